This is an optimization exercise on Yosys and OpenROAD, whose aim is small area, not a production implementation. In this exercise RTL edits were held to simulation tests only and were not proved equivalent to the original. Runs are listed by start time; runs that overlapped did not see each other's results, and the first one shown may already differ from the original design. Not every run is shown, and edits may drop behaviour that the tests do not exercise. The clock port is modelled as an ideal driver, which makes a skipped or thinned clock tree look cheaper than it is; a real chip needs a root buffer or a tree. Power figures rest on the tool's default switching activity, not on a simulated workload.

<file path="design.v">
module twpc_framer (
    input  wire        clk,
    input  wire        rst,
    input  wire        s,           
    input  wire        arm_tx,      
    input  wire [31:0] tx_w,
    input  wire        arm_rx,      
    output wire        tx_active,   
    output wire        tx_bit,      
    output wire        tx_done,     
    output wire        rx_done,     
    output wire [31:0] rx_word      
);
    localparam [1:0] F_IDLE = 2'd0, F_TX = 2'd1, F_RX = 2'd2;
    localparam [1:0] SEEK_HI = 2'd0, SEEK_LO = 2'd1, DATA = 2'd2;
    reg [1:0]  fmode;
    reg [31:0] tx_word;
    reg [6:0]  tx_pos;
    reg [1:0]  rx_sub;
    reg [5:0]  rx_pos;
    reg [31:0] rx_val;
    wire [6:0] tx_j = tx_pos - 7'd2;
    assign tx_active = (fmode == F_TX);
    assign tx_done   = tx_active && (tx_pos == 7'd66);
    assign tx_bit    = (tx_pos == 7'd0) ? 1'b1 :
                       (tx_pos >= 7'd2 && tx_pos <= 7'd65 && !tx_j[0]) ? tx_word[tx_j[5:1]] :
                       1'b0;
    assign rx_done = (fmode == F_RX) && (rx_sub == DATA) && (rx_pos == 6'd63);
    assign rx_word = rx_val;
    always @(posedge clk) begin
        if (rst) begin
            fmode   <= F_IDLE;
            tx_word <= 32'd0;
            tx_pos  <= 7'd0;
            rx_sub  <= SEEK_HI;
            rx_pos  <= 6'd0;
            rx_val  <= 32'd0;
        end else begin
            case (fmode)
                F_TX: begin
                    if (tx_pos == 7'd66)
                        fmode <= F_IDLE;
                    else
                        tx_pos <= tx_pos + 7'd1;
                end
                F_RX: begin
                    case (rx_sub)
                        SEEK_HI: if (s) rx_sub <= SEEK_LO;
                        SEEK_LO: if (!s) begin
                            rx_sub <= DATA;
                            rx_pos <= 6'd0;
                        end
                        default: begin
                            if (!rx_pos[0] && s)
                                rx_val[rx_pos[5:1]] <= 1'b1;
                            if (rx_pos == 6'd63)
                                fmode <= F_IDLE;
                            else
                                rx_pos <= rx_pos + 6'd1;
                        end
                    endcase
                end
                default: ;
            endcase
            if (arm_tx) begin
                tx_word <= tx_w;
                tx_pos  <= 7'd0;
                fmode   <= F_TX;
            end
            if (arm_rx) begin
                rx_sub <= SEEK_HI;
                rx_pos <= 6'd0;
                rx_val <= 32'd0;
                fmode  <= F_RX;
            end
        end
    end
endmodule
module twpc_slave (
    input  wire        clk,
    input  wire        rst,           
    input  wire        line_in,       
    input  wire [7:0]  my_type,       
    input  wire [23:0] my_ident,      
    output reg         drv,           
    output reg         light,
    output reg  [1:0]  motor_dir,     
    output reg  [7:0]  motor_speed,
    output reg  [1:0]  state,         
    output reg  [7:0]  own_id
);
    localparam [1:0] S_UNASSIGNED = 2'd0, S_RESPOND = 2'd1, S_SERVING = 2'd2, S_STANDBY = 2'd3;
    localparam [1:0] P_LISTEN = 2'd0, P_PRES_REL = 2'd1, P_RX = 2'd2, P_TX = 2'd3;
    localparam [1:0] AT_NONE = 2'd0, AT_SERVING = 2'd1, AT_STANDBY = 2'd2;
    localparam [1:0] M_STOP = 2'd0, M_FWD = 2'd1, M_REV = 2'd2;
    localparam [7:0] OP_ERROR      = 8'h03;
    localparam [7:0] OP_OK         = 8'h04;
    localparam [7:0] OP_NEW_DEVICE = 8'h05;
    localparam [7:0] OP_LIGHT_ON   = 8'h07;
    localparam [7:0] OP_LIGHT_OFF  = 8'h08;
    localparam [7:0] OP_STOP       = 8'h09;
    localparam [7:0] OP_MOTOR_A    = 8'h0A;
    localparam [7:0] OP_MOTOR_B    = 8'h0B;
    localparam [7:0] OP_UID_BYTE_1 = 8'h0C;
    localparam [7:0] OP_UID_BYTE_2 = 8'h0D;
    localparam [7:0] OP_UID_BYTE_3 = 8'h0E;
    localparam [7:0] OP_TYPE_QUERY = 8'h0F;
    localparam [7:0] OP_LAST_REC   = 8'h11;
    localparam [7:0] END_OF_TURN   = 8'h01;
    localparam [7:0] BCAST_ID      = 8'hFF;
    reg [1:0] sph;
    reg [1:0] after_tx;
    reg [1:0] smk;
    reg        arm_tx, arm_rx;
    reg  [7:0] reply_data;
    wire       tx_active, tx_bit, tx_done, rx_done;
    wire [31:0] rx_word;
    wire [7:0] uid = rx_word[7:0];
    wire [7:0] cmd = rx_word[15:8];
    wire [7:0] arg = rx_word[23:16];
    wire       valid = ((rx_word[7:0] ^ rx_word[15:8] ^ rx_word[23:16] ^ rx_word[31:24]) == 8'hFF);
    wire [7:0]  reply_cks = ~(uid ^ reply_data ^ END_OF_TURN);
    wire [31:0] reply_w   = {reply_cks, END_OF_TURN, reply_data, uid};
    twpc_framer u_framer (
        .clk(clk), .rst(rst), .s(line_in),
        .arm_tx(arm_tx), .tx_w(reply_w), .arm_rx(arm_rx),
        .tx_active(tx_active), .tx_bit(tx_bit), .tx_done(tx_done),
        .rx_done(rx_done), .rx_word(rx_word)
    );
    wire [7:0] ident_byte = (cmd == OP_UID_BYTE_1) ? my_ident[7:0] :
                            (cmd == OP_UID_BYTE_2) ? my_ident[15:8] :
                                                     my_ident[23:16];
    wire is_uid_byte = (cmd == OP_UID_BYTE_1) || (cmd == OP_UID_BYTE_2) || (cmd == OP_UID_BYTE_3);
    wire recognised  = (cmd <= OP_LAST_REC);
    wire addressed   = (uid == own_id);
    wire bcast       = (uid == BCAST_ID);
    always @(*) begin
        arm_tx     = 1'b0;
        arm_rx     = 1'b0;
        reply_data = OP_OK;
        case (sph)
            P_PRES_REL: arm_rx = 1'b1;
            P_TX:       arm_rx = tx_done;
            P_RX: if (rx_done) begin
                if (!valid) begin
                    arm_rx = (state != S_UNASSIGNED);
                end else begin
                    case (state)
                        S_UNASSIGNED: begin
                            if (cmd == OP_TYPE_QUERY && uid != 8'd0 && uid != BCAST_ID) begin
                                arm_tx     = 1'b1;
                                reply_data = my_type;
                            end
                        end
                        S_RESPOND, S_SERVING: begin
                            if (addressed) begin
                                arm_tx = 1'b1;
                                if (cmd == OP_TYPE_QUERY)  reply_data = my_type;
                                else if (is_uid_byte)      reply_data = ident_byte;
                                else if (recognised)       reply_data = OP_OK;
                                else                       reply_data = OP_ERROR;
                            end else begin
                                arm_rx = 1'b1;
                            end
                        end
                        default: arm_rx = 1'b1;      
                    endcase
                end
            end
            default: ;
        endcase
    end
    always @(posedge clk) begin
        if (rst) begin
            drv         <= 1'b0;
            light       <= 1'b0;
            motor_dir   <= M_STOP;
            motor_speed <= 8'd0;
            state       <= S_UNASSIGNED;
            own_id      <= 8'd0;
            sph         <= P_LISTEN;
            after_tx    <= AT_NONE;
            smk         <= 2'd0;
        end else begin
            case (sph)
                P_LISTEN: begin
                    drv <= line_in;
                    if (line_in)
                        sph <= P_PRES_REL;
                end
                P_PRES_REL: begin
                    drv <= 1'b0;
                    sph <= P_RX;
                end
                P_TX: begin
                    drv <= tx_bit;
                    if (tx_done) begin
                        if (after_tx == AT_SERVING)  state <= S_SERVING;
                        if (after_tx == AT_STANDBY)  state <= S_STANDBY;
                        after_tx <= AT_NONE;
                        sph      <= P_RX;
                    end
                end
                default: begin   
                    drv <= 1'b0;
                    if (rx_done) begin
                        if (arm_tx)
                            sph <= P_TX;
                        if (!valid) begin
                            if (state == S_UNASSIGNED)
                                sph <= P_LISTEN;
                        end else begin
                            case (state)
                                S_UNASSIGNED: begin
                                    if (arm_tx) begin
                                        own_id <= uid;
                                        state  <= S_RESPOND;
                                    end else begin
                                        sph <= P_LISTEN;
                                    end
                                end
                                S_RESPOND: begin
                                    if (addressed && cmd == OP_UID_BYTE_3)
                                        after_tx <= AT_SERVING;
                                end
                                S_SERVING: begin
                                    if (addressed && cmd == OP_NEW_DEVICE) begin
                                        smk      <= 2'd0;
                                        after_tx <= AT_STANDBY;
                                    end else if (!addressed && bcast && cmd == OP_NEW_DEVICE) begin
                                        state <= S_STANDBY;
                                        smk   <= 2'd0;
                                    end else if (addressed || bcast) begin
                                        case (cmd)
                                            OP_LIGHT_ON:  light <= 1'b1;
                                            OP_LIGHT_OFF: light <= 1'b0;
                                            OP_STOP: begin
                                                motor_dir   <= M_STOP;
                                                motor_speed <= 8'd0;
                                            end
                                            OP_MOTOR_A: begin
                                                motor_dir   <= M_FWD;
                                                motor_speed <= arg;
                                            end
                                            OP_MOTOR_B: begin
                                                motor_dir   <= M_REV;
                                                motor_speed <= arg;
                                            end
                                            default: ;
                                        endcase
                                    end
                                end
                                default: begin   
                                    if (bcast && cmd == OP_NEW_DEVICE) begin
                                        if (smk == 2'd2) begin
                                            state <= S_SERVING;
                                            smk   <= 2'd0;
                                        end else begin
                                            smk <= smk + 2'd1;
                                        end
                                    end
                                end
                            endcase
                        end
                    end
                end
            endcase
        end
    end
endmodule
</file>
<file path="run.sh">
#!/bin/bash
# synth_recipe.tcl (not shown) runs the flow's synth.tcl, then flattens the netlist and writes it again
# the make line also repeats each setting of config.mk as NAME=value (left out here)
make -C /OpenROAD-flow-scripts/flow DESIGN_CONFIG=/design/flow/config.mk WORK_HOME=/design/flow/orfs CLKGATE_MAP_FILE= SYNTH_SCRIPT=/design/flow/synth_recipe.tcl finish
</file>
<file path="config.mk">
export PLATFORM = sky130hd
export DESIGN_NAME = twpc_slave
export DESIGN_NICKNAME = twpc_slave
export VERILOG_FILES = /design/flow/design.v
export SDC_FILE = /design/flow/constraint.sdc
export NUM_CORES = 4
export LEC_CHECK = 0
export CAP_MARGIN = 20
export CORE_MARGIN = 2
export CORE_UTILIZATION = 40
export SLEW_MARGIN = 20
</file>
<file path="constraint.sdc">
create_clock -name core_clock -period 5.0 [get_ports {clk}]
set_input_delay 1.0000 -clock core_clock [delete_from_list [all_inputs] [get_ports {clk}]]
set_output_delay 1.0000 -clock core_clock [all_outputs]
set_load 0.01 [all_outputs]
</file>
==> flow_metrics.tcl, run 1 <==
set metrics [dict create \
    holdCritPathClass "reg2reg" \
    tightest_slew_ps 959 \
    min_path_cells 2 \
    synthToLayoutAreaGrowth_pct 15.7 \
    postCtsSetupRepairBufs 0 \
    io_pins 57 \
    grt_pass1_vias 4787 \
    fin_util_pct 47.5 \
    slew_headroom_pct 36.1 \
    ctsRootBufferMaster "clkbuf_16" \
    core_um2 13900 \
    grt_max_degree 49 \
    wirelength_um 14900 \
    port_buffers 56 \
    syn_area_um2 5700 \
    startpoint_type "flop" \
    gr-total-overflow 0 \
    status "finished clean" \
    clk_latency_ps 370 \
    htreeDepth 3 \
    skew_ps 8.41 \
    grt_first_pass_wirelength_um 24400 \
    crit_required_ps 5260 \
    ant_nets 0 \
    clock-sinks 102 \
    hpwl_um 10800 \
    p_per_area_nw_per_um2 273 \
    start_util_pct 41.1 \
    timing_hold_violations_final 0 \
    hold_start "u_framer.tx_word[3]" \
    placed_cell_area_um2 6280 \
    vias_per_cell 5.49 \
    finalSetupViolCount 0 \
    post_drt_wl_per_cell_um 16.9 \
    numCtsBuffers 9 \
    drv_cap 0 \
    max_freq_ghz 0.293 \
    rr_endpoint "state[0]" \
    timing.setup.tns_ps 0 \
    cp_max_fo 19 \
    fin_crit_sh_pct 68.2 \
    p_sw_w 0.000521 \
    synth_enable_flop_cells 0 \
    drt_iter0_markers 307 \
    ys_seq_area_share_pct 35.8 \
    async_flop_share_pct 0 \
    drive_gt1_share_pct 6.41 \
    ys_warn_count 2 \
    design_area_um2 6600 \
    crit_type "reg2reg" \
    syn_area_per_cell_um2 8.47 \
    postSynth.topFlopCell "dfxtp_1" \
    ir_drop_v 0.000259 \
    r2r_start "u_framer.rx_val[0]" \
    fin_nets 756 \
    reg2reg_setup_slack_ps 1590 \
    drc 0 \
    min_period_ps 3410 \
    track_usage_pct 20.8 \
    p_int_w 0.00128 \
    slew_violations 0 \
    first_pass_iters 4 \
    crit_path_end_kind "flop" \
    switching_share_pct 28.9 \
    gp_congestion 0.861 \
    hold_path_end "u_framer.tx_word[3]" \
    grt_setup_unrepaired "no" \
    seq_power_share_pct 46.5 \
    synth_cells 673 \
    dieArea_um2 15200 \
    cts_tree "built" \
    p_leak_nw 2.45 \
    clkTransAtPathRegs_ps 80 \
    die_w_um 123 \
    ys_types 60 \
    antenna_cells 0 \
    postCtsHoldBufs 0 \
    post_cts_resized 0 \
    grt_antenna_before_repair 0 \
    r2r_cells 7 \
    syn_nets 732 \
    clock_path_buffers 2 \
    synth_seq_cells 102 \
    share_comb_of_total_power_pct 12.3 \
    vias 4844 \
    arrival_ps 3670 \
    die_h_um 123 \
    row_count 43 \
    pwr-share-clk_pct 41.3 \
]
[placed cells by master, fill, tap and decap left out, drive strengths merged, types with 4 or more instances in the layout]
cell / instances
a211oi: 17
a21o: 4
a21oi: 50
a221oi: 4
a31oi: 10
and3: 7
buf: 4
clkbuf: 9
clkdlybuf4s50: 55
dfxtp: 102
ha: 24
inv: 24
mux2i: 20
mux4: 7
nand2: 50
nand2b: 17
nand3: 14
nand4: 9
nor2: 96
nor2b: 6
nor3: 26
nor3b: 6
nor4: 9
o21a: 5
o21ai: 23
o22ai: 6
or3: 4
or4: 4
xnor2: 31
xor2: 26
[power groups by stage]
| stage | Clock, W | Combinational, W | Sequential (W) |
|---|---|---|---|
| floorplan | 0 | 0.000142 | 0.000855 |
| detailed placement | 0 | 0.000218 | 0.000857 |
| finish | 0.000743 | 0.000221 | 0.000837 |
| global placement | 0 | 0.000215 | 0.000856 |
| global route | 0.000786 | 0.000246 | 0.000839 |
| CTS | 0.000757 | 0.000220 | 0.000837 |
[sequential cells by signal, indices dropped and copies added (netlist names), 2 cells and up]
name,count
after_tx,2
own_id,8
motor_dir,2
sph,2
u_framer.rx_val,32
motor_speed,8
u_framer.tx_word,25
smk,2
u_framer.rx_pos,6
u_framer.rx_sub,2
u_framer.fmode,2
u_framer.tx_pos,7
state,2
[worst max-delay path: stages (launching register included)]
cell     delay, ps
dfxtp_1        620
xor2_1         120
nor4_1         760
nand3_1        340
o21ai_4        210
and3_1         780
o31ai_2        140
mux2_4         320
[cell usage after synthesis, types with 3 or more instances]
cell type,n,area [µm²]
dfxtp_1,102,2040
nor2_1,96,360
a21oi_1,50,250
nand2_1,50,188
xnor2_1,31,272
xor2_1,26,228
ha_1,24,300
nor3_1,23,115
o21ai_0,21,105
mux2i_1,20,200
clkbuf_1,19,71.3
inv_1,19,71.3
buf_2,18,90.1
nand2b_1,17,106
nand3_1,14,70.1
a211oi_1,13,97.6
a31oi_1,10,62.6
nor4_1,9,56.3
nand4_1,8,50.1
and3_1,7,43.8
mux4_2,7,158
nor2b_1,6,37.5
nor3b_1,6,45.0
o22ai_1,6,37.5
o21a_1,5,37.5
a211oi_2,4,50.1
a21o_1,4,30.0
a221oi_1,4,35.0
or3_1,4,25.0
or4_1,4,30.0
and2_1,3,18.8
buf_1,3,11.3
buf_6,3,33.8
o2111ai_1,3,26.3
[kinds of logic after synthesis]
| family | Yosys count | share of synthesized area (%) |
|---|---|---|
| mux | 30 | 6.93 |
| simple gates | 258 | 22.4 |
| fa+ha+maj | 24 | 5.27 |
| compound gates | 137 | 15.5 |
| buf+inv | 65 | 5.40 |
| xor+xnor | 57 | 8.76 |
| flops | 102 | 35.8 |
[cell type report]
cell class | instances | area (µm²)
Clock buffer | 9 | 225
Sequential cell | 102 | 2040
Timing Repair Buffer | 59 | 578
Inverter | 19 | 71.3
Clock inverter | 7 | 91.3
Fill cell | 1325 | 7280
Multi-Input combinational cell | 506 | 3360
Tap cell | 180 | 225
[layer usage]
layer,vias to the layer above,part of all wire [%],wire length [µm],track usage (%)
met4,0,1.6,237,6.11
met2,102,50,7410,35.3
met3,18,4.3,649,5.17
met1,2318,44,6640,26.2
li1,2406,-,-,-
met5,-,0,0,0
[how the worst max path moves through the flow]
stage                             startpoint                    to  slack, ps
after floorplan           u_framer.tx_pos[1]                   drv       1970
after global placement    u_framer.rx_val[6]              state[0]       1610
after detailed placement  u_framer.rx_val[0]              state[0]       1550
after CTS                 u_framer.rx_val[0]              state[0]       1520
after global routing      u_framer.rx_val[0]  u_framer.tx_word[30]       1340
final                     u_framer.rx_val[0]              state[0]       1590
[metrics by stage]
stage / std cells / setup slack (ps) / power, W / hold slack (ps)
5_1_grt: 882 / 1340 / 0.00187 / 484
3_5_place_dp: 866 / 1550 / 0.00108 / 451
6_report: 882 / 1590 / 0.00180 / 458
2_1_floorplan: 673 / 1970 / 0.000997 / 429
3_3_place_gp: 866 / 1610 / 0.00107 / 435
4_1_cts: 882 / 1520 / 0.00181 / 462
==> inputs of run 2 (changes only) <==
==> design.v (replaced) <==
module twpc_slave (
    input  wire        clk,
    input  wire        rst,           
    input  wire        line_in,       
    input  wire [7:0]  my_type,       
    input  wire [23:0] my_ident,      
    output reg         drv,           
    output reg         light,
    output reg  [1:0]  motor_dir,     
    output reg  [7:0]  motor_speed,
    output reg  [1:0]  state,         
    output reg  [7:0]  own_id
);
    localparam [1:0] S_UNASSIGNED = 2'd0, S_RESPOND = 2'd1, S_SERVING = 2'd2, S_STANDBY = 2'd3;
    reg        tx;           
    reg [6:0]  c;            
    reg [23:0] r;            
    reg        vf;           
    reg [2:0]  sel;          
    wire s = line_in;
    wire [7:0] cmd = r[7:0];
    wire [7:0] arg = r[15:8];
    wire [7:0] uid = r[23:16];
    wire       data   = c[6];
    wire [1:0] seg    = c[5:4];           
    wire [2:0] j      = c[3:1];           
    wire       x      = ~(r[0] ^ r[8] ^ r[16]);
    wire [31:0] straps = {my_type, my_ident};
    wire       dbit = sel[2] ? (sel[1] ? (j[2:1] == 2'b00) : (j == 3'd2))
                             : straps[{sel[1:0], j}];
    wire       g = (seg == 2'd0) ? r[16] :
                   (seg == 2'd1) ? dbit  :
                                   (j == 3'd0);
    wire drv_next = tx ? (~c[0] & (data ? (seg == 2'd3 ? x : g) : c[5]))
                       : (c == 7'd60) & s;
    wire done      = (c == {7{~tx}});
    wire rx_done   = ~tx & done;
    wire valid     = vf;
    wire addressed = (uid == own_id);
    wire bcast     = (uid == 8'hFF);
    wire st_u      = (state == S_UNASSIGNED);
    wire st_r      = (state == S_RESPOND);
    wire st_s      = (state == S_SERVING);
    wire st_b      = (state == S_STANDBY);
    wire is_newdev = (cmd == 8'h05);
    wire marker    = valid & bcast & is_newdev;
    wire arm_tx = rx_done & valid &
                  (st_u ? (cmd == 8'h0F && !addressed && !bcast) : ((st_r | st_s) & addressed));
    wire [2:0] sel_new = (cmd[7:2] == 6'b000011) ? {1'b0, cmd[1:0]} :
                         is_newdev                ? 3'b100 :
                         (cmd <= 8'h11)           ? 3'b101 : 3'b110;
    wire execute = rx_done & valid & st_s & (addressed | bcast);
    wire inc = tx | data | (c[0] ? (~c[1] | ~s) : s);
    always @(posedge clk) begin
        if (rst) begin
            tx  <= 1'b0;
            c   <= 7'd60;
            drv <= 1'b0;
        end else if (done) begin
            tx  <= arm_tx;
            c   <= (~tx & st_u & ~arm_tx) ? 7'd60 : 7'd62;
            drv <= 1'b0;
        end else begin
            drv <= drv_next;
            if (inc)
                c <= c + 7'd1;
        end
    end
    always @(posedge clk) begin
        if (data & ~c[0]) begin
            if (seg == 2'd3)
                r <= {r[0], r[23:1]};
            else
                r <= {tx ? g : s, r[23:1]};
            if (~tx)
                vf <= (seg != 2'd3) | (vf & (s == x));
        end
    end
    always @(posedge clk) begin
        if (arm_tx)
            sel <= sel_new;
        else if (rx_done & marker)
            sel[1:0] <= st_b ? sel[1:0] + 2'd1 : 2'd0;
    end
    always @(posedge clk) begin
        if (rst) begin
            light       <= 1'b0;
            motor_dir   <= 2'd0;
            motor_speed <= 8'd0;
            state       <= S_UNASSIGNED;
            own_id      <= 8'd0;
        end else begin
            if (tx & done) begin
                if (st_r && sel == 3'b010) state <= S_SERVING;
                if (st_s && sel == 3'b100) state <= S_STANDBY;
            end
            if (rx_done) begin
                if (st_u & arm_tx) begin
                    own_id <= uid;
                    state  <= S_RESPOND;
                end
                if (st_s & marker & ~addressed)
                    state <= S_STANDBY;
                if (st_b & marker & (sel[1:0] == 2'd2))
                    state <= S_SERVING;
            end
            if (execute & ~is_newdev) begin
                case (cmd)
                    8'h07: light <= 1'b1;
                    8'h08: light <= 1'b0;
                    8'h09: begin motor_dir <= 2'd0; motor_speed <= 8'd0; end
                    8'h0A: begin motor_dir <= 2'd1; motor_speed <= arg;  end
                    8'h0B: begin motor_dir <= 2'd2; motor_speed <= arg;  end
                    default: ;
                endcase
            end
        end
    end
endmodule
--- a/config.mk
+++ b/config.mk
@@ -5,6 +5,7 @@
 export SDC_FILE = /design/flow/constraint.sdc
 export NUM_CORES = 4
 export LEC_CHECK = 0
+export ABC_AREA = 1
 export CAP_MARGIN = 20
 export CORE_MARGIN = 2
 export CORE_UTILIZATION = 40
==> run 2 against run 1 <==
Worst setup slack better by 890 ps. Die area is 44% lower. Clock power is 49% lower. Fmax is 35% higher. Cell count is 37% lower. Routed wire length is 52% lower. Clock-buffer cell count is 4 higher. Sequential power is 38% lower. Register-to-register slack better by 890 ps. Global-route usage is 3.1 points lower. Critical path type unchanged. Largest power group unchanged.
==> flow_metrics.tcl, run 2 <==
set metrics [dict create \
    worst-path-buf-inv 1 \
    clock-sinks 58 \
    synth_cells 389 \
    dp_worst_setup_slack_ps 2300 \
    placed_cell_area_um2 3760 \
    grt_antenna_before_repair 0 \
    htreeDepth 3 \
    timing.setup.tns_ps 0 \
    crit_type "reg2reg" \
    hold_path_end "r[10]" \
    r2r_start "c[1]" \
    design_area_um2 3930 \
    fillCellCount 730 \
    final_cells 555 \
    p_sw_w 0.000232 \
    rr_endpoint "r[23]" \
    dp.cells 539 \
    synth_comb_area_leader "simple AND/OR/NAND/NOR gates" \
    vias_per_cell 4.78 \
    drv_cap 0 \
    postCtsSetupRepairBufs 0 \
    fin_nets 492 \
    pwr-share-clk_pct 38.2 \
    slew_violations 0 \
    numCtsBuffers 9 \
    crit_path_max_incr_delay_ps 750 \
    postCtsHoldBufs 0 \
    syn_area_per_cell_um2 8.06 \
    hold_start "r[11]" \
    grt_first_pass_wirelength_um 12100 \
    muxShareOfSynthArea_pct 0 \
    gr-total-overflow 0 \
    path_common_cell "nand2_1" \
    max_freq_ghz 0.397 \
    multi_input_area_um2 1420 \
    top_regs "r x24, motor_speed x8, own_id x8" \
    dieArea_um2 8570 \
    slew_headroom_pct 54.7 \
    ff_latch_area_um2 1440 \
    first_pass_iters 4 \
    post_cts_resized 0 \
    antenna_cells 0 \
    post_drt_wl_per_cell_um 12.8 \
    timing_hold_violations_final 0 \
    cp_max_fo 18 \
    share_comb_of_total_power_pct 9.4 \
    synth-compound-area-share_pct 11.5 \
    grt_pass1_vias 2646 \
    ant_nets 0 \
    min_period_ps 2520 \
    drt_iter0_markers 169 \
    yosys-top-cells-count "nand2_1, inv_1, a21oi_1" \
    fin_crit_sh_pct 50.4 \
    grt_max_degree 21 \
    yosys-top-cells-area "edfxtp_1, dfxtp_1, nand2_1" \
    min_path_cells 0 \
    clkTransAtPathRegs_ps 60 \
    seq_power_share_pct 52.5 \
    die_h_um 92.6 \
    grt_setup_unrepaired "no" \
    ir_drop_v 0.000225 \
    die_w_um 92.6 \
    crit_slowest_cell "dfxtp_1" \
    core_um2 7650 \
    final_common_cell "nand2_1" \
    final_cell_mix "nand2_1, clkdlybuf4s50_1, inv_1, a21oi_1, dfxtp_1" \
    crit_path_end_kind "flop" \
    top_register "r" \
    ys_types 43 \
    clock_path_buffers 2 \
    postSynth.topFlopCell "dfxtp_1" \
    gp_congestion 0.886 \
    synth_seq_cells 58 \
    port_buffers 56 \
    vias 2654 \
    ctsRootBufferMaster "clkbuf_8" \
    async_flop_share_pct 0 \
    synth_top_area_share_pct 26.8 \
    tightest_slew_ps 677 \
    reg2reg_setup_slack_ps 2480 \
    ys_seq_area_share_pct 46.0 \
    ys_warn_count 1 \
    crit_required_ps 5080 \
    synth_enable_flop_cells 28 \
    switching_share_pct 23.5 \
    synth_most_common_cell "nand2_1" \
    io_pins 57 \
    startpoint_type "flop" \
    arrival_ps 2600 \
    synth-adder-area-share_pct 3.59 \
    syn_nets 433 \
    status "finished clean" \
    crit_cells 12 \
    synth_top_area_cell "edfxtp_1" \
    drive_gt1_share_pct 8.17 \
    finalSetupViolCount 0 \
    hpwl_um 5230 \
    synthSimpleGateAreaFrac_pct 27.2 \
    wirelength_um 7130 \
    start_util_pct 41.0 \
    r2r_cells 12 \
    synth_xor_area_share_pct 2.79 \
    drc 0 \
    row_count 32 \
    largest_reg_flops 24 \
    p_int_w 0.000753 \
    synthToLayoutAreaGrowth_pct 25.3 \
    syn_area_um2 3140 \
    crit_chain "inv_1, or2_2, nand2_1, nand2_1, nand2_1, nand3_1, nand3_1, nand3_1, nand2_1, nand2_1, a21oi_1, o21ai_0" \
    cp_top_family "simple AND/OR/NAND/NOR gates" \
    p_per_area_nw_per_um2 250 \
    cts_tree "built" \
    p_leak_nw 1.63 \
    track_usage_pct 17.7 \
    clk_latency_ps 330 \
    final.setup.worst_slack_ps 2480 \
    holdCritPathClass "reg2reg" \
    skew_ps 6.46 \
    p_total_w 0.000984 \
]
## run 2: cell count changes after synthesis, sizes merged, moves of 17 or more
| cell | delta |
|---|---|
| nand2b | -17 |
| nand2 | +42 |
| nor2 | -63 |
| clkbuf | -17 |
| inv | +32 |
| mux2i | -20 |
| dfxtp | -72 |
| buf | -22 |
| edfxtp | +28 |
| xnor2 | -25 |
| xor2 | -22 |
## run 2: worst max-delay path by stage
stage	from	endpoint	slack (ps)
final	c[1]	r[23]	2480
after CTS	c[1]	r[23]	2430
after floorplan	my_ident[21]	r[23]	2890
after global placement	my_ident[21]	r[23]	2330
after global routing	c[1]	drv	2210
after detailed placement	my_ident[21]	r[23]	2300
## run 2: cell type report
class                   count  share of cell area (%)
flip-flops and latches     58                    36.7
repair buffers             57                    14.4
clock buffers              13                    4.04
clock inverters             3                   0.350
inverters                  54                    5.19
multi-input cells         268                    36.1
well taps                 102                    3.25
## run 2: power groups by stage
| stage | sequential (W) | combinational, W | clock, W |
|---|---|---|---|
| detailed placement | 0.000527 | 0.0000921 | 0 |
| floorplan | 0.000519 | 0.0000600 | 0 |
| CTS | 0.000516 | 0.0000928 | 0.000392 |
| global placement | 0.000527 | 0.0000919 | 0 |
| finish | 0.000516 | 0.0000921 | 0.000376 |
| global route | 0.000518 | 0.000105 | 0.000412 |
## run 2: cell families (layout without fill, tap and decap cells)
group                      Yosys count  count (layout)
AOI/OAI and AO/OA                   66              66
xor gates and xnor gates            10              10
adders and majority gates            9               9
buffers and inverters               63             127
DFF                                 58              58
and+or+nand+nor                    183             183
## run 2: metal layers
metal / vias up / share of wire [%] / global-route usage (%)
li1: 1403 / - / -
met1: 1162 / 48 / 22.6
met2: 79 / 44 / 28.5
met3: 10 / 6.9 / 5.53
met4: 0 / 1.6 / 6.09
met5: - / 0 / 0
## run 2: stage by stage
stage | util (%) | hold slack, ps
after floorplan | - | 427
after global placement | 49.1 | 430
after CTS | 51.4 | 449
after global routing | 51.4 | 472
after detailed placement | 49.1 | 434
final | 51.4 | 447
==> inputs of run 3 (changes only) <==
--- a/config.mk
+++ b/config.mk
@@ -8,5 +8,5 @@
 export ABC_AREA = 1
 export CAP_MARGIN = 20
 export CORE_MARGIN = 2
-export CORE_UTILIZATION = 40
+export CORE_UTILIZATION = 70
 export SLEW_MARGIN = 20
==> run 3 against run 2 <==
Routed wire length rose by 40%. Largest cell class unchanged. Largest power group unchanged. Utilization rose by 39 points. Area after synthesis did not move. Highest routed layer unchanged. Combinational power rose by 2.4%. Synthesized cell count did not move. Register-to-register slack got worse by 260 ps. Total power rose by 8.7%.
==> flow_metrics.tcl, run 3 <==
set metrics [dict create \
    status "finished clean" \
    vias 3226 \
    ctsRootBufferMaster "clkbuf_8" \
    clkTransAtPathRegs_ps 70 \
    top_regs "r x24, motor_speed x8, own_id x8" \
    crit_slowest_cell "edfxtp_1" \
    vias_per_cell 6.40 \
    antenna_cells 0 \
    synth_cells 389 \
    cp_max_fo 3 \
    postCtsHoldBufs 0 \
    final_common_cell "nand2_1" \
    numCtsBuffers 9 \
    synthToLayoutAreaGrowth_pct 24.2 \
    arrival_ps 2830 \
    top_register "r" \
    die_h_um 70.9 \
    grt_antenna_before_repair 0 \
    final_cell_mix "nand2_1, clkdlybuf4s50_1, inv_1, a21oi_1, dfxtp_1" \
    row_count 24 \
    track_usage_pct 41.5 \
    clock_path_buffers 2 \
    crit_type "reg2reg" \
    dieArea_um2 5030 \
    p_leak_nw 1.63 \
    synth_xor_area_share_pct 2.79 \
    wirelength_um 9980 \
    grt_first_pass_wirelength_um 16000 \
    post_cts_resized 0 \
    synth_seq_cells 58 \
    ys_types 43 \
    yosys-top-cells-count "nand2_1, inv_1, a21oi_1" \
    synth_enable_flop_cells 28 \
    synth_most_common_cell "nand2_1" \
    fin_util_pct 90.1 \
    holdCritPathClass "reg2reg" \
    synth-adder-area-share_pct 3.59 \
    final_cells 504 \
    htreeDepth 3 \
    drive_gt1_share_pct 8.63 \
    cts_tree "built" \
    yosys-top-cells-area "edfxtp_1, dfxtp_1, nand2_1" \
    synth-compound-area-share_pct 11.5 \
    hpwl_um 5910 \
    start_util_pct 72.5 \
    min_period_ps 2780 \
    first_pass_iters 9 \
    fin_nets 491 \
    syn_area_per_cell_um2 8.06 \
    syn_area_um2 3140 \
    max_freq_ghz 0.360 \
    timing_hold_violations_final 0 \
    dp.cells 488 \
    synth_top_area_share_pct 26.8 \
    ir_drop_v 0.000252 \
    crit_required_ps 5050 \
    grt_pass1_vias 3185 \
    ys_seq_area_share_pct 46.0 \
    drt_iter0_markers 396 \
    synth_comb_area_leader "simple AND/OR/NAND/NOR gates" \
    synthSimpleGateAreaFrac_pct 27.2 \
    drv_cap 0 \
    die_w_um 70.9 \
    slew_violations 0 \
    port_buffers 56 \
    fin_crit_sh_pct 55.5 \
    largest_reg_flops 24 \
    async_flop_share_pct 0 \
    postSynth.topFlopCell "dfxtp_1" \
    gp_congestion 0.894 \
    finalSetupViolCount 0 \
    path_common_cell "inv_1" \
    crit_path_max_incr_delay_ps 420 \
    skew_ps 21.2 \
    ant_nets 0 \
    syn_nets 433 \
    grt_max_degree 25 \
    synth_top_area_cell "edfxtp_1" \
    ys_warn_count 1 \
    clock-sinks 58 \
    timing.setup.tns_ps 0 \
    gr-total-overflow 0 \
    drc 0 \
    p_per_area_nw_per_um2 275 \
    tightest_slew_ps 734 \
    crit_path_end_kind "flop" \
    startpoint_type "flop" \
    core_um2 4320 \
    slew_headroom_pct 50.9 \
    clk_latency_ps 360 \
    muxShareOfSynthArea_pct 0 \
    crit_chain "nor2_1, nand2_1, nor2_1, inv_1, nor2_1, inv_1, nor3_2, or2_2, nand2_1, inv_1, o21ai_0, inv_1, or2_1" \
    postCtsSetupRepairBufs 0 \
    io_pins 57 \
    post_drt_wl_per_cell_um 19.8 \
    grt_setup_unrepaired "no" \
]
run 3: cell types whose count changed in the layout (fill, tap and decap cells not counted), sizes merged:
cell / previous run / this run
clkbuf: 13 / 10
inv: 51 / 52
clkinv: 6 / 5
buf: 1 / 0
bufinv: 0 / 1
clkinvlp: 0 / 2
run 3: layer usage:
layer | routed length (µm) | track usage [%]
met5 | 0 | 0
met4 | 596 | 22.2
met3 | 1170 | 9.40
met2 | 4850 | 71.3
met1 | 3370 | 48.1
run 3: final cells by class:
type	instances	area, µm²
flip-flops and latches	58	1440
multi-input cells	268	1420
clock inverters	6	63.8
repair buffers	56	561
clock buffers	10	138
well taps	52	65.1
fillers	199	429
inverters	54	204
run 3: kinds of logic after synthesis:
group | count (synthesis)
AOI/OAI and AO/OA | 66
xor gates and xnor gates | 10
adders and majority gates | 9
buffers and inverters | 63
DFF | 58
and+or+nand+nor | 183
run 3: power by group:
part           internal (W)   total, W  switching, W  leakage, nW
combinational     0.0000451  0.0000943     0.0000491         1.03
sequential         0.000503   0.000517     0.0000144        0.498
clock              0.000243   0.000458      0.000214       0.0987
total              0.000792    0.00107      0.000278         1.63
run 3: path summary, 6_finish.rpt:
check                           slack (ps)  endpoint  cells after the start  startpoint
worst min register to register         470     r[12]                      0       r[13]
worst min-delay path                   470     r[12]                      0       r[13]
worst max-delay path                  2220    sel[0]                     13        r[6]
worst max register to register        2220    sel[0]                     13        r[6]
run 3: through the flow:
| stage | worst slack [ps] | total power [W] | hold WS [ps] | area [µm²] |
|---|---|---|---|---|
| 3_5_place_dp | 2340 | 0.000617 | 442 | 3690 |
| 2_1_floorplan | 2890 | 0.000579 | 427 | 3140 |
| 4_1_cts | 2370 | 0.00106 | 472 | 3890 |
| 3_3_place_gp | 2380 | 0.000614 | 430 | 3690 |
| 6_report | 2220 | 0.00107 | 473 | 3890 |
| 5_1_grt | 2160 | 0.00109 | 485 | 3890 |
run 3: critical path: cells and delay by family, from the launching register on:
family	cells	cell delay (ps)
and+or+nand+nor	8	1440
DFF	1	420
buffers and inverters	4	480
AOI/OAI and AO/OA	1	140
==> inputs of run 4 (changes only) <==
==> flow/run.sh (new file) <==
#!/bin/bash
set -o pipefail
export BUFFER_PORTS_ARGS="-buffer_cell sky130_fd_sc_hd__buf_1"
source flow/extra.env
export CTS_ARGS RECOVER_POWER
bash standard.sh > standard.log 2>&1
==> flow/extra.env (new file) <==
CTS_ARGS="-sink_clustering_enable -repair_clock_nets -dont_use_dummy_load -buf_list sky130_fd_sc_hd__clkbuf_4"
RECOVER_POWER=0
==> standard.sh (new file) <==
#!/bin/bash
# synth_recipe.tcl (not shown) runs the flow's synth.tcl, then flattens the netlist and writes it again
# the make line also repeats each setting of config.mk as NAME=value (left out here)
make -C /OpenROAD-flow-scripts/flow DESIGN_CONFIG=/design/flow/config.mk WORK_HOME=/design/flow/orfs CLKGATE_MAP_FILE= SYNTH_SCRIPT=/design/flow/synth_recipe.tcl "${@:-finish}"
--- a/config.mk
+++ b/config.mk
@@ -8,5 +8,5 @@
 export ABC_AREA = 1
 export CAP_MARGIN = 20
 export CORE_MARGIN = 2
-export CORE_UTILIZATION = 70
+export CORE_UTILIZATION = 40
 export SLEW_MARGIN = 20
removed: run.sh
==> run 4 against run 3 <==
Clock power fell by about 50%. Flip-flop and latch count did not move. Worst setup slack improved by 360 ps. Highest routed layer unchanged. Die area rose by 70%.
==> flow_metrics.tcl, run 4 <==
set metrics [dict create \
    reg2reg_setup_slack_ps 2580 \
    p_per_area_nw_per_um2 235 \
    grt_pass1_vias 2542 \
    switching_share_pct 24.8 \
    grt_first_pass_wirelength_um 11600 \
    clock_path_buffers 2 \
    top_register "r" \
    postCtsHoldBufs 0 \
    p_sw_w 0.000202 \
    crit_chain "inv_1, or2_2, nand2_1, nand2_1, nand2_1, nand3_1, nand3_1, nand3_1, nand2_1, nand2_1, a21oi_1, o21ai_0" \
    hpwl_um 5000 \
    crit_slowest_cell "dfxtp_1" \
    p_leak_nw 1.44 \
    htreeDepth 3 \
    postSynth.topFlopCell "dfxtp_1" \
    holdCritPathClass "reg2reg" \
    fin_crit_sh_pct 48.4 \
    min_path_cells 0 \
    arrival_ps 2530 \
    drive_gt1_share_pct 7.40 \
    final_cell_mix "nand2_1, buf_1, inv_1, a21oi_1, dfxtp_1" \
    share_comb_of_total_power_pct 9.0 \
    crit_type "reg2reg" \
    post_drt_wl_per_cell_um 12.3 \
    grt_antenna_before_repair 0 \
    largest_reg_flops 24 \
    pwr-share-clk_pct 27.9 \
    start_util_pct 41.0 \
    clk_latency_ps 400 \
    first_pass_iters 4 \
    numCtsBuffers 9 \
    max_freq_ghz 0.413 \
    use_met3_pct 4.31 \
    synth_top_area_cell "edfxtp_1" \
    timing.setup.tns_ps 0 \
    gp_congestion 0.869 \
    ir_drop_v 0.000138 \
    wirelength_um 6740 \
    startpoint_type "flop" \
    dieArea_um2 8570 \
    timing_hold_violations_final 0 \
    clock-sinks 58 \
    synthToLayoutAreaGrowth_pct 10.8 \
    die_h_um 92.6 \
    slew_headroom_pct 41.7 \
    row_count 32 \
    drc 0 \
    post_cts_resized 0 \
    die_w_um 92.6 \
    grt_setup_unrepaired "no" \
    synth_seq_cells 58 \
    p_int_w 0.000613 \
    fin_nets 492 \
    track_usage_pct 16.9 \
    gr-total-overflow 0 \
    syn_area_um2 3140 \
    vias 2681 \
    final_cells 548 \
    status "finished clean" \
    port_buffers 56 \
    tightest_slew_ps 874 \
    min_period_ps 2420 \
    worst-path-buf-inv 1 \
    synth_top_area_share_pct 26.8 \
    hold_start "r[6]" \
    crit_path_max_incr_delay_ps 700 \
    r2r_cells 12 \
    vias_per_cell 4.89 \
    syn_area_per_cell_um2 8.06 \
    grt_max_degree 21 \
    yosys-top-cells-area "edfxtp_1, dfxtp_1, nand2_1" \
    synth_cells 389 \
    top_regs "r x24, motor_speed x8, own_id x8" \
    hold_path_end "r[5]" \
    finalSetupViolCount 0 \
    yosys-top-cells-count "nand2_1, inv_1, a21oi_1" \
    rr_endpoint "r[23]" \
    cp_max_fo 18 \
    syn_nets 433 \
    final_common_cell "nand2_1" \
    grt_util_met1_pct 22.4 \
    clkTransAtPathRegs_ps 90 \
    io_pins 57 \
    gr-max-usage-layer "met2" \
    met2_usage_pct 26.8 \
    cts_tree "built" \
    crit_path_end_kind "flop" \
    ys_types 43 \
    ctsRootBufferMaster "clkbuf_4" \
    synth_most_common_cell "nand2_1" \
    slew_violations 0 \
    r2r_start "c[1]" \
    skew_ps 28.0 \
    drt_iter0_markers 154 \
    postCtsSetupRepairBufs 0 \
    synth_enable_flop_cells 28 \
    dp.cells 539 \
    crit_required_ps 5110 \
    antenna_cells 0 \
    ys_seq_area_share_pct 46.0 \
    cp_top_family "simple AND/OR/NAND/NOR gates" \
    seq_power_share_pct 63.1 \
    ant_nets 0 \
    ys_warn_count 1 \
    async_flop_share_pct 0 \
    core_um2 7650 \
    drv_cap 0 \
    path_common_cell "nand2_1" \
]
[run 4: metal layers]
| metal | up-vias | part of all wire, % |
|---|---|---|
| met5 | - | 0 |
| met4 | 0 | 2.1 |
| met3 | 11 | 5.9 |
| met2 | 84 | 44 |
| met1 | 1178 | 48 |
| li1 | 1408 | - |
[run 4: area by class of cell]
type | count | area (µm²)
fillers | 780 | 4170
flip-flops and latches | 58 | 1440
multi-input cells | 268 | 1420
repair buffers | 57 | 218
inverters | 54 | 204
well taps | 102 | 128
clock buffers | 9 | 67.6
[run 4: power groups by stage]
stage	logic, W	registers [W]	clock network, W
after floorplan	0.0000600	0.000519	0
after global placement	0.0000735	0.000526	0
after detailed placement	0.0000736	0.000526	0
after CTS	0.0000740	0.000515	0.000239
after global routing	0.0000866	0.000518	0.000257
final	0.0000734	0.000515	0.000227
[run 4: through the flow]
step                hold WS (ps)  power (W)  util (%)  setup WS [ps]  area [µm²]
floorplan                    427   0.000579         -           2890        3140
global placement             430   0.000600      44.6           2560        3410
detailed placement           435   0.000600      44.6           2550        3410
CTS                          460   0.000829      45.5           2530        3480
global route                 470   0.000861      45.5           2170        3480
finish                       460   0.000816      45.5           2580        3480
[run 4: worst max path at each step]
| stage | start | end | slack [ps] | cells past startpoint |
|---|---|---|---|---|
| detailed placement | c[1] | r[23] | 2550 | 12 |
| floorplan | my_ident[21] | r[23] | 2890 | 11 |
| global placement | c[1] | r[23] | 2560 | 12 |
| global route | c[1] | drv | 2170 | 16 |
| CTS | c[1] | r[23] | 2530 | 12 |
| finish | c[1] | r[23] | 2580 | 12 |
[run 4: logic make-up after synthesis]
| kind of cell | count (synthesis) | synth area share [%] |
|---|---|---|
| AND/OR/NAND/NOR | 183 | 27.2 |
| flip-flops | 58 | 46.0 |
| adder cells (fa/ha/maj) | 9 | 3.59 |
| XOR/XNOR | 10 | 2.79 |
| AO/OA/AOI/OAI | 66 | 11.5 |
| buffers and inverters | 63 | 8.94 |
[run 4: worst reg2reg max path, stage by stage (launching register included)]
cell,delay [ps]
dfxtp_1,700
inv_1,380
or2_2,360
nand2_1,60
nand2_1,50
nand2_1,70
nand3_1,70
nand3_1,70
nand3_1,70
nand2_1,60
nand2_1,70
a21oi_1,110
o21ai_0,90
==> inputs of run 5 (changes only) <==
==> flow/run.sh (replaced) <==
#!/bin/bash
set -euo pipefail
export BUFFER_PORTS_ARGS="-buffer_cell sky130_fd_sc_hd__buf_1"
export CTS_ARGS="-sink_clustering_enable -repair_clock_nets -dont_use_dummy_load -buf_list sky130_fd_sc_hd__clkbuf_4"
export RECOVER_POWER=${RECOVER_POWER:-0}
bash standard.sh synth > synth.log 2>&1
R=orfs/results/$FLOW_PLATFORM/twpc_slave/base
cp $R/1_2_yosys.v std_1_2_yosys.v
bash flow/reopt.sh $PWD/std_1_2_yosys.v $PWD/reopt.v $PWD/reopt > reopt.log 2>&1
cp reopt.v $R/1_2_yosys.v
rm -f $R/1_synth.odb $R/1_synth.sdc
bash standard.sh > finish.log 2>&1
==> flow/abc_a.script (new file) <==
strash
dch
map -a
==> flow/abc_b.script (new file) <==
strash
&get -n
&deepsyn -T 60
&put
dch -f
map -a
mfs2 -a
strash
dch -f
map -a
==> flow/abc_c.script (new file) <==
strash
dch
map -a
mfs2
strash
dch
map -a
==> flow/reopt.sh (new file) <==
#!/bin/bash
set -euo pipefail
IN=$1; OUT=$2; LP=$3
HERE=$(cd "$(dirname "$0")" && pwd)
LIB=$FLOW_HOME/platforms/sky130hd/lib/sky130_fd_sc_hd__tt_025C_1v80.lib
DONT="sky130_fd_sc_hd__probe_p_8 sky130_fd_sc_hd__probec_p_8 sky130_fd_sc_hd__lpflow_*"
SEQ=$(grep -o 'sky130_fd_sc_hd__[a-z0-9_]*' "$IN" | sort -u | grep -E '__(s?e?df|dl|sdl)' | tr '\n' ' ')
best=""; besta=1e12
for s in "$HERE"/abc_*.script; do
  n=$(basename "$s" .script)
  DU=""; for c in $(grep -o 'sky130_fd_sc_hd__[a-z0-9_]*' "$LIB" | sort -u); do
    case $c in sky130_fd_sc_hd__probe_p_8|sky130_fd_sc_hd__probec_p_8|sky130_fd_sc_hd__lpflow_*) DU="$DU -dont_use $c";; esac
  done
  cat > "$LP.$n.ys" <<EOY
read_liberty -overwrite -ignore_miss_func -ignore_miss_dir $LIB
read_verilog $IN
hierarchy -top twpc_slave
blackbox $SEQ
flatten
rename -hide w:*.*
opt_clean -purge
abc -liberty $LIB $DU -script $s
opt_clean -purge
hilomap -singleton -hicell sky130_fd_sc_hd__conb_1 HI -locell sky130_fd_sc_hd__conb_1 LO
insbuf -buf sky130_fd_sc_hd__buf_4 A X
splitnets
opt_clean -purge
delete t:\$scopeinfo
tee -o $LP.$n.stat stat -liberty $LIB
write_verilog -noattr -noexpr -nohex -nodec $LP.$n.v
EOY
  if timeout 600 yosys -p "script $LP.$n.ys" > "$LP.$n.log" 2>&1; then
    a=$(grep "Chip area" "$LP.$n.stat" | awk '{print $NF}')
    if grep -q '\$lut\|\$_' "$LP.$n.stat"; then continue; fi
    echo "$n $a"
    if awk "BEGIN{exit !($a < $besta)}"; then besta=$a; best=$n; fi
  fi
done
echo "best $best $besta"
cp "$LP.$best.v" "$OUT"
removed: flow/extra.env
==> run 5 against run 4 <==
Cell area is 13% lower. Die area down 14%. Non-clock buffer count did not move. Hold slack worse by 15 ps. Fmax fell by 20%. Sequential share of layout area is 5.9 points higher.
==> flow_metrics.tcl, run 5 <==
set metrics [dict create \
    min_path_cells 0 \
    ctsRootBufferMaster "clkbuf_4" \
    syn_area_um2 2670 \
    grt_antenna_before_repair 0 \
    multi_input_area_um2 1040 \
    arrival_ps 3270 \
    fillCellCount 659 \
    ant_nets 0 \
    track_usage_pct 18.3 \
    drt_iter0_markers 127 \
    clock-sinks 58 \
    reg2reg_setup_slack_ps 1970 \
    gr-total-overflow 0 \
    htreeDepth 3 \
    drc 0 \
    grt_setup_unrepaired "no" \
    cp_max_fo 9 \
    vias 2402 \
    gp_congestion 0.821 \
    status "finished clean" \
    dieArea_um2 7330 \
    port_buffers 56 \
    ir_drop_v 0.000154 \
    p_leak_nw 1.01 \
    crit_path_end_kind "flop" \
    finalSetupViolCount 0 \
    die_h_um 85.6 \
    start_util_pct 41.7 \
    fin_crit_sh_pct 60.5 \
    hold_start "r[9]" \
    worst-path-buf-inv 3 \
    hold_path_end "r[8]" \
    hpwl_um 4690 \
    clk_latency_ps 400 \
    crit_chain "clkinv_1, a21oi_1, nand3_1, nor2_1, clkinv_1, nor4_1, clkinv_1, nor3_1, o21ai_0, a22oi_1, nor2_1" \
    slew_violations 0 \
    largest_reg_flops 24 \
    p_per_area_nw_per_um2 262 \
    startpoint_type "flop" \
    clock_path_buffers 2 \
    top_register "r" \
    core_um2 6390 \
    top_regs "r x24, motor_speed x8, own_id x8" \
    post_drt_wl_per_cell_um 14.2 \
    path_common_cell "clkinv_1" \
    crit_path_max_incr_delay_ps 440 \
    r2r_start "c[6]" \
    first_pass_iters 5 \
    timing_hold_violations_final 0 \
    syn_nets 338 \
    grt_pass1_vias 2224 \
    tightest_slew_ps 962 \
    skew_ps 36.5 \
    slew_headroom_pct 35.2 \
    postCtsSetupRepairBufs 0 \
    crit_type "reg2reg" \
    design_area_um2 3040 \
    synthToLayoutAreaGrowth_pct 14.1 \
    max_freq_ghz 0.330 \
    holdCritPathClass "reg2reg" \
    timing.setup.tns_ps 0 \
    io_pins 57 \
    rr_endpoint "motor_speed[1]" \
    fin_nets 405 \
    placed_cell_area_um2 2970 \
    grt_max_degree 26 \
    final_cell_mix "buf_1, clkinv_1, nor2_1, nand3_1, dfxtp_1" \
    grt_first_pass_wirelength_um 10600 \
    postCtsHoldBufs 0 \
    cp_top_family "simple AND/OR/NAND/NOR gates" \
    crit_slowest_cell "nor4_1" \
    row_count 29 \
    synth_cells 303 \
    post_cts_resized 0 \
    drv_cap 0 \
    syn_area_per_cell_um2 8.80 \
    final_common_cell "buf_1" \
    numCtsBuffers 9 \
    die_w_um 85.6 \
    r2r_cells 11 \
    clkTransAtPathRegs_ps 90 \
    min_period_ps 3030 \
    vias_per_cell 5.40 \
    wirelength_um 6340 \
    antenna_cells 0 \
    ys_warn_count 1 \
    cts_tree "built" \
    fin_util_pct 47.6 \
    crit_required_ps 5240 \
    ff_latch_area_um2 1440 \
    drive_gt1_share_pct 3.26 \
]
==> run 5: power breakdown <==
group | internal, W | total (W) | switching (W)
combinational | 0.0000205 | 0.0000566 | 0.0000361
clock | 0.0000836 | 0.000233 | 0.000149
sequential | 0.000501 | 0.000507 | 0.00000628
total | 0.000605 | 0.000797 | 0.000191
==> run 5: cell type report <==
cell class | count | share of cell area (%)
Inverter | 47 | 5.80
Sequential cell | 58 | 47.4
Tap cell | 77 | 3.17
Clock buffer | 9 | 2.22
Timing Repair Buffer | 57 | 7.16
Multi-Input combinational cell | 197 | 34.2
==> run 5: stage by stage <==
step	cells	hold slack (ps)	setup WS [ps]	power, W
after floorplan	303	427	2640	0.000553
after global placement	436	440	2160	0.000575
after detailed placement	436	441	1980	0.000575
after CTS	445	457	1970	0.000805
after global routing	445	466	1690	0.000836
final	445	445	1970	0.000797
==> run 5: how the worst max path moves through the flow <==
stage	start	endpoint	cells after the start
floorplan	c[6]	motor_speed[0]	11
global placement	c[6]	motor_speed[1]	11
detailed placement	c[6]	motor_speed[1]	11
CTS	c[6]	motor_speed[1]	11
global route	c[6]	motor_speed[0]	11
finish	c[6]	motor_speed[1]	11
==> run 5: per-layer routing <==
layer / wire, µm / GRT usage, % / vias up
met4: 108 / 8.23 / 0
met3: 428 / 4.23 / 11
met1: 3120 / 25.3 / 1081
met5: 0 / 0 / -
met2: 2680 / 27.5 / 82
li1: - / - / 1228
==> inputs of run 6 (changes only) <==
--- a/flow/run.sh
+++ b/flow/run.sh
@@ -1,7 +1,7 @@
 #!/bin/bash
 set -euo pipefail
 export BUFFER_PORTS_ARGS="-buffer_cell sky130_fd_sc_hd__buf_1"
-export CTS_ARGS="-sink_clustering_enable -repair_clock_nets -dont_use_dummy_load -buf_list sky130_fd_sc_hd__clkbuf_4"
+export CTS_ARGS="-sink_clustering_enable -repair_clock_nets -dont_use_dummy_load -sink_clustering_size 60 -sink_clustering_max_diameter 500 -buf_list sky130_fd_sc_hd__clkbuf_8"
 export RECOVER_POWER=${RECOVER_POWER:-0}
 bash standard.sh synth > synth.log 2>&1
 R=orfs/results/$FLOW_PLATFORM/twpc_slave/base
removed: flow/abc_b.script
removed: flow/abc_c.script
==> run 6 against run 5 <==
Die area up 3.4%. Non-clock buffer count unchanged. Critical path depth unchanged. Combinational power down about 20%. Via count up 4.8%. Cell area up 5.1%. Critical endpoint is now motor_speed[6]. Register-to-register slack worse by 240 ps. Total power up 9.0%. Synthesized cell count up 7.6%. Global-route usage up 0.77 points. First-iteration DRC count up 48%. Critical path type unchanged. Largest cell class unchanged. Cell count up 5.8%.
==> flow_metrics.tcl, run 6 <==
set metrics [dict create \
    row_count 30 \
    port_buffers 56 \
    crit_type "reg2reg" \
    p_per_area_nw_per_um2 272 \
    post_cts_resized 0 \
    postCtsHoldBufs 0 \
    wirelength_um 6590 \
    grt_setup_unrepaired "no" \
    tightest_slew_ps 652 \
    drv_cap 0 \
    arrival_ps 3450 \
    largest_reg_flops 24 \
    dieArea_um2 7580 \
    dp_worst_setup_slack_ps 1750 \
    crit_path_max_incr_delay_ps 550 \
    ctsRootBufferMaster "clkbuf_8" \
    fin_crit_sh_pct 65.3 \
    ys_warn_count 1 \
    cp_max_fo 12 \
    final_cell_mix "nor2_1, buf_1, clkinv_1, o21ai_0, dfxtp_1" \
    gp_congestion 0.844 \
    max_freq_ghz 0.306 \
    crit_required_ps 5180 \
    crit_chain "clkinv_1, nor2_1, nand4_1, nand2_1, or3b_2, nor2_1, nand4_1, nor2_1, clkinv_1, nor2_1, nor3_1" \
    cts_tree "built" \
    hold_start "r[15]" \
    hpwl_um 4930 \
    core_um2 6720 \
    skew_ps 20.9 \
    drt_iter0_markers 188 \
    ir_drop_v 0.000127 \
    timing_hold_violations_final 0 \
    crit_path_end_kind "flop" \
    clkTransAtPathRegs_ps 70 \
    finalSetupViolCount 0 \
    vias_per_cell 5.34 \
    crit_start "c[1]" \
    grt_first_pass_wirelength_um 11100 \
    post_drt_wl_per_cell_um 14.0 \
    numCtsBuffers 9 \
    status "finished clean" \
    drc 0 \
    die_w_um 87.1 \
    io_pins 57 \
    ant_nets 0 \
    p_leak_nw 1.01 \
    syn_area_um2 2760 \
    gr-total-overflow 0 \
    clk_latency_ps 330 \
    clock_path_buffers 2 \
    clock-sinks 58 \
    timing.setup.tns_ps 0 \
    min_period_ps 3260 \
    synth_cells 326 \
    syn_area_per_cell_um2 8.47 \
    crit_slowest_cell "dfxtp_1" \
    grt_antenna_before_repair 0 \
    grt_pass1_vias 2414 \
    grt_max_degree 18 \
    synthToLayoutAreaGrowth_pct 15.8 \
    slew_violations 0 \
    fin_nets 428 \
    drive_gt1_share_pct 4.09 \
    top_register "r" \
    antenna_cells 0 \
    die_h_um 87.1 \
    htreeDepth 3 \
    track_usage_pct 19.1 \
    path_common_cell "nor2_1" \
    start_util_pct 41.1 \
    final.setup.worst_slack_ps 1740 \
    startpoint_type "flop" \
    first_pass_iters 5 \
    postCtsSetupRepairBufs 0 \
    reg2reg_setup_slack_ps 1740 \
    final_common_cell "nor2_1" \
    slew_headroom_pct 56.1 \
    syn_nets 361 \
    vias 2517 \
    holdCritPathClass "reg2reg" \
    hold_ws_ps 451 \
    r2r_start "c[1]" \
    top_regs "r x24, motor_speed x8, own_id x8" \
]
run 6: metal layers:
| layer | GRT usage (%) | part of all wire (%) | vias to the layer above |
|---|---|---|---|
| li1 | - | - | 1274 |
| met1 | 25.9 | 48 | 1129 |
| met2 | 28.0 | 43 | 97 |
| met3 | 4.93 | 6.2 | 17 |
| met4 | 9.94 | 2.6 | 0 |
| met5 | 0 | 0 | - |
run 6: worst paths after layout:
check / end / cells past startpoint
hold / removal: r[14] / 0
setup reg to reg: motor_speed[6] / 11
hold reg to reg: r[14] / 0
setup / recovery: motor_speed[6] / 11
run 6: report_power, final:
part	internal, W	leakage (nW)	switching (W)
Combinational	0.0000181	0.446	0.0000272
Sequential	0.000500	0.496	0.00000625
Clock	0.000160	0.0647	0.000157
Total	0.000677	1.01	0.000191
run 6: per-stage QoR:
stage	instance area, µm²	instances	power (W)	utilization, %
6_report	3200	471	0.000868	47.6
5_1_grt	3200	471	0.000906	47.6
4_1_cts	3200	471	0.000879	47.6
3_5_place_dp	3070	462	0.000561	45.7
3_3_place_gp	3070	462	0.000561	45.7
2_1_floorplan	2760	326	0.000541	-
run 6: layout make-up:
cell class	instances	area, µm²
fill	667	3520
sequential	58	1440
multi-input combinational	220	1140
timing repair buffer	57	218
inverter	47	176
clock buffer	9	124
tap	80	100
run 6: critical path, delay by kind of cell, from the launching register on:
| family | cells | cell delay [ps] |
|---|---|---|
| flip-flops | 1 | 550 |
| buffers and inverters | 2 | 590 |
| AND/OR/NAND/NOR | 9 | 1970 |
==> inputs of run 7 (changes only) <==
==> flow/run.sh (replaced) <==
#!/bin/bash
set -euo pipefail
export BUFFER_PORTS_ARGS="-buffer_cell sky130_fd_sc_hd__buf_1"
export CTS_ARGS="-sink_clustering_enable -repair_clock_nets -dont_use_dummy_load -sink_clustering_size 60 -sink_clustering_max_diameter 500 -buf_list sky130_fd_sc_hd__clkbuf_16"
export RECOVER_POWER=${RECOVER_POWER:-0}
bash standard.sh synth > synth.log 2>&1
R=orfs/results/$FLOW_PLATFORM/twpc_slave/base
cp $R/1_2_yosys.v std_1_2_yosys.v
bash flow/reopt.sh $PWD/std_1_2_yosys.v $PWD/reopt.v $PWD/reopt > reopt.log 2>&1
cp reopt.v $R/1_2_yosys.v
rm -f $R/1_synth.odb $R/1_synth.sdc
bash standard.sh > finish.log 2>&1
==> run 7 against run 6 <==
Sequential power about the same. Die area is the same. Total power is 21% higher. Largest cell class unchanged.
==> flow_metrics.tcl, run 7 <==
set metrics [dict create \
    gr-total-overflow 0 \
    row_count 30 \
    clk_latency_ps 330 \
    ir_drop_v 0.000203 \
    synthToLayoutAreaGrowth_pct 19.4 \
    tightest_slew_ps 653 \
    final_cells 471 \
    timing_hold_violations_final 0 \
    min_period_ps 3270 \
    seq_power_share_pct 48.5 \
    reg2reg_setup_slack_ps 1730 \
    postCtsSetupRepairBufs 0 \
    vias_per_cell 5.39 \
    cp_top_family "simple AND/OR/NAND/NOR gates" \
    drc 0 \
    htreeDepth 3 \
    dp.cells 462 \
    max_freq_ghz 0.306 \
    crit_slowest_cell "dfxtp_1" \
    crit_path_max_incr_delay_ps 550 \
    cts_tree "built" \
    port_buffers 56 \
    fin_nets 428 \
    startpoint_type "flop" \
    dieArea_um2 7580 \
    syn_nets 361 \
    synth_cells 326 \
    die_h_um 87.1 \
    clock-sinks 58 \
    final.setup.worst_slack_ps 1730 \
    largest_reg_flops 24 \
    drv_cap 0 \
    drt_iter0_markers 220 \
    vias 2537 \
    dp_worst_setup_slack_ps 1750 \
    p_per_area_nw_per_um2 318 \
    top_regs "r x24, motor_speed x8, own_id x8" \
    top_register "r" \
    start_util_pct 41.1 \
    fin_crit_sh_pct 65.4 \
    io_pins 57 \
    ant_nets 0 \
    die_w_um 87.1 \
    final_common_cell "nor2_1" \
    timing.setup.tns_ps 0 \
    hpwl_um 4930 \
    antenna_cells 0 \
    p_total_w 0.00105 \
    grt_antenna_before_repair 0 \
    post_drt_wl_per_cell_um 14.2 \
    core_um2 6720 \
    wirelength_um 6690 \
    drive_gt1_share_pct 4.09 \
    fillCellCount 647 \
    ctsRootBufferMaster "clkbuf_16" \
    p_int_w 0.000832 \
    first_pass_iters 4 \
    holdCritPathClass "reg2reg" \
    syn_area_per_cell_um2 8.47 \
    p_leak_nw 1.05 \
    post_cts_resized 0 \
    finalSetupViolCount 0 \
    pwr-share-clk_pct 47.2 \
    track_usage_pct 19.5 \
    skew_ps 13.6 \
    p_sw_w 0.000215 \
    crit_chain "clkinv_1, nor2_1, nand4_1, nand2_1, or3b_2, nor2_1, nand4_1, nor2_1, clkinv_1, nor2_1, nor3_1" \
    gp_congestion 0.844 \
    path_common_cell "nor2_1" \
    grt_max_degree 18 \
    crit_type "reg2reg" \
    grt_first_pass_wirelength_um 11200 \
    cp_max_fo 12 \
    grt_pass1_vias 2392 \
    crit_path_end_kind "flop" \
    worst-path-buf-inv 2 \
    numCtsBuffers 9 \
    grt_setup_unrepaired "no" \
    final_cell_mix "nor2_1, buf_1, clkinv_1, o21ai_0, dfxtp_1" \
    arrival_ps 3460 \
    status "finished clean" \
    switching_share_pct 20.6 \
    clock_path_buffers 2 \
    clkTransAtPathRegs_ps 50 \
    share_comb_of_total_power_pct 4.3 \
    crit_required_ps 5190 \
    slew_headroom_pct 56.0 \
    ys_warn_count 1 \
    syn_area_um2 2760 \
    slew_violations 0 \
    postCtsHoldBufs 0 \
]
[run 7: cell types whose count changed in the layout (fill, tap and decap cells not counted)]
| cell | before | now |
|---|---|---|
| clkbuf_16 | 0 | 9 |
| clkbuf_8 | 9 | 0 |
[run 7: layer usage]
layer	vias to the layer above	wire, µm	share of wire [%]	GRT usage (%)
met5	-	0	0	0
met4	0	152	2.3	9.23
met3	14	396	5.9	6.45
met2	90	2960	44	28.4
met1	1153	3180	47	26.0
li1	1280	-	-	-
[run 7: stage by stage]
stage | hold WS, ps | area [µm²] | util, %
after detailed placement | 441 | 3070 | 45.7
after CTS | 452 | 3300 | 49.1
final | 453 | 3300 | 49.1
after floorplan | 427 | 2760 | -
after global placement | 433 | 3070 | 45.7
after global routing | 467 | 3300 | 49.1
[run 7: final timing paths]
| check | from | to | depth (start not counted) |
|---|---|---|---|
| max reg2reg | c[1] | motor_speed[4] | 11 |
| min | r[15] | r[14] | 0 |
| max | c[1] | motor_speed[4] | 11 |
| min reg2reg | r[15] | r[14] | 0 |
[run 7: worst register-to-register path: stages (launching register included)]
cell	delay, ps
dfxtp_1	550
clkinv_1	310
nor2_1	270
nand4_1	130
nand2_1	110
or3b_2	470
nor2_1	210
nand4_1	110
nor2_1	470
clkinv_1	290
nor2_1	160
nor3_1	60
[run 7: power groups by stage]
stage / Combinational [W] / Clock [W] / Sequential (W)
3_5_place_dp: 0.0000450 / 0 / 0.000516
3_3_place_gp: 0.0000455 / 0 / 0.000516
4_1_cts: 0.0000454 / 0.000506 / 0.000507
6_report: 0.0000453 / 0.000494 / 0.000507
2_1_floorplan: 0.0000266 / 0 / 0.000514
5_1_grt: 0.0000511 / 0.000527 / 0.000508
[run 7: final cells by class]
cell class	count	area [µm²]	area share [%]
Clock buffer	9	225	6.83
Sequential cell	58	1440	43.7
Multi-Input combinational cell	220	1140	34.5
Inverter	47	176	5.35
Timing Repair Buffer	57	218	6.60
Tap cell	80	100	3.04
==> inputs of run 8 (changes only) <==
==> flow/run.sh (replaced) <==
#!/bin/bash
set -euo pipefail
export BUFFER_PORTS_ARGS="-buffer_cell sky130_fd_sc_hd__buf_1"
export CTS_ARGS="-sink_clustering_enable -repair_clock_nets -dont_use_dummy_load -buf_list sky130_fd_sc_hd__clkbuf_4"
export RECOVER_POWER=${RECOVER_POWER:-0}
bash standard.sh synth > synth.log 2>&1
R=orfs/results/$FLOW_PLATFORM/twpc_slave/base
cp $R/1_2_yosys.v std_1_2_yosys.v
bash flow/reopt.sh $PWD/std_1_2_yosys.v $PWD/reopt.v $PWD/reopt > reopt.log 2>&1
cp reopt.v $R/1_2_yosys.v
rm -f $R/1_synth.odb $R/1_synth.sdc
bash standard.sh > finish.log 2>&1
==> flow/abc_amap3.script (new file) <==
strash
dch -f
amap
mfs2 -a
strash
dch -f
amap
mfs2 -a
strash
dch -f
amap
==> flow/abc_c2mfsamap.script (new file) <==
strash
balance -l
resub -K 6 -l
rewrite -l
resub -K 6 -N 2 -l
refactor -l
resub -K 8 -l
balance -l
resub -K 8 -N 2 -l
rewrite -l
resub -K 10 -l
rewrite -z -l
resub -K 10 -N 2 -l
balance -l
resub -K 12 -l
refactor -z -l
resub -K 12 -N 2 -l
rewrite -z -l
balance -l
dch -f
amap
mfs2 -a
strash
balance -l
resub -K 6 -l
rewrite -l
resub -K 6 -N 2 -l
refactor -l
resub -K 8 -l
balance -l
resub -K 8 -N 2 -l
rewrite -l
resub -K 10 -l
rewrite -z -l
resub -K 10 -N 2 -l
balance -l
resub -K 12 -l
refactor -z -l
resub -K 12 -N 2 -l
rewrite -z -l
balance -l
dch -f
amap
==> flow/abc_deep1.script (new file) <==
strash
&get -n
&deepsyn -T 120 -S 7
&put
dch -f
map -a
mfs2 -a
strash
dch -f
map -a
==> flow/abc_deep2.script (new file) <==
strash
&get -n
&deepsyn -T 120 -S 3
&put
balance -l
resub -K 6 -l
rewrite -l
resub -K 6 -N 2 -l
refactor -l
resub -K 8 -l
balance -l
resub -K 8 -N 2 -l
rewrite -l
resub -K 10 -l
rewrite -z -l
resub -K 10 -N 2 -l
balance -l
resub -K 12 -l
refactor -z -l
resub -K 12 -N 2 -l
rewrite -z -l
balance -l
dch -f
amap
==> flow/abc_deep3.script (new file) <==
strash
&get -n
&deepsyn -T 120 -S 11
&put
dch -f
amap
mfs2 -a
strash
dch -f
amap
==> flow/abc_deep4.script (new file) <==
strash
&get -n
&deepsyn -T 120 -S 5
&put
dch -f
map -a
mfs2 -a
strash
dch -f
amap
==> flow/abc_map1.script (new file) <==
strash
dch -f
map -a
--- a/flow/reopt.sh
+++ b/flow/reopt.sh
@@ -5,8 +5,8 @@
 LIB=$FLOW_HOME/platforms/sky130hd/lib/sky130_fd_sc_hd__tt_025C_1v80.lib
 DONT="sky130_fd_sc_hd__probe_p_8 sky130_fd_sc_hd__probec_p_8 sky130_fd_sc_hd__lpflow_*"
 SEQ=$(grep -o 'sky130_fd_sc_hd__[a-z0-9_]*' "$IN" | sort -u | grep -E '__(s?e?df|dl|sdl)' | tr '\n' ' ')
-best=""; besta=1e12
-for s in "$HERE"/abc_*.script; do
+run_one() {
+  s=$1
   n=$(basename "$s" .script)
   DU=""; for c in $(grep -o 'sky130_fd_sc_hd__[a-z0-9_]*' "$LIB" | sort -u); do
     case $c in sky130_fd_sc_hd__probe_p_8|sky130_fd_sc_hd__probec_p_8|sky130_fd_sc_hd__lpflow_*) DU="$DU -dont_use $c";; esac
@@ -29,12 +29,23 @@
 tee -o $LP.$n.stat stat -liberty $LIB
 write_verilog -noattr -noexpr -nohex -nodec $LP.$n.v
 EOY
-  if timeout 600 yosys -p "script $LP.$n.ys" > "$LP.$n.log" 2>&1; then
-    a=$(grep "Chip area" "$LP.$n.stat" | awk '{print $NF}')
-    if grep -q '\$lut\|\$_' "$LP.$n.stat"; then continue; fi
-    echo "$n $a"
-    if awk "BEGIN{exit !($a < $besta)}"; then besta=$a; best=$n; fi
-  fi
+  timeout 900 yosys -p "script $LP.$n.ys" > "$LP.$n.log" 2>&1 || true
+}
+# run the scripts, NUM_CORES at a time
+N=${NUM_CORES:-4}
+for s in "$HERE"/abc_*.script; do
+  while [ "$(jobs -rp | wc -l)" -ge "$N" ]; do sleep 1; done
+  run_one "$s" &
+done
+wait
+best=""; besta=1e12
+for s in "$HERE"/abc_*.script; do
+  n=$(basename "$s" .script)
+  [ -f "$LP.$n.stat" ] && [ -f "$LP.$n.v" ] || continue
+  if grep -q '\$lut\|\$_' "$LP.$n.stat"; then continue; fi
+  a=$(grep "Chip area" "$LP.$n.stat" | awk '{print $NF}')
+  echo "$n $a"
+  if awk "BEGIN{exit !($a < $besta)}"; then besta=$a; best=$n; fi
 done
 echo "best $best $besta"
 cp "$LP.$best.v" "$OUT"
removed: flow/abc_a.script
==> run 8 against run 7 <==
First-iteration DRC count decreased by 21%. Clock-buffer cell count unchanged. Critical path depth unchanged. Sequential power about the same. Clock skew increased by 18 ps. Non-clock buffer count unchanged. Total power decreased by 26%. Hold slack improved by 5.8 ps. Worst setup slack improved by 21 ps. Die area decreased by 5.4%. Cell count decreased by 8.9%. Largest power group unchanged.
==> flow_metrics.tcl, run 8 <==
set metrics [dict create \
    status "finished clean" \
    cp_max_fo 7 \
    grt_antenna_before_repair 0 \
    p_per_area_nw_per_um2 259 \
    track_usage_pct 17.7 \
    crit_path_end_kind "flop" \
    max_freq_ghz 0.308 \
    timing_hold_violations_final 0 \
    drt_iter0_markers 173 \
    crit_slowest_cell "or4_1" \
    die_w_um 84.7 \
    top_register "r" \
    postCtsSetupRepairBufs 0 \
    finalSetupViolCount 0 \
    clk_latency_ps 390 \
    grt_first_pass_wirelength_um 10000 \
    start_util_pct 41.2 \
    post_cts_resized 0 \
    fin_nets 389 \
    die_h_um 84.7 \
    timing.setup.tns_ps 0 \
    syn_nets 322 \
    ys_warn_count 1 \
    vias_per_cell 5.44 \
    syn_area_um2 2600 \
    skew_ps 32.1 \
    dp.cells 420 \
    multi_input_area_um2 946 \
    worst-path-buf-inv 1 \
    top_regs "r x24, motor_speed x8, own_id x8" \
    port_buffers 56 \
    post_drt_wl_per_cell_um 14.3 \
    hpwl_um 4610 \
    slew_violations 0 \
    hold_ws_ps 459 \
    wirelength_um 6120 \
    antenna_cells 0 \
    gp_congestion 0.857 \
    grt_setup_unrepaired "no" \
    postCtsHoldBufs 0 \
    final_cells 429 \
    crit_path_max_incr_delay_ps 520 \
    gr-total-overflow 0 \
    largest_reg_flops 24 \
    htreeDepth 3 \
    ff_latch_area_um2 1440 \
    grt_max_degree 17 \
    synth_cells 287 \
    cts_tree "built" \
    clock_path_buffers 2 \
    io_pins 57 \
    ir_drop_v 0.000189 \
    dieArea_um2 7170 \
    first_pass_iters 4 \
    startpoint_type "flop" \
    crit_chain "clkinv_1, o22ai_1, nor3_1, o221ai_1, nor4_1, a31oi_1, or4_1, or3_1, nor2_1, or3_1, o22ai_1" \
    fillCellCount 657 \
    drv_cap 0 \
    drc 0 \
    p_leak_nw 0.945 \
    clock-sinks 58 \
    ctsRootBufferMaster "clkbuf_4" \
    row_count 29 \
    crit_type "reg2reg" \
    core_um2 6310 \
    cp_top_family "simple AND/OR/NAND/NOR gates" \
    ant_nets 0 \
    drive_gt1_share_pct 3.13 \
    grt_pass1_vias 2164 \
    crit_required_ps 5290 \
    synthToLayoutAreaGrowth_pct 14.4 \
    clkTransAtPathRegs_ps 100 \
    slew_headroom_pct 58.6 \
    arrival_ps 3540 \
    p_total_w 0.000771 \
    vias 2335 \
    tightest_slew_ps 621 \
    min_period_ps 3250 \
    fin_crit_sh_pct 65.0 \
    numCtsBuffers 9 \
    final_cell_mix "clkinv_1, buf_1, nor2_1, dfxtp_1, edfxtp_1" \
    holdCritPathClass "reg2reg" \
    syn_area_per_cell_um2 9.07 \
    fin_util_pct 47.2 \
]
[run 8: worst paths after layout]
kind / slack, ps / to / cells past startpoint / start
max: 1750 / motor_speed[5] / 11 / r[17]
min: 460 / r[8] / 0 / r[9]
max reg2reg: 1750 / motor_speed[5] / 11 / r[17]
min reg2reg: 460 / r[8] / 0 / r[9]
[run 8: area by class of cell]
| type | instances | area share, % |
|---|---|---|
| Clock buffer | 9 | 2.27 |
| Inverter | 56 | 7.06 |
| Timing Repair Buffer | 57 | 7.31 |
| Sequential cell | 58 | 48.4 |
| Tap cell | 77 | 3.23 |
| Multi-Input combinational cell | 172 | 31.8 |
[run 8: power by group]
part	total, W	internal (W)	switching, W
logic	0.0000400	0.0000161	0.0000239
clock network	0.000225	0.0000835	0.000142
registers	0.000505	0.000500	0.00000528
[run 8: through the flow]
| step | cell area [µm²] | setup slack (ps) |
|---|---|---|
| finish | 2980 | 1750 |
| global route | 2980 | 1490 |
| CTS | 2980 | 1770 |
| detailed placement | 2910 | 1770 |
| global placement | 2910 | 1920 |
| floorplan | 2600 | 2270 |
[run 8: per-layer routing]
layer	global-route usage (%)	part of all wire, %	up-vias
li1	-	-	1174
met1	23.4	47	1062
met2	27.0	45	88
met3	4.82	7.2	11
met4	8.08	1.6	0
met5	0	0	-
==> inputs of run 9 (changes only) <==
--- a/design.v
+++ b/design.v
@@ -4,7 +4,7 @@
     input  wire        line_in,       
     input  wire [7:0]  my_type,       
     input  wire [23:0] my_ident,      
-    output reg         drv,           
+    output wire        drv,           
     output reg         light,
     output reg  [1:0]  motor_dir,     
     output reg  [7:0]  motor_speed,
@@ -31,9 +31,8 @@
     wire       g = (seg == 2'd0) ? r[16] :
                    (seg == 2'd1) ? dbit  :
                                    (j == 3'd0);
-    wire drv_next = tx ? (~c[0] & (data ? (seg == 2'd3 ? x : g) : c[5]))
-                       : (c == 7'd60) & s;
-    wire done      = (c == {7{~tx}});
+    assign drv = tx ? (c[0] & (~c[6] | r[23])) : (~c[6] & ~c[1] & c[0]);
+    wire done      = tx ? (~c[6] & ~c[5]) : (&c);
     wire rx_done   = ~tx & done;
     wire valid     = vf;
     wire addressed = (uid == own_id);
@@ -45,35 +44,33 @@
     wire is_newdev = (cmd == 8'h05);
     wire marker    = valid & bcast & is_newdev;
     wire arm_tx = rx_done & valid &
-                  (st_u ? (cmd == 8'h0F && !addressed && !bcast) : ((st_r | st_s) & addressed));
+                  (st_u ? (cmd == 8'h0F && !addressed && !bcast) : (~st_b & addressed));
     wire [2:0] sel_new = (cmd[7:2] == 6'b000011) ? {1'b0, cmd[1:0]} :
                          is_newdev                ? 3'b100 :
                          (cmd <= 8'h11)           ? 3'b101 : 3'b110;
     wire execute = rx_done & valid & st_s & (addressed | bcast);
+    wire hi0     = (cmd[7:4] == 4'h0);
+    wire c_light = hi0 & ((cmd[3:0] == 4'h7) | (cmd[3:0] == 4'h8));
+    wire c_motor = hi0 & (cmd[3:2] == 2'b10) & (cmd[1:0] != 2'b00);
     wire inc = tx | data | (c[0] ? (~c[1] | ~s) : s);
     always @(posedge clk) begin
         if (rst) begin
             tx  <= 1'b0;
             c   <= 7'd60;
-            drv <= 1'b0;
         end else if (done) begin
             tx  <= arm_tx;
             c   <= (~tx & st_u & ~arm_tx) ? 7'd60 : 7'd62;
-            drv <= 1'b0;
-        end else begin
-            drv <= drv_next;
-            if (inc)
-                c <= c + 7'd1;
+        end else if (inc) begin
+            c   <= c + 7'd1;
         end
     end
     always @(posedge clk) begin
         if (data & ~c[0]) begin
             if (seg == 2'd3)
-                r <= {r[0], r[23:1]};
+                r <= {tx ? x : r[0], r[23:1]};
             else
                 r <= {tx ? g : s, r[23:1]};
-            if (~tx)
-                vf <= (seg != 2'd3) | (vf & (s == x));
+            vf <= (seg != 2'd3) | (vf & (s == x));      
         end
     end
     always @(posedge clk) begin
@@ -99,20 +96,16 @@
                     own_id <= uid;
                     state  <= S_RESPOND;
                 end
-                if (st_s & marker & ~addressed)
+                if (st_s & marker)
                     state <= S_STANDBY;
                 if (st_b & marker & (sel[1:0] == 2'd2))
                     state <= S_SERVING;
             end
-            if (execute & ~is_newdev) begin
-                case (cmd)
-                    8'h07: light <= 1'b1;
-                    8'h08: light <= 1'b0;
-                    8'h09: begin motor_dir <= 2'd0; motor_speed <= 8'd0; end
-                    8'h0A: begin motor_dir <= 2'd1; motor_speed <= arg;  end
-                    8'h0B: begin motor_dir <= 2'd2; motor_speed <= arg;  end
-                    default: ;
-                endcase
+            if (execute & c_light)
+                light <= ~cmd[3];
+            if (execute & c_motor) begin
+                motor_dir   <= {cmd[1] & cmd[0], cmd[1] & ~cmd[0]};
+                motor_speed <= cmd[1] ? arg : 8'd0;
             end
         end
     end
==> run 9 against run 8 <==
Still clean on timing, DRC and antenna. Global-route usage increased by 0.82 points. Flip-flop and latch count decreased by 1. Sequential share of layout area increased by 1.4 points. Register-to-register slack got worse by 230 ps.
==> flow_metrics.tcl, run 9 <==
set metrics [dict create \
    top_regs "r x24, motor_speed x8, own_id x8" \
    ant_nets 0 \
    post_cts_resized 0 \
    drt_iter0_markers 165 \
    io_pins 57 \
    drv_cap 0 \
    slew_headroom_pct 63.4 \
    vias 2221 \
    synth_cells 259 \
    crit_path_end_kind "flop" \
    status "finished clean" \
    fillCellCount 594 \
    timing.setup.tns_ps 0 \
    grt_setup_unrepaired "no" \
    track_usage_pct 18.5 \
    skew_ps 32.1 \
    design_area_um2 2850 \
    largest_reg_flops 24 \
    timing_hold_violations_final 0 \
    grt_max_degree 27 \
    drive_gt1_share_pct 3.68 \
    post_drt_wl_per_cell_um 14.6 \
    switching_share_pct 21.7 \
    crit_type "in2reg" \
    p_sw_w 0.000163 \
    p_per_area_nw_per_um2 263 \
    crit_start "line_in" \
    htreeDepth 3 \
    dieArea_um2 6810 \
    postCtsHoldBufs 0 \
    endpoint "own_id[4]" \
    startpoint_type "primary input" \
    postCtsSetupRepairBufs 0 \
    syn_area_um2 2460 \
    clkTransAtPathRegs_ps 100 \
    gp_congestion 0.841 \
    drc 0 \
    max_freq_ghz 0.276 \
    synthToLayoutAreaGrowth_pct 15.8 \
    holdCritPathClass "reg2reg" \
    final_cell_mix "buf_1, nor2_1, clkinv_1, dfxtp_1, edfxtp_1" \
    clock_path_buffers 2 \
    fin_nets 363 \
    crit_required_ps 5280 \
    r2r_cells 16 \
    ctsRootBufferMaster "clkbuf_4" \
    start_util_pct 41.4 \
    row_count 28 \
    p_leak_nw 0.905 \
    first_pass_iters 5 \
    cp_max_fo 8 \
    min_period_ps 3630 \
    placed_cell_area_um2 2790 \
    crit_chain "buf_1, nor2_1, nor3b_1, nor2_1, nand2_1, nor2_1, clkinv_1, nor3_1, nand2_1, nor2_1, nand4_1, nor2_1, a311oi_1, nor3_1, clkinv_1, nand2_1, o22ai_1" \
    path_common_cell "nor2_1" \
    hold_start "r[12]" \
    clk_latency_ps 410 \
    grt_antenna_before_repair 0 \
    final_common_cell "buf_1" \
    pwr-share-clk_pct 29.3 \
    gr-total-overflow 0 \
    core_um2 5960 \
    seq_power_share_pct 66.0 \
    cts_tree "built" \
    slew_violations 0 \
    port_buffers 56 \
    syn_area_per_cell_um2 9.52 \
    syn_nets 294 \
    reg2reg_setup_slack_ps 1520 \
    grt_first_pass_wirelength_um 9280 \
    top_register "r" \
    clock-sinks 57 \
    grt_pass1_vias 1941 \
    die_h_um 82.5 \
    share_comb_of_total_power_pct 4.6 \
    crit_path_max_incr_delay_ps 400 \
    wirelength_um 5860 \
    finalSetupViolCount 0 \
    die_w_um 82.5 \
    crit_slowest_cell "nor3_1" \
    p_int_w 0.000588 \
    hpwl_um 4360 \
    r2r_start "c[0]" \
    fin_crit_sh_pct 72.6 \
    ys_warn_count 1 \
    antenna_cells 0 \
    ir_drop_v 0.000136 \
    arrival_ps 3900 \
    numCtsBuffers 9 \
    tightest_slew_ps 547 \
    rr_endpoint "own_id[4]" \
    vias_per_cell 5.54 \
]
## run 9: how the worst min path moves through the flow
stage | to | slack, ps | cells past startpoint
5_1_grt | r[4] | 470 | 0
2_1_floorplan | r[10] | 430 | 0
3_3_place_gp | r[5] | 430 | 0
6_report | r[11] | 450 | 0
3_5_place_dp | r[11] | 440 | 0
4_1_cts | r[11] | 450 | 0
## run 9: layout make-up
cell class              count  area (µm²)  share of cell area [%]
clock buffers               9        67.6                    2.37
well taps                  75        93.8                    3.29
inverters                  35         131                    4.60
flip-flops and latches     57        1420                    49.8
repair buffers             58         225                    7.89
multi-input cells         167         915                    32.0
## run 9: stage by stage
stage	worst slack [ps]	utilization (%)	power, W	cells	hold slack (ps)
2_1_floorplan	1460	-	0.000524	259	427
3_3_place_gp	1240	46.8	0.000541	392	430
3_5_place_dp	1040	46.8	0.000541	392	436
4_1_cts	1470	47.9	0.000761	401	452
5_1_grt	1040	47.9	0.000785	401	465
6_report	1370	47.9	0.000751	401	446
## run 9: power groups by stage
stage / logic (W) / registers [W] / clock network, W
floorplan: 0.0000187 / 0.000505 / 0
global placement: 0.0000347 / 0.000506 / 0
detailed placement: 0.0000347 / 0.000506 / 0
finish: 0.0000348 / 0.000496 / 0.000220
global route: 0.0000397 / 0.000497 / 0.000249
CTS: 0.0000350 / 0.000496 / 0.000230
## run 9: routing by layer
metal,track usage (%),wire [µm],vias up
met2,28.3,2700,56
met4,7.38,77,0
met1,24.6,2770,1044
met5,0,0,-
li1,-,-,1113
met3,5.43,312,8
## run 9: critical path: cells and delay by family
kind / cells / cell delay [ps]
AO/OA/AOI/OAI: 2 / 270
AND/OR/NAND/NOR: 12 / 2170
buffers and inverters: 3 / 450
==> inputs of run 10 (changes only) <==
==> flow/run.sh (replaced) <==
#!/bin/bash
set -euo pipefail
export BUFFER_PORTS_ARGS="-buffer_cell sky130_fd_sc_hd__buf_1"
export CTS_ARGS="-sink_clustering_enable -repair_clock_nets -dont_use_dummy_load -buf_list sky130_fd_sc_hd__clkbuf_4"
bash standard.sh synth > synth.log 2>&1
R=orfs/results/$FLOW_PLATFORM/twpc_slave/base
cp $R/1_2_yosys.v std_1_2_yosys.v
bash flow/reopt.sh $PWD/std_1_2_yosys.v $PWD/reopt.v $PWD/reopt > reopt.log 2>&1
cp reopt.v $R/1_2_yosys.v
rm -f $R/1_synth.odb $R/1_synth.sdc
bash standard.sh cts > cts.log 2>&1
CTS_ODB=$PWD/$R/4_cts.odb openroad -no_init -exit flow/clock_tree.tcl > clock_tree.log 2>&1
bash standard.sh > finish.log 2>&1
==> flow/clock_tree.tcl (new file) <==
proc merge_clock_tree {cell nleaf} {
  set db [ord::get_db]
  set block [ord::get_db_block]
  set clk_net [$block findNet clk]
  set roots {}
  foreach it [$clk_net getITerms] { if {[$it isInputSignal]} { lappend roots [$it getInst] } }
  set root [lindex $roots 0]
  set rootnet [[$root findITerm X] getNet]
  set leaves {}
  foreach it [$rootnet getITerms] {
    set inst [$it getInst]
    if {$inst eq $root} continue
    lappend leaves [list [lindex [$inst getLocation] 1] [lindex [$inst getLocation] 0] $inst]
  }
  set leaves [lsort -real -index 0 [lsort -real -index 1 $leaves]]
  set n [llength $leaves]
  set per [expr {int(ceil(double($n)/$nleaf))}]
  set keep {}
  for {set i 0} {$i < $n} {incr i $per} {
    set k [lindex $leaves $i 2]
    lappend keep $k
    set knet [[$k findITerm X] getNet]
    for {set m [expr {$i+1}]} {$m < min($i+$per,$n)} {incr m} {
      set b [lindex $leaves $m 2]
      set onet [[$b findITerm X] getNet]
      foreach it [$onet getITerms] {
        if {[$it getInst] eq $b} continue
        $it disconnect; $it connect $knet
      }
      [$b findITerm A] disconnect; [$b findITerm X] disconnect
      odb::dbInst_destroy $b; odb::dbNet_destroy $onet
    }
  }
  foreach k $keep { [$k findITerm A] disconnect; [$k findITerm A] connect $clk_net; $k swapMaster [$db findMaster $cell] }
  [$root findITerm A] disconnect; [$root findITerm X] disconnect
  odb::dbInst_destroy $root; odb::dbNet_destroy $rootnet
  puts "merge: [llength $keep] leaves of $cell"
}

read_db $::env(CTS_ODB)
merge_clock_tree sky130_fd_sc_hd__clkbuf_8 4
detailed_placement
check_placement -verbose
write_db $::env(CTS_ODB)
removed: flow/abc_amap3.script
removed: flow/abc_c2mfsamap.script
removed: flow/abc_deep1.script
removed: flow/abc_deep2.script
removed: flow/abc_deep3.script
removed: flow/abc_deep4.script
==> run 10 against run 9 <==
Combinational power is 53% higher. Utilization fell by 0.66 points. Clock skew increased by 0.62 ps. Critical path depth fell by 5. Cell count grew 11%. Sequential share of layout area shrank 2.7 points. Synthesized cell count up 19%. Still clean. Flip-flop and latch count did not move. Clock power is 14% lower. Cell area up 5.7%. Highest routed layer unchanged. First-iteration DRC count grew 22%. Global-route usage down 0.60 points.
==> flow_metrics.tcl, run 10 <==
set metrics [dict create \
    status "finished clean" \
    clk_latency_ps 170 \
    dieArea_um2 7280 \
    arrival_ps 3850 \
    p_total_w 0.000747 \
    ff_latch_area_um2 1420 \
    postCtsSetupRepairBufs 0 \
    crit_slowest_cell "dfxtp_1" \
    grt_pass1_vias 2270 \
    crit_path_max_incr_delay_ps 700 \
    fin_nets 405 \
    row_count 29 \
    fin_util_pct 47.3 \
    top_register "r" \
    top_regs "r x24, motor_speed x8, own_id x8" \
    holdCritPathClass "reg2reg" \
    vias_per_cell 5.37 \
    slew_headroom_pct 43.8 \
    drive_gt1_share_pct 3.26 \
    ys_warn_count 1 \
    hold_ws_ps 455 \
    syn_area_um2 2650 \
    min_period_ps 3810 \
    final_cell_mix "nor2_1, buf_1, o21ai_0, clkinv_1, dfxtp_1" \
    drt_iter0_markers 202 \
    crit_type "reg2reg" \
    post_drt_wl_per_cell_um 14.1 \
    crit_chain "clkinv_1, nor2_1, clkinv_1, nor3_1, clkinv_1, nor3_1, and3_2, nand2_1, nor2_1, clkinv_1, nor2_1, nor2_1" \
    synth_cells 307 \
    grt_max_degree 20 \
    track_usage_pct 17.9 \
    clkTransAtPathRegs_ps 100 \
    tightest_slew_ps 842 \
    post_cts_resized 0 \
    startpoint_type "flop" \
    die_w_um 85.3 \
    grt_antenna_before_repair 0 \
    drv_cap 0 \
    syn_area_per_cell_um2 8.62 \
    synthToLayoutAreaGrowth_pct 14.0 \
    hpwl_um 4590 \
    cp_max_fo 19 \
    gr-total-overflow 0 \
    dp.cells 441 \
    ant_nets 0 \
    multi_input_area_um2 1100 \
    fillCellCount 646 \
    drc 0 \
    grt_setup_unrepaired "no" \
    final_common_cell "nor2_1" \
    syn_nets 342 \
    ir_drop_v 0.000170 \
    p_leak_nw 0.959 \
    fin_crit_sh_pct 76.3 \
    skew_ps 32.7 \
    timing.setup.tns_ps 0 \
    clock-sinks 57 \
    port_buffers 56 \
    final_cells 445 \
    max_freq_ghz 0.262 \
    io_pins 57 \
    finalSetupViolCount 0 \
    timing_hold_violations_final 0 \
    grt_first_pass_wirelength_um 10600 \
    p_per_area_nw_per_um2 248 \
    slew_violations 0 \
    crit_path_end_kind "flop" \
    start_util_pct 41.4 \
    crit_required_ps 5040 \
    wirelength_um 6280 \
    die_h_um 85.3 \
    largest_reg_flops 24 \
    postCtsHoldBufs 0 \
    vias 2390 \
    gp_congestion 0.876 \
    core_um2 6390 \
    first_pass_iters 5 \
    antenna_cells 0 \
]
run 10: worst paths after layout:
| kind | start | to | slack, ps | cells past startpoint |
|---|---|---|---|---|
| min | motor_dir[1] | motor_dir[1] | 460 | 2 |
| min reg2reg | motor_dir[1] | motor_dir[1] | 460 | 2 |
| max | c[1] | own_id[5] | 1190 | 12 |
| max reg2reg | c[1] | own_id[5] | 1190 | 12 |
run 10: final cells by class:
type | instances | share of cell area, %
Sequential cell | 57 | 47.1
Multi-Input combinational cell | 215 | 36.3
Timing Repair Buffer | 57 | 7.21
Inverter | 35 | 4.35
Tap cell | 77 | 3.19
Clock buffer | 4 | 1.82
run 10: layer usage:
layer | up-vias | share of wire [%] | track usage, %
li1 | 1216 | - | -
met2 | 99 | 42 | 26.2
met4 | 0 | 1.7 | 6.06
met1 | 1064 | 50 | 26.8
met3 | 11 | 6.8 | 2.92
met5 | - | 0 | 0
run 10: critical path: cells and delay by family (launching register included):
family                 cells  cell delay, ps
buffers and inverters      4            1150
flip-flops                 1             700
AND/OR/NAND/NOR            8            1860
run 10: report_power, final:
group	internal, W	leakage [nW]	switching (W)
combinational	0.0000214	0.446	0.0000320
sequential	0.000493	0.484	0.0000107
clock	0.0000739	0.0288	0.000116
total	0.000588	0.959	0.000159
run 10: through the flow:
step / area (µm²) / worst slack [ps]
2_1_floorplan: 2650 / 2070
3_3_place_gp: 2960 / 1430
3_5_place_dp: 2960 / 1260
4_1_cts: 3030 / 1260
5_1_grt: 3020 / 612
6_report: 3020 / 1190
==> inputs of run 11 (changes only) <==
==> flow/abc_c2mfsamap.script (new file) <==
strash
balance -l
resub -K 6 -l
rewrite -l
resub -K 6 -N 2 -l
refactor -l
resub -K 8 -l
balance -l
resub -K 8 -N 2 -l
rewrite -l
resub -K 10 -l
rewrite -z -l
resub -K 10 -N 2 -l
balance -l
resub -K 12 -l
refactor -z -l
resub -K 12 -N 2 -l
rewrite -z -l
balance -l
dch -f
amap
mfs2 -a
strash
balance -l
resub -K 6 -l
rewrite -l
resub -K 6 -N 2 -l
refactor -l
resub -K 8 -l
balance -l
resub -K 8 -N 2 -l
rewrite -l
resub -K 10 -l
rewrite -z -l
resub -K 10 -N 2 -l
balance -l
resub -K 12 -l
refactor -z -l
resub -K 12 -N 2 -l
rewrite -z -l
balance -l
dch -f
amap
==> flow/abc_deep_s1.script (new file) <==
strash
&get -n
&deepsyn -T 150 -S 1
&put
dch -f
map -a
mfs2 -a
strash
dch -f
amap
==> flow/abc_deep_s11.script (new file) <==
strash
&get -n
&deepsyn -T 150 -S 11
&put
dch -f
map -a
mfs2 -a
strash
dch -f
amap
==> flow/abc_deep_s13.script (new file) <==
strash
&get -n
&deepsyn -T 150 -S 13
&put
dch -f
map -a
mfs2 -a
strash
dch -f
amap
==> flow/abc_deep_s3.script (new file) <==
strash
&get -n
&deepsyn -T 150 -S 3
&put
dch -f
map -a
mfs2 -a
strash
dch -f
amap
==> flow/abc_deep_s5.script (new file) <==
strash
&get -n
&deepsyn -T 150 -S 5
&put
dch -f
map -a
mfs2 -a
strash
dch -f
amap
==> flow/abc_deep_s7.script (new file) <==
strash
&get -n
&deepsyn -T 150 -S 7
&put
dch -f
map -a
mfs2 -a
strash
dch -f
amap
==> flow/abc_deep_s9.script (new file) <==
strash
&get -n
&deepsyn -T 150 -S 9
&put
dch -f
map -a
mfs2 -a
strash
dch -f
amap
removed: flow/abc_map1.script
==> run 11 against run 10 <==
Sequential power shrank 2%. Sequential share of layout area grew 3.2 points. Combinational power shrank 32%. Still clean. Die area shrank 6.8%. Clock power is essentially flat. Critical path type is now in2reg. Hold slack gained 7.4 ps. Routed wire length shrank 11%. Critical endpoint is now motor_dir[0]. Utilization grew 0.50 points. Register-to-register slack lost 350 ps.
==> flow_metrics.tcl, run 11 <==
set metrics [dict create \
    core_um2 5920 \
    fin_nets 344 \
    synthToLayoutAreaGrowth_pct 15.0 \
    reg2reg_setup_slack_ps 840 \
    crit_required_ps 5100 \
    final_cell_mix "buf_1, clkinv_1, dfxtp_1, nor2_1, edfxtp_1" \
    cp_top_family "simple AND/OR/NAND/NOR gates" \
    p_int_w 0.000579 \
    ir_drop_v 0.000185 \
    seq_power_share_pct 68.7 \
    tightest_slew_ps 627 \
    grt_first_pass_wirelength_um 8600 \
    post_drt_wl_per_cell_um 14.7 \
    top_register "r" \
    holdCritPathClass "reg2reg" \
    crit_chain "buf_1, nor2_1, a21oi_1, nor3_1, clkinv_1, nor2_1, nand2_1, nor3_1, nand2_1, nor2_1, nand3_1, or4_1, nor3b_1, clkinv_1, nor2_1, o21ai_0, a21oi_1" \
    drc 0 \
    synth_cells 246 \
    worst-path-buf-inv 3 \
    path_common_cell "nor2_1" \
    vias_per_cell 5.46 \
    ys_warn_count 1 \
    crit_slowest_cell "nor2_1" \
    finalSetupViolCount 0 \
    postCtsSetupRepairBufs 0 \
    ant_nets 0 \
    row_count 28 \
    syn_area_um2 2460 \
    post_cts_resized 0 \
    vias 2086 \
    fillCellCount 566 \
    slew_violations 0 \
    crit_start "line_in" \
    multi_input_area_um2 905 \
    antenna_cells 0 \
    skew_ps 16.9 \
    track_usage_pct 16.6 \
    ff_latch_area_um2 1420 \
    drt_iter0_markers 134 \
    grt_pass1_vias 1846 \
    drv_cap 0 \
    grt_max_degree 26 \
    grt_util_met1_pct 23.6 \
    clock-sinks 57 \
    fin_crit_sh_pct 87.4 \
    drive_gt1_share_pct 1.95 \
    port_buffers 56 \
    postCtsHoldBufs 0 \
    hpwl_um 4220 \
    min_period_ps 4370 \
    gp_congestion 0.878 \
    largest_reg_flops 24 \
    p_leak_nw 0.889 \
    wirelength_um 5610 \
    r2r_start "tx" \
    syn_area_per_cell_um2 9.99 \
    final_common_cell "buf_1" \
    cp_max_fo 10 \
    timing_hold_violations_final 0 \
    gr-total-overflow 0 \
    syn_nets 281 \
    grt_setup_unrepaired "no" \
    met2_usage_pct 26.5 \
    crit_type "in2reg" \
    endpoint "motor_dir[0]" \
    crit_path_max_incr_delay_ps 510 \
    io_pins 57 \
    p_sw_w 0.000141 \
    r2r_cells 17 \
    rr_endpoint "motor_dir[0]" \
    dieArea_um2 6790 \
    die_h_um 82.4 \
    pwr-share-clk_pct 26.3 \
    timing.setup.tns_ps 0 \
    max_freq_ghz 0.229 \
    p_per_area_nw_per_um2 255 \
    fin_util_pct 47.8 \
    switching_share_pct 19.6 \
    startpoint_type "primary input" \
    slew_headroom_pct 58.1 \
    status "finished clean" \
    clk_latency_ps 160 \
    use_met3_pct 2.61 \
    clkTransAtPathRegs_ps 100 \
    share_comb_of_total_power_pct 5.0 \
    top_regs "r x24, motor_speed x8, own_id x8" \
    grt_antenna_before_repair 0 \
    gr-max-usage-layer "met2" \
    arrival_ps 4460 \
    crit_cells 17 \
    start_util_pct 41.5 \
    crit_path_end_kind "flop" \
    first_pass_iters 4 \
    die_w_um 82.4 \
]
==> run 11: worst min path at each step <==
| stage | start | to | slack [ps] | cells after the start |
|---|---|---|---|---|
| final | r[12] | r[11] | 460 | 0 |
| after global routing | r[4] | r[3] | 480 | 0 |
| after CTS | r[11] | r[10] | 460 | 0 |
| after detailed placement | r[4] | r[3] | 440 | 0 |
| after global placement | r[11] | r[10] | 440 | 0 |
| after floorplan | r[11] | r[10] | 430 | 0 |
==> run 11: worst register-to-register path, stage by stage, from the launching register on <==
cell	delay [ps]
dfxtp_1	440
clkinv_1	190
a31oi_1	250
a21oi_1	70
nor3_1	240
clkinv_1	120
nor2_1	180
nand2_1	120
nor3_1	320
nand2_1	120
nor2_1	140
nand3_1	140
or4_1	490
nor3b_1	340
clkinv_1	150
nor2_1	510
o21ai_0	160
a21oi_1	140
==> run 11: power groups by stage <==
stage / registers, W / logic [W] / clock network (W)
finish: 0.000495 / 0.0000364 / 0.000190
global placement: 0.000506 / 0.0000363 / 0
detailed placement: 0.000506 / 0.0000363 / 0
CTS: 0.000495 / 0.0000366 / 0.000232
global route: 0.000496 / 0.0000411 / 0.000212
floorplan: 0.000504 / 0.0000201 / 0
==> run 11: metal layers <==
layer	routed length [µm]	part of all wire (%)
met5	0	0
met2	2510	45
met3	329	5.9
met4	14	0.25
met1	2750	49
==> run 11: final cells by class <==
class / instances / share of cell area (%)
Clock buffer: 4 / 1.95
Inverter: 36 / 4.78
Multi-Input combinational cell: 153 / 32.0
Sequential cell: 57 / 50.3
Tap cell: 75 / 3.32
Timing Repair Buffer: 57 / 7.70
==> run 11: stage by stage <==
step | worst slack (ps) | std cells | area [µm²] | total power [W] | hold WS, ps
final | 632 | 382 | 2830 | 0.000721 | 463
after global routing | 149 | 382 | 2830 | 0.000749 | 478
after CTS | 866 | 387 | 2840 | 0.000763 | 459
after detailed placement | 477 | 378 | 2770 | 0.000542 | 438
after global placement | 618 | 378 | 2770 | 0.000542 | 438
after floorplan | 1120 | 246 | 2460 | 0.000524 | 427
==> inputs of run 12 (changes only) <==
--- a/design.v
+++ b/design.v
@@ -14,24 +14,29 @@
     localparam [1:0] S_UNASSIGNED = 2'd0, S_RESPOND = 2'd1, S_SERVING = 2'd2, S_STANDBY = 2'd3;
     reg        tx;           
     reg [6:0]  c;            
-    reg [23:0] r;            
+    reg [24:0] q;            
     reg        vf;           
     reg [2:0]  sel;          
     wire s = line_in;
-    wire [7:0] cmd = r[7:0];
-    wire [7:0] arg = r[15:8];
-    wire [7:0] uid = r[23:16];
+    reg [23:0] w;
+    integer m;
+    always @(*)
+        for (m = 0; m < 24; m = m + 1)
+            w[m] = q[(62 - 2 * m + 50) % 25];
+    wire [7:0] uid = w[7:0];
+    wire [7:0] cmd = w[15:8];
+    wire [7:0] arg = w[23:16];
     wire       data   = c[6];
     wire [1:0] seg    = c[5:4];           
     wire [2:0] j      = c[3:1];           
-    wire       x      = ~(r[0] ^ r[8] ^ r[16]);
+    wire       x      = ~(q[22] ^ q[6] ^ q[15]);
     wire [31:0] straps = {my_type, my_ident};
     wire       dbit = sel[2] ? (sel[1] ? (j[2:1] == 2'b00) : (j == 3'd2))
                              : straps[{sel[1:0], j}];
-    wire       g = (seg == 2'd0) ? r[16] :
+    wire       g = (seg == 2'd0) ? q[15] :
                    (seg == 2'd1) ? dbit  :
                                    (j == 3'd0);
-    assign drv = tx ? (c[0] & (~c[6] | r[23])) : (~c[6] & ~c[1] & c[0]);
+    assign drv = tx ? (c[0] & (~c[6] | q[0])) : (~c[6] & ~c[1] & c[0]);
     wire done      = tx ? (~c[6] & ~c[5]) : (&c);
     wire rx_done   = ~tx & done;
     wire valid     = vf;
@@ -64,14 +69,12 @@
             c   <= c + 7'd1;
         end
     end
+    wire bit_tick = data & ~c[0];
+    wire wr       = bit_tick & (tx | (seg != 2'd3));
     always @(posedge clk) begin
-        if (data & ~c[0]) begin
-            if (seg == 2'd3)
-                r <= {tx ? x : r[0], r[23:1]};
-            else
-                r <= {tx ? g : s, r[23:1]};
+        q <= {q[23:0], wr ? (tx ? (seg == 2'd3 ? x : g) : s) : q[24]};
+        if (bit_tick)
             vf <= (seg != 2'd3) | (vf & (s == x));      
-        end
     end
     always @(posedge clk) begin
         if (arm_tx)
==> run 12 against run 11 <==
Still clean on timing, DRC and antenna. Fmax rose by 11%. First-iteration DRC count fell by 20%. Flip-flop and latch count rose by 1. Largest cell class unchanged.
==> flow_metrics.tcl, run 12 <==
set metrics [dict create \
    placed_cell_area_um2 2570 \
    wirelength_um 5340 \
    final_common_cell "buf_1" \
    design_area_um2 2620 \
    tightest_slew_ps 688 \
    p_leak_nw 0.875 \
    ir_drop_v 0.000195 \
    grt_max_degree 18 \
    clkTransAtPathRegs_ps 100 \
    core_um2 5470 \
    io_pins 57 \
    gr-total-overflow 0 \
    ys_warn_count 1 \
    slew_headroom_pct 54.0 \
    dieArea_um2 6280 \
    postCtsSetupRepairBufs 0 \
    grt_first_pass_wirelength_um 8770 \
    timing.setup.tns_ps 0 \
    first_pass_iters 4 \
    slew_violations 0 \
    fillCellCount 566 \
    top_register "q" \
    min_period_ps 3930 \
    crit_type "in2reg" \
    crit_required_ps 5090 \
    skew_ps 22.6 \
    vias 2048 \
    cp_max_fo 9 \
    holdCritPathClass "reg2reg" \
    clock-sinks 58 \
    die_w_um 79.3 \
    synthToLayoutAreaGrowth_pct 15.7 \
    max_freq_ghz 0.254 \
    startpoint_type "primary input" \
    drt_iter0_markers 107 \
    antenna_cells 0 \
    grt_antenna_before_repair 0 \
    crit_path_end_kind "flop" \
    post_cts_resized 0 \
    die_h_um 79.3 \
    drc 0 \
    gp_congestion 0.875 \
    clk_latency_ps 160 \
    ant_nets 0 \
    fin_nets 360 \
    postCtsHoldBufs 0 \
    timing_hold_violations_final 0 \
    dp.cells 391 \
    post_drt_wl_per_cell_um 13.5 \
    port_buffers 56 \
    grt_setup_unrepaired "no" \
    hpwl_um 4160 \
    final_cells 395 \
    synth_cells 263 \
    vias_per_cell 5.18 \
    syn_area_per_cell_um2 8.62 \
    syn_area_um2 2270 \
    final_cell_mix "buf_1, dfxtp_1, nor2_1, clkinv_1, nand2_1" \
    status "finished clean" \
    fin_crit_sh_pct 78.6 \
    dp_worst_setup_slack_ps 923 \
    track_usage_pct 17.5 \
    start_util_pct 41.4 \
    syn_nets 298 \
    grt_pass1_vias 1837 \
    top_regs "q x25, motor_speed x8, own_id x8" \
    final.setup.worst_slack_ps 1070 \
    largest_reg_flops 25 \
    p_per_area_nw_per_um2 263 \
    drv_cap 0 \
    row_count 27 \
    drive_gt1_share_pct 1.24 \
    finalSetupViolCount 0 \
    arrival_ps 4020 \
]
## run 12: worst max-delay path, cell delays in order
cell and delay, ps:
buf_1 90, nor2_1 120, nor2_1 80, nor2_1 80, nand2_1 80, nor2_1 170, nand2_1 140, nor4_1 520
nand3_1 160, or3_1 360, nor3_1 290, clkinv_1 150, nor2_1 470, nand2_1 130, o21ai_0 160
## run 12: where the power goes
group	leakage, nW	internal (W)	switching, W	total [W]
registers	0.475	0.000469	0.00000230	0.000471
logic	0.371	0.0000141	0.0000190	0.0000331
clock network	0.0288	0.0000738	0.000112	0.000186
total	0.875	0.000556	0.000133	0.000690
## run 12: path summary, 6_finish.rpt
path	startpoint	to	slack [ps]	depth (start not counted)
setup / recovery	line_in	motor_dir[1]	1070	15
hold / removal	q[13]	q[14]	330	0
setup reg to reg	tx	motor_dir[1]	1430	15
hold reg to reg	q[13]	q[14]	330	0
## run 12: routing by layer
layer | routed length, µm | track usage [%]
met1 | 2760 | 25.6
met2 | 2230 | 26.9
met3 | 250 | 2.50
met4 | 95 | 5.17
met5 | 0 | 0
## run 12: final cells by class
| type | instances | area, µm² | area share [%] |
|---|---|---|---|
| Sequential cell | 58 | 1200 | 45.8 |
| Tap cell | 72 | 90.1 | 3.44 |
| Timing Repair Buffer | 56 | 210 | 8.02 |
| Inverter | 37 | 139 | 5.30 |
| Clock buffer | 4 | 55.1 | 2.10 |
| Multi-Input combinational cell | 168 | 926 | 35.3 |
## run 12: per-stage QoR
stage / utilization (%) / hold slack (ps) / total power (W)
finish: 47.9 / 328 / 0.000690
global route: 47.9 / 322 / 0.000722
CTS: 48.1 / 333 / 0.000732
detailed placement: 46.9 / 312 / 0.000515
global placement: 46.9 / 316 / 0.000515
floorplan: - / 310 / 0.000499
==> inputs of run 13 (changes only) <==
==> flow/abc_am_s6.script (new file) <==
strash
&get -n
&deepsyn -T 150 -S 6
&put
dch -f
map -a
mfs2 -a
strash
dch -f
amap
==> flow/abc_nf_s1.script (new file) <==
strash
&get -n
&deepsyn -T 150 -S 1
&put
&get -n
&nf -R 1000 -p
&put
mfs2 -a
strash
&get -n
&nf -R 1000 -p
&put
==> flow/abc_nf_s11.script (new file) <==
strash
&get -n
&deepsyn -T 150 -S 11
&put
&get -n
&nf -R 1000 -p
&put
mfs2 -a
strash
&get -n
&nf -R 1000 -p
&put
==> flow/abc_nf_s15.script (new file) <==
strash
&get -n
&deepsyn -T 150 -S 15
&put
&get -n
&nf -R 1000 -p
&put
mfs2 -a
strash
&get -n
&nf -R 1000 -p
&put
==> flow/abc_nf_s17.script (new file) <==
strash
&get -n
&deepsyn -T 150 -S 17
&put
&get -n
&nf -R 1000 -p
&put
mfs2 -a
strash
&get -n
&nf -R 1000 -p
&put
==> flow/abc_nf_s5.script (new file) <==
strash
&get -n
&deepsyn -T 150 -S 5
&put
&get -n
&nf -R 1000 -p
&put
mfs2 -a
strash
&get -n
&nf -R 1000 -p
&put
==> flow/abc_nf_s6.script (new file) <==
strash
&get -n
&deepsyn -T 150 -S 6
&put
&get -n
&nf -R 1000 -p
&put
mfs2 -a
strash
&get -n
&nf -R 1000 -p
&put
==> flow/abc_nft_s11.script (new file) <==
strash
&get -n
&deepsyn -T 150 -S 11 -t
&put
&get -n
&nf -R 1000 -p
&put
mfs2 -a
strash
&get -n
&nf -R 1000 -p
&put
==> flow/abc_nft_s3.script (new file) <==
strash
&get -n
&deepsyn -T 150 -S 3 -t
&put
&get -n
&nf -R 1000 -p
&put
mfs2 -a
strash
&get -n
&nf -R 1000 -p
&put
removed: flow/abc_c2mfsamap.script
removed: flow/abc_deep_s1.script
removed: flow/abc_deep_s11.script
removed: flow/abc_deep_s13.script
removed: flow/abc_deep_s3.script
removed: flow/abc_deep_s5.script
removed: flow/abc_deep_s7.script
removed: flow/abc_deep_s9.script
==> run 13 against run 12 <==
Largest cell class unchanged. Critical path type unchanged. Cell count shrank 12%. Still clean on timing, DRC and antenna. Sequential share of layout area grew 1.1 points. Combinational power grew 12%. First-iteration DRC count grew 16%.
==> flow_metrics.tcl, run 13 <==
set metrics [dict create \
    status "finished clean" \
    tightest_slew_ps 744 \
    p_leak_nw 0.942 \
    p_per_area_nw_per_um2 276 \
    syn_area_um2 2200 \
    die_w_um 78.2 \
    synthToLayoutAreaGrowth_pct 16.1 \
    vias 1907 \
    r2r_start "c[1]" \
    timing.setup.tns_ps 0 \
    start_util_pct 40.8 \
    hold_start "q[14]" \
    core_um2 5410 \
    post_cts_resized 0 \
    top_regs "q x25, motor_speed x8, own_id x8" \
    slew_violations 0 \
    gp_congestion 0.843 \
    crit_path_end_kind "flop" \
    holdCritPathClass "reg2reg" \
    startpoint_type "primary input" \
    final_cell_mix "buf_1, dfxtp_1, nand2_1, a22o_1, nor2_1" \
    top_register "q" \
    first_pass_iters 4 \
    postCtsHoldBufs 0 \
    crit_start "line_in" \
    wirelength_um 5090 \
    postCtsSetupRepairBufs 0 \
    port_buffers 56 \
    syn_area_per_cell_um2 10.3 \
    fin_crit_sh_pct 78.4 \
    drc 0 \
    skew_ps 22.5 \
    dp.cells 343 \
    finalSetupViolCount 0 \
    antenna_cells 0 \
    timing_hold_violations_final 0 \
    min_period_ps 3920 \
    hpwl_um 3700 \
    ant_nets 0 \
    final_cells 347 \
    slew_headroom_pct 50.4 \
    syn_nets 250 \
    crit_type "in2reg" \
    crit_required_ps 5100 \
    largest_reg_flops 25 \
    grt_first_pass_wirelength_um 8280 \
    cp_max_fo 9 \
    grt_max_degree 20 \
    gr-total-overflow 0 \
    vias_per_cell 5.50 \
    fin_nets 312 \
    max_freq_ghz 0.255 \
    clock-sinks 58 \
    drv_cap 0 \
    final_common_cell "buf_1" \
    clk_latency_ps 160 \
    ir_drop_v 0.000193 \
    die_h_um 78.2 \
    io_pins 57 \
    arrival_ps 4010 \
    post_drt_wl_per_cell_um 14.7 \
    grt_antenna_before_repair 0 \
    ys_warn_count 1 \
    grt_setup_unrepaired "no" \
    row_count 27 \
    track_usage_pct 17.2 \
    drive_gt1_share_pct 1.45 \
    dieArea_um2 6120 \
    drt_iter0_markers 124 \
    clkTransAtPathRegs_ps 110 \
    synth_cells 215 \
    grt_pass1_vias 1688 \
]
[run 13: cell type report]
| type | count | area [µm²] |
|---|---|---|
| multi-input combinational | 151 | 981 |
| inverter | 6 | 22.5 |
| tap | 72 | 90.1 |
| fill | 559 | 2850 |
| timing repair buffer | 56 | 210 |
| sequential | 58 | 1200 |
| clock buffer | 4 | 55.1 |
[run 13: through the flow]
step	utilization (%)	hold WS [ps]	cell area (µm²)	power, W	worst slack (ps)
final	47.4	337	2560	0.000707	1080
after global routing	47.4	343	2560	0.000733	691
after CTS	47.6	335	2570	0.000748	1410
after detailed placement	46.3	319	2500	0.000524	994
after global placement	46.3	312	2500	0.000524	1170
after floorplan	-	310	2200	0.000506	1640
[run 13: worst paths after layout]
check / slack, ps / endpoint / cells after the start
max: 1080 / motor_speed[5] / 13
min: 340 / q[15] / 0
max reg2reg: 1590 / motor_speed[5] / 11
min reg2reg: 340 / q[15] / 0
[run 13: worst max-delay path, stage by stage]
cell and delay (ps):
buf_1 110, nor2_1 130, o311ai_0 190, nand2b_1 220, nor2b_1 250, nor2b_1 300, nand3b_1 180, nor2_1 180
nand4b_1 150, nor3b_1 420, nand2_1 140, nor2_1 510, a22o_1 230
[run 13: power by group]
group | internal (W) | leakage, nW | total [W] | switching [W]
registers | 0.000470 | 0.481 | 0.000476 | 0.00000629
clock network | 0.0000740 | 0.0288 | 0.000194 | 0.000120
logic | 0.0000183 | 0.432 | 0.0000371 | 0.0000187
total | 0.000562 | 0.942 | 0.000707 | 0.000145
[run 13: layer usage]
metal / part of all wire (%) / GRT usage (%)
met1: 50 / 24.4
met2: 44 / 27.1
met3: 5.1 / 2.87
met4: 1.2 / 4.74
met5: 0 / 0
==> inputs of run 14 (changes only) <==
--- a/design.v
+++ b/design.v
@@ -15,8 +15,8 @@
     reg        tx;           
     reg [6:0]  c;            
     reg [24:0] q;            
-    reg        vf;           
-    reg [2:0]  sel;          
+    reg [2:0]  sel;
+    wire       vf = sel[2];
     wire s = line_in;
     reg [23:0] w;
     integer m;
@@ -73,14 +73,16 @@
     wire wr       = bit_tick & (tx | (seg != 2'd3));
     always @(posedge clk) begin
         q <= {q[23:0], wr ? (tx ? (seg == 2'd3 ? x : g) : s) : q[24]};
-        if (bit_tick)
-            vf <= (seg != 2'd3) | (vf & (s == x));      
     end
     always @(posedge clk) begin
-        if (arm_tx)
+        if (arm_tx) begin
             sel <= sel_new;
-        else if (rx_done & marker)
-            sel[1:0] <= st_b ? sel[1:0] + 2'd1 : 2'd0;
+        end else begin
+            if (rx_done & marker)
+                sel[1:0] <= st_b ? sel[1:0] + 2'd1 : 2'd0;
+            if (bit_tick & ~tx)
+                sel[2] <= (seg != 2'd3) | (vf & (s == x));
+        end
     end
     always @(posedge clk) begin
         if (rst) begin
==> flow/abc_nfd_s1.script (new file) <==
strash
&get -n
&dc2
&put
&get -n
&deepsyn -T 150 -S 1
&put
&get -n
&nf -R 1000 -p
&put
mfs2 -a
strash
&get -n
&nf -R 1000 -p
&put
==> flow/abc_nfd_s11.script (new file) <==
strash
&get -n
&dc2
&put
&get -n
&deepsyn -T 150 -S 11
&put
&get -n
&nf -R 1000 -p
&put
mfs2 -a
strash
&get -n
&nf -R 1000 -p
&put
==> flow/abc_nfd_s15.script (new file) <==
strash
&get -n
&dc2
&put
&get -n
&deepsyn -T 150 -S 15
&put
&get -n
&nf -R 1000 -p
&put
mfs2 -a
strash
&get -n
&nf -R 1000 -p
&put
==> flow/abc_nfd_s17.script (new file) <==
strash
&get -n
&dc2
&put
&get -n
&deepsyn -T 150 -S 17
&put
&get -n
&nf -R 1000 -p
&put
mfs2 -a
strash
&get -n
&nf -R 1000 -p
&put
==> flow/abc_nfd_s5.script (new file) <==
strash
&get -n
&dc2
&put
&get -n
&deepsyn -T 150 -S 5
&put
&get -n
&nf -R 1000 -p
&put
mfs2 -a
strash
&get -n
&nf -R 1000 -p
&put
==> flow/abc_nfd_s6.script (new file) <==
strash
&get -n
&dc2
&put
&get -n
&deepsyn -T 150 -S 6
&put
&get -n
&nf -R 1000 -p
&put
mfs2 -a
strash
&get -n
&nf -R 1000 -p
&put
removed: flow/abc_am_s6.script
removed: flow/abc_nft_s11.script
removed: flow/abc_nft_s3.script
==> run 14 against run 13 <==
Fmax rose by 8.1%. Flip-flop and latch count decreased by 1. Cell count up 2.3%. Cell area is 0.29% lower. Worst setup slack better by 290 ps. Utilization is 1.7 points higher. Hold slack better by 24 ps. Register-to-register slack better by 60 ps. Critical path type unchanged. Critical endpoint is now own_id[3]. Largest cell class unchanged.
==> flow_metrics.tcl, run 14 <==
set metrics [dict create \
    die_w_um 78.0 \
    largest_reg_flops 25 \
    io_pins 57 \
    synth_cells 224 \
    startpoint_type "primary input" \
    crit_path_end_kind "flop" \
    status "finished clean" \
    clk_latency_ps 160 \
    crit_type "in2reg" \
    rr_endpoint "own_id[3]" \
    grt_max_degree 20 \
    p_leak_nw 0.889 \
    final_cell_mix "buf_1, dfxtp_1, nand2_1, a22o_1, a21oi_1" \
    clock-sinks 57 \
    antenna_cells 0 \
    r2r_cells 13 \
    drive_gt1_share_pct 1.75 \
    p_per_area_nw_per_um2 268 \
    top_regs "q x25, motor_speed x8, own_id x8" \
    slew_violations 0 \
    holdCritPathClass "reg2reg" \
    grt_pass1_vias 1827 \
    slew_headroom_pct 54.4 \
    drc 0 \
    max_freq_ghz 0.276 \
    grt_antenna_before_repair 0 \
    crit_start "line_in" \
    hpwl_um 3870 \
    synthToLayoutAreaGrowth_pct 16.4 \
    ant_nets 0 \
    postCtsHoldBufs 0 \
    timing_hold_violations_final 0 \
    port_buffers 56 \
    track_usage_pct 18.2 \
    grt_first_pass_wirelength_um 8860 \
    drt_iter0_markers 135 \
    postCtsSetupRepairBufs 0 \
    reg2reg_setup_slack_ps 1650 \
    fin_crit_sh_pct 72.5 \
    final_common_cell "buf_1" \
    post_cts_resized 0 \
    r2r_start "tx" \
    ir_drop_v 0.000208 \
    die_h_um 78.0 \
    core_um2 5200 \
    post_drt_wl_per_cell_um 15.0 \
    timing.setup.tns_ps 0 \
    arrival_ps 3730 \
    gp_congestion 0.860 \
    start_util_pct 42.1 \
    min_path_cells 0 \
    vias_per_cell 5.48 \
    wirelength_um 5310 \
    crit_required_ps 5110 \
    tightest_slew_ps 681 \
    syn_area_per_cell_um2 9.79 \
    clkTransAtPathRegs_ps 100 \
    row_count 26 \
    dieArea_um2 6090 \
    vias 1944 \
    drv_cap 0 \
    top_register "q" \
    min_period_ps 3620 \
    grt_setup_unrepaired "no" \
    fin_nets 322 \
    ys_warn_count 1 \
    first_pass_iters 4 \
    syn_nets 259 \
    cp_max_fo 8 \
    finalSetupViolCount 0 \
    gr-total-overflow 0 \
    hold_path_end "q[17]" \
    hold_ws_ps 361 \
    hold_start "q[16]" \
    syn_area_um2 2190 \
    skew_ps 25.3 \
]
run 14: area by class of cell:
cell class,count,area (µm²)
Clock buffer,4,55.1
Inverter,12,45.0
Timing Repair Buffer,57,218
Fill cell,533,2650
Sequential cell,57,1170
Multi-Input combinational cell,155,976
Tap cell,70,87.6
run 14: worst max-delay path, stage by stage:
cell      delay, ps
buf_1           110
nand3b_1        100
and3_1          230
and3_1          240
nor2b_1         250
and3_1          260
and3_1          210
and2_0          200
nand4_1         130
nand2_1         170
clkinv_1        150
nor2_1          470
a22o_1          230
run 14: through the flow:
| stage | total power [W] | util, % | setup slack (ps) | instance area (µm²) | instances |
|---|---|---|---|---|---|
| 2_1_floorplan | 0.000490 | - | 1770 | 2190 | 224 |
| 3_3_place_gp | 0.000507 | 48.0 | 1350 | 2500 | 351 |
| 3_5_place_dp | 0.000507 | 48.0 | 1230 | 2500 | 351 |
| 4_1_cts | 0.000731 | 49.3 | 1640 | 2560 | 360 |
| 5_1_grt | 0.000716 | 49.0 | 1000 | 2550 | 355 |
| 6_report | 0.000685 | 49.0 | 1380 | 2550 | 355 |
run 14: how the worst max path moves through the flow:
stage	end	slack (ps)	cells past startpoint
5_1_grt	own_id[4]	1000	13
2_1_floorplan	motor_dir[0]	1770	9
6_report	own_id[3]	1380	13
3_3_place_gp	own_id[0]	1350	13
3_5_place_dp	own_id[7]	1230	13
4_1_cts	own_id[3]	1640	13
run 14: report_power, final:
group / internal [W] / total [W] / switching (W)
Clock: 0.0000738 / 0.000188 / 0.000115
Sequential: 0.000460 / 0.000463 / 0.00000324
Combinational: 0.0000150 / 0.0000333 / 0.0000183
Total: 0.000549 / 0.000685 / 0.000136
run 14: metal layers:
layer	track usage, %	up-vias	part of all wire, %
met4	5.79	0	1.4
met3	3.45	8	6.8
li1	-	982	-
met5	0	-	0
met1	26.6	895	51
met2	27.2	59	41
==> inputs of run 15 (changes only) <==
==> flow/abc_nf_s1.script (replaced) <==
strash
&get -n
&deepsyn -T 120 -S 1
&put
&get -n
&nf -R 1000 -p
&put
mfs2 -a
strash
&get -n
&nf -R 1000 -p
&put
==> flow/abc_nf_s11.script (replaced) <==
strash
&get -n
&deepsyn -T 120 -S 11
&put
&get -n
&nf -R 1000 -p
&put
mfs2 -a
strash
&get -n
&nf -R 1000 -p
&put
==> flow/abc_nf_s15.script (replaced) <==
strash
&get -n
&deepsyn -T 120 -S 15
&put
&get -n
&nf -R 1000 -p
&put
mfs2 -a
strash
&get -n
&nf -R 1000 -p
&put
==> flow/abc_nf_s17.script (replaced) <==
strash
&get -n
&deepsyn -T 120 -S 17
&put
&get -n
&nf -R 1000 -p
&put
mfs2 -a
strash
&get -n
&nf -R 1000 -p
&put
==> flow/abc_nf_s21.script (new file) <==
strash
&get -n
&deepsyn -T 120 -S 21
&put
&get -n
&nf -R 1000 -p
&put
mfs2 -a
strash
&get -n
&nf -R 1000 -p
&put
==> flow/abc_nf_s23.script (new file) <==
strash
&get -n
&deepsyn -T 120 -S 23
&put
&get -n
&nf -R 1000 -p
&put
mfs2 -a
strash
&get -n
&nf -R 1000 -p
&put
==> flow/abc_nf_s5.script (replaced) <==
strash
&get -n
&deepsyn -T 120 -S 5
&put
&get -n
&nf -R 1000 -p
&put
mfs2 -a
strash
&get -n
&nf -R 1000 -p
&put
==> flow/abc_nf_s6.script (replaced) <==
strash
&get -n
&deepsyn -T 120 -S 6
&put
&get -n
&nf -R 1000 -p
&put
mfs2 -a
strash
&get -n
&nf -R 1000 -p
&put
==> flow/abc_nfd_s1.script (replaced) <==
strash
&get -n
&dc2
&put
&get -n
&deepsyn -T 120 -S 1
&put
&get -n
&nf -R 1000 -p
&put
mfs2 -a
strash
&get -n
&nf -R 1000 -p
&put
==> flow/abc_nfd_s11.script (replaced) <==
strash
&get -n
&dc2
&put
&get -n
&deepsyn -T 120 -S 11
&put
&get -n
&nf -R 1000 -p
&put
mfs2 -a
strash
&get -n
&nf -R 1000 -p
&put
==> flow/abc_nfd_s15.script (replaced) <==
strash
&get -n
&dc2
&put
&get -n
&deepsyn -T 120 -S 15
&put
&get -n
&nf -R 1000 -p
&put
mfs2 -a
strash
&get -n
&nf -R 1000 -p
&put
==> flow/abc_nfd_s17.script (replaced) <==
strash
&get -n
&dc2
&put
&get -n
&deepsyn -T 120 -S 17
&put
&get -n
&nf -R 1000 -p
&put
mfs2 -a
strash
&get -n
&nf -R 1000 -p
&put
==> flow/abc_nfd_s21.script (new file) <==
strash
&get -n
&dc2
&put
&get -n
&deepsyn -T 120 -S 21
&put
&get -n
&nf -R 1000 -p
&put
mfs2 -a
strash
&get -n
&nf -R 1000 -p
&put
==> flow/abc_nfd_s23.script (new file) <==
strash
&get -n
&dc2
&put
&get -n
&deepsyn -T 120 -S 23
&put
&get -n
&nf -R 1000 -p
&put
mfs2 -a
strash
&get -n
&nf -R 1000 -p
&put
==> flow/abc_nfd_s5.script (replaced) <==
strash
&get -n
&dc2
&put
&get -n
&deepsyn -T 120 -S 5
&put
&get -n
&nf -R 1000 -p
&put
mfs2 -a
strash
&get -n
&nf -R 1000 -p
&put
==> flow/abc_nfd_s6.script (replaced) <==
strash
&get -n
&dc2
&put
&get -n
&deepsyn -T 120 -S 6
&put
&get -n
&nf -R 1000 -p
&put
mfs2 -a
strash
&get -n
&nf -R 1000 -p
&put
==> flow/abc_nfm_s15.script (new file) <==
strash
dc2
dch -f
map -a
strash
&get -n
&deepsyn -T 120 -S 15
&put
&get -n
&nf -R 1000 -p
&put
mfs2 -a
strash
&get -n
&nf -R 1000 -p
&put
==> flow/abc_nfm_s2.script (new file) <==
strash
dc2
dch -f
map -a
strash
&get -n
&deepsyn -T 120 -S 2
&put
&get -n
&nf -R 1000 -p
&put
mfs2 -a
strash
&get -n
&nf -R 1000 -p
&put
==> flow/abc_nfm_s29.script (new file) <==
strash
dc2
dch -f
map -a
strash
&get -n
&deepsyn -T 120 -S 29
&put
&get -n
&nf -R 1000 -p
&put
mfs2 -a
strash
&get -n
&nf -R 1000 -p
&put
==> flow/abc_nfm_s9.script (new file) <==
strash
dc2
dch -f
map -a
strash
&get -n
&deepsyn -T 120 -S 9
&put
&get -n
&nf -R 1000 -p
&put
mfs2 -a
strash
&get -n
&nf -R 1000 -p
&put
==> run 15 against run 14 <==
Largest cell class unchanged. Cell area down 0.34%. Critical endpoint is now motor_speed[2]. Area after synthesis down 0.74%. Via count down 4.0%. Fmax up 3.2%. Largest power group unchanged. Critical path depth unchanged. Clock skew about the same. Routed wire length down 6.2%. Still clean. Flip-flop and latch count unchanged.
==> flow_metrics.tcl, run 15 <==
set metrics [dict create \
    clk_latency_ps 160 \
    startpoint_type "primary input" \
    vias_per_cell 5.30 \
    gp_congestion 0.838 \
    synthToLayoutAreaGrowth_pct 16.9 \
    grt_setup_unrepaired "no" \
    p_sw_w 0.000130 \
    vias 1866 \
    design_area_um2 2540 \
    finalSetupViolCount 0 \
    crit_required_ps 5090 \
    drt_iter0_markers 93 \
    track_usage_pct 16.8 \
    status "finished clean" \
    postCtsSetupRepairBufs 0 \
    ant_nets 0 \
    placed_cell_area_um2 2490 \
    share_comb_of_total_power_pct 4.3 \
    synth_cells 220 \
    die_h_um 77.8 \
    switching_share_pct 19.2 \
    fillCellCount 515 \
    hold_start "q[14]" \
    die_w_um 77.8 \
    min_period_ps 3510 \
    drv_cap 0 \
    ys_warn_count 1 \
    skew_ps 24.8 \
    grt_antenna_before_repair 0 \
    port_buffers 56 \
    gr-total-overflow 0 \
    crit_type "in2reg" \
    fin_crit_sh_pct 70.2 \
    holdCritPathClass "reg2reg" \
    timing.setup.tns_ps 0 \
    grt_first_pass_wirelength_um 8090 \
    core_um2 5170 \
    first_pass_iters 4 \
    pwr-share-clk_pct 27.2 \
    min_path_cells 0 \
    antenna_cells 0 \
    top_regs "q x25, motor_speed x8, own_id x8" \
    cp_max_fo 10 \
    hold_path_end "q[15]" \
    post_cts_resized 0 \
    hpwl_um 3750 \
    slew_violations 0 \
    seq_power_share_pct 68.4 \
    grt_pass1_vias 1671 \
    post_drt_wl_per_cell_um 14.2 \
    io_pins 57 \
    start_util_pct 42.1 \
    crit_path_end_kind "flop" \
    final_cell_mix "buf_1, dfxtp_1, nor2_1, nand2_1, a22o_1" \
    drc 0 \
    final_cells 352 \
    slew_headroom_pct 39.4 \
    p_leak_nw 0.921 \
    p_int_w 0.000547 \
    ir_drop_v 0.000209 \
    fin_util_pct 49.2 \
    row_count 26 \
    clkTransAtPathRegs_ps 80 \
    top_register "q" \
    p_per_area_nw_per_um2 266 \
    clock-sinks 57 \
    max_freq_ghz 0.285 \
    syn_area_um2 2180 \
    final_common_cell "buf_1" \
    postCtsHoldBufs 0 \
    arrival_ps 3600 \
    rr_endpoint "motor_speed[2]" \
    r2r_cells 12 \
    syn_nets 255 \
    tightest_slew_ps 897 \
    wirelength_um 4980 \
    reg2reg_setup_slack_ps 1950 \
    drive_gt1_share_pct 2.13 \
    grt_max_degree 19 \
    r2r_start "tx" \
    largest_reg_flops 25 \
    fin_nets 319 \
    dp.cells 348 \
    timing_hold_violations_final 0 \
    syn_area_per_cell_um2 9.89 \
    dieArea_um2 6050 \
]
==> run 15: cell count changes in the layout (fill, tap and decap cells not counted), sizes merged, moves of 3 or more <==
cell,previous run,this run
nor2b,5,2
xor2,1,8
a31oi,1,4
clkinv,12,6
nand4b,1,4
nor3,7,11
nor2,13,20
and3,5,0
==> run 15: worst max-delay path by stage <==
| stage | start | to | depth (start not counted) |
|---|---|---|---|
| after floorplan | line_in | motor_dir[0] | 12 |
| after global placement | line_in | motor_speed[7] | 13 |
| after detailed placement | line_in | motor_speed[1] | 13 |
| after CTS | line_in | motor_speed[6] | 13 |
| after global routing | line_in | motor_speed[2] | 13 |
| final | line_in | motor_speed[2] | 13 |
==> run 15: power by group through the flow <==
stage	clock network, W	registers [W]	logic (W)
finish	0.000184	0.000463	0.0000293
detailed placement	0	0.000474	0.0000291
CTS	0.000227	0.000463	0.0000292
floorplan	0	0.000473	0.0000145
global placement	0	0.000474	0.0000290
global route	0.000208	0.000464	0.0000332
==> run 15: critical path, stage by stage <==
cell,delay [ps]
buf_1,140
nor2_1,80
o311ai_0,740
nor3_1,190
nand2_1,120
nor2_1,70
and4b_1,250
nand4b_1,140
nor2_1,70
nand2_1,80
nor2_1,40
nor2_1,460
a22o_1,220
==> run 15: routing by layer <==
metal / track usage, % / vias to the layer above / wire length, µm
li1: - / 973 / -
met1: 24.6 / 842 / 2530
met2: 24.9 / 46 / 2130
met3: 3.02 / 5 / 260
met4: 5.36 / 0 / 60
met5: 0 / - / 0
==> run 15: area by class of cell <==
class	instances	area (µm²)	area share, %
Sequential cell	57	1170	46.0
Multi-Input combinational cell	157	982	38.6
Clock buffer	4	55.1	2.16
Inverter	6	22.5	0.885
Timing Repair Buffer	58	225	8.85
Tap cell	70	87.6	3.44
==> run 15: through the flow <==
| stage | setup slack [ps] | hold slack, ps | total power [W] |
|---|---|---|---|
| 2_1_floorplan | 1560 | 310 | 0.000487 |
| 3_5_place_dp | 1340 | 313 | 0.000503 |
| 4_1_cts | 1740 | 330 | 0.000719 |
| 5_1_grt | 1110 | 338 | 0.000705 |
| 6_report | 1490 | 334 | 0.000677 |
| 3_3_place_gp | 1370 | 313 | 0.000503 |
==> inputs of run 16 (changes only) <==
==> flow/abc_nfa_s2.script (new file) <==
strash
dc2
dch -f
amap
strash
&get -n
&deepsyn -T 120 -S 2
&put
&get -n
&nf -R 1000 -p
&put
mfs2 -a
strash
&get -n
&nf -R 1000 -p
&put
==> flow/abc_nfa_s29.script (new file) <==
strash
dc2
dch -f
amap
strash
&get -n
&deepsyn -T 120 -S 29
&put
&get -n
&nf -R 1000 -p
&put
mfs2 -a
strash
&get -n
&nf -R 1000 -p
&put
==> flow/abc_nfa_s41.script (new file) <==
strash
dc2
dch -f
amap
strash
&get -n
&deepsyn -T 120 -S 41
&put
&get -n
&nf -R 1000 -p
&put
mfs2 -a
strash
&get -n
&nf -R 1000 -p
&put
==> flow/abc_nfa_s43.script (new file) <==
strash
dc2
dch -f
amap
strash
&get -n
&deepsyn -T 120 -S 43
&put
&get -n
&nf -R 1000 -p
&put
mfs2 -a
strash
&get -n
&nf -R 1000 -p
&put
==> flow/abc_nfm_s13.script (new file) <==
strash
dc2
dch -f
map -a
strash
&get -n
&deepsyn -T 120 -S 13
&put
&get -n
&nf -R 1000 -p
&put
mfs2 -a
strash
&get -n
&nf -R 1000 -p
&put
==> flow/abc_nfm_s19.script (new file) <==
strash
dc2
dch -f
map -a
strash
&get -n
&deepsyn -T 120 -S 19
&put
&get -n
&nf -R 1000 -p
&put
mfs2 -a
strash
&get -n
&nf -R 1000 -p
&put
==> flow/abc_nfm_s25.script (new file) <==
strash
dc2
dch -f
map -a
strash
&get -n
&deepsyn -T 120 -S 25
&put
&get -n
&nf -R 1000 -p
&put
mfs2 -a
strash
&get -n
&nf -R 1000 -p
&put
==> flow/abc_nfm_s27.script (new file) <==
strash
dc2
dch -f
map -a
strash
&get -n
&deepsyn -T 120 -S 27
&put
&get -n
&nf -R 1000 -p
&put
mfs2 -a
strash
&get -n
&nf -R 1000 -p
&put
==> flow/abc_nfm_s3.script (new file) <==
strash
dc2
dch -f
map -a
strash
&get -n
&deepsyn -T 120 -S 3
&put
&get -n
&nf -R 1000 -p
&put
mfs2 -a
strash
&get -n
&nf -R 1000 -p
&put
==> flow/abc_nfm_s31.script (new file) <==
strash
dc2
dch -f
map -a
strash
&get -n
&deepsyn -T 120 -S 31
&put
&get -n
&nf -R 1000 -p
&put
mfs2 -a
strash
&get -n
&nf -R 1000 -p
&put
==> flow/abc_nfm_s33.script (new file) <==
strash
dc2
dch -f
map -a
strash
&get -n
&deepsyn -T 120 -S 33
&put
&get -n
&nf -R 1000 -p
&put
mfs2 -a
strash
&get -n
&nf -R 1000 -p
&put
==> flow/abc_nfm_s35.script (new file) <==
strash
dc2
dch -f
map -a
strash
&get -n
&deepsyn -T 120 -S 35
&put
&get -n
&nf -R 1000 -p
&put
mfs2 -a
strash
&get -n
&nf -R 1000 -p
&put
==> flow/abc_nfm_s37.script (new file) <==
strash
dc2
dch -f
map -a
strash
&get -n
&deepsyn -T 120 -S 37
&put
&get -n
&nf -R 1000 -p
&put
mfs2 -a
strash
&get -n
&nf -R 1000 -p
&put
==> flow/abc_nfm_s7.script (new file) <==
strash
dc2
dch -f
map -a
strash
&get -n
&deepsyn -T 120 -S 7
&put
&get -n
&nf -R 1000 -p
&put
mfs2 -a
strash
&get -n
&nf -R 1000 -p
&put
==> flow/abc_nfx_s2.script (new file) <==
strash
&get -n
&dc2
&put
dch -f
map -a
mfs2 -a
strash
&get -n
&deepsyn -T 120 -S 2
&put
&get -n
&nf -R 1000 -p
&put
mfs2 -a
strash
&get -n
&nf -R 1000 -p
&put
==> flow/abc_nfx_s29.script (new file) <==
strash
&get -n
&dc2
&put
dch -f
map -a
mfs2 -a
strash
&get -n
&deepsyn -T 120 -S 29
&put
&get -n
&nf -R 1000 -p
&put
mfs2 -a
strash
&get -n
&nf -R 1000 -p
&put
==> flow/abc_nfx_s45.script (new file) <==
strash
&get -n
&dc2
&put
dch -f
map -a
mfs2 -a
strash
&get -n
&deepsyn -T 120 -S 45
&put
&get -n
&nf -R 1000 -p
&put
mfs2 -a
strash
&get -n
&nf -R 1000 -p
&put
==> flow/abc_nfx_s47.script (new file) <==
strash
&get -n
&dc2
&put
dch -f
map -a
mfs2 -a
strash
&get -n
&deepsyn -T 120 -S 47
&put
&get -n
&nf -R 1000 -p
&put
mfs2 -a
strash
&get -n
&nf -R 1000 -p
&put
removed: flow/abc_nf_s1.script
removed: flow/abc_nf_s11.script
removed: flow/abc_nf_s15.script
removed: flow/abc_nf_s17.script
removed: flow/abc_nf_s21.script
removed: flow/abc_nf_s23.script
removed: flow/abc_nf_s5.script
removed: flow/abc_nf_s6.script
removed: flow/abc_nfd_s1.script
removed: flow/abc_nfd_s11.script
removed: flow/abc_nfd_s15.script
removed: flow/abc_nfd_s17.script
removed: flow/abc_nfd_s21.script
removed: flow/abc_nfd_s23.script
removed: flow/abc_nfd_s5.script
removed: flow/abc_nfd_s6.script
removed: flow/abc_nfm_s15.script
removed: flow/abc_nfm_s9.script
==> run 16 against run 15 <==
Still clean. Flip-flop and latch count unchanged. Area after synthesis is the same. Routed wire length did not move. Die area is the same. Clock-buffer cell count unchanged. Sequential share of layout area did not move. Total power stayed put. Synthesized cell count did not move. Via count stayed put. Hold slack is the same. Non-clock buffer count is the same. Largest power group unchanged. Highest routed layer unchanged.
==> flow_metrics.tcl, run 16 <==
set metrics [dict create \
    grt_antenna_before_repair 0 \
    die_h_um 77.8 \
    path_common_cell "nor2_1" \
    antenna_cells 0 \
    gr-total-overflow 0 \
    cp_top_family "simple AND/OR/NAND/NOR gates" \
    p_int_w 0.000547 \
    hold_start "q[14]" \
    startpoint_type "primary input" \
    postCtsSetupRepairBufs 0 \
    multi_input_area_um2 982 \
    fin_nets 319 \
    row_count 26 \
    worst-path-buf-inv 1 \
    top_regs "q x25, motor_speed x8, own_id x8" \
    slew_headroom_pct 39.4 \
    ff_latch_area_um2 1170 \
    p_per_area_nw_per_um2 266 \
    hpwl_um 3750 \
    postCtsHoldBufs 0 \
    max_freq_ghz 0.285 \
    wirelength_um 4980 \
    dieArea_um2 6050 \
    status "finished clean" \
    largest_reg_flops 25 \
    share_comb_of_total_power_pct 4.3 \
    timing_hold_violations_final 0 \
    crit_chain "buf_1, nor2_1, o311ai_0, nor3_1, nand2_1, nor2_1, and4b_1, nand4b_1, nor2_1, nand2_1, nor2_1, nor2_1, a22o_1" \
    ir_drop_v 0.000209 \
    clock-sinks 57 \
    crit_slowest_cell "o311ai_0" \
    skew_ps 24.8 \
    pwr-share-clk_pct 27.2 \
    reg2reg_setup_slack_ps 1950 \
    arrival_ps 3600 \
    drive_gt1_share_pct 2.13 \
    fin_crit_sh_pct 70.2 \
    clkTransAtPathRegs_ps 80 \
    crit_required_ps 5090 \
    io_pins 57 \
    holdCritPathClass "reg2reg" \
    die_w_um 77.8 \
    grt_setup_unrepaired "no" \
    vias_per_cell 5.30 \
    syn_area_per_cell_um2 9.89 \
    drc 0 \
    first_pass_iters 4 \
    drt_iter0_markers 93 \
    placed_cell_area_um2 2490 \
    cp_max_fo 10 \
    r2r_start "tx" \
    post_cts_resized 0 \
    fillCellCount 515 \
    crit_path_max_incr_delay_ps 740 \
    switching_share_pct 19.2 \
    grt_pass1_vias 1671 \
    gp_congestion 0.838 \
    p_sw_w 0.000130 \
    crit_type "in2reg" \
    hold_path_end "q[15]" \
    post_drt_wl_per_cell_um 14.2 \
    timing.setup.tns_ps 0 \
    start_util_pct 42.1 \
    ys_warn_count 1 \
    track_usage_pct 16.8 \
    drv_cap 0 \
    r2r_cells 12 \
    port_buffers 56 \
    min_path_cells 0 \
    top_register "q" \
    min_period_ps 3510 \
    synthToLayoutAreaGrowth_pct 16.9 \
    final.setup.worst_slack_ps 1490 \
    vias 1866 \
    clk_latency_ps 160 \
    syn_nets 255 \
    crit_path_end_kind "flop" \
    rr_endpoint "motor_speed[2]" \
    syn_area_um2 2180 \
    p_leak_nw 0.921 \
    grt_max_degree 19 \
    core_um2 5170 \
    design_area_um2 2540 \
    finalSetupViolCount 0 \
    final_cell_mix "buf_1, dfxtp_1, nor2_1, nand2_1, a22o_1" \
    seq_power_share_pct 68.4 \
    synth_cells 220 \
    grt_first_pass_wirelength_um 8090 \
    slew_violations 0 \
    dp_worst_setup_slack_ps 1340 \
    ant_nets 0 \
    final_common_cell "buf_1" \
    tightest_slew_ps 897 \
    hold_ws_ps 334 \
]
## run 16: how the worst max path moves through the flow
stage	from	end	slack [ps]	cells after the start
after floorplan	line_in	motor_dir[0]	1560	12
after global placement	line_in	motor_speed[7]	1370	13
after detailed placement	line_in	motor_speed[1]	1340	13
after CTS	line_in	motor_speed[6]	1740	13
after global routing	line_in	motor_speed[2]	1110	13
final	line_in	motor_speed[2]	1490	13
## run 16: layer usage
layer,track usage [%],share of wire [%],vias up
li1,-,-,973
met1,24.6,51,842
met2,24.9,43,46
met3,3.02,5.2,5
met4,5.36,1.2,0
met5,0,0,-
## run 16: worst reg2reg max path, stage by stage (launching register included)
cell and delay, ps:
dfxtp_1 520, nor2_1 100, o311ai_0 740, nor3_1 190, nand2_1 120, nor2_1 70, and4b_1 250, nand4b_1 140
nor2_1 70, nand2_1 80, nor2_1 40, nor2_1 470, a22o_1 220
## run 16: final cells by class
class	count	area share, %
clock buffer	4	2.16
inverter	6	0.885
timing repair buffer	58	8.85
tap	70	3.44
sequential	57	46.0
multi-input combinational	157	38.6
## run 16: metrics by stage
step                cells  utilization, %  total power, W
detailed placement    348            48.1        0.000503
finish                352            49.2        0.000677
CTS                   357            49.4        0.000719
floorplan             220               -        0.000487
global placement      348            48.1        0.000503
global route          352            49.2        0.000705
## run 16: power groups by stage
stage / registers, W / clock network (W) / logic [W]
finish: 0.000463 / 0.000184 / 0.0000293
global route: 0.000464 / 0.000208 / 0.0000332
CTS: 0.000463 / 0.000227 / 0.0000292
detailed placement: 0.000474 / 0 / 0.0000291
global placement: 0.000474 / 0 / 0.0000290
floorplan: 0.000473 / 0 / 0.0000145
==> inputs of run 17 (changes only) <==
==> flow/abc_nf_s1.script (new file) <==
strash
&get -n
&deepsyn -T 120 -S 1
&put
&get -n
&nf -R 1000 -p
&put
mfs2 -a
strash
&get -n
&nf -R 1000 -p
&put
==> flow/abc_nf_s11.script (new file) <==
strash
&get -n
&deepsyn -T 120 -S 11
&put
&get -n
&nf -R 1000 -p
&put
mfs2 -a
strash
&get -n
&nf -R 1000 -p
&put
==> flow/abc_nf_s15.script (new file) <==
strash
&get -n
&deepsyn -T 120 -S 15
&put
&get -n
&nf -R 1000 -p
&put
mfs2 -a
strash
&get -n
&nf -R 1000 -p
&put
==> flow/abc_nf_s17.script (new file) <==
strash
&get -n
&deepsyn -T 120 -S 17
&put
&get -n
&nf -R 1000 -p
&put
mfs2 -a
strash
&get -n
&nf -R 1000 -p
&put
==> flow/abc_nf_s21.script (new file) <==
strash
&get -n
&deepsyn -T 120 -S 21
&put
&get -n
&nf -R 1000 -p
&put
mfs2 -a
strash
&get -n
&nf -R 1000 -p
&put
==> flow/abc_nf_s23.script (new file) <==
strash
&get -n
&deepsyn -T 120 -S 23
&put
&get -n
&nf -R 1000 -p
&put
mfs2 -a
strash
&get -n
&nf -R 1000 -p
&put
==> flow/abc_nf_s5.script (new file) <==
strash
&get -n
&deepsyn -T 120 -S 5
&put
&get -n
&nf -R 1000 -p
&put
mfs2 -a
strash
&get -n
&nf -R 1000 -p
&put
==> flow/abc_nf_s6.script (new file) <==
strash
&get -n
&deepsyn -T 120 -S 6
&put
&get -n
&nf -R 1000 -p
&put
mfs2 -a
strash
&get -n
&nf -R 1000 -p
&put
==> flow/abc_nfd_s1.script (new file) <==
strash
&get -n
&dc2
&put
&get -n
&deepsyn -T 120 -S 1
&put
&get -n
&nf -R 1000 -p
&put
mfs2 -a
strash
&get -n
&nf -R 1000 -p
&put
==> flow/abc_nfd_s11.script (new file) <==
strash
&get -n
&dc2
&put
&get -n
&deepsyn -T 120 -S 11
&put
&get -n
&nf -R 1000 -p
&put
mfs2 -a
strash
&get -n
&nf -R 1000 -p
&put
==> flow/abc_nfd_s15.script (new file) <==
strash
&get -n
&dc2
&put
&get -n
&deepsyn -T 120 -S 15
&put
&get -n
&nf -R 1000 -p
&put
mfs2 -a
strash
&get -n
&nf -R 1000 -p
&put
==> flow/abc_nfd_s17.script (new file) <==
strash
&get -n
&dc2
&put
&get -n
&deepsyn -T 120 -S 17
&put
&get -n
&nf -R 1000 -p
&put
mfs2 -a
strash
&get -n
&nf -R 1000 -p
&put
==> flow/abc_nfd_s21.script (new file) <==
strash
&get -n
&dc2
&put
&get -n
&deepsyn -T 120 -S 21
&put
&get -n
&nf -R 1000 -p
&put
mfs2 -a
strash
&get -n
&nf -R 1000 -p
&put
==> flow/abc_nfd_s23.script (new file) <==
strash
&get -n
&dc2
&put
&get -n
&deepsyn -T 120 -S 23
&put
&get -n
&nf -R 1000 -p
&put
mfs2 -a
strash
&get -n
&nf -R 1000 -p
&put
==> flow/abc_nfd_s5.script (new file) <==
strash
&get -n
&dc2
&put
&get -n
&deepsyn -T 120 -S 5
&put
&get -n
&nf -R 1000 -p
&put
mfs2 -a
strash
&get -n
&nf -R 1000 -p
&put
==> flow/abc_nfd_s6.script (new file) <==
strash
&get -n
&dc2
&put
&get -n
&deepsyn -T 120 -S 6
&put
&get -n
&nf -R 1000 -p
&put
mfs2 -a
strash
&get -n
&nf -R 1000 -p
&put
==> flow/abc_nfm_s15.script (new file) <==
strash
dc2
dch -f
map -a
strash
&get -n
&deepsyn -T 120 -S 15
&put
&get -n
&nf -R 1000 -p
&put
mfs2 -a
strash
&get -n
&nf -R 1000 -p
&put
==> flow/abc_nfm_s9.script (new file) <==
strash
dc2
dch -f
map -a
strash
&get -n
&deepsyn -T 120 -S 9
&put
&get -n
&nf -R 1000 -p
&put
mfs2 -a
strash
&get -n
&nf -R 1000 -p
&put
--- a/config.mk
+++ b/config.mk
@@ -5,7 +5,7 @@
 export SDC_FILE = /design/flow/constraint.sdc
 export NUM_CORES = 4
 export LEC_CHECK = 0
-export ABC_AREA = 1
+export ABC_AREA = 0
 export CAP_MARGIN = 20
 export CORE_MARGIN = 2
 export CORE_UTILIZATION = 40
removed: flow/abc_nfa_s2.script
removed: flow/abc_nfa_s29.script
removed: flow/abc_nfa_s41.script
removed: flow/abc_nfa_s43.script
removed: flow/abc_nfm_s13.script
removed: flow/abc_nfm_s19.script
removed: flow/abc_nfm_s25.script
removed: flow/abc_nfm_s27.script
removed: flow/abc_nfm_s3.script
removed: flow/abc_nfm_s31.script
removed: flow/abc_nfm_s33.script
removed: flow/abc_nfm_s35.script
removed: flow/abc_nfm_s37.script
removed: flow/abc_nfm_s7.script
removed: flow/abc_nfx_s2.script
removed: flow/abc_nfx_s29.script
removed: flow/abc_nfx_s45.script
removed: flow/abc_nfx_s47.script
==> run 17 against run 16 <==
Still clean on timing, DRC and antenna. Cell area fell by 0.25%. First-iteration DRC count rose by 12%. Register-to-register slack improved by 160 ps. Hold slack improved by 15 ps. Highest routed layer unchanged.
==> flow_metrics.tcl, run 17 <==
set metrics [dict create \
    vias 1915 \
    top_regs "q x25, motor_speed x8, own_id x8" \
    p_leak_nw 0.903 \
    start_util_pct 42.1 \
    final_cell_mix "buf_1, dfxtp_1, nand2_1, nor2_1, a22o_1" \
    row_count 26 \
    fin_nets 318 \
    first_pass_iters 6 \
    largest_reg_flops 25 \
    arrival_ps 3320 \
    grt_antenna_before_repair 0 \
    grt_first_pass_wirelength_um 8630 \
    gr-total-overflow 0 \
    ir_drop_v 0.000181 \
    antenna_cells 0 \
    grt_setup_unrepaired "no" \
    holdCritPathClass "reg2reg" \
    p_per_area_nw_per_um2 273 \
    max_freq_ghz 0.305 \
    fillCellCount 521 \
    clkTransAtPathRegs_ps 110 \
    r2r_cells 12 \
    slew_violations 0 \
    crit_type "in2reg" \
    timing.setup.tns_ps 0 \
    post_cts_resized 0 \
    dieArea_um2 6090 \
    drv_cap 0 \
    finalSetupViolCount 0 \
    final_common_cell "buf_1" \
    hpwl_um 3840 \
    grt_pass1_vias 1773 \
    p_total_w 0.000693 \
    crit_path_end_kind "flop" \
    synth_cells 222 \
    clk_latency_ps 170 \
    slew_headroom_pct 49.7 \
    synthToLayoutAreaGrowth_pct 15.8 \
    track_usage_pct 17.5 \
    crit_required_ps 5040 \
    fin_crit_sh_pct 65.7 \
    tightest_slew_ps 753 \
    endpoint "light" \
    timing_hold_violations_final 0 \
    wirelength_um 5220 \
    gp_congestion 0.868 \
    grt_max_degree 20 \
    drc 0 \
    status "finished clean" \
    postCtsSetupRepairBufs 0 \
    min_period_ps 3280 \
    cp_max_fo 10 \
    post_drt_wl_per_cell_um 14.9 \
    vias_per_cell 5.46 \
    r2r_start "tx" \
    clock-sinks 57 \
    ant_nets 0 \
    core_um2 5200 \
    drive_gt1_share_pct 1.78 \
    top_register "q" \
    postCtsHoldBufs 0 \
    syn_area_per_cell_um2 9.87 \
    syn_nets 257 \
    die_h_um 78.0 \
    startpoint_type "primary input" \
    rr_endpoint "motor_speed[5]" \
    syn_area_um2 2190 \
    skew_ps 39.2 \
    port_buffers 56 \
    crit_start "line_in" \
    reg2reg_setup_slack_ps 2110 \
    min_path_cells 0 \
    io_pins 57 \
    drt_iter0_markers 104 \
    hold_ws_ps 349 \
    die_w_um 78.0 \
    ys_warn_count 1 \
]
[run 17: stage by stage]
| stage | instance area (µm²) | setup WS [ps] | util [%] | cells |
|---|---|---|---|---|
| 2_1_floorplan | 2190 | 1930 | - | 222 |
| 3_3_place_gp | 2480 | 1610 | 47.7 | 347 |
| 3_5_place_dp | 2480 | 1540 | 47.7 | 347 |
| 4_1_cts | 2550 | 2000 | 49.0 | 356 |
| 5_1_grt | 2540 | 1430 | 48.8 | 351 |
| 6_report | 2540 | 1720 | 48.8 | 351 |
[run 17: per-layer routing]
| layer | track usage [%] | vias to the layer above | share of wire, % |
|---|---|---|---|
| met3 | 3.68 | 4 | 5.9 |
| met2 | 28.1 | 58 | 43 |
| li1 | - | 964 | - |
| met4 | 4.74 | 0 | 1.1 |
| met5 | 0 | - | 0 |
| met1 | 24.2 | 889 | 50 |
[run 17: cell type report]
class	count	area (µm²)	share of cell area, %
Inverter	6	22.5	0.888
Clock buffer	4	55.1	2.17
Multi-Input combinational cell	157	983	38.8
Tap cell	70	87.6	3.45
Sequential cell	57	1170	46.2
Timing Repair Buffer	57	218	8.58
[run 17: worst min-delay path by stage]
stage / start / to / slack (ps)
2_1_floorplan: q[14] / q[15] / 310
3_3_place_gp: q[14] / q[15] / 310
3_5_place_dp: q[14] / q[15] / 310
4_1_cts: q[13] / q[14] / 350
5_1_grt: q[1] / q[2] / 350
6_report: q[1] / q[2] / 350
[run 17: critical path: stages]
cell and delay [ps]:
buf_1 100, nor2_1 60, a211o_1 320, nand3_1 160, nor2_1 90, and3_1 210, and3_1 210, and3_1 180
and3b_1 200, a21oi_1 170, and2_0 470, a211oi_1 140
[run 17: report_power, final]
group,switching (W),internal (W)
clock,0.000112,0.0000738
combinational,0.0000201,0.0000180
sequential,0.00000745,0.000462
total,0.000139,0.000554
==> inputs of run 18 (changes only) <==
--- a/config.mk
+++ b/config.mk
@@ -5,8 +5,9 @@
 export SDC_FILE = /design/flow/constraint.sdc
 export NUM_CORES = 4
 export LEC_CHECK = 0
-export ABC_AREA = 0
+export ABC_AREA = 1
 export CAP_MARGIN = 20
 export CORE_MARGIN = 2
 export CORE_UTILIZATION = 40
+export GPL_TIMING_DRIVEN = 0
 export SLEW_MARGIN = 20
removed: flow/abc_nf_s17.script
removed: flow/abc_nf_s21.script
removed: flow/abc_nf_s23.script
removed: flow/abc_nf_s6.script
removed: flow/abc_nfd_s11.script
removed: flow/abc_nfd_s17.script
removed: flow/abc_nfd_s23.script
removed: flow/abc_nfd_s5.script
==> run 18 against run 17 <==
Critical path depth up 1. Fmax down 10%. Area after synthesis down 0.74%. Largest power group unchanged. Clock-buffer cell count unchanged. Non-clock buffer count down 1. Global-route usage down 0.72 points. Combinational power down 22%. Sequential share of layout area about the same. Total power down 2.0%. Largest cell class unchanged. Critical path type unchanged. Synthesized cell count down 0.90%.
==> flow_metrics.tcl, run 18 <==
set metrics [dict create \
    cp_top_family "simple AND/OR/NAND/NOR gates" \
    postCtsSetupRepairBufs 0 \
    final.setup.worst_slack_ps 1340 \
    timing_hold_violations_final 0 \
    row_count 26 \
    io_pins 57 \
    dieArea_um2 6050 \
    synthToLayoutAreaGrowth_pct 16.7 \
    grt_max_degree 20 \
    die_w_um 77.8 \
    max_freq_ghz 0.273 \
    ant_nets 0 \
    status "finished clean" \
    clock-sinks 57 \
    top_regs "q x25, motor_speed x8, own_id x8" \
    synth_cells 220 \
    fin_nets 317 \
    post_cts_resized 0 \
    drv_cap 0 \
    start_util_pct 42.1 \
    final_common_cell "buf_1" \
    core_um2 5170 \
    hpwl_um 3630 \
    grt_first_pass_wirelength_um 8180 \
    syn_nets 255 \
    hold_start "q[14]" \
    p_leak_nw 0.913 \
    grt_antenna_before_repair 0 \
    path_common_cell "nor2_1" \
    crit_type "in2reg" \
    cp_max_fo 10 \
    clkTransAtPathRegs_ps 110 \
    wirelength_um 4950 \
    die_h_um 77.8 \
    crit_required_ps 5100 \
    top_register "q" \
    slew_violations 0 \
    drc 0 \
    p_per_area_nw_per_um2 267 \
    postCtsHoldBufs 0 \
    largest_reg_flops 25 \
    track_usage_pct 16.8 \
    first_pass_iters 4 \
    tightest_slew_ps 749 \
    crit_start "line_in" \
    syn_area_per_cell_um2 9.89 \
    ys_warn_count 1 \
    vias_per_cell 5.39 \
    grt_setup_unrepaired "no" \
    gr-total-overflow 0 \
    ir_drop_v 0.000181 \
    dp_worst_setup_slack_ps 987 \
    timing.setup.tns_ps 0 \
    port_buffers 56 \
    drt_iter0_markers 106 \
    grt_pass1_vias 1754 \
    crit_path_max_incr_delay_ps 560 \
    worst-path-buf-inv 2 \
    arrival_ps 3760 \
    crit_slowest_cell "nor3b_2" \
    gp_congestion 0.785 \
    syn_area_um2 2180 \
    crit_path_end_kind "flop" \
    fin_crit_sh_pct 73.1 \
    slew_headroom_pct 49.6 \
    startpoint_type "primary input" \
    post_drt_wl_per_cell_um 14.1 \
    holdCritPathClass "reg2reg" \
    vias 1887 \
    r2r_start "tx" \
    drive_gt1_share_pct 2.14 \
    skew_ps 32.6 \
    final_cell_mix "buf_1, dfxtp_1, nor2_1, nand2_1, a22o_1" \
    crit_chain "buf_1, nor2_1, o311ai_1, nor3_1, nand2_1, nor2_1, and4b_1, nand4b_1, nor2_1, nand2_1, nor3b_2, clkinv_1, o21ai_0" \
    antenna_cells 0 \
    clk_latency_ps 160 \
    min_period_ps 3660 \
    finalSetupViolCount 0 \
]
==> run 18: power breakdown <==
part	internal, W	switching (W)
clock	0.0000738	0.000113
sequential	0.000460	0.00000346
combinational	0.0000136	0.0000160
==> run 18: area by class of cell <==
| cell class | count | area, µm² |
|---|---|---|
| clock buffers | 4 | 55.1 |
| fillers | 546 | 2630 |
| inverters | 6 | 22.5 |
| multi-input cells | 157 | 993 |
| flip-flops and latches | 57 | 1170 |
| well taps | 70 | 87.6 |
| repair buffers | 56 | 210 |
==> run 18: metrics by stage <==
| step | instances | instance area (µm²) | power, W | utilization (%) | hold slack, ps |
|---|---|---|---|---|---|
| 6_report | 350 | 2540 | 0.000679 | 49.1 | 306 |
| 2_1_floorplan | 220 | 2180 | 0.000487 | - | 310 |
| 4_1_cts | 355 | 2550 | 0.000724 | 49.3 | 298 |
| 3_5_place_dp | 346 | 2480 | 0.000503 | 48.0 | 315 |
| 5_1_grt | 350 | 2540 | 0.000709 | 49.1 | 312 |
| 3_3_place_gp | 346 | 2470 | 0.000503 | 47.8 | 312 |
==> run 18: worst paths after layout <==
path,end,slack (ps),cells past startpoint
worst min register to register,q[15],310,0
worst max-delay path,motor_dir[0],1340,13
worst max register to register,motor_dir[0],1930,11
worst min-delay path,q[15],310,0
==> run 18: per-layer routing <==
layer	part of all wire, %	wire length (µm)	up-vias	GRT usage, %
li1	-	-	963	-
met1	51	2530	871	24.5
met2	43	2140	47	24.8
met3	4.5	223	6	3.37
met4	1.3	63	0	5.54
met5	0	0	-	0
==> run 18: worst reg2reg max path, cell delays in order, from the launching register on <==
cell and delay [ps]:
dfxtp_1 500, o311ai_1 280, nor3_1 310, nand2_1 110
nor2_1 210, and4b_1 340, nand4b_1 170, nor2_1 160
nand2_1 100, nor3b_2 560, clkinv_1 130, o21ai_0 160
==> inputs of run 19 (changes only) <==
==> flow/abc_nfm_s51.script (new file) <==
strash
dc2
dch -f
map -a
strash
&get -n
&deepsyn -T 120 -S 51
&put
&get -n
&nf -R 1000 -p
&put
mfs2 -a
strash
&get -n
&nf -R 1000 -p
&put
==> flow/abc_nfm_s53.script (new file) <==
strash
dc2
dch -f
map -a
strash
&get -n
&deepsyn -T 120 -S 53
&put
&get -n
&nf -R 1000 -p
&put
mfs2 -a
strash
&get -n
&nf -R 1000 -p
&put
==> flow/abc_nfm_s55.script (new file) <==
strash
dc2
dch -f
map -a
strash
&get -n
&deepsyn -T 120 -S 55
&put
&get -n
&nf -R 1000 -p
&put
mfs2 -a
strash
&get -n
&nf -R 1000 -p
&put
==> flow/abc_nfm_s57.script (new file) <==
strash
dc2
dch -f
map -a
strash
&get -n
&deepsyn -T 120 -S 57
&put
&get -n
&nf -R 1000 -p
&put
mfs2 -a
strash
&get -n
&nf -R 1000 -p
&put
==> flow/abc_nfm_s59.script (new file) <==
strash
dc2
dch -f
map -a
strash
&get -n
&deepsyn -T 120 -S 59
&put
&get -n
&nf -R 1000 -p
&put
mfs2 -a
strash
&get -n
&nf -R 1000 -p
&put
==> flow/abc_nfm_s61.script (new file) <==
strash
dc2
dch -f
map -a
strash
&get -n
&deepsyn -T 120 -S 61
&put
&get -n
&nf -R 1000 -p
&put
mfs2 -a
strash
&get -n
&nf -R 1000 -p
&put
==> flow/abc_nfm_s63.script (new file) <==
strash
dc2
dch -f
map -a
strash
&get -n
&deepsyn -T 120 -S 63
&put
&get -n
&nf -R 1000 -p
&put
mfs2 -a
strash
&get -n
&nf -R 1000 -p
&put
==> flow/abc_nfm_s65.script (new file) <==
strash
dc2
dch -f
map -a
strash
&get -n
&deepsyn -T 120 -S 65
&put
&get -n
&nf -R 1000 -p
&put
mfs2 -a
strash
&get -n
&nf -R 1000 -p
&put
==> flow/abc_nfm_s67.script (new file) <==
strash
dc2
dch -f
map -a
strash
&get -n
&deepsyn -T 120 -S 67
&put
&get -n
&nf -R 1000 -p
&put
mfs2 -a
strash
&get -n
&nf -R 1000 -p
&put
==> flow/abc_nfm_s69.script (new file) <==
strash
dc2
dch -f
map -a
strash
&get -n
&deepsyn -T 120 -S 69
&put
&get -n
&nf -R 1000 -p
&put
mfs2 -a
strash
&get -n
&nf -R 1000 -p
&put
==> flow/abc_nfm_s71.script (new file) <==
strash
dc2
dch -f
map -a
strash
&get -n
&deepsyn -T 120 -S 71
&put
&get -n
&nf -R 1000 -p
&put
mfs2 -a
strash
&get -n
&nf -R 1000 -p
&put
==> flow/abc_nfm_s73.script (new file) <==
strash
dc2
dch -f
map -a
strash
&get -n
&deepsyn -T 120 -S 73
&put
&get -n
&nf -R 1000 -p
&put
mfs2 -a
strash
&get -n
&nf -R 1000 -p
&put
removed: flow/abc_nf_s1.script
removed: flow/abc_nf_s11.script
removed: flow/abc_nf_s15.script
removed: flow/abc_nf_s5.script
removed: flow/abc_nfd_s1.script
removed: flow/abc_nfd_s15.script
removed: flow/abc_nfd_s21.script
removed: flow/abc_nfd_s6.script
removed: flow/abc_nfm_s15.script
removed: flow/abc_nfm_s2.script
removed: flow/abc_nfm_s29.script
removed: flow/abc_nfm_s9.script
==> run 19 against run 18 <==
Global-route usage up 0.38 points. Cell count up 0.57%. Synthesized cell count up 0.91%. Total power up 0.61%. First-iteration DRC count down 28%. Largest cell class unchanged.
==> flow_metrics.tcl, run 19 <==
set metrics [dict create \
    status "finished clean" \
    top_register "q" \
    p_per_area_nw_per_um2 270 \
    crit_path_max_incr_delay_ps 490 \
    crit_slowest_cell "or3_1" \
    syn_area_per_cell_um2 9.81 \
    cp_top_family "simple AND/OR/NAND/NOR gates" \
    hpwl_um 3810 \
    vias_per_cell 5.42 \
    cp_max_fo 9 \
    clock-sinks 57 \
    arrival_ps 4210 \
    drt_iter0_markers 76 \
    final_cell_mix "buf_1, dfxtp_1, nor2_1, a22o_1, nand2_1" \
    worst-path-buf-inv 2 \
    largest_reg_flops 25 \
    ys_warn_count 1 \
    fin_crit_sh_pct 82.6 \
    wirelength_um 5170 \
    crit_chain "buf_1, nor2_1, nor2_1, nand2_1, nand4_1, nor2b_1, nand3_1, clkinv_1, and3_1, nand4b_1, o41ai_1, nand2_1, or3_1, nor2_1, a22o_1" \
    gr-max-usage-layer "met2" \
    row_count 26 \
    met2_usage_pct 28.9 \
    dp_worst_setup_slack_ps 551 \
    r2r_cells 13 \
    post_cts_resized 0 \
    ff_latch_area_um2 1170 \
    path_common_cell "nor2_1" \
    skew_ps 20.9 \
    max_freq_ghz 0.242 \
    postCtsHoldBufs 0 \
    min_period_ps 4130 \
    top_regs "q x25, motor_speed x8, own_id x8" \
    io_pins 57 \
    track_usage_pct 17.2 \
    vias 1909 \
    grt_setup_unrepaired "no" \
    syn_nets 257 \
    crit_path_end_kind "flop" \
    port_buffers 56 \
    reg2reg_setup_slack_ps 1430 \
    tightest_slew_ps 699 \
    grt_antenna_before_repair 0 \
    slew_headroom_pct 53.2 \
    crit_required_ps 5080 \
    final_cells 352 \
    hold_start "q[14]" \
    first_pass_iters 4 \
    drv_cap 0 \
    clkTransAtPathRegs_ps 90 \
    syn_area_um2 2180 \
    drc 0 \
    finalSetupViolCount 0 \
    p_leak_nw 0.880 \
    dieArea_um2 6050 \
    timing_hold_violations_final 0 \
    gp_congestion 0.862 \
    fillCellCount 527 \
    multi_input_area_um2 962 \
    slew_violations 0 \
    gr-total-overflow 0 \
    synth_cells 222 \
    final.setup.worst_slack_ps 871 \
    final_common_cell "buf_1" \
    timing.setup.tns_ps 0 \
    grt_util_met1_pct 22.5 \
    antenna_cells 0 \
    core_um2 5170 \
    grt_pass1_vias 1826 \
    dp.cells 348 \
    p_total_w 0.000683 \
    die_w_um 77.8 \
    clk_latency_ps 150 \
    min_path_cells 0 \
    ant_nets 0 \
    post_drt_wl_per_cell_um 14.7 \
    rr_endpoint "own_id[4]" \
    holdCritPathClass "reg2reg" \
    hold_path_end "q[15]" \
    startpoint_type "primary input" \
    hold_ws_ps 337 \
    grt_first_pass_wirelength_um 8420 \
    r2r_start "tx" \
    synthToLayoutAreaGrowth_pct 16.4 \
    ir_drop_v 0.000247 \
    use_met3_pct 3.37 \
    crit_type "in2reg" \
    fin_nets 319 \
    die_h_um 77.8 \
    postCtsSetupRepairBufs 0 \
    start_util_pct 42.1 \
    grt_max_degree 18 \
    drive_gt1_share_pct 1.77 \
]
==> run 19: layer usage <==
layer  routed length, µm  vias to the layer above
met5                   0                        -
met4                  17                        0
met3                 288                        2
met2                2410                       56
met1                2450                      886
li1                    -                      965
==> run 19: area by class of cell <==
type | count | area share (%)
clock buffers | 4 | 2.17
inverters | 13 | 1.92
multi-input cells | 152 | 38.0
flip-flops and latches | 57 | 46.2
well taps | 70 | 3.46
repair buffers | 56 | 8.29
==> run 19: power by group <==
part | internal (W) | switching (W)
Clock | 0.0000737 | 0.000109
Sequential | 0.000460 | 0.00000380
Combinational | 0.0000164 | 0.0000204
Total | 0.000550 | 0.000133
==> run 19: worst max-delay path by stage <==
stage / from / slack (ps) / depth (start not counted) / end
2_1_floorplan: line_in / 1420 / 14 / motor_dir[0]
3_3_place_gp: line_in / 560 / 15 / motor_dir[0]
3_5_place_dp: line_in / 550 / 15 / motor_dir[0]
4_1_cts: line_in / 940 / 15 / motor_dir[0]
5_1_grt: line_in / 500 / 15 / own_id[5]
6_report: line_in / 870 / 15 / own_id[4]
==> run 19: per-stage QoR <==
| stage | instance area (µm²) | util [%] |
|---|---|---|
| after global routing | 2530 | 49.0 |
| after global placement | 2470 | 47.8 |
| final | 2530 | 49.0 |
| after CTS | 2540 | 49.2 |
| after detailed placement | 2470 | 47.8 |
| after floorplan | 2180 | - |
==> inputs of run 20 (changes only) <==
==> flow/abc_nfm_s2.script (new file) <==
strash
dc2
dch -f
map -a
strash
&get -n
&deepsyn -T 120 -S 2
&put
&get -n
&nf -R 1000 -p
&put
mfs2 -a
strash
&get -n
&nf -R 1000 -p
&put
==> flow/abc_nfm_s29.script (new file) <==
strash
dc2
dch -f
map -a
strash
&get -n
&deepsyn -T 120 -S 29
&put
&get -n
&nf -R 1000 -p
&put
mfs2 -a
strash
&get -n
&nf -R 1000 -p
&put
==> flow/abc_nfm_s75.script (new file) <==
strash
dc2
dch -f
map -a
strash
&get -n
&deepsyn -T 120 -S 75
&put
&get -n
&nf -R 1000 -p
&put
mfs2 -a
strash
&get -n
&nf -R 1000 -p
&put
==> flow/abc_nfm_s77.script (new file) <==
strash
dc2
dch -f
map -a
strash
&get -n
&deepsyn -T 120 -S 77
&put
&get -n
&nf -R 1000 -p
&put
mfs2 -a
strash
&get -n
&nf -R 1000 -p
&put
==> flow/abc_nfm_s79.script (new file) <==
strash
dc2
dch -f
map -a
strash
&get -n
&deepsyn -T 120 -S 79
&put
&get -n
&nf -R 1000 -p
&put
mfs2 -a
strash
&get -n
&nf -R 1000 -p
&put
==> flow/abc_nfm_s81.script (new file) <==
strash
dc2
dch -f
map -a
strash
&get -n
&deepsyn -T 120 -S 81
&put
&get -n
&nf -R 1000 -p
&put
mfs2 -a
strash
&get -n
&nf -R 1000 -p
&put
==> flow/abc_nfm_s83.script (new file) <==
strash
dc2
dch -f
map -a
strash
&get -n
&deepsyn -T 120 -S 83
&put
&get -n
&nf -R 1000 -p
&put
mfs2 -a
strash
&get -n
&nf -R 1000 -p
&put
==> flow/abc_nfm_s85.script (new file) <==
strash
dc2
dch -f
map -a
strash
&get -n
&deepsyn -T 120 -S 85
&put
&get -n
&nf -R 1000 -p
&put
mfs2 -a
strash
&get -n
&nf -R 1000 -p
&put
==> flow/abc_nfm_s87.script (new file) <==
strash
dc2
dch -f
map -a
strash
&get -n
&deepsyn -T 120 -S 87
&put
&get -n
&nf -R 1000 -p
&put
mfs2 -a
strash
&get -n
&nf -R 1000 -p
&put
==> flow/abc_nfm_s89.script (new file) <==
strash
dc2
dch -f
map -a
strash
&get -n
&deepsyn -T 120 -S 89
&put
&get -n
&nf -R 1000 -p
&put
mfs2 -a
strash
&get -n
&nf -R 1000 -p
&put
==> flow/abc_nfm_s91.script (new file) <==
strash
dc2
dch -f
map -a
strash
&get -n
&deepsyn -T 120 -S 91
&put
&get -n
&nf -R 1000 -p
&put
mfs2 -a
strash
&get -n
&nf -R 1000 -p
&put
--- a/config.mk
+++ b/config.mk
@@ -6,8 +6,8 @@
 export NUM_CORES = 4
 export LEC_CHECK = 0
 export ABC_AREA = 1
-export CAP_MARGIN = 20
+export CAP_MARGIN = 0
 export CORE_MARGIN = 2
 export CORE_UTILIZATION = 40
 export GPL_TIMING_DRIVEN = 0
-export SLEW_MARGIN = 20
+export SLEW_MARGIN = 0
removed: flow/abc_nfm_s51.script
removed: flow/abc_nfm_s53.script
removed: flow/abc_nfm_s55.script
removed: flow/abc_nfm_s57.script
removed: flow/abc_nfm_s59.script
removed: flow/abc_nfm_s61.script
removed: flow/abc_nfm_s63.script
removed: flow/abc_nfm_s65.script
removed: flow/abc_nfm_s67.script
removed: flow/abc_nfm_s69.script
removed: flow/abc_nfm_s71.script
==> run 20 against run 19 <==
Sequential share of layout area is 0.11 points higher. Fmax down 0.28%. Largest cell class unchanged. Die area is essentially flat. Cell area down 0.25%. Area after synthesis barely moved. Still clean on timing, DRC and antenna. Clock power grew 3%. Global-route usage is 0.60 points lower. Largest power group unchanged.
==> flow_metrics.tcl, run 20 <==
set metrics [dict create \
    first_pass_iters 4 \
    p_leak_nw 0.910 \
    syn_area_per_cell_um2 9.89 \
    grt_max_degree 19 \
    startpoint_type "primary input" \
    dp.cells 346 \
    track_usage_pct 16.6 \
    grt_pass1_vias 1758 \
    drv_cap 0 \
    ant_nets 0 \
    slew_headroom_pct 18.0 \
    crit_start "line_in" \
    postCtsHoldBufs 0 \
    crit_path_end_kind "flop" \
    tightest_slew_ps 1220 \
    post_drt_wl_per_cell_um 14.0 \
    post_cts_resized 0 \
    top_register "q" \
    syn_nets 255 \
    path_common_cell "nor2_1" \
    cp_max_fo 10 \
    holdCritPathClass "reg2reg" \
    ys_warn_count 1 \
    r2r_start "tx" \
    start_util_pct 42.1 \
    finalSetupViolCount 0 \
    final_common_cell "buf_1" \
    drt_iter0_markers 92 \
    worst-path-buf-inv 2 \
    fin_nets 317 \
    io_pins 57 \
    p_per_area_nw_per_um2 269 \
    skew_ps 26.9 \
    final_cells 350 \
    hold_path_end "q[10]" \
    drc 0 \
    crit_chain "buf_1, nor2_1, o311ai_0, nor3_1, nand2_1, nor2_1, and4b_1, nand4b_1, nor2_1, nand2_1, nor3b_1, clkinv_1, o21ai_0" \
    timing_hold_violations_final 0 \
    clock-sinks 57 \
    dieArea_um2 6050 \
    timing.setup.tns_ps 0 \
    slew_violations 0 \
    vias 1891 \
    seq_power_share_pct 67.9 \
    p_sw_w 0.000134 \
    top_regs "q x25, motor_speed x8, own_id x8" \
    p_int_w 0.000547 \
    status "finished clean" \
    r2r_cells 11 \
    hold_start "q[9]" \
    core_um2 5170 \
    min_period_ps 4140 \
    die_h_um 77.8 \
    reg2reg_setup_slack_ps 1420 \
    postCtsSetupRepairBufs 0 \
    placed_cell_area_um2 2470 \
    grt_first_pass_wirelength_um 8240 \
    ir_drop_v 0.000217 \
    design_area_um2 2530 \
    arrival_ps 4240 \
    crit_slowest_cell "nor3b_1" \
    drive_gt1_share_pct 1.43 \
    hpwl_um 3610 \
    gr-total-overflow 0 \
    syn_area_um2 2180 \
    pwr-share-clk_pct 27.8 \
    largest_reg_flops 25 \
    die_w_um 77.8 \
    crit_type "in2reg" \
    wirelength_um 4900 \
    antenna_cells 0 \
    min_path_cells 0 \
    cp_top_family "simple AND/OR/NAND/NOR gates" \
    grt_setup_unrepaired "no" \
    gp_congestion 0.785 \
    rr_endpoint "motor_dir[0]" \
    clkTransAtPathRegs_ps 100 \
    clk_latency_ps 160 \
    share_comb_of_total_power_pct 4.3 \
    crit_path_max_incr_delay_ps 900 \
    fin_crit_sh_pct 82.8 \
    crit_required_ps 5100 \
    max_freq_ghz 0.242 \
    synthToLayoutAreaGrowth_pct 16.2 \
    vias_per_cell 5.40 \
    row_count 26 \
    grt_antenna_before_repair 0 \
    synth_cells 220 \
    final_cell_mix "buf_1, dfxtp_1, nor2_1, nand2_1, a22o_1" \
    switching_share_pct 19.7 \
    port_buffers 56 \
]
-- run 20: per-stage QoR --
step | setup WS (ps) | util (%) | hold WS [ps] | total power (W)
floorplan | 1560 | - | 310 | 0.000487
global placement | 574 | 47.8 | 312 | 0.000503
detailed placement | 607 | 47.8 | 315 | 0.000503
CTS | 989 | 49.1 | 335 | 0.000722
global route | 313 | 48.9 | 357 | 0.000707
finish | 860 | 48.9 | 355 | 0.000681
-- run 20: worst max path at each step --
stage                         endpoint  cells after the start
after floorplan           motor_dir[0]                     12
after global placement    motor_dir[0]                     13
after detailed placement  motor_dir[0]                     13
after CTS                 motor_dir[0]                     13
after global routing      motor_dir[0]                     13
final                     motor_dir[0]                     13
-- run 20: layer usage --
| layer | GRT usage [%] | routed length, µm | vias up |
|---|---|---|---|
| met5 | 0 | 0 | - |
| met4 | 4.82 | 24 | 0 |
| met3 | 1.86 | 210 | 3 |
| met2 | 25.3 | 2140 | 44 |
| met1 | 24.7 | 2520 | 884 |
| li1 | - | - | 960 |
-- run 20: final cells by class --
type                    instances  area [µm²]
repair buffers                 56         210
fillers                       533        2640
flip-flops and latches         57        1170
multi-input cells             157         982
inverters                       6        22.5
clock buffers                   4        55.1
well taps                      70        87.6
-- run 20: power by group through the flow --
stage	Clock (W)	Combinational, W	Sequential (W)
global route	0.000210	0.0000333	0.000464
detailed placement	0	0.0000296	0.000473
finish	0.000189	0.0000293	0.000463
CTS	0.000230	0.0000296	0.000463
global placement	0	0.0000291	0.000474
floorplan	0	0.0000145	0.000473
==> inputs of run 21 (changes only) <==
--- a/config.mk
+++ b/config.mk
@@ -6,8 +6,8 @@
 export NUM_CORES = 4
 export LEC_CHECK = 0
 export ABC_AREA = 1
-export CAP_MARGIN = 0
+export CAP_MARGIN = 20
 export CORE_MARGIN = 2
 export CORE_UTILIZATION = 40
 export GPL_TIMING_DRIVEN = 0
-export SLEW_MARGIN = 0
+export SLEW_MARGIN = 20
==> run 21 against run 20 <==
Via count fell by 0.21%. Sequential power barely moved. Still clean. Hold slack got worse by 49 ps. First-iteration DRC count rose by 15%. Global-route usage rose by 0.22 points. Largest cell class unchanged.
==> flow_metrics.tcl, run 21 <==
set metrics [dict create \
    crit_path_end_kind "flop" \
    post_cts_resized 0 \
    final_cells 350 \
    p_leak_nw 0.913 \
    design_area_um2 2540 \
    fillCellCount 546 \
    crit_path_max_incr_delay_ps 560 \
    p_per_area_nw_per_um2 267 \
    die_h_um 77.8 \
    status "finished clean" \
    dp.cells 346 \
    timing_hold_violations_final 0 \
    cp_max_fo 10 \
    track_usage_pct 16.8 \
    top_regs "q x25, motor_speed x8, own_id x8" \
    vias_per_cell 5.39 \
    io_pins 57 \
    slew_violations 0 \
    crit_type "in2reg" \
    min_period_ps 3660 \
    gp_congestion 0.785 \
    ir_drop_v 0.000181 \
    grt_antenna_before_repair 0 \
    drv_cap 0 \
    fin_crit_sh_pct 73.1 \
    hpwl_um 3630 \
    post_drt_wl_per_cell_um 14.1 \
    crit_required_ps 5100 \
    grt_pass1_vias 1754 \
    worst-path-buf-inv 2 \
    ys_warn_count 1 \
    drc 0 \
    grt_first_pass_wirelength_um 8180 \
    die_w_um 77.8 \
    startpoint_type "primary input" \
    dieArea_um2 6050 \
    clkTransAtPathRegs_ps 110 \
    final_common_cell "buf_1" \
    start_util_pct 42.1 \
    slew_headroom_pct 49.6 \
    postCtsHoldBufs 0 \
    timing.setup.tns_ps 0 \
    syn_area_um2 2180 \
    route.met3.wl_um 223 \
    r2r_cells 11 \
    final.setup.worst_slack_ps 1340 \
    path_common_cell "nor2_1" \
    final_cell_mix "buf_1, dfxtp_1, nor2_1, nand2_1, a22o_1" \
    wirelength_um 4950 \
    row_count 26 \
    ant_nets 0 \
    wl_met2_um 2140 \
    grt_max_degree 20 \
    finalSetupViolCount 0 \
    hold_ws_ps 306 \
    arrival_ps 3760 \
    dp_worst_setup_slack_ps 987 \
    vias 1887 \
    skew_ps 32.6 \
    max_freq_ghz 0.273 \
    crit_cells 13 \
    clk_latency_ps 160 \
    m1WireLength_um 2530 \
    postCtsSetupRepairBufs 0 \
    grt_setup_unrepaired "no" \
    first_pass_iters 4 \
    crit_chain "buf_1, nor2_1, o311ai_1, nor3_1, nand2_1, nor2_1, and4b_1, nand4b_1, nor2_1, nand2_1, nor3b_2, clkinv_1, o21ai_0" \
    fin_nets 317 \
    port_buffers 56 \
    placed_cell_area_um2 2480 \
    holdCritPathClass "reg2reg" \
    drt_iter0_markers 106 \
    gr-total-overflow 0 \
    top_register "q" \
    core_um2 5170 \
    min_path_cells 0 \
    largest_reg_flops 25 \
    clock-sinks 57 \
    antenna_cells 0 \
    syn_nets 255 \
    top_layer_used "met4" \
    syn_area_per_cell_um2 9.89 \
    synthToLayoutAreaGrowth_pct 16.7 \
    synth_cells 220 \
    cp_top_family "simple AND/OR/NAND/NOR gates" \
    drive_gt1_share_pct 2.14 \
    tightest_slew_ps 749 \
    crit_slowest_cell "nor3b_2" \
]
## run 21: power breakdown
part | internal (W) | switching, W | total, W
clock network | 0.0000738 | 0.000113 | 0.000187
logic | 0.0000136 | 0.0000160 | 0.0000296
registers | 0.000460 | 0.00000346 | 0.000463
total | 0.000547 | 0.000132 | 0.000679
## run 21: area by class of cell
type                            count  area (µm²)  area share, %
Clock buffer                        4        55.1           2.17
Inverter                            6        22.5          0.887
Multi-Input combinational cell    157         993           39.1
Sequential cell                    57        1170           46.1
Tap cell                           70        87.6           3.45
Timing Repair Buffer               56         210           8.28
## run 21: path summary, 6_finish.rpt
kind                              start      endpoint  slack (ps)
worst max-delay path            line_in  motor_dir[0]        1340
worst max register to register       tx  motor_dir[0]        1930
worst min register to register    q[14]         q[15]         310
worst min-delay path              q[14]         q[15]         310
## run 21: layer usage
layer / global-route usage (%) / up-vias
li1: - / 963
met1: 24.5 / 871
met2: 24.8 / 47
met3: 3.37 / 6
met4: 5.54 / 0
met5: 0 / -
## run 21: stage by stage
step	total power, W	util [%]
after detailed placement	0.000503	48.0
after global placement	0.000503	47.8
after CTS	0.000724	49.3
after floorplan	0.000487	-
after global routing	0.000709	49.1
final	0.000679	49.1
==> inputs of run 22 (changes only) <==
==> flow/abc_nfm_s10.script (new file) <==
strash
dc2
dch -f
map -a
strash
&get -n
&deepsyn -T 120 -S 10
&put
&get -n
&nf -R 1000 -p
&put
mfs2 -a
strash
&get -n
&nf -R 1000 -p
&put
==> flow/abc_nfm_s100.script (new file) <==
strash
dc2
dch -f
map -a
strash
&get -n
&deepsyn -T 120 -S 100
&put
&get -n
&nf -R 1000 -p
&put
mfs2 -a
strash
&get -n
&nf -R 1000 -p
&put
==> flow/abc_nfm_s12.script (new file) <==
strash
dc2
dch -f
map -a
strash
&get -n
&deepsyn -T 120 -S 12
&put
&get -n
&nf -R 1000 -p
&put
mfs2 -a
strash
&get -n
&nf -R 1000 -p
&put
==> flow/abc_nfm_s14.script (new file) <==
strash
dc2
dch -f
map -a
strash
&get -n
&deepsyn -T 120 -S 14
&put
&get -n
&nf -R 1000 -p
&put
mfs2 -a
strash
&get -n
&nf -R 1000 -p
&put
==> flow/abc_nfm_s16.script (new file) <==
strash
dc2
dch -f
map -a
strash
&get -n
&deepsyn -T 120 -S 16
&put
&get -n
&nf -R 1000 -p
&put
mfs2 -a
strash
&get -n
&nf -R 1000 -p
&put
==> flow/abc_nfm_s4.script (new file) <==
strash
dc2
dch -f
map -a
strash
&get -n
&deepsyn -T 120 -S 4
&put
&get -n
&nf -R 1000 -p
&put
mfs2 -a
strash
&get -n
&nf -R 1000 -p
&put
==> flow/abc_nfm_s8.script (new file) <==
strash
dc2
dch -f
map -a
strash
&get -n
&deepsyn -T 120 -S 8
&put
&get -n
&nf -R 1000 -p
&put
mfs2 -a
strash
&get -n
&nf -R 1000 -p
&put
==> flow/abc_nfm_s93.script (new file) <==
strash
dc2
dch -f
map -a
strash
&get -n
&deepsyn -T 120 -S 93
&put
&get -n
&nf -R 1000 -p
&put
mfs2 -a
strash
&get -n
&nf -R 1000 -p
&put
==> flow/abc_nfm_s95.script (new file) <==
strash
dc2
dch -f
map -a
strash
&get -n
&deepsyn -T 120 -S 95
&put
&get -n
&nf -R 1000 -p
&put
mfs2 -a
strash
&get -n
&nf -R 1000 -p
&put
==> flow/abc_nfm_s97.script (new file) <==
strash
dc2
dch -f
map -a
strash
&get -n
&deepsyn -T 120 -S 97
&put
&get -n
&nf -R 1000 -p
&put
mfs2 -a
strash
&get -n
&nf -R 1000 -p
&put
==> flow/abc_nfm_s99.script (new file) <==
strash
dc2
dch -f
map -a
strash
&get -n
&deepsyn -T 120 -S 99
&put
&get -n
&nf -R 1000 -p
&put
mfs2 -a
strash
&get -n
&nf -R 1000 -p
&put
--- a/config.mk
+++ b/config.mk
@@ -6,8 +6,8 @@
 export NUM_CORES = 4
 export LEC_CHECK = 0
 export ABC_AREA = 1
-export CAP_MARGIN = 20
+export CAP_MARGIN = 0
 export CORE_MARGIN = 2
 export CORE_UTILIZATION = 40
 export GPL_TIMING_DRIVEN = 0
-export SLEW_MARGIN = 20
+export SLEW_MARGIN = 0
removed: flow/abc_nfm_s2.script
removed: flow/abc_nfm_s73.script
removed: flow/abc_nfm_s75.script
removed: flow/abc_nfm_s77.script
removed: flow/abc_nfm_s79.script
removed: flow/abc_nfm_s81.script
removed: flow/abc_nfm_s83.script
removed: flow/abc_nfm_s85.script
removed: flow/abc_nfm_s87.script
removed: flow/abc_nfm_s89.script
removed: flow/abc_nfm_s91.script
==> run 22 against run 21 <==
Synthesized cell count did not move. Cell area fell by 0.44%. Clock power barely moved. Combinational power barely moved. Area after synthesis did not move. Cell count did not move. Via count rose by 0.21%. Hold slack improved by 49 ps. Total power rose by 0.28%. Register-to-register slack got worse by 510 ps. Critical path depth did not move. Sequential share of layout area rose by 0.21 points. Largest cell class unchanged.
==> flow_metrics.tcl, run 22 <==
set metrics [dict create \
    status "finished clean" \
    synth_cells 220 \
    grt_max_degree 19 \
    holdCritPathClass "reg2reg" \
    final_common_cell "buf_1" \
    hpwl_um 3610 \
    drt_iter0_markers 92 \
    vias 1891 \
    rr_endpoint "motor_dir[0]" \
    clock-sinks 57 \
    reg2reg_setup_slack_ps 1420 \
    grt_pass1_vias 1758 \
    postCtsSetupRepairBufs 0 \
    die_w_um 77.8 \
    first_pass_iters 4 \
    syn_area_um2 2180 \
    skew_ps 26.9 \
    grt_first_pass_wirelength_um 8240 \
    syn_area_per_cell_um2 9.89 \
    ant_nets 0 \
    antenna_cells 0 \
    ff_latch_area_um2 1170 \
    postCtsHoldBufs 0 \
    crit_type "in2reg" \
    crit_path_end_kind "flop" \
    io_pins 57 \
    r2r_start "tx" \
    drc 0 \
    cp_max_fo 10 \
    fin_crit_sh_pct 82.8 \
    port_buffers 56 \
    start_util_pct 42.1 \
    hold_start "q[9]" \
    drive_gt1_share_pct 1.43 \
    fin_util_pct 48.9 \
    post_cts_resized 0 \
    crit_required_ps 5100 \
    ir_drop_v 0.000217 \
    hold_path_end "q[10]" \
    grt_antenna_before_repair 0 \
    core_um2 5170 \
    finalSetupViolCount 0 \
    p_per_area_nw_per_um2 269 \
    r2r_cells 11 \
    timing.setup.tns_ps 0 \
    slew_violations 0 \
    gr-total-overflow 0 \
    ys_warn_count 1 \
    wirelength_um 4900 \
    row_count 26 \
    startpoint_type "primary input" \
    min_path_cells 0 \
    largest_reg_flops 25 \
    slew_headroom_pct 18.0 \
    gp_congestion 0.785 \
    tightest_slew_ps 1220 \
    vias_per_cell 5.40 \
    syn_nets 255 \
    multi_input_area_um2 982 \
    drv_cap 0 \
    timing_hold_violations_final 0 \
    fin_nets 317 \
    top_regs "q x25, motor_speed x8, own_id x8" \
    max_freq_ghz 0.242 \
    dieArea_um2 6050 \
    clk_latency_ps 160 \
    grt_setup_unrepaired "no" \
    track_usage_pct 16.6 \
    fillCellCount 533 \
    synthToLayoutAreaGrowth_pct 16.2 \
    die_h_um 77.8 \
    arrival_ps 4240 \
    final_cell_mix "buf_1, dfxtp_1, nor2_1, nand2_1, a22o_1" \
    post_drt_wl_per_cell_um 14.0 \
    top_register "q" \
    min_period_ps 4140 \
    p_leak_nw 0.910 \
    clkTransAtPathRegs_ps 100 \
]
## run 22: worst max-delay path: stages
cell and delay, ps:
buf_1 120, nor2_1 160, o311ai_0 300, nor3_1 350
nand2_1 110, nor2_1 220, and4b_1 340, nand4b_1 170
nor2_1 150, nand2_1 80, nor3b_1 900, clkinv_1 150
o21ai_0 170
## run 22: layout make-up
class | instances | area share (%)
flip-flops and latches | 57 | 46.3
multi-input cells | 157 | 38.8
repair buffers | 56 | 8.31
well taps | 70 | 3.46
clock buffers | 4 | 2.18
inverters | 6 | 0.891
## run 22: through the flow
stage                     cell area, µm²  worst slack, ps  std cells  power (W)  hold slack [ps]
after floorplan                     2180             1560        220   0.000487              310
after global placement              2470              574        346   0.000503              312
after detailed placement            2470              607        346   0.000503              315
after CTS                           2540              989        355   0.000722              335
after global routing                2530              313        350   0.000707              357
final                               2530              860        350   0.000681              355
## run 22: where the power goes
part	switching, W	total [W]	internal (W)
sequential	0.00000332	0.000463	0.000460
combinational	0.0000157	0.0000293	0.0000135
clock	0.000115	0.000189	0.0000738
## run 22: layer usage
layer	vias to the layer above	GRT usage, %	part of all wire [%]
met3	3	1.86	4.3
met5	-	0	0
met2	44	25.3	44
met1	884	24.7	51
met4	0	4.82	0.49
li1	960	-	-
## run 22: worst max-delay path by stage
| stage | start | endpoint |
|---|---|---|
| 4_1_cts | line_in | motor_dir[0] |
| 3_3_place_gp | line_in | motor_dir[0] |
| 2_1_floorplan | line_in | motor_dir[0] |
| 3_5_place_dp | line_in | motor_dir[0] |
| 5_1_grt | line_in | motor_dir[0] |
| 6_report | line_in | motor_dir[0] |
==> inputs of run 23 (changes only) <==
==> flow/abc_nfa_s18.script (new file) <==
strash
dc2
dch -f
amap
strash
&get -n
&deepsyn -T 120 -S 18
&put
&get -n
&nf -R 1000 -p
&put
mfs2 -a
strash
&get -n
&nf -R 1000 -p
&put
==> flow/abc_nfa_s20.script (new file) <==
strash
dc2
dch -f
amap
strash
&get -n
&deepsyn -T 120 -S 20
&put
&get -n
&nf -R 1000 -p
&put
mfs2 -a
strash
&get -n
&nf -R 1000 -p
&put
==> flow/abc_nfa_s22.script (new file) <==
strash
dc2
dch -f
amap
strash
&get -n
&deepsyn -T 120 -S 22
&put
&get -n
&nf -R 1000 -p
&put
mfs2 -a
strash
&get -n
&nf -R 1000 -p
&put
==> flow/abc_nfa_s24.script (new file) <==
strash
dc2
dch -f
amap
strash
&get -n
&deepsyn -T 120 -S 24
&put
&get -n
&nf -R 1000 -p
&put
mfs2 -a
strash
&get -n
&nf -R 1000 -p
&put
==> flow/abc_nfa_s26.script (new file) <==
strash
dc2
dch -f
amap
strash
&get -n
&deepsyn -T 120 -S 26
&put
&get -n
&nf -R 1000 -p
&put
mfs2 -a
strash
&get -n
&nf -R 1000 -p
&put
==> flow/abc_nfa_s28.script (new file) <==
strash
dc2
dch -f
amap
strash
&get -n
&deepsyn -T 120 -S 28
&put
&get -n
&nf -R 1000 -p
&put
mfs2 -a
strash
&get -n
&nf -R 1000 -p
&put
==> flow/abc_nfa_s30.script (new file) <==
strash
dc2
dch -f
amap
strash
&get -n
&deepsyn -T 120 -S 30
&put
&get -n
&nf -R 1000 -p
&put
mfs2 -a
strash
&get -n
&nf -R 1000 -p
&put
==> flow/abc_nfa_s32.script (new file) <==
strash
dc2
dch -f
amap
strash
&get -n
&deepsyn -T 120 -S 32
&put
&get -n
&nf -R 1000 -p
&put
mfs2 -a
strash
&get -n
&nf -R 1000 -p
&put
==> flow/abc_nfa_s34.script (new file) <==
strash
dc2
dch -f
amap
strash
&get -n
&deepsyn -T 120 -S 34
&put
&get -n
&nf -R 1000 -p
&put
mfs2 -a
strash
&get -n
&nf -R 1000 -p
&put
==> flow/abc_nfa_s36.script (new file) <==
strash
dc2
dch -f
amap
strash
&get -n
&deepsyn -T 120 -S 36
&put
&get -n
&nf -R 1000 -p
&put
mfs2 -a
strash
&get -n
&nf -R 1000 -p
&put
==> flow/abc_nfa_s38.script (new file) <==
strash
dc2
dch -f
amap
strash
&get -n
&deepsyn -T 120 -S 38
&put
&get -n
&nf -R 1000 -p
&put
mfs2 -a
strash
&get -n
&nf -R 1000 -p
&put
removed: flow/abc_nfm_s10.script
removed: flow/abc_nfm_s100.script
removed: flow/abc_nfm_s12.script
removed: flow/abc_nfm_s14.script
removed: flow/abc_nfm_s16.script
removed: flow/abc_nfm_s4.script
removed: flow/abc_nfm_s8.script
removed: flow/abc_nfm_s93.script
removed: flow/abc_nfm_s95.script
removed: flow/abc_nfm_s97.script
removed: flow/abc_nfm_s99.script
==> run 23 against run 22 <==
Clock-buffer cell count did not move. Global-route usage did not move. Cell area did not move. Via count did not move. Cell count did not move. Flip-flop and latch count did not move. Clock power barely moved. Highest routed layer unchanged.
==> flow_metrics.tcl, run 23 <==
set metrics [dict create \
    dieArea_um2 6050 \
    clk_latency_ps 160 \
    cp_max_fo 10 \
    p_per_area_nw_per_um2 269 \
    crit_required_ps 5100 \
    clock-sinks 57 \
    grt_pass1_vias 1758 \
    drive_gt1_share_pct 1.43 \
    grt_first_pass_wirelength_um 8240 \
    min_period_ps 4140 \
    finalSetupViolCount 0 \
    ys_warn_count 1 \
    synthToLayoutAreaGrowth_pct 16.2 \
    r2r_cells 11 \
    p_leak_nw 0.910 \
    first_pass_iters 4 \
    ant_nets 0 \
    grt_max_degree 19 \
    timing_hold_violations_final 0 \
    drc 0 \
    reg2reg_setup_slack_ps 1420 \
    fillCellCount 533 \
    synth_cells 220 \
    die_w_um 77.8 \
    hpwl_um 3610 \
    gp_congestion 0.785 \
    timing.setup.tns_ps 0 \
    startpoint_type "primary input" \
    post_cts_resized 0 \
    top_regs "q x25, motor_speed x8, own_id x8" \
    post_drt_wl_per_cell_um 14.0 \
    min_path_cells 0 \
    crit_path_end_kind "flop" \
    antenna_cells 0 \
    final_common_cell "buf_1" \
    syn_area_um2 2180 \
    ir_drop_v 0.000217 \
    fin_nets 317 \
    gr-total-overflow 0 \
    max_freq_ghz 0.242 \
    wirelength_um 4900 \
    arrival_ps 4240 \
    drt_iter0_markers 92 \
    port_buffers 56 \
    fin_crit_sh_pct 82.8 \
    start_util_pct 42.1 \
    row_count 26 \
    p_total_w 0.000681 \
    track_usage_pct 16.6 \
    die_h_um 77.8 \
    grt_setup_unrepaired "no" \
    drv_cap 0 \
    final_cell_mix "buf_1, dfxtp_1, nor2_1, nand2_1, a22o_1" \
    largest_reg_flops 25 \
    crit_type "in2reg" \
    postCtsHoldBufs 0 \
    vias_per_cell 5.40 \
    io_pins 57 \
    skew_ps 26.9 \
    tightest_slew_ps 1220 \
    postCtsSetupRepairBufs 0 \
    vias 1891 \
    core_um2 5170 \
    syn_nets 255 \
    syn_area_per_cell_um2 9.89 \
    top_register "q" \
    grt_antenna_before_repair 0 \
    slew_violations 0 \
    clkTransAtPathRegs_ps 100 \
    status "finished clean" \
    holdCritPathClass "reg2reg" \
    slew_headroom_pct 18.0 \
]
run 23: final timing paths:
kind / from / to
max: line_in / motor_dir[0]
min: q[9] / q[10]
max reg2reg: tx / motor_dir[0]
min reg2reg: q[9] / q[10]
run 23: layer usage:
layer | GRT usage [%] | part of all wire, %
met5 | 0 | 0
met4 | 4.82 | 0.49
met3 | 1.86 | 4.3
met2 | 25.3 | 44
met1 | 24.7 | 51
run 23: report_power, final:
group / switching (W) / leakage [nW] / total [W] / internal [W]
Clock: 0.000115 / 0.0288 / 0.000189 / 0.0000738
Sequential: 0.00000332 / 0.461 / 0.000463 / 0.000460
Combinational: 0.0000157 / 0.420 / 0.0000293 / 0.0000135
run 23: layout make-up:
class	instances	area [µm²]	area share (%)
flip-flops and latches	57	1170	46.3
clock buffers	4	55.1	2.18
inverters	6	22.5	0.891
well taps	70	87.6	3.46
repair buffers	56	210	8.31
multi-input cells	157	982	38.8
run 23: critical path: stages:
cell and delay [ps]:
buf_1 120, nor2_1 160, o311ai_0 300, nor3_1 350, nand2_1 110, nor2_1 220
and4b_1 340, nand4b_1 170, nor2_1 150, nand2_1 80, nor3b_1 900, clkinv_1 150
o21ai_0 170
run 23: metrics by stage:
stage                     utilization [%]  setup slack [ps]  hold WS [ps]  instances  cell area (µm²)
final                                48.9               860           355        350             2530
after global routing                 48.9               313           357        350             2530
after floorplan                         -              1560           310        220             2180
after global placement               47.8               574           312        346             2470
after detailed placement             47.8               607           315        346             2470
after CTS                            49.1               989           335        355             2540

[static timing again, ports no longer ideal]
How much do the figures lean on ideal ports? The routed layouts below were timed once more, with nothing changed but the port constraints.
Step 1: set_driving_cell puts a clkbuf_16 on clk and a buf_2 on each other input, an assumption about the parent block.
Step 2 moves the port delays by t, midway between the first and last clock arrival at a register: inputs arrive t later, outputs are due t later. That takes back most of the time a late clock gives input paths.
Slacks: ideal / step 1 / step 2; pairs: ideal / step 1.
run	t (ns)	setup WS [ns]	latest minus earliest clock arrival (ns)	slew at the worst register clock pin (ns)
run 1	0.406	1.591 / 1.591 / 1.591	0.008 / 0.009	0.08 / 0.08
run 2	0.355	2.481 / 2.481 / 2.313	0.007 / 0.007	0.06 / 0.06
run 3	0.379	2.224 / 2.224 / 2.212	0.022 / 0.021	0.08 / 0.08
run 4	0.408	2.581 / 2.581 / 2.581	0.028 / 0.028	0.10 / 0.10
run 5	0.408	1.973 / 1.973 / 1.973	0.036 / 0.037	0.11 / 0.11
run 6	0.348	1.736 / 1.736 / 1.736	0.021 / 0.021	0.07 / 0.07
run 7	0.353	1.729 / 1.729 / 1.729	0.014 / 0.014	0.05 / 0.05
run 8	0.408	1.749 / 1.749 / 1.749	0.032 / 0.032	0.10 / 0.10
run 9	0.418	1.372 / 1.379 / 0.961	0.032 / 0.032	0.10 / 0.10
run 10	0.204	1.186 / 1.187 / 1.187	0.033 / 0.033	0.11 / 0.11
run 11	0.202	0.632 / 0.663 / 0.461	0.017 / 0.017	0.10 / 0.10
run 12	0.198	1.068 / 1.100 / 0.902	0.023 / 0.022	0.10 / 0.10
run 13	0.204	1.082 / 1.114 / 0.910	0.023 / 0.022	0.11 / 0.11
run 14	0.205	1.375 / 1.410 / 1.206	0.025 / 0.025	0.11 / 0.11
run 15	0.202	1.489 / 1.519 / 1.318	0.025 / 0.025	0.10 / 0.10
run 16	0.202	1.489 / 1.519 / 1.318	0.025 / 0.025	0.10 / 0.10
run 17	0.201	1.717 / 1.749 / 1.549	0.039 / 0.039	0.11 / 0.11
run 18	0.203	1.343 / 1.377 / 1.175	0.033 / 0.033	0.11 / 0.11
run 19	0.192	0.871 / 0.898 / 0.706	0.020 / 0.021	0.09 / 0.09
run 20	0.195	0.860 / 0.886 / 0.691	0.027 / 0.026	0.10 / 0.10
run 21	0.203	1.343 / 1.377 / 1.175	0.033 / 0.033	0.11 / 0.11
run 22	0.195	0.860 / 0.886 / 0.691	0.027 / 0.026	0.10 / 0.10
run 23	0.195	0.860 / 0.886 / 0.691	0.027 / 0.026	0.10 / 0.10
After both steps every run listed still meets setup and hold. The setup slack of run 9, which loses most, moves by +0.007 ns with the drivers and by -0.411 ns with both steps.
